This is an optimization exercise on Yosys and OpenROAD, whose aim is small area, not a production implementation. RTL that was checked went through simulation tests only; none was proved equivalent to the original. The runs stand in the order in which they began. Some may have run side by side, so a run need not build on the results above it, and the first need not be the original design. Some runs may be left out. An edit can pass the tests and still lose a function that they never use. Function not checked in run 6: the RTL went through the layout flow alone. Power and IR drop assume default switching activity.

<file path="flow/design.v">
module iot_sae (
    input  wire        clk,
    input  wire        rst,             
    input  wire        FAULT_POLICY,    
    output wire        bus_req,
    input  wire        bus_ack,
    output reg  [2:0]  bus_op,
    output wire        bus_cont,
    output reg  [7:0]  bus_cmd,
    output wire [63:0] bus_addr,
    input  wire [1:0]  bus_status,
    input  wire [7:0]  bus_rdata,
    input  wire [63:0] bus_raddr,
    output wire        pin_req,
    input  wire        pin_ack,
    output wire        pin_op,
    output wire        pin_level,
    output wire        pin_ch,
    input  wire        pin_err,
    input  wire [9:0]  adc_data,
    output wire        pers_req,
    input  wire        pers_ack,
    output reg  [7:0]  pers_sid,
    output wire [1:0]  pers_vkind,
    output wire [38:0] pers_vnum,
    input  wire        pers_err,
    output wire        dly_req,
    input  wire        dly_ack,
    output reg  [25:0] dly_us,
    output reg         diag_valid,
    output reg  [7:0]  diag_sid,
    output reg  [3:0]  diag_kind,
    output wire [3:0]  st,
    output wire [3:0]  ph,
    output reg         fault,
    output reg  [3:0]  fault_code,
    output reg  [7:0]  fault_sid,
    output wire [7:0]  pidx
);
    localparam integer N_PROBES = 4;
    localparam [7:0] SID_DUST = N_PROBES + 1;
    localparam [7:0] SID_HUM  = N_PROBES + 2;
    localparam [7:0] CMD_CONVERT_T       = 8'h44;
    localparam [7:0] CMD_READ_SCRATCHPAD = 8'hBE;
    localparam [3:0] S_INIT_RESET = 4'd0, S_INIT_ENUM = 4'd1, S_IDLE = 4'd2,
                     S_START_CONV = 4'd3, S_AWAIT_CONV = 4'd4, S_READ_TEMP = 4'd5,
                     S_READ_DUST  = 4'd6, S_READ_HUM   = 4'd7, S_SLEEP    = 4'd8,
                     S_FAULT      = 4'd9;
    localparam [7:0] W_INIT_RESET = 8'h00, W_INIT_ENUM = 8'h10, W_IDLE = 8'h20,
                     W_START_CONV = 8'h30, W_AWAIT_CONV = 8'h40,
                     W_RT_CMD = 8'h50, W_RT_BYTE = 8'h51, W_RT_CHECK = 8'h52, W_RT_PERSIST = 8'h53,
                     W_DS_LED_ON = 8'h60, W_DS_HOLD_RISE = 8'h61, W_DS_SAMPLE = 8'h62,
                     W_DS_HOLD_PULSE = 8'h63, W_DS_LED_OFF = 8'h64, W_DS_HOLD_SETTLE = 8'h65,
                     W_DS_CONVERT = 8'h66, W_DS_PERSIST = 8'h67,
                     W_HM_SAMPLE = 8'h70, W_HM_PERSIST = 8'h71,
                     W_SLEEP = 8'h80, W_FAULT = 8'h90;
    localparam [3:0] E_NO_DEVICES = 4'd1, E_INSUFFICIENT = 4'd2, E_BUS_DATA = 4'd3,
                     E_PIN_WRITE = 4'd5, E_CRC = 4'd6, E_BATCH = 4'd7, E_PERSIST = 4'd8;
    localparam [1:0] V_NONE = 2'd0, V_TEMP = 2'd1, V_DUST = 2'd2, V_HUM = 2'd3;
    reg  [3:0]  st_q, ph_q;
    reg         pol;
    reg  [7:0]  eidx;
    reg  [7:0]  pidx_q;
    reg  [63:0] addr_tab [0:N_PROBES-1];
    reg  [7:0]  sp [0:8];
    reg  [3:0]  bcnt;
    reg  [4:0]  k;
    reg  [13:0] sum;
    reg  [1:0]  vkind;
    reg  [38:0] vnum;
    reg         run;
    reg         diag2_pend;
    wire [7:0] w = {st_q, ph_q};
    assign st   = st_q;
    assign ph   = ph_q;
    assign pidx = pidx_q;
    reg is_bus, is_pin, is_pers, is_dly;
    always @* begin
        is_bus  = 1'b0;
        is_pin  = 1'b0;
        is_pers = 1'b0;
        is_dly  = 1'b0;
        case (w)
            W_INIT_RESET, W_INIT_ENUM, W_START_CONV, W_RT_CMD, W_RT_BYTE: is_bus = 1'b1;
            W_DS_LED_ON, W_DS_SAMPLE, W_DS_LED_OFF, W_HM_SAMPLE:          is_pin = 1'b1;
            W_RT_PERSIST, W_DS_PERSIST, W_HM_PERSIST:                     is_pers = 1'b1;
            W_AWAIT_CONV, W_DS_HOLD_RISE, W_DS_HOLD_PULSE, W_DS_HOLD_SETTLE, W_SLEEP:
                                                                           is_dly = 1'b1;
            default: ;
        endcase
    end
    wire can_call = run & ~diag2_pend;
    assign bus_req  = is_bus  & can_call;
    assign pin_req  = is_pin  & can_call;
    assign pers_req = is_pers & can_call;
    assign dly_req  = is_dly  & can_call;
    always @* begin
        case (w)
            W_INIT_RESET: bus_op = 3'd0;
            W_INIT_ENUM:  bus_op = 3'd1;
            W_RT_BYTE:    bus_op = 3'd3;
            default:      bus_op = 3'd2;
        endcase
        bus_cmd = (w == W_RT_CMD) ? CMD_READ_SCRATCHPAD : CMD_CONVERT_T;
    end
    assign bus_cont = (eidx != 8'd0);
    assign bus_addr = addr_tab[pidx_q[1:0]];
    assign pin_op    = (w == W_DS_SAMPLE) || (w == W_HM_SAMPLE);
    assign pin_level = (w == W_DS_LED_ON);
    assign pin_ch    = (w == W_HM_SAMPLE);
    always @* begin
        case (w)
            W_DS_PERSIST: pers_sid = SID_DUST;
            W_HM_PERSIST: pers_sid = SID_HUM;
            default:      pers_sid = pidx_q + 8'd1;
        endcase
    end
    assign pers_vkind = vkind;
    assign pers_vnum  = vnum;
    always @* begin
        case (w)
            W_DS_HOLD_RISE:   dly_us = 26'd280;
            W_DS_HOLD_PULSE:  dly_us = 26'd40;
            W_DS_HOLD_SETTLE: dly_us = 26'd9680;
            W_SLEEP:          dly_us = 26'd60000000;
            default:          dly_us = 26'd1000000;
        endcase
    end
    reg [7:0] crc;
    reg [7:0] crc_b;
    reg       crc_mix;
    integer   ci, cj;
    always @* begin
        crc = 8'h00;
        for (ci = 0; ci < 8; ci = ci + 1) begin
            crc_b = sp[ci];
            for (cj = 0; cj < 8; cj = cj + 1) begin
                crc_mix = crc[0] ^ crc_b[0];
                crc     = crc >> 1;
                if (crc_mix) crc = crc ^ 8'h8C;
                crc_b   = crc_b >> 1;
            end
        end
    end
    wire crc_match = (crc == sp[8]);
    wire [15:0] t16 = {sp[1], sp[0]};
    reg [38:0] dust_num;
    always @* begin
        if (sum <= 14'd1964)
            dust_num = 39'd0;
        else if (sum <= 14'd11457)
            dust_num = 39'd125 * {25'd0, sum} - 39'd245520;
        else
            dust_num = 39'd1424016;
    end
    wire signed [39:0] hum_r   = {30'd0, adc_data};
    wire signed [39:0] hum_num = 40'sd31325 * hum_r * hum_r
                               + 40'sd132637065 * hum_r
                               - 40'sd7892921718;
    wire last_probe = (pidx_q == N_PROBES - 1);
    task automatic enter_fault(input [3:0] code, input [7:0] sid);
        begin
            st_q       <= S_FAULT;
            ph_q       <= 4'd0;
            fault      <= 1'b1;
            fault_code <= code;
            fault_sid  <= sid;
        end
    endtask
    task automatic emit(input [7:0] sid, input [3:0] kind);
        begin
            diag_valid <= 1'b1;
            diag_sid   <= sid;
            diag_kind  <= kind;
        end
    endtask
    task automatic advance;
        begin
            if (!last_probe) begin
                pidx_q <= pidx_q + 8'd1;
                st_q   <= S_START_CONV;
                ph_q   <= 4'd0;
            end else begin
                pidx_q <= 8'd0;
                st_q   <= S_READ_DUST;
                ph_q   <= 4'd0;
                k      <= 5'd0;
                sum    <= 14'd0;
            end
        end
    endtask
    task automatic batch_fail;
        begin
            emit(SID_DUST, E_PIN_WRITE);
            diag2_pend <= 1'b1;
            if (pol) begin
                st_q <= S_READ_HUM;
                ph_q <= 4'd0;
            end else begin
                enter_fault(E_BATCH, SID_DUST);
            end
        end
    endtask
    always @(posedge clk) begin
        if (rst) begin
            run        <= 1'b0;
            st_q       <= S_INIT_RESET;
            ph_q       <= 4'd0;
            pol        <= FAULT_POLICY;
            eidx       <= 8'd0;
            pidx_q     <= 8'd0;
            bcnt       <= 4'd0;
            k          <= 5'd0;
            sum        <= 14'd0;
            vkind      <= V_NONE;
            vnum       <= 39'd0;
            fault      <= 1'b0;
            fault_code <= 4'd0;
            fault_sid  <= 8'd0;
            diag_valid <= 1'b0;
            diag_sid   <= 8'd0;
            diag_kind  <= 4'd0;
            diag2_pend <= 1'b0;
        end else begin
            run        <= 1'b1;
            diag_valid <= 1'b0;
            if (diag2_pend) begin
                emit(SID_DUST, E_BATCH);
                diag2_pend <= 1'b0;
            end else if (run) begin
                case (w)
                W_INIT_RESET:
                    if (bus_ack) begin
                        case (bus_status)
                            2'd0: st_q <= S_INIT_ENUM;
                            2'd1: begin
                                emit(8'd0, E_NO_DEVICES);
                                enter_fault(E_NO_DEVICES, 8'd0);
                            end
                            default: begin
                                emit(8'd0, E_BUS_DATA);
                                enter_fault(E_BUS_DATA, 8'd0);
                            end
                        endcase
                    end
                W_INIT_ENUM:
                    if (bus_ack) begin
                        if (bus_status == 2'd0) begin
                            addr_tab[eidx[1:0]] <= bus_raddr;
                            eidx <= eidx + 8'd1;
                            if (eidx == N_PROBES - 1)
                                st_q <= S_IDLE;
                        end else if (eidx == 8'd0) begin
                            emit(8'd0, E_NO_DEVICES);
                            enter_fault(E_NO_DEVICES, 8'd0);
                        end else begin
                            emit(8'd0, E_INSUFFICIENT);
                            enter_fault(E_INSUFFICIENT, 8'd0);
                        end
                    end
                W_IDLE:
                    st_q <= S_START_CONV;
                W_START_CONV:
                    if (bus_ack) st_q <= S_AWAIT_CONV;
                W_AWAIT_CONV:
                    if (dly_ack) begin
                        st_q <= S_READ_TEMP;
                        ph_q <= 4'd0;
                    end
                W_RT_CMD:
                    if (bus_ack) begin
                        bcnt <= 4'd0;
                        ph_q <= 4'd1;
                    end
                W_RT_BYTE:
                    if (bus_ack) begin
                        sp[bcnt] <= bus_rdata;
                        bcnt     <= bcnt + 4'd1;
                        if (bcnt == 4'd8) ph_q <= 4'd2;
                    end
                W_RT_CHECK:
                    if (crc_match) begin
                        vkind <= V_TEMP;
                        vnum  <= {{23{t16[15]}}, t16};
                        ph_q  <= 4'd3;
                    end else begin
                        emit(pidx_q + 8'd1, E_CRC);
                        if (pol) advance;
                        else     enter_fault(E_CRC, pidx_q + 8'd1);
                    end
                W_RT_PERSIST:
                    if (pers_ack) begin
                        if (!pers_err) begin
                            advance;
                        end else begin
                            emit(pidx_q + 8'd1, E_PERSIST);
                            if (pol) advance;
                            else     enter_fault(E_PERSIST, pidx_q + 8'd1);
                        end
                    end
                W_DS_LED_ON:
                    if (pin_ack) begin
                        if (!pin_err) ph_q <= 4'd1;
                        else          batch_fail;
                    end
                W_DS_HOLD_RISE:
                    if (dly_ack) ph_q <= 4'd2;
                W_DS_SAMPLE:
                    if (pin_ack) begin
                        sum  <= sum + {4'd0, adc_data};
                        ph_q <= 4'd3;
                    end
                W_DS_HOLD_PULSE:
                    if (dly_ack) ph_q <= 4'd4;
                W_DS_LED_OFF:
                    if (pin_ack) begin
                        if (!pin_err) ph_q <= 4'd5;
                        else          batch_fail;
                    end
                W_DS_HOLD_SETTLE:
                    if (dly_ack) begin
                        k <= k + 5'd1;
                        if (k == 5'd15) ph_q <= 4'd6;
                        else            ph_q <= 4'd0;
                    end
                W_DS_CONVERT: begin
                    vkind <= V_DUST;
                    vnum  <= dust_num;
                    ph_q  <= 4'd7;
                end
                W_DS_PERSIST:
                    if (pers_ack) begin
                        if (!pers_err) begin
                            st_q <= S_READ_HUM;
                            ph_q <= 4'd0;
                        end else begin
                            emit(SID_DUST, E_PERSIST);
                            if (pol) begin
                                st_q <= S_READ_HUM;
                                ph_q <= 4'd0;
                            end else begin
                                enter_fault(E_PERSIST, SID_DUST);
                            end
                        end
                    end
                W_HM_SAMPLE:
                    if (pin_ack) begin
                        vkind <= V_HUM;
                        vnum  <= hum_num[38:0];
                        ph_q  <= 4'd1;
                    end
                W_HM_PERSIST:
                    if (pers_ack) begin
                        if (!pers_err) begin
                            st_q <= S_SLEEP;
                            ph_q <= 4'd0;
                        end else begin
                            emit(SID_HUM, E_PERSIST);
                            if (pol) begin
                                st_q <= S_SLEEP;
                                ph_q <= 4'd0;
                            end else begin
                                enter_fault(E_PERSIST, SID_HUM);
                            end
                        end
                    end
                W_SLEEP:
                    if (dly_ack) begin
                        st_q <= S_START_CONV;
                        ph_q <= 4'd0;
                    end
                W_FAULT: ;
                default: begin
                    st_q  <= S_FAULT;
                    ph_q  <= 4'd0;
                    fault <= 1'b1;
                end
                endcase
            end
        end
    end
endmodule
</file>
<file path="flow/run.sh">
#!/bin/bash
# synth_recipe.tcl (not shown) runs the flow's synth.tcl, then flattens the netlist and writes it again
# the make line also repeats each setting of config.mk as NAME=value (left out here)
make -C /OpenROAD-flow-scripts/flow DESIGN_CONFIG=/design/flow/config.mk WORK_HOME=/design/flow/orfs CLKGATE_MAP_FILE= SYNTH_SCRIPT=/design/flow/synth_recipe.tcl finish
</file>
<file path="flow/config.mk">
export PLATFORM = sky130hd
export DESIGN_NAME = iot_sae
export DESIGN_NICKNAME = iot_sae
export VERILOG_FILES = /design/flow/design.v
export SDC_FILE = /design/flow/constraint.sdc
export NUM_CORES = 4
export LEC_CHECK = 0
export CAP_MARGIN = 20
export CORE_MARGIN = 2
export CORE_UTILIZATION = 40
export SLEW_MARGIN = 20
</file>
<file path="flow/constraint.sdc">
create_clock -name core_clock -period 18.0 [get_ports {clk}]
set_input_delay 3.6000 -clock core_clock [delete_from_list [all_inputs] [get_ports {clk}]]
set_output_delay 3.6000 -clock core_clock [all_outputs]
set_load 0.01 [all_outputs]
</file>
==> impl_metrics.env, run 1 <==
export IMPL_die_area_sq_um=97430
export IMPL_period_share=0.8952
export IMPL_max_stage_delay_ns=0.64
export IMPL_worstSkewPairLatency_ns=0.60
export IMPL_dieWidth_microns=312.1
export IMPL_netlist_area_sq_um=37980
export IMPL_ios=293
export IMPL_drc=0
export IMPL_async_flop_share=0
export IMPL_synthXorXnorAreaFrac=0.07999
export IMPL_post_cts_buffers=0
export IMPL_cts_tree="done"
export IMPL_setup_worst_path_end_class="register"
export IMPL_cts_resized=0
export IMPL_path_class="input port to register"
export IMPL_via_count=24980
export IMPL_h_tree_depth=2
export IMPL_slew_headroom=0.2365
export IMPL_drt_initial_drc_count=1681
export IMPL_holdPathStages=2
export IMPL_setup_viol=0
export IMPL_grt_max_degree=65
export IMPL_r2r_end="vnum[38]$_SDFFE_PP0P_"
export IMPL_max_freq_mhz=62.06
export IMPL_rsz0062_at_grt="false"
export IMPL_min_period_ns=16.11
export IMPL_synthAdderAreaFrac=0.3240
export IMPL_yosysWarnings=1
export IMPL_wl_microns=101700
export IMPL_rows=113
export IMPL_finalNetCount=4417
export IMPL_syn_area_per_cell_sq_um=11.40
export IMPL_crit_arrival_ns=16.59
export IMPL_min_to="vkind[1]$_SDFFE_PP0P_"
export IMPL_synth_largest_area_cell="edfxtp_1"
export IMPL_worst_slew_pin_slew_ns=1.137
export IMPL_routed_via_density=5.104
export IMPL_start_util=0.4015
export IMPL_grt_usage=0.2125
export IMPL_path_clk_slew_ns=0.07
export IMPL_wl_per_cell_microns=20.78
export IMPL_grt_pass1_vias=26410
export IMPL_clock_path_buffers=3
export IMPL_gr_total_overflow=0
export IMPL_crit_reg2reg_launch="sum[1]$_SDFFE_PP0P_"
export IMPL_numCtsBuffers=44
export IMPL_cp_start_kind="input port"
export IMPL_muxShareOfSynthArea=0.04507
export IMPL_place_gp_congestion=0.9247
export IMPL_required_ns=18.48
export IMPL_portBuffers=281
export IMPL_slew_viol_final=0
export IMPL_reg2reg_setup_slack_ns=10.71
export IMPL_area_growth_pct=14.66
export IMPL_synth_flop_cell="edfxtp_1"
export IMPL_hold_viol_final=0
export IMPL_status="complete, no violations"
export IMPL_cts_hold_buf=0
export IMPL_min_path_type="register to register"
export IMPL_clock_skew_ns=0.02711
export IMPL_grt_pass1_wl_microns=160000
export IMPL_first_pass_iters=6
export IMPL_worst_slack_ns=1.887
export IMPL_drive_gt1_frac=0.05876
export IMPL_synthCells=3331
export IMPL_cts_root_buf="clkbuf_16"
export IMPL_synthSimpleGateAreaFrac=0.09264
export IMPL_cap_violations=0
export IMPL_cpMostUsedCell="fa_1"
export IMPL_pre_cts_ws_ns=1.448
export IMPL_synth_area_top_cells="edfxtp_1, fa_1, ha_1"
export IMPL_synth_edff_count=329
export IMPL_cp_slowest_cell="nor3b_1"
export IMPL_fillers=8836
export IMPL_synth_top_area_share=0.2601
export IMPL_synth_compound_area_frac=0.06665
export IMPL_ff2ff_path_depth=25
export IMPL_antenna_left=0
export IMPL_synth_seq_cells=446
export IMPL_synth_seq_area_share=0.3218
export IMPL_min_from="vkind[1]$_SDFFE_PP0P_"
export IMPL_crit_fanout=24
export IMPL_core_area_sq_um=94590
export IMPL_die_h_microns=312.1
export IMPL_synth_comb_area_leader="adder cells"
export IMPL_hpwl_microns=79360
export IMPL_synth_cell_type_count=79
export IMPL_fin_tns_setup_ns=0
export IMPL_antenna_found_initial=5
export IMPL_numClockSinks=446
## cell type report
class                      count  area, sq um  share of cell area
clock buffer                  54         1159             0.02661
clock inverter                27        230.2            0.005287
antenna                        3        7.507           0.0001724
tap                         1265         1583             0.03635
inverter                     561         2106             0.04836
timing repair buffer         320         3067             0.07042
multi-input combinational   2217        23170              0.5320
sequential                   446        12230              0.2808
## worst max-delay path by stage
| stage | startpoint | to | cells past startpoint |
|---|---|---|---|
| 2_1_floorplan | adc_data[8] | vnum[37]$_SDFFE_PP0P_ | 45 |
| 3_3_place_gp | adc_data[7] | vnum[37]$_SDFFE_PP0P_ | 44 |
| 3_5_place_dp | adc_data[3] | vnum[37]$_SDFFE_PP0P_ | 48 |
| 4_1_cts | adc_data[7] | vnum[37]$_SDFFE_PP0P_ | 44 |
| 5_1_grt | adc_data[3] | vnum[37]$_SDFFE_PP0P_ | 48 |
| 6_report | adc_data[3] | vnum[37]$_SDFFE_PP0P_ | 48 |
## placed cells by master, fill, tap and decap left out, types with 11 or more instances in the layout
master           synthesis  final
edfxtp_1               329    329
clkbuf_16                0     44
xnor3_1                 43     43
or3_1                   15     15
fa_1                   416    416
ha_1                   318    318
nor2b_1                 23     23
nand2_1                230    230
mux4_2                  64     64
nand3_1                 40     40
dfxtp_1                117    115
a21oi_1                114    113
nand4_1                 12     12
mux2i_1                 27     27
o21ai_0                 91     91
xnor2_1                130    130
nor4_1                  12     12
nand2b_1                22     22
buf_4                   25     36
a21o_1                  22     22
and3_1                  20     16
a211oi_1                16     16
clkinv_1                 4     11
conb_1                   2     11
nor2_1                 189    188
nor3_1                  58     57
a21boi_0                18     18
a211o_1                 18     18
a22o_1                  16     16
inv_1                  556    556
xor2_1                  52     52
and2_1                  97     97
clkdlybuf4s50_1          0    273
o21a_1                  18     18
## worst max-delay path, delay by kind of cell
kind	cells	cell delay, ns
buf+inv	7	1.09
xor+xnor	1	0.08
simple gates	5	1.46
compound gates	21	4.29
fa+ha+maj	14	6.03
## cell families after synthesis
logic type | Yosys count
XOR/XNOR | 248
AO/OA/AOI/OAI | 391
buffers and inverters | 677
flip-flops | 446
adder cells (fa/ha/maj) | 734
AND/OR/NAND/NOR | 742
other | 2
multiplexers | 91
## synth_stat cells (5+ instances only)
library cell,n
inv_1,556
buf_4,25
dfxtp_1,117
nor2_1,189
a21o_1,22
o211a_1,7
mux4_2,64
fa_1,416
nand4_1,12
o21bai_1,5
nor4_1,12
a22oi_1,5
o2111ai_1,6
nor2b_1,23
clkbuf_1,72
ha_1,318
a211oi_1,16
nand2_1,230
buf_1,12
a22o_1,16
and3_1,20
o21ai_1,8
mux2i_1,27
a31oi_1,8
o21a_1,18
or4_1,7
xor2_1,52
buf_2,7
and2_1,97
xor3_1,8
a21boi_0,18
nand2b_1,22
or3_1,15
nor3_1,58
edfxtp_1,329
xnor2_1,130
nand3_1,40
o21ai_0,91
xnor3_1,43
a222oi_1,7
a21oi_1,114
a211o_1,18
xnor2_2,8
## state kept, by name (all words and copies together) (netlist names), 8 cells and up, named ones only
signal	cells
sp	72
diag_sid	8
addr_tab	256
pidx_q	8
vnum	39
eidx	8
fault_sid	8
sum	14
## through the flow
step	hold slack (ns)	std cells	instance area, sq um	utilization
after floorplan	0.4424	3340	38010	-
after global placement	0.4343	4805	42110	0.4452
after detailed placement	0.4401	4805	42110	0.4452
after CTS	0.4511	4886	43500	0.4599
after global routing	0.4643	4893	43550	0.4604
final	0.4463	4893	43550	0.4604
## layer usage
| layer | vias to the layer above | wire length [microns] | GRT usage |
|---|---|---|---|
| li1 | 11580 | - | - |
| met1 | 12660 | 45380 | 0.2954 |
| met2 | 618 | 48310 | 0.3478 |
| met3 | 112 | 5892 | 0.03769 |
| met4 | 2 | 2076 | 0.04851 |
| met5 | - | 13 | 0 |
Power of run 1 is not shown: default switching activity piles up to over one toggle a cycle in this logic, so the estimate is an artifact.
==> inputs of run 2 (changes only) <==
==> flow/design.v (replaced) <==
module iot_sae (
    input  wire        clk,
    input  wire        rst,             
    input  wire        FAULT_POLICY,    
    output wire        bus_req,
    input  wire        bus_ack,
    output wire [2:0]  bus_op,
    output wire        bus_cont,
    output wire [7:0]  bus_cmd,
    output wire [63:0] bus_addr,
    input  wire [1:0]  bus_status,
    input  wire [7:0]  bus_rdata,
    input  wire [63:0] bus_raddr,
    output wire        pin_req,
    input  wire        pin_ack,
    output wire        pin_op,
    output wire        pin_level,
    output wire        pin_ch,
    input  wire        pin_err,
    input  wire [9:0]  adc_data,
    output wire        pers_req,
    input  wire        pers_ack,
    output wire [7:0]  pers_sid,
    output wire [1:0]  pers_vkind,
    output wire [38:0] pers_vnum,
    input  wire        pers_err,
    output wire        dly_req,
    input  wire        dly_ack,
    output wire [25:0] dly_us,
    output reg         diag_valid,
    output wire [7:0]  diag_sid,
    output wire [3:0]  diag_kind,
    output wire [3:0]  st,
    output wire [3:0]  ph,
    output wire        fault,
    output wire [3:0]  fault_code,
    output wire [7:0]  fault_sid,
    output wire [7:0]  pidx
);
    localparam [6:0] W_INIT_RESET = 7'h00, W_PRE       = 7'h01,
                     W_INIT_ENUM  = 7'h08, W_ENUM_SW   = 7'h09,
                     W_IDLE       = 7'h10,
                     W_START_CONV = 7'h18, W_AWAIT_CONV = 7'h20,
                     W_RT_CMD     = 7'h28, W_RT_BYTE   = 7'h29, W_RT_CHECK = 7'h2A,
                     W_RT_PERSIST = 7'h2B, W_RT_ASR    = 7'h2C,
                     W_DS_LED_ON  = 7'h30, W_DS_HOLD_RISE = 7'h31, W_DS_SAMPLE = 7'h32,
                     W_DS_HOLD_PULSE = 7'h33, W_DS_LED_OFF = 7'h34, W_DS_HOLD_SETTLE = 7'h35,
                     W_DS_CONV    = 7'h36, W_DS_PERSIST = 7'h37,
                     W_HM_SAMPLE  = 7'h38, W_HM_PERSIST = 7'h39, W_HM_P1 = 7'h3A,
                     W_HM_P2      = 7'h3B, W_HM_FIN    = 7'h3C,
                     W_SLEEP      = 7'h40, W_DS_CLR    = 7'h41, W_DS_ACC = 7'h42,
                     W_DS_CONV_LO = 7'h43, W_DS_CONV_HI = 7'h44, W_DS_ACLR = 7'h45,
                     W_BF2        = 7'h46,
                     W_FAULT      = 7'h48;
    localparam [3:0] E_NO_DEVICES = 4'd1, E_INSUFFICIENT = 4'd2, E_BUS_DATA = 4'd3,
                     E_PIN_WRITE = 4'd5, E_CRC = 4'd6, E_BATCH = 4'd7, E_PERSIST = 4'd8;
    localparam [27:0] K_HUM_MUL = 28'd31325;        
    localparam [27:0] K_HUM_B   = 28'd132637065;    
    localparam [27:0] K_HUM_DLO = 28'd160141962;    
    localparam [10:0] K_HUM_DHI = 11'd2018;         
    localparam [27:0] K_DUST_L  = 28'd268189936;    
    localparam [27:0] K_DUST_HI = 28'd1424016;
    reg  [6:0]  w;
    reg         pol;
    reg  [1:0]  pidx_q;
    reg  [4:0]  cnt;
    reg  [1:0]  dph;
    reg  [63:0] a_out, r0, r1, r2;
    reg  [38:0] vnum;
    reg  [9:0]  rr;           
    reg  [2:0]  dsid;
    reg  [3:0]  dkind;
    assign st   = w[6:3];
    assign ph   = {1'b0, w[2:0]};
    assign pidx = {6'd0, pidx_q};
    wire [3:0] st_w = w[6:3];
    assign fault      = (w == W_FAULT);
    assign fault_code = fault ? dkind : 4'd0;
    assign fault_sid  = fault ? {5'd0, dsid} : 8'd0;
    assign diag_sid   = {5'd0, dsid};
    assign diag_kind  = dkind;
    wire c_bus  = (w == W_INIT_RESET) | (w == W_INIT_ENUM) | (w == W_START_CONV) |
                  (w == W_RT_CMD) | (w == W_RT_BYTE);
    wire c_pin  = (w == W_DS_LED_ON) | (w == W_DS_SAMPLE) | (w == W_DS_LED_OFF) |
                  (w == W_HM_SAMPLE);
    wire c_pers = (w == W_RT_PERSIST) | (w == W_DS_PERSIST) | (w == W_HM_PERSIST);
    wire c_dly  = (w == W_AWAIT_CONV) | (w == W_DS_HOLD_RISE) | (w == W_DS_HOLD_PULSE) |
                  (w == W_DS_HOLD_SETTLE) | (w == W_SLEEP);
    assign bus_req  = c_bus;
    assign pin_req  = c_pin;
    assign pers_req = c_pers;
    assign dly_req  = c_dly;
    assign bus_op   = {1'b0, st_w[2] | st_w[1], st_w[0] & ~st_w[1] & (~st_w[2] | w[0])};
    assign bus_cont = (cnt != 5'd0);
    wire   rcmd     = st_w[2];
    assign bus_cmd  = {rcmd, ~rcmd, rcmd, rcmd, rcmd, 1'b1, rcmd, 1'b0};
    assign bus_addr = a_out;
    assign pin_op    = st_w[0] | w[1];
    assign pin_level = ~w[2];
    assign pin_ch    = st_w[0];
    wire sx = st_w[1];
    assign pers_sid   = {5'd0, sx | (pidx_q == 2'd3),
                         sx ? st_w[0] : (pidx_q[0] ^ pidx_q[1]),
                         sx ? ~st_w[0] : ~pidx_q[0]};
    assign pers_vkind = {st_w[1], st_w[0] | ~st_w[1]};
    assign pers_vnum  = vnum;
    reg [25:0] dly_v;
    always @* begin
        case (w)
            W_DS_HOLD_RISE:   dly_v = 26'd280;
            W_DS_HOLD_PULSE:  dly_v = 26'd40;
            W_DS_HOLD_SETTLE: dly_v = 26'd9680;
            W_SLEEP:          dly_v = 26'd60000000;
            default:          dly_v = 26'd1000000;
        endcase
    end
    assign dly_us = dly_v;
    function [7:0] crc_byte(input [7:0] c_in);
        reg [7:0] c;
        integer j;
        begin
            c = c_in;
            for (j = 0; j < 8; j = j + 1)
                c = c[0] ? ((c >> 1) ^ 8'h8C) : (c >> 1);
            crc_byte = c;
        end
    endfunction
    wire [7:0] crc_next = crc_byte(rr[7:0] ^ bus_rdata);
    wire swap_w = (w == W_ENUM_SW) | (w == W_IDLE);
    wire swap   = swap_w & (dph == 2'd0);
    wire enum_ok = (w == W_INIT_ENUM) & bus_ack & (bus_status == 2'd0);
    always @(posedge clk) begin
        r1 <= r0;
        r2 <= r1;
        r0 <= swap ? a_out : r2;
        if (enum_ok)   a_out <= bus_raddr;
        else if (swap) a_out <= r2;
    end
    wire [10:0] A = vnum[38:28];
    wire        last = (cnt == 5'd27);
    reg        op_shift, op_adda, op_ldb0, keepA, m, cin;
    reg [10:0] addend;
    always @* begin
        op_shift = 1'b0; op_adda = 1'b0; op_ldb0 = 1'b0;
        keepA = 1'b1; m = 1'b0; cin = 1'b0; addend = 11'd0;
        case (w)
            W_RT_BYTE: if (bus_ack) begin
                if (cnt == 5'd0) op_ldb0 = 1'b1;
                if (cnt == 5'd1) begin
                    op_adda = 1'b1; keepA = 1'b0;
                    addend = {{3{bus_rdata[7]}}, bus_rdata};
                end
            end
            W_RT_ASR: op_shift = 1'b1;
            W_DS_CLR, W_DS_CONV_LO: begin
                op_shift = 1'b1; keepA = 1'b0;
            end
            W_DS_CONV_HI: begin
                op_shift = 1'b1; keepA = 1'b0; cin = K_DUST_HI[cnt];
            end
            W_DS_ACC: begin
                op_shift = 1'b1; keepA = (cnt != 5'd0); cin = vnum[0];
                addend = (cnt == 5'd0) ? {1'b0, rr} : {10'd0, cnt == 5'd23};
            end
            W_DS_CONV: begin
                op_shift = 1'b1; keepA = (cnt != 5'd0);
                m = vnum[0] & (cnt < 5'd14);
                addend = m ? 11'd125 : 11'd0;
                cin = K_DUST_L[cnt];
            end
            W_DS_ACLR: begin
                op_adda = 1'b1; keepA = 1'b0;
            end
            W_HM_P1: begin
                op_shift = 1'b1; keepA = (cnt != 5'd0);
                m = K_HUM_MUL[cnt];
                addend = m ? {1'b0, rr} : 11'd0;
                cin = K_HUM_B[cnt];
            end
            W_HM_P2: begin
                op_shift = 1'b1;
                m = vnum[0];
                addend = m ? {1'b0, rr} : 11'd0;
                cin = K_HUM_DLO[cnt];
            end
            W_HM_FIN: begin
                op_adda = 1'b1; addend = K_HUM_DHI;
            end
            default: ;
        endcase
    end
    wire [10:0] sum = (keepA ? A : 11'd0) + addend + {10'd0, cin};
    always @(posedge clk) begin
        if (op_shift)
            vnum <= {keepA & vnum[38], sum, vnum[27:1]};
        else if (op_adda)
            vnum[38:28] <= sum;
        else if (op_ldb0)
            vnum[27:20] <= bus_rdata;
    end
    wire [2:0] psid = {1'b0, pidx_q} + 3'd1;
    reg [6:0] w_n;
    reg       ev;
    reg [2:0] ev_sid;
    reg [3:0] ev_kind;
    reg [4:0] cnt_n;
    reg [1:0] pidx_n;
    task automatic advance;
        begin
            if (pidx_q != 2'd3) begin
                pidx_n = pidx_q + 2'd1;
                w_n    = W_IDLE;
            end else begin
                pidx_n = 2'd0;
                w_n    = W_DS_CLR;
                cnt_n  = 5'd0;
            end
        end
    endtask
    always @* begin
        w_n = w; ev = 1'b0; ev_sid = 3'd0; ev_kind = 4'd0;
        cnt_n = cnt; pidx_n = pidx_q;
        case (w)
            W_PRE: w_n = W_INIT_RESET;
            W_INIT_RESET: if (bus_ack) begin
                if (bus_status == 2'd0) w_n = W_INIT_ENUM;
                else begin
                    ev = 1'b1;
                    ev_kind = (bus_status == 2'd1) ? E_NO_DEVICES : E_BUS_DATA;
                    w_n = W_FAULT;
                end
            end
            W_INIT_ENUM: if (bus_ack) begin
                if (bus_status == 2'd0) begin
                    cnt_n = cnt + 5'd1;
                    w_n = (cnt == 5'd3) ? W_IDLE : W_ENUM_SW;
                end else begin
                    ev = 1'b1;
                    ev_kind = (cnt == 5'd0) ? E_NO_DEVICES : E_INSUFFICIENT;
                    w_n = W_FAULT;
                end
            end
            W_ENUM_SW: if (dph == 2'd0) w_n = W_INIT_ENUM;
            W_IDLE:    if (dph == 2'd0) w_n = W_START_CONV;
            W_START_CONV: if (bus_ack) w_n = W_AWAIT_CONV;
            W_AWAIT_CONV: if (dly_ack) w_n = W_RT_CMD;
            W_RT_CMD: if (bus_ack) begin
                cnt_n = 5'd0;
                w_n = W_RT_BYTE;
            end
            W_RT_BYTE: if (bus_ack) begin
                cnt_n = cnt + 5'd1;
                if (cnt == 5'd8) w_n = W_RT_CHECK;
            end
            W_RT_CHECK: begin
                cnt_n = 5'd0;
                if (rr[7:0] == 8'd0) w_n = W_RT_ASR;
                else begin
                    ev = 1'b1; ev_sid = psid; ev_kind = E_CRC;
                    if (pol) advance;
                    else     w_n = W_FAULT;
                end
            end
            W_RT_ASR: begin
                cnt_n = cnt + 5'd1;
                if (cnt == 5'd19) w_n = W_RT_PERSIST;
            end
            W_RT_PERSIST: if (pers_ack) begin
                if (!pers_err) advance;
                else begin
                    ev = 1'b1; ev_sid = psid; ev_kind = E_PERSIST;
                    if (pol) advance;
                    else     w_n = W_FAULT;
                end
            end
            W_DS_CLR: begin
                cnt_n = cnt + 5'd1;
                if (last) begin cnt_n = 5'd0; w_n = W_DS_LED_ON; end
            end
            W_DS_LED_ON: if (pin_ack) begin
                if (!pin_err) w_n = W_DS_HOLD_RISE;
                else begin
                    ev = 1'b1; ev_sid = 3'd5; ev_kind = E_PIN_WRITE; w_n = W_BF2;
                end
            end
            W_DS_HOLD_RISE: if (dly_ack) w_n = W_DS_SAMPLE;
            W_DS_SAMPLE: if (pin_ack) begin
                cnt_n = 5'd0;
                w_n = W_DS_ACC;
            end
            W_DS_ACC: begin
                cnt_n = cnt + 5'd1;
                if (last) begin cnt_n = 5'd0; w_n = W_DS_HOLD_PULSE; end
            end
            W_DS_HOLD_PULSE: if (dly_ack) w_n = W_DS_LED_OFF;
            W_DS_LED_OFF: if (pin_ack) begin
                if (!pin_err) w_n = W_DS_HOLD_SETTLE;
                else begin
                    ev = 1'b1; ev_sid = 3'd5; ev_kind = E_PIN_WRITE; w_n = W_BF2;
                end
            end
            W_DS_HOLD_SETTLE: if (dly_ack) begin
                cnt_n = 5'd0;
                if (!vnum[27]) w_n = W_DS_LED_ON;
                else if (vnum[13:0] <= 14'd1964)  w_n = W_DS_CONV_LO;
                else if (vnum[13:0] >= 14'd11458) w_n = W_DS_CONV_HI;
                else w_n = W_DS_CONV;
            end
            W_DS_CONV, W_DS_CONV_LO, W_DS_CONV_HI: begin
                cnt_n = cnt + 5'd1;
                if (last) w_n = W_DS_ACLR;
            end
            W_DS_ACLR: w_n = W_DS_PERSIST;
            W_DS_PERSIST: if (pers_ack) begin
                if (!pers_err) w_n = W_HM_SAMPLE;
                else begin
                    ev = 1'b1; ev_sid = 3'd5; ev_kind = E_PERSIST;
                    w_n = pol ? W_HM_SAMPLE : W_FAULT;
                end
            end
            W_BF2: begin
                ev = 1'b1; ev_sid = 3'd5; ev_kind = E_BATCH;
                w_n = pol ? W_HM_SAMPLE : W_FAULT;
            end
            W_HM_SAMPLE: if (pin_ack) begin
                cnt_n = 5'd0;
                w_n = W_HM_P1;
            end
            W_HM_P1: begin
                cnt_n = cnt + 5'd1;
                if (last) begin cnt_n = 5'd0; w_n = W_HM_P2; end
            end
            W_HM_P2: begin
                cnt_n = cnt + 5'd1;
                if (last) w_n = W_HM_FIN;
            end
            W_HM_FIN: w_n = W_HM_PERSIST;
            W_HM_PERSIST: if (pers_ack) begin
                if (!pers_err) w_n = W_SLEEP;
                else begin
                    ev = 1'b1; ev_sid = 3'd6; ev_kind = E_PERSIST;
                    w_n = pol ? W_SLEEP : W_FAULT;
                end
            end
            W_SLEEP: if (dly_ack) w_n = W_IDLE;
            default: ;
        endcase
    end
    always @(posedge clk) begin
        if (rst) begin
            w          <= W_PRE;
            pol        <= FAULT_POLICY;
            pidx_q     <= 2'd0;
            cnt        <= 5'd0;
            dph        <= 2'd0;
            diag_valid <= 1'b0;
        end else begin
            w          <= w_n;
            pidx_q     <= pidx_n;
            cnt        <= cnt_n;
            dph        <= swap ? 2'd0 : (dph == 2'd0) ? 2'd2 : dph - 2'd1;
            diag_valid <= ev;
        end
        if (!rst && ev) begin
            dsid  <= ev_sid;
            dkind <= ev_kind;
        end
    end
    always @(posedge clk) begin
        if ((w == W_DS_SAMPLE || w == W_HM_SAMPLE) && pin_ack)
            rr <= adc_data;
        else if (w == W_RT_CMD && bus_ack)
            rr[7:0] <= 8'd0;
        else if (w == W_RT_BYTE && bus_ack)
            rr[7:0] <= crc_next;
    end
endmodule
==> impl_metrics.env, run 2 <==
export IMPL_cts_tree="done"
export IMPL_post_cts_buffers=0
export IMPL_synth_top_area_share=0.3130
export IMPL_die_h_microns=186.8
export IMPL_crit_arrival_ns=7.62
export IMPL_reg2reg_setup_slack_ns=12.83
export IMPL_cpLargestDelayFamily="simple AND/OR/NAND/NOR gates"
export IMPL_cts_root_buf="clkbuf_16"
export IMPL_synth_cell_type_count=83
export IMPL_synth_largest_area_cell="dfxtp_1"
export IMPL_gr_total_overflow=0
export IMPL_setup_worst_path_end_class="register"
export IMPL_first_pass_iters=5
export IMPL_synth_area_top_cells="dfxtp_1, edfxtp_1, mux2_2"
export IMPL_finalNetCount=1434
export IMPL_synth_most_common_cell="dfxtp_1"
export IMPL_final_cell_mix="clkdlybuf4s50_1, dfxtp_1, mux2_2"
export IMPL_max_freq_mhz=136.1
export IMPL_required_ns=18.27
export IMPL_wl_microns=34600
export IMPL_netlist_area_sq_um=13370
export IMPL_die_area_sq_um=34900
export IMPL_period_share=0.4082
export IMPL_clock_path_buffers=3
export IMPL_fillers=2896
export IMPL_synth_seq_area_share=0.5847
export IMPL_fin_tns_setup_ns=0
export IMPL_cap_violations=0
export IMPL_drt_initial_drc_count=621
export IMPL_dieWidth_microns=186.8
export IMPL_grt_max_degree=66
export IMPL_crit_fanout=10
export IMPL_path_cells="clkdlybuf4s50_1, and4_1, a2111oi_2, nor2_1, nor2b_1, fa_1, inv_1, fa_1, nor2b_1, o2111ai_1, nand4_1, a31o_2, a21oi_1, xnor2_1, mux2_2"
export IMPL_start_util=0.4088
export IMPL_min_period_ns=7.347
export IMPL_cp_start_kind="input port"
export IMPL_h_tree_depth=2
export IMPL_routed_via_density=5.188
export IMPL_area_growth_pct=30.07
export IMPL_synth_edff_count=121
export IMPL_worst_slack_ns=10.65
export IMPL_clock_skew_ns=0.02789
export IMPL_yosysWarnings=1
export IMPL_synthTopCellsByCount="dfxtp_1, mux2_2, edfxtp_1, buf_4, nand2_1"
export IMPL_syn_area_per_cell_sq_um=12.33
export IMPL_drc=0
export IMPL_portBuffers=260
export IMPL_max_stage_delay_ns=0.79
export IMPL_ir_drop_mv=0.09596
export IMPL_cp_slowest_cell="clkdlybuf4s50_1"
export IMPL_powerDensity_nw_per_um2=138.7
export IMPL_multiInputGateArea_sq_um=4936
export IMPL_setup_viol=0
export IMPL_wl_per_cell_microns=19.25
export IMPL_hold_viol_final=0
export IMPL_drive_gt1_frac=0.1821
export IMPL_core_area_sq_um=32700
export IMPL_numClockSinks=330
export IMPL_min_path_type="register to register"
export IMPL_worst_slew_pin_slew_ns=0.9888
export IMPL_rsz0062_at_grt="false"
export IMPL_pre_cts_ws_ns=10.12
export IMPL_synth_flop_cell="dfxtp_1"
export IMPL_synth_seq_cells=330
export IMPL_hpwl_microns=24010
export IMPL_antenna_found_initial=4
export IMPL_via_count=9322
export IMPL_status="complete, no violations"
export IMPL_power_leakage_nw=6.625
export IMPL_antenna_left=0
export IMPL_grt_pass1_wl_microns=53950
export IMPL_crit_buf_inv=2
export IMPL_place_gp_congestion=0.9044
export IMPL_slew_viol_final=0
export IMPL_layout_commonest_cell="clkdlybuf4s50_1"
export IMPL_cts_hold_buf=0
export IMPL_async_flop_share=0
export IMPL_path_class="input port to register"
export IMPL_ios=293
export IMPL_cts_resized=0
export IMPL_grt_usage=0.1934
export IMPL_numCtsBuffers=36
export IMPL_path_clk_slew_ns=0.05
export IMPL_seq_area_sq_um=7818
export IMPL_finalPower_mw=2.412
export IMPL_grt_pass1_vias=9408
export IMPL_rows=66
export IMPL_synthCells=1084
export IMPL_slew_headroom=0.3408
export IMPL_worstSkewPairLatency_ns=0.53
run 2: changes by cell type in the layout (fill, tap and decap cells not counted), moves of 79 or more:
cell      before  now
inv_1        556   26
fa_1         416    2
ha_1         318   16
edfxtp_1     329  121
nand2_1      230   47
nor2_1       188   41
mux2_2         0  146
xnor2_1      130   27
dfxtp_1      115  209
and2_1        97    4
a21oi_1      113   34
run 2: worst paths after layout:
check | from | end | depth (start not counted)
max | bus_ack | vnum[37]$_DFFE_PP_ | 15
min | r1[49]$_DFF_P_ | r2[49]$_DFF_P_ | 0
max reg2reg | w[5]$_SDFFE_PP0P_ | vnum[38]$_DFFE_PP_ | 17
min reg2reg | r1[49]$_DFF_P_ | r2[49]$_DFF_P_ | 0
run 2: metrics by stage:
| step | instances | hold WS, ns | utilization | instance area (sq um) |
|---|---|---|---|---|
| after floorplan | 1114 | 0.3096 | - | 13480 |
| after global placement | 1727 | 0.3096 | 0.4930 | 16120 |
| after detailed placement | 1727 | 0.3121 | 0.4930 | 16120 |
| after CTS | 1793 | 0.3112 | 0.5315 | 17380 |
| after global routing | 1793 | 0.3176 | 0.5315 | 17380 |
| final | 1797 | 0.3149 | 0.5318 | 17390 |
run 2: kinds of logic after synthesis:
logic type,after synthesis,synth area share
fa+ha+maj,18,0.01797
simple gates,252,0.1039
xor+xnor,35,0.02293
mux,152,0.1284
buf+inv,131,0.05550
compound gates,164,0.08601
other cells,2,0.0005617
flops,330,0.5847
run 2: power breakdown:
group / internal, mW / leakage [nW] / switching (mW) / total (mW)
logic: 0.276 / 3.18 / 0.236 / 0.512
registers: 1.05 / 2.83 / 0.0941 / 1.14
clock network: 0.461 / 0.617 / 0.295 / 0.756
run 2: metal layers:
metal  vias to the layer above  track usage  part of all wire
met2                       406       0.2993              0.45
met1                      4470       0.2386              0.41
met5                         -            0                 0
met3                        91      0.07936              0.11
li1                       4355            -                 -
met4                         0      0.08120             0.037
run 2: cell type report:
type                    count  share of cell area
diodes                      4           0.0005756
repair buffers            275              0.1561
multi-input cells         653              0.2839
well taps                 442             0.03180
clock inverters            15             0.01072
flip-flops and latches    330              0.4496
inverters                  27            0.005828
clock buffers              51             0.06152
==> inputs of run 3 (changes only) <==
==> flow/flow/run.sh (new file) <==
#!/bin/bash
set -euo pipefail
export BUFFER_PORTS_ARGS="-buffer_cell sky130_fd_sc_hd__buf_1"
export CTS_ARGS="-sink_clustering_enable -repair_clock_nets -dont_use_dummy_load"
bash standard.sh > standard.log 2>&1
==> flow/standard.sh (new file) <==
#!/bin/bash
# synth_recipe.tcl (not shown) runs the flow's synth.tcl, then flattens the netlist and writes it again
# the make line also repeats each setting of config.mk as NAME=value (left out here)
make -C /OpenROAD-flow-scripts/flow DESIGN_CONFIG=/design/flow/config.mk WORK_HOME=/design/flow/orfs CLKGATE_MAP_FILE= SYNTH_SCRIPT=/design/flow/synth_recipe.tcl "${@:-finish}"
removed: flow/run.sh
==> impl_metrics.env, run 3 <==
export IMPL_synth_seq_cells=330
export IMPL_clock_path_buffers=3
export IMPL_routed_via_density=5.221
export IMPL_cp_start_kind="input port"
export IMPL_worst_slack_ns=10.90
export IMPL_wl_microns=33190
export IMPL_max_freq_mhz=140.8
export IMPL_crit_arrival_ns=7.34
export IMPL_synth_largest_area_cell="dfxtp_1"
export IMPL_drc=0
export IMPL_cts_tree="done"
export IMPL_synth_seq_area_share=0.5847
export IMPL_numCtsBuffers=36
export IMPL_seq_area_sq_um=7818
export IMPL_status="complete, no violations"
export IMPL_grt_max_degree=66
export IMPL_via_count=9209
export IMPL_wl_per_cell_microns=18.82
export IMPL_h_tree_depth=2
export IMPL_crit_fanout=10
export IMPL_ios=293
export IMPL_min_path_type="register to register"
export IMPL_multiInputGateArea_sq_um=4941
export IMPL_fillers=3104
export IMPL_start_util=0.4088
export IMPL_place_gp_congestion=0.9521
export IMPL_grt_pass1_wl_microns=51380
export IMPL_cts_resized=0
export IMPL_path_class="input port to register"
export IMPL_placed_cells=1727
export IMPL_finalPower_mw=2.199
export IMPL_antenna_left=0
export IMPL_finalNetCount=1434
export IMPL_hpwl_microns=23080
export IMPL_area_growth_pct=15.23
export IMPL_synth_flop_cell="dfxtp_1"
export IMPL_powerDensity_nw_per_um2=142.7
export IMPL_pre_cts_ws_ns=10.42
export IMPL_holdPathStages=0
export IMPL_clock_skew_ns=0.06822
export IMPL_power_leakage_nw=5.768
export IMPL_gr_total_overflow=0
export IMPL_core_area_sq_um=32700
export IMPL_slew_viol_final=0
export IMPL_fin_tns_setup_ns=0
export IMPL_drive_gt1_frac=0.1696
export IMPL_placed_area_sq_um=14500
export IMPL_final_cell_mix="buf_1, dfxtp_1, mux2_2"
export IMPL_synth_edff_count=121
export IMPL_dieWidth_microns=186.8
export IMPL_synthTopCellsByCount="dfxtp_1, mux2_2, edfxtp_1, buf_4, nand2_1"
export IMPL_synth_most_common_cell="dfxtp_1"
export IMPL_final_util=0.4711
export IMPL_cts_root_buf="clkbuf_16"
export IMPL_slew_headroom=0.3358
export IMPL_ir_drop_mv=0.1057
export IMPL_worstSkewPairLatency_ns=0.53
export IMPL_cp_slowest_cell="and4_1"
export IMPL_cts_hold_buf=0
export IMPL_numClockSinks=330
export IMPL_final_cells=1764
export IMPL_setup_worst_path_end_class="register"
export IMPL_grt_usage=0.1849
export IMPL_required_ns=18.24
export IMPL_layout_commonest_cell="buf_1"
export IMPL_setup_viol=0
export IMPL_worst_slew_pin_slew_ns=0.9963
export IMPL_synthCells=1084
export IMPL_die_area_sq_um=34900
export IMPL_synth_cell_type_count=83
export IMPL_post_cts_buffers=0
export IMPL_netlist_area_sq_um=13370
export IMPL_antenna_found_initial=1
export IMPL_hold_viol_final=0
export IMPL_rows=66
export IMPL_path_cells="buf_1, and4_1, a2111oi_2, nor2_1, nor2b_1, fa_1, inv_1, fa_1, nor2b_1, o2111ai_1, nand4_1, a31o_2, a21oi_1, xnor2_1, mux2_2"
export IMPL_syn_area_per_cell_sq_um=12.33
export IMPL_finalHoldWorstSlack_ns=0.2924
export IMPL_synth_top_area_share=0.3130
export IMPL_yosysWarnings=1
export IMPL_grt_pass1_vias=8866
export IMPL_min_period_ns=7.104
export IMPL_drt_initial_drc_count=637
export IMPL_async_flop_share=0
export IMPL_path_clk_slew_ns=0.06
export IMPL_cap_violations=0
export IMPL_portBuffers=260
export IMPL_final_area_sq_um=15400
export IMPL_die_h_microns=186.8
export IMPL_synth_area_top_cells="dfxtp_1, edfxtp_1, mux2_2"
export IMPL_first_pass_iters=5
export IMPL_period_share=0.3947
export IMPL_max_stage_delay_ns=0.54
export IMPL_rsz0062_at_grt="false"
export IMPL_ff2ff_path_depth=17
-- run 3: per-layer routing --
layer / GRT usage / routed length, microns
met5: 0 / 0
met4: 0.06380 / 951
met3: 0.06642 / 3583
met2: 0.2857 / 14590
met1: 0.2400 / 14070
-- run 3: path summary, 6_finish.rpt --
| kind | startpoint | end | slack [ns] |
|---|---|---|---|
| hold / removal | r0[11]$_DFF_P_ | r1[11]$_DFF_P_ | 0.29 |
| setup reg to reg | w[6]$_SDFFE_PP0P_ | vnum[38]$_DFFE_PP_ | 13.16 |
| hold reg to reg | r0[11]$_DFF_P_ | r1[11]$_DFF_P_ | 0.29 |
| setup / recovery | bus_ack | vnum[37]$_DFFE_PP_ | 10.90 |
-- run 3: critical path, delay by kind of cell --
| kind | cells | cell delay [ns] |
|---|---|---|
| AND/OR/NAND/NOR | 5 | 1.44 |
| AO/OA/AOI/OAI | 4 | 0.73 |
| adder cells (fa/ha/maj) | 2 | 0.64 |
| buffers and inverters | 2 | 0.59 |
| multiplexers | 1 | 0.25 |
| XOR/XNOR | 1 | 0.08 |
-- run 3: power breakdown --
group | switching (mW) | total [mW] | internal, mW
sequential | 0.0958 | 1.15 | 1.05
combinational | 0.231 | 0.438 | 0.208
clock | 0.264 | 0.614 | 0.350
-- run 3: kinds of logic (layout without fill, tap and decap cells) --
kind of cell / after synthesis / count (layout) / synth area share
adder cells (fa/ha/maj): 18 / 18 / 0.01797
flip-flops: 330 / 330 / 0.5847
XOR/XNOR: 35 / 35 / 0.02293
multiplexers: 152 / 152 / 0.1284
AO/OA/AOI/OAI: 164 / 164 / 0.08601
other: 2 / 33 / 0.0005617
AND/OR/NAND/NOR: 252 / 252 / 0.1039
buffers and inverters: 131 / 338 / 0.05550
-- run 3: area by class of cell --
| class | count | area share |
|---|---|---|
| inverters | 27 | 0.006579 |
| clock buffers | 36 | 0.05848 |
| flip-flops and latches | 330 | 0.5075 |
| repair buffers | 275 | 0.07066 |
| multi-input cells | 653 | 0.3207 |
| diodes | 1 | 0.0001624 |
| well taps | 442 | 0.03590 |
==> inputs of run 4 (changes only) <==
==> flow/flow/run.sh (replaced) <==
#!/bin/bash
set -euo pipefail
export BUFFER_PORTS_ARGS="-buffer_cell sky130_fd_sc_hd__buf_1"
export CTS_ARGS="-sink_clustering_enable -repair_clock_nets -dont_use_dummy_load -buf_list sky130_fd_sc_hd__clkbuf_2 -root_buf sky130_fd_sc_hd__clkbuf_4"
bash standard.sh > standard.log 2>&1
--- a/flow/config.mk
+++ b/flow/config.mk
@@ -7,5 +7,5 @@
 export LEC_CHECK = 0
 export CAP_MARGIN = 20
 export CORE_MARGIN = 2
-export CORE_UTILIZATION = 40
+export CORE_UTILIZATION = 65
 export SLEW_MARGIN = 20
==> impl_metrics.env, run 4 <==
export IMPL_wl_per_cell_microns=18.76
export IMPL_cts_resized=0
export IMPL_internal_power_mw=1.382
export IMPL_routed_via_density=5.769
export IMPL_period_share=0.3835
export IMPL_antenna_found_initial=1
export IMPL_finalPower_mw=1.959
export IMPL_worst_slew_pin_slew_ns=1.015
export IMPL_path_clk_slew_ns=0.10
export IMPL_max_freq_mhz=144.9
export IMPL_worstSkewPairLatency_ns=0.67
export IMPL_synth_area_top_cells="dfxtp_1, edfxtp_1, mux2_2"
export IMPL_drt_initial_drc_count=665
export IMPL_slew_headroom=0.3232
export IMPL_final_cell_mix="buf_1, dfxtp_1, mux2_2"
export IMPL_hold_viol_final=0
export IMPL_drive_gt1_frac=0.1952
export IMPL_powerDensity_nw_per_um2=133.3
export IMPL_comb_power_share=0.224
export IMPL_start_util=0.6607
export IMPL_pre_cts_ws_ns=10.47
export IMPL_place_gp_congestion=1.007
export IMPL_switching_power_uw=577.0
export IMPL_grt_usage=0.2794
export IMPL_area_growth_pct=9.911
export IMPL_min_path_type="register to register"
export IMPL_fin_tns_setup_ns=0
export IMPL_synth_edff_count=121
export IMPL_status="complete, no violations"
export IMPL_crit_arrival_ns=7.30
export IMPL_clock_skew_ns=0.07652
export IMPL_hpwl_microns=21120
export IMPL_grt_max_degree=66
export IMPL_rsz0062_at_grt="false"
export IMPL_cts_hold_buf=0
export IMPL_yosysWarnings=1
export IMPL_synthCells=1084
export IMPL_cts_tree="done"
export IMPL_synth_cell_type_count=83
export IMPL_numClockSinks=330
export IMPL_synthTopCellsByCount="dfxtp_1, mux2_2, edfxtp_1, buf_4, nand2_1"
export IMPL_crit_fanout=10
export IMPL_synth_top_area_share=0.3130
export IMPL_min_period_ns=6.903
export IMPL_finalNetCount=1476
export IMPL_power_leakage_nw=5.641
export IMPL_antenna_left=0
export IMPL_die_area_sq_um=21730
export IMPL_cap_violations=0
export IMPL_synth_largest_area_cell="dfxtp_1"
export IMPL_first_pass_iters=6
export IMPL_seqPwrFrac=0.586
export IMPL_path_class="input port to register"
export IMPL_cts_root_buf="clkbuf_4"
export IMPL_dieWidth_microns=147.4
export IMPL_cp_start_kind="input port"
export IMPL_post_cts_buffers=0
export IMPL_async_flop_share=0
export IMPL_netlist_area_sq_um=13370
export IMPL_required_ns=18.40
export IMPL_synth_flop_cell="dfxtp_1"
export IMPL_ios=293
export IMPL_setup_viol=0
export IMPL_h_tree_depth=3
export IMPL_setup_worst_path_end_class="register"
export IMPL_syn_area_per_cell_sq_um=12.33
export IMPL_clock_path_buffers=3
export IMPL_p_sw_frac=0.2945
export IMPL_numCtsBuffers=80
export IMPL_ir_drop_mv=0.08673
export IMPL_drc=0
export IMPL_wl_microns=30680
export IMPL_synth_seq_area_share=0.5847
export IMPL_layout_commonest_cell="buf_1"
export IMPL_synth_seq_cells=330
export IMPL_grt_pass1_vias=9377
export IMPL_via_count=9433
export IMPL_worst_slack_ns=11.10
export IMPL_slew_viol_final=0
export IMPL_rows=52
export IMPL_grt_pass1_wl_microns=48040
export IMPL_die_h_microns=147.4
export IMPL_clockPowerShare=0.190
export IMPL_core_area_sq_um=20230
export IMPL_synth_most_common_cell="dfxtp_1"
export IMPL_gr_total_overflow=0
export IMPL_portBuffers=260
-- run 4: cell counts after synthesis --
No cell type changed its count.
-- run 4: kinds of logic (layout without fill, tap and decap cells) --
group,Yosys count,after routing,synth area share
DFF,330,330,0.5847
and+or+nand+nor,252,252,0.1039
AOI/OAI and AO/OA,164,164,0.08601
muxes,152,152,0.1284
buffers and inverters,131,380,0.05550
xor gates and xnor gates,35,35,0.02293
adders and majority gates,18,18,0.01797
other,2,34,0.0005617
-- run 4: layout make-up --
cell class	instances	area, sq um
Fill cell	1504	5540
Inverter	27	101.3
Timing Repair Buffer	273	1074
Antenna cell	2	5.005
Multi-Input combinational cell	653	4936
Tap cell	270	337.8
Clock buffer	80	422.9
Sequential cell	330	7818
-- run 4: final timing paths --
path	depth (start not counted)	to	slack, ns	start
max	15	vnum[37]$_DFFE_PP_	11.10	bus_ack
min	0	r2[19]$_DFF_P_	0.27	r1[19]$_DFF_P_
max reg2reg	17	vnum[37]$_DFFE_PP_	13.10	w[1]$_SDFFE_PP0P_
min reg2reg	0	r2[19]$_DFF_P_	0.27	r1[19]$_DFF_P_
-- run 4: routing by layer --
metal | global-route usage | part of all wire
met1 | 0.3490 | 0.40
met4 | 0.1438 | 0.040
met3 | 0.09321 | 0.099
met5 | 0 | 0
met2 | 0.4364 | 0.46
-- run 4: metrics by stage --
step / area [sq um] / utilization / hold slack, ns / instances
floorplan: 13480 / - / 0.3096 / 1114
global placement: 14270 / 0.7050 / 0.3096 / 1553
detailed placement: 14270 / 0.7050 / 0.3121 / 1553
CTS: 14690 / 0.7259 / 0.2741 / 1633
global route: 14690 / 0.7261 / 0.2720 / 1634
finish: 14690 / 0.7262 / 0.2684 / 1635
-- run 4: power groups by stage --
stage / sequential [mW] / combinational (mW) / clock (mW)
after floorplan: 1.14 / 0.316 / 0
after global placement: 1.15 / 0.423 / 0
after detailed placement: 1.16 / 0.434 / 0
after CTS: 1.15 / 0.437 / 0.388
after global routing: 1.17 / 0.475 / 0.421
final: 1.15 / 0.438 / 0.373
-- run 4: critical path: stages --
cell	delay (ns)
buf_1	0.42
and4_1	0.50
a2111oi_2	0.09
nor2_1	0.54
nor2b_1	0.15
fa_1	0.44
inv_1	0.08
fa_1	0.20
nor2b_1	0.08
o2111ai_1	0.26
nand4_1	0.17
a31o_2	0.27
a21oi_1	0.17
xnor2_1	0.09
mux2_2	0.26
==> inputs of run 5 (changes only) <==
==> flow/flow/run.sh (replaced) <==
#!/bin/bash
set -euo pipefail
export BUFFER_PORTS_ARGS="-buffer_cell sky130_fd_sc_hd__buf_1"
export CTS_ARGS="-sink_clustering_enable -repair_clock_nets -dont_use_dummy_load -buf_list sky130_fd_sc_hd__clkbuf_4 -root_buf sky130_fd_sc_hd__clkbuf_4"
bash standard.sh > standard.log 2>&1
--- a/flow/config.mk
+++ b/flow/config.mk
@@ -7,5 +7,5 @@
 export LEC_CHECK = 0
 export CAP_MARGIN = 20
 export CORE_MARGIN = 2
-export CORE_UTILIZATION = 65
+export CORE_UTILIZATION = 40
 export SLEW_MARGIN = 20
==> impl_metrics.env, run 5 <==
export IMPL_synth_flop_cell="dfxtp_1"
export IMPL_status="complete, no violations"
export IMPL_required_ns=18.45
export IMPL_worst_slew_pin_slew_ns=1.018
export IMPL_async_flop_share=0
export IMPL_min_from="r1[16]$_DFF_P_"
export IMPL_power_leakage_nw=5.725
export IMPL_h_tree_depth=3
export IMPL_cts_hold_buf=0
export IMPL_min_period_ns=6.900
export IMPL_synthTopCellsByCount="dfxtp_1, mux2_2, edfxtp_1, buf_4, nand2_1"
export IMPL_via_count=9461
export IMPL_powerDensity_nw_per_um2=136.0
export IMPL_die_area_sq_um=34900
export IMPL_setup_viol=0
export IMPL_grt_max_degree=66
export IMPL_die_h_microns=186.8
export IMPL_finalPower_mw=2.061
export IMPL_first_pass_iters=6
export IMPL_dieWidth_microns=186.8
export IMPL_synth_area_top_cells="dfxtp_1, edfxtp_1, mux2_2"
export IMPL_cts_resized=0
export IMPL_drive_gt1_frac=0.2004
export IMPL_finalNetCount=1485
export IMPL_portBuffers=260
export IMPL_post_cts_buffers=0
export IMPL_synth_cell_type_count=83
export IMPL_switching_power_uw=585.0
export IMPL_wl_per_cell_microns=18.51
export IMPL_synth_edff_count=121
export IMPL_pre_cts_ws_ns=10.42
export IMPL_start_util=0.4088
export IMPL_clock_skew_ns=0.07811
export IMPL_drc=0
export IMPL_gr_total_overflow=0
export IMPL_holdPathStages=0
export IMPL_period_share=0.3833
export IMPL_syn_area_per_cell_sq_um=12.33
export IMPL_synthCells=1084
export IMPL_synth_largest_area_cell="dfxtp_1"
export IMPL_cap_violations=0
export IMPL_slew_viol_final=0
export IMPL_cts_root_buf="clkbuf_4"
export IMPL_rsz0062_at_grt="false"
export IMPL_final_cell_mix="buf_1, dfxtp_1, mux2_2"
export IMPL_ff2ff_path_depth=17
export IMPL_seqPwrFrac=0.556
export IMPL_min_to="r2[16]$_DFF_P_"
export IMPL_crit_arrival_ns=7.35
export IMPL_slew_headroom=0.3210
export IMPL_drt_initial_drc_count=610
export IMPL_path_clk_slew_ns=0.06
export IMPL_path_class="input port to register"
export IMPL_cts_tree="done"
export IMPL_ir_drop_mv=0.08892
export IMPL_antenna_left=0
export IMPL_antenna_found_initial=3
export IMPL_core_area_sq_um=32700
export IMPL_clock_path_buffers=3
export IMPL_ios=293
export IMPL_numClockSinks=330
export IMPL_numCtsBuffers=87
export IMPL_synth_seq_cells=330
export IMPL_synth_seq_area_share=0.5847
export IMPL_max_freq_mhz=144.9
export IMPL_synth_most_common_cell="dfxtp_1"
export IMPL_crit_reg2reg_launch="w[6]$_SDFFE_PP0P_"
export IMPL_reg2reg_setup_slack_ns=13.12
export IMPL_setup_worst_path_end_class="register"
export IMPL_hpwl_microns=23080
export IMPL_clockPowerShare=0.231
export IMPL_area_growth_pct=13.39
export IMPL_cp_start_kind="input port"
export IMPL_grt_pass1_vias=9261
export IMPL_grt_usage=0.1888
export IMPL_netlist_area_sq_um=13370
export IMPL_comb_power_share=0.213
export IMPL_internal_power_mw=1.476
export IMPL_p_sw_frac=0.2838
export IMPL_final_util=0.4636
export IMPL_crit_fanout=10
export IMPL_fin_tns_setup_ns=0
export IMPL_grt_pass1_wl_microns=51950
export IMPL_finalHoldWorstSlack_ns=0.2979
export IMPL_min_path_type="register to register"
export IMPL_place_gp_congestion=0.9521
export IMPL_worst_slack_ns=11.10
export IMPL_routed_via_density=5.210
export IMPL_rows=66
export IMPL_synth_top_area_share=0.3130
export IMPL_hold_viol_final=0
export IMPL_yosysWarnings=1
export IMPL_r2r_end="vnum[38]$_DFFE_PP_"
export IMPL_worstSkewPairLatency_ns=0.73
export IMPL_layout_commonest_cell="buf_1"
export IMPL_wl_microns=33610
-- run 5: cell counts after synthesis --
No cell type changed its count.
-- run 5: critical path: stages --
cell       delay, ns
buf_1           0.50
and4_1          0.54
a2111oi_2       0.09
nor2_1          0.52
nor2b_1         0.16
fa_1            0.45
inv_1           0.08
fa_1            0.19
nor2b_1         0.07
o2111ai_1       0.22
nand4_1         0.15
a31o_2          0.26
a21oi_1         0.16
xnor2_1         0.08
mux2_2          0.25
-- run 5: final cells by class --
class / count / area [sq um]
inverters: 27 / 101.3
diodes: 2 / 5.005
fillers: 3182 / 17540
clock buffers: 87 / 653.1
repair buffers: 275 / 1089
well taps: 442 / 553.0
multi-input cells: 653 / 4941
flip-flops and latches: 330 / 7818
-- run 5: metrics by stage --
stage          cells  instance area, sq um
6_report        1816                 15160
5_1_grt         1815                 15160
4_1_cts         1814                 15150
3_5_place_dp    1727                 14500
3_3_place_gp    1727                 14500
2_1_floorplan   1114                 13480
-- run 5: worst max path at each step --
stage / start / endpoint / slack [ns] / cells after the start
after floorplan: bus_ack / vnum[37]$_DFFE_PP_ / 11.24 / 16
after global placement: bus_ack / vnum[37]$_DFFE_PP_ / 10.47 / 15
after detailed placement: bus_ack / vnum[37]$_DFFE_PP_ / 10.42 / 15
after CTS: bus_ack / vnum[37]$_DFFE_PP_ / 11.23 / 15
after global routing: bus_ack / vnum[38]$_DFFE_PP_ / 10.77 / 15
final: bus_ack / vnum[37]$_DFFE_PP_ / 11.10 / 15
-- run 5: power by group through the flow --
| stage | clock network, mW | logic (mW) | registers, mW |
|---|---|---|---|
| floorplan | 0 | 0.316 | 1.14 |
| global placement | 0 | 0.431 | 1.15 |
| detailed placement | 0 | 0.437 | 1.16 |
| CTS | 0.505 | 0.439 | 1.15 |
| global route | 0.536 | 0.481 | 1.17 |
| finish | 0.476 | 0.439 | 1.15 |
-- run 5: cells by family (layout without fill, tap and decap cells) --
group | Yosys count | in the layout | share of synthesized area
xor gates and xnor gates | 35 | 35 | 0.02293
adders and majority gates | 18 | 18 | 0.01797
other | 2 | 34 | 0.0005617
buffers and inverters | 131 | 389 | 0.05550
muxes | 152 | 152 | 0.1284
DFF | 330 | 330 | 0.5847
and+or+nand+nor | 252 | 252 | 0.1039
AOI/OAI and AO/OA | 164 | 164 | 0.08601
-- run 5: metal layers --
layer  part of all wire  GRT usage  wire length [microns]  up-vias
met2               0.44     0.2850                  14750      457
met3               0.11    0.07430                   3593       94
met1               0.42     0.2362                  13950     4452
met4              0.039    0.09158                   1298        2
met5            0.00039          0                     13        -
li1                   -          -                      -     4456
==> inputs of run 6 (changes only) <==
==> flow/design.v (replaced) <==
module iot_sae (
    input  wire        clk,
    input  wire        rst,             
    input  wire        FAULT_POLICY,    
    output wire        bus_req,
    input  wire        bus_ack,
    output wire [2:0]  bus_op,
    output wire        bus_cont,
    output wire [7:0]  bus_cmd,
    output wire [63:0] bus_addr,
    input  wire [1:0]  bus_status,
    input  wire [7:0]  bus_rdata,
    input  wire [63:0] bus_raddr,
    output wire        pin_req,
    input  wire        pin_ack,
    output wire        pin_op,
    output wire        pin_level,
    output wire        pin_ch,
    input  wire        pin_err,
    input  wire [9:0]  adc_data,
    output wire        pers_req,
    input  wire        pers_ack,
    output wire [7:0]  pers_sid,
    output wire [1:0]  pers_vkind,
    output wire [38:0] pers_vnum,
    input  wire        pers_err,
    output wire        dly_req,
    input  wire        dly_ack,
    output wire [25:0] dly_us,
    output wire        diag_valid,
    output wire [7:0]  diag_sid,
    output wire [3:0]  diag_kind,
    output wire [3:0]  st,
    output wire [3:0]  ph,
    output wire        fault,
    output wire [3:0]  fault_code,
    output wire [7:0]  fault_sid,
    output wire [7:0]  pidx
);
    localparam [6:0] W_INIT_RESET = 7'h00, W_INIT_ENUM  = 7'h08,
                     W_START_CONV = 7'h18, W_AWAIT_CONV = 7'h20,
                     W_RT_CMD     = 7'h28, W_RT_BYTE    = 7'h29, W_RT_PERSIST = 7'h2B,
                     W_DS_LED_ON  = 7'h30, W_DS_HOLD_RISE = 7'h31, W_DS_SAMPLE = 7'h32,
                     W_DS_HOLD_PULSE = 7'h33, W_DS_LED_OFF = 7'h34, W_DS_HOLD_SETTLE = 7'h35,
                     W_DS_PERSIST = 7'h37,
                     W_HM_SAMPLE  = 7'h38, W_HM_PERSIST = 7'h39,
                     W_SLEEP      = 7'h40,
                     W_FAULT      = 7'h48,
                     W_PRE     = 7'h50, W_IDLE    = 7'h51, W_RT_ASR  = 7'h52, W_HM_FIN = 7'h53,
                     W_DS_CLR  = 7'h60, W_DS_ACC  = 7'h61, W_DS_CONV = 7'h62,
                     W_CONV_LO = 7'h63, W_CONV_HI = 7'h64, W_HM_P1   = 7'h65,
                     W_HM_P2   = 7'h66,
                     W_EV_NODEV = 7'h69, W_EV_INSUF = 7'h6A, W_EV_BUS = 7'h6B,
                     W_EV_PIN   = 7'h6D, W_EV_CRC   = 7'h6E, W_EV_BATCH = 7'h6F,
                     W_EV_PERSP = 7'h78, W_EV_PERSD = 7'h7D, W_EV_PERSH = 7'h7E;
    localparam [31:0] K_HUM_MUL = 32'd31325;        
    localparam [31:0] K_HUM_B   = 32'd132637065;    
    localparam [31:0] K_HUM_DLO = 32'd160141962;    
    localparam [10:0] K_HUM_DHI = 11'd2018;         
    localparam [31:0] K_DUST_X  = 32'd14419;        
    localparam [31:0] K_DUST_C  = 32'd105;          
    localparam [31:0] K_DUST_HI = 32'd1424016;
    reg  [6:0]  w;
    reg         pol;
    reg  [1:0]  pidx_q;
    reg  [4:0]  cnt;
    reg  [1:0]  dph;
    reg  [63:0] a_out, r0, r1, r2;
    reg  [38:0] vnum;
    reg  [9:0]  rr;           
    wire [3:0] s  = w[6:3];
    wire [2:0] p  = w[2:0];
    assign st   = s;
    assign ph   = {1'b0, p};
    assign pidx = {6'd0, pidx_q};
    wire s0 = (s == 4'd0), s1 = (s == 4'd1), s3 = (s == 4'd3), s4 = (s == 4'd4);
    wire s5 = (s == 4'd5), s6 = (s == 4'd6), s7 = (s == 4'd7), s8 = (s == 4'd8);
    wire sA = (s == 4'd10), sC = (s == 4'd12), sD = (s == 4'd13), sF = (s == 4'd15);
    assign fault      = (s == 4'd9);
    assign fault_code = fault ? cnt[3:0] : 4'd0;
    assign fault_sid  = fault ? {5'd0, cnt[4], pidx_q} : 8'd0;
    wire [2:0] psid = {pidx_q == 2'd3, pidx_q[0] ^ pidx_q[1], ~pidx_q[0]};    
    assign diag_valid = s[3] & s[2] & s[0];
    assign diag_kind  = {s[1], p & {3{~s[1]}}};
    wire   ev_p   = s[1] ? (p == 3'd0) : (p == 3'd6);
    wire   ev_z   = ~s[1] & ~p[2];
    wire   ev_6   = p[1] & ~p[0];
    wire [2:0] ev_sid = ev_p ? psid : ev_z ? 3'd0 : {1'b1, ev_6, ~ev_6};
    assign diag_sid   = {5'd0, ev_sid};
    wire call = ~s[3] | s8;
    assign bus_req  = (~s[3] & ~s[2]) | (s5 & ~p[1]);
    assign pin_req  = (s6 | s7) & ~p[0];
    assign pers_req = (s5 & p[1]) | (s6 & p[2] & p[1]) | (s7 & p[0]);
    assign dly_req  = s4 | s8 | (s6 & p[0] & ~(p[2] & p[1]));
    assign bus_op   = {1'b0, s[2] | s[1], s[0] & ~s[1] & (~s[2] | p[0])};
    assign bus_cont = (cnt != 5'd0);
    wire   rcmd     = s[2];
    assign bus_cmd  = {rcmd, ~rcmd, rcmd, rcmd, rcmd, 1'b1, rcmd, 1'b0};
    assign bus_addr = a_out;
    assign pin_op    = s[0] | p[1];
    assign pin_level = ~p[2];
    assign pin_ch    = s[0];
    wire sx = s[1];
    assign pers_sid   = {5'd0, sx ? 1'b1 : psid[2], sx ? s[0] : psid[1], sx ? ~s[0] : psid[0]};
    assign pers_vkind = {s[1], s[0] | ~s[1]};
    assign pers_vnum  = vnum;
    wire d40 = s[2] & ~s[1];
    wire d80 = s[3];
    wire d61 = s[1] & ~p[2] & ~p[1];
    wire d63 = s[1] & p[1];
    wire d65 = s[1] & p[2];
    assign dly_us = {d80, d80, d80, 1'b0, 1'b0, d80, d40, d40, ~s[1], ~s[1], d80, d40,
                     d65, 1'b0, 1'b0, d65 | d80, ~s[1], d61 | d65 | d80, d65, d40 | d65,
                     d63, d61 | d65, d61 | d63, 1'b0, 1'b0, 1'b0};
    function [7:0] crc_byte(input [7:0] c_in);
        reg [7:0] c;
        integer j;
        begin
            c = c_in;
            for (j = 0; j < 8; j = j + 1)
                c = c[0] ? ((c >> 1) ^ 8'h8C) : (c >> 1);
            crc_byte = c;
        end
    endfunction
    wire [7:0] crc_next = crc_byte(rr[7:0] ^ bus_rdata);
    wire swap    = (w == W_IDLE) & (dph == 2'd0);
    wire enum_ok = s1 & bus_ack & (bus_status == 2'd0);
    always @(posedge clk) begin
        r1 <= r0;
        r2 <= r1;
        r0 <= swap ? a_out : r2;
        if (enum_ok)   a_out <= bus_raddr;
        else if (swap) a_out <= r2;
    end
    wire [10:0] A    = vnum[38:28];
    wire        c0   = (cnt == 5'd0);
    wire        last = (cnt == 5'd27);
    wire        ack  = bus_ack | pin_ack | pers_ack | dly_ack;
    wire        byte_ack = (w == W_RT_BYTE) & ack;
    wire        pass = sC;    
    reg        op_adda, op_ldb0, keepA, m, cin;
    reg [10:0] addend;
    always @* begin
        op_adda = 1'b0; op_ldb0 = 1'b0;
        keepA = ~c0; m = 1'b0; cin = 1'b0; addend = 11'd0;
        case (w)
            W_RT_BYTE: if (ack) begin
                if (cnt == 5'd0) op_ldb0 = 1'b1;
                if (cnt == 5'd1) begin
                    op_adda = 1'b1; keepA = 1'b0;
                    addend = {{3{bus_rdata[7]}}, bus_rdata};
                end
            end
            W_RT_ASR: keepA = 1'b1;
            W_DS_CLR:  cin = K_DUST_X[cnt];
            W_CONV_HI: cin = K_DUST_HI[cnt];
            W_DS_ACC: begin
                cin = vnum[0];
                addend = c0 ? {1'b0, rr} : {10'd0, cnt == 5'd23};
            end
            W_DS_CONV: begin
                m = vnum[0] & (cnt < 5'd14);
                addend = m ? 11'd125 : 11'd0;
                cin = K_DUST_C[cnt];
            end
            W_HM_P1: begin
                m = K_HUM_MUL[cnt];
                addend = m ? {1'b0, rr} : 11'd0;
                cin = K_HUM_B[cnt];
            end
            W_HM_P2: begin
                m = vnum[0];
                addend = m ? {1'b0, rr} : 11'd0;
                cin = K_HUM_DLO[cnt];
            end
            W_HM_FIN: begin op_adda = 1'b1; keepA = 1'b1; addend = K_HUM_DHI; end
            default: ;
        endcase
    end
    wire op_shift = pass | (w == W_RT_ASR);
    wire [10:0] sum = (keepA ? A : 11'd0) + addend + {10'd0, cin};
    always @(posedge clk) begin
        if (op_shift)
            vnum <= {keepA & vnum[38], sum, vnum[27:1]};
        else if (op_adda)
            vnum[38:28] <= sum;
        else if (op_ldb0)
            vnum[27:20] <= bus_rdata;
    end
    wire err = ((s0 | s1) & (bus_status != 2'd0)) | (s6 & ~p[1] & ~p[0] & pin_err) | (pers_req & pers_err);
    wire adv_ds = (pidx_q == 2'd3);
    wire [6:0] w_adv = adv_ds ? W_DS_CLR : W_IDLE;
    wire crc_ok = (crc_next == 8'd0);
    reg        go;
    reg [6:0]  nxt;
    always @* begin
        go  = 1'b0;
        nxt = W_FAULT;
        case (w)
            W_PRE:        begin go = 1'b1; nxt = W_INIT_RESET; end
            W_INIT_RESET: begin go = ack; nxt = ~err ? W_INIT_ENUM : bus_status[1] ? W_EV_BUS : W_EV_NODEV; end
            W_INIT_ENUM:  begin go = ack; nxt = ~err ? W_IDLE : c0 ? W_EV_NODEV : W_EV_INSUF; end
            W_IDLE:       begin go = (dph == 2'd0); nxt = (cnt[1] | cnt[0]) ? W_INIT_ENUM : W_START_CONV; end
            W_START_CONV: begin go = ack; nxt = W_AWAIT_CONV; end
            W_AWAIT_CONV: begin go = ack; nxt = W_RT_CMD; end
            W_RT_CMD:     begin go = ack; nxt = W_RT_BYTE; end
            W_RT_BYTE:    begin go = ack & (cnt == 5'd8); nxt = crc_ok ? W_RT_ASR : W_EV_CRC; end
            W_RT_ASR:     begin go = (cnt == 5'd19); nxt = W_RT_PERSIST; end
            W_RT_PERSIST: begin go = ack; nxt = err ? W_EV_PERSP : w_adv; end
            W_DS_CLR:     begin go = last; nxt = W_DS_LED_ON; end
            W_DS_LED_ON:  begin go = ack; nxt = err ? W_EV_PIN : W_DS_HOLD_RISE; end
            W_DS_HOLD_RISE:  begin go = ack; nxt = W_DS_SAMPLE; end
            W_DS_SAMPLE:  begin go = ack; nxt = W_DS_ACC; end
            W_DS_ACC:     begin go = last; nxt = W_DS_HOLD_PULSE; end
            W_DS_HOLD_PULSE: begin go = ack; nxt = W_DS_LED_OFF; end
            W_DS_LED_OFF: begin go = ack; nxt = err ? W_EV_PIN : W_DS_HOLD_SETTLE; end
            W_DS_HOLD_SETTLE: begin
                go = ack;
                nxt = ~vnum[27] ? W_DS_LED_ON : ~vnum[14] ? W_CONV_LO :
                      (vnum[13:0] >= 14'd9493) ? W_CONV_HI : W_DS_CONV;
            end
            W_DS_CONV, W_CONV_LO, W_CONV_HI: begin go = last; nxt = W_DS_PERSIST; end
            W_DS_PERSIST: begin go = ack; nxt = err ? W_EV_PERSD : W_HM_SAMPLE; end
            W_HM_SAMPLE:  begin go = ack; nxt = W_HM_P1; end
            W_HM_P1:      begin go = last; nxt = W_HM_P2; end
            W_HM_P2:      begin go = last; nxt = W_HM_FIN; end
            W_HM_FIN:     begin go = 1'b1; nxt = W_HM_PERSIST; end
            W_HM_PERSIST: begin go = ack; nxt = err ? W_EV_PERSH : W_SLEEP; end
            W_SLEEP:      begin go = ack; nxt = W_IDLE; end
            W_EV_NODEV, W_EV_INSUF, W_EV_BUS: go = 1'b1;
            W_EV_CRC, W_EV_PERSP: begin go = 1'b1; if (pol) nxt = w_adv; end
            W_EV_PIN:     begin go = 1'b1; nxt = W_EV_BATCH; end
            W_EV_BATCH, W_EV_PERSD: begin go = 1'b1; if (pol) nxt = W_HM_SAMPLE; end
            W_EV_PERSH:   begin go = 1'b1; if (pol) nxt = W_SLEEP; end
            default: ;
        endcase
    end
    wire to_fault = diag_valid & (nxt == W_FAULT);
    wire adv = go & ((w == W_RT_PERSIST) | (w == W_EV_CRC) | (w == W_EV_PERSP)) & (nxt != W_FAULT) & (nxt != W_EV_PERSP);
    reg [4:0] cnt_n;
    always @* begin
        if (pass)
            cnt_n = last ? 5'd0 : cnt + 5'd1;
        else if (w == W_RT_ASR)
            cnt_n = cnt + 5'd1;
        else if (ack)
            cnt_n = (s1 | (w == W_RT_BYTE & cnt != 5'd8)) ? cnt + 5'd1 : 5'd0;
        else
            cnt_n = cnt;
        if (to_fault) cnt_n = {ev_sid[2], diag_kind};
    end
    always @(posedge clk) begin
        if (rst) begin
            w      <= W_PRE;
            pol    <= FAULT_POLICY;
            pidx_q <= 2'd0;
            cnt    <= 5'd0;
            dph    <= 2'd0;
        end else begin
            if (go) w <= nxt;
            cnt <= cnt_n;
            if (to_fault)  pidx_q <= ev_sid[1:0];
            else if (adv)  pidx_q <= pidx_q + 2'd1;
            dph    <= swap ? 2'd0 : (dph == 2'd0) ? 2'd2 : dph - 2'd1;
        end
    end
    always @(posedge clk) begin
        if ((w == W_DS_SAMPLE || w == W_HM_SAMPLE) && ack)
            rr <= adc_data;
        else if (w == W_RT_CMD && ack)
            rr[7:0] <= 8'd0;
        else if (byte_ack)
            rr[7:0] <= crc_next;
    end
endmodule
==> flow/flow/run.sh (replaced) <==
#!/bin/bash
# The standard layout with these changes:
#  - synthesis maps the logic with an area-oriented ABC script (flow/area.abc);
#    everything else in synthesis, registers included, is the standard one
#  - ports are buffered with the smallest buffer cell
#  - clock tree synthesis uses small buffers and inserts no dummy loads
set -euo pipefail
W=$PWD
{
  echo 'proc synth {args} { yosys synth -nofsm -noshare {*}$args }'
  echo "proc abc {args} { set i [lsearch -exact \$args -script]; if {\$i >= 0} { lset args [expr {\$i + 1}] $W/flow/area.abc }; yosys abc {*}\$args }"
  tail -n +2 synth_recipe.tcl
} > my_synth.tcl
sed -e "s#SYNTH_SCRIPT=[^ ]*#SYNTH_SCRIPT=$W/my_synth.tcl#" standard.sh > my_standard.sh
export BUFFER_PORTS_ARGS="-buffer_cell sky130_fd_sc_hd__buf_1"
export CTS_ARGS="-sink_clustering_enable -repair_clock_nets -dont_use_dummy_load -buf_list sky130_fd_sc_hd__clkbuf_2 -root_buf sky130_fd_sc_hd__clkbuf_4"
bash my_standard.sh > standard.log 2>&1
==> flow/flow/area.abc (new file) <==
strash; dc2; strash; dch -f; map -a; strash; dch -f; map -a; mfs2 -a; strash; dch -f; amap; topo
--- a/flow/config.mk
+++ b/flow/config.mk
@@ -7,5 +7,5 @@
 export LEC_CHECK = 0
 export CAP_MARGIN = 20
 export CORE_MARGIN = 2
-export CORE_UTILIZATION = 40
+export CORE_UTILIZATION = 50
 export SLEW_MARGIN = 20
==> impl_metrics.env, run 6 <==
export IMPL_syn_area_per_cell_sq_um=11.42
export IMPL_synth_top_area_share=0.3461
export IMPL_ios=293
export IMPL_antenna_found_initial=4
export IMPL_slew_headroom=0.3169
export IMPL_reg2reg_setup_slack_ns=11.62
export IMPL_grt_max_degree=67
export IMPL_period_share=0.4014
export IMPL_antenna_left=0
export IMPL_comb_power_share=0.256
export IMPL_final_cell_mix="buf_1, dfxtp_1, o22a_1"
export IMPL_worst_slack_ns=10.77
export IMPL_via_count=9226
export IMPL_r2r_end="vnum[38]$_DFFE_PP_"
export IMPL_synthTopCellsByCount="dfxtp_1, o22a_1, edfxtp_1, nor2_1, clkinv_1"
export IMPL_switching_power_uw=642.8
export IMPL_dieWidth_microns=159.1
export IMPL_die_h_microns=159.1
export IMPL_rows=56
export IMPL_synthCells=1053
export IMPL_pre_cts_ws_ns=10.16
export IMPL_synth_cell_type_count=50
export IMPL_portBuffers=260
export IMPL_setup_viol=0
export IMPL_netlist_area_sq_um=12030
export IMPL_ir_drop_mv=0.07751
export IMPL_cap_violations=0
export IMPL_ff2ff_path_depth=29
export IMPL_first_pass_iters=5
export IMPL_drc=0
export IMPL_cts_resized=0
export IMPL_crit_reg2reg_launch="w[4]$_SDFFE_PP1P_"
export IMPL_status="complete, no violations"
export IMPL_grt_usage=0.2396
export IMPL_layout_commonest_cell="buf_1"
export IMPL_min_period_ns=7.225
export IMPL_yosysWarnings=1
export IMPL_grt_pass1_wl_microns=48610
export IMPL_cp_start_kind="input port"
export IMPL_wl_microns=31100
export IMPL_core_area_sq_um=23540
export IMPL_place_gp_congestion=0.8816
export IMPL_p_sw_frac=0.3171
export IMPL_clockPowerShare=0.183
export IMPL_cts_hold_buf=0
export IMPL_synth_seq_area_share=0.6307
export IMPL_async_flop_share=0
export IMPL_powerDensity_nw_per_um2=148.8
export IMPL_start_util=0.5110
export IMPL_synth_flop_cell="dfxtp_1"
export IMPL_seqPwrFrac=0.561
export IMPL_internal_power_mw=1.384
export IMPL_synth_seq_cells=322
export IMPL_clock_skew_ns=0.1172
export IMPL_rsz0062_at_grt="false"
export IMPL_max_freq_mhz=138.4
export IMPL_drt_initial_drc_count=650
export IMPL_wl_per_cell_microns=18.26
export IMPL_synth_area_top_cells="dfxtp_1, edfxtp_1, o22a_1"
export IMPL_power_leakage_nw=5.031
export IMPL_post_cts_buffers=0
export IMPL_path_clk_slew_ns=0.09
export IMPL_area_growth_pct=13.28
export IMPL_fillers=2172
export IMPL_finalHoldWorstSlack_ns=0.2673
export IMPL_finalPower_mw=2.027
export IMPL_grt_pass1_vias=9150
export IMPL_fin_tns_setup_ns=0
export IMPL_worstSkewPairLatency_ns=0.68
export IMPL_crit_fanout=11
export IMPL_clock_path_buffers=3
export IMPL_synth_most_common_cell="dfxtp_1"
export IMPL_synth_largest_area_cell="dfxtp_1"
export IMPL_holdPathStages=0
export IMPL_setup_worst_path_end_class="register"
export IMPL_min_path_type="register to register"
export IMPL_synth_edff_count=114
export IMPL_hpwl_microns=21070
export IMPL_cts_tree="done"
export IMPL_numClockSinks=322
export IMPL_final_util=0.5789
export IMPL_die_area_sq_um=25320
export IMPL_min_to="r1[59]$_DFF_P_"
export IMPL_slew_viol_final=0
export IMPL_required_ns=18.34
export IMPL_path_class="input port to register"
export IMPL_drive_gt1_frac=0.07034
export IMPL_worst_slew_pin_slew_ns=1.020
export IMPL_numCtsBuffers=80
export IMPL_crit_arrival_ns=7.56
export IMPL_finalNetCount=1492
export IMPL_gr_total_overflow=0
export IMPL_cts_root_buf="clkbuf_4"
export IMPL_routed_via_density=5.417
export IMPL_min_from="r0[59]$_DFF_P_"
export IMPL_h_tree_depth=3
export IMPL_hold_viol_final=0
## run 6: cell count changes after synthesis, moves of 25 or more
| cell | previous run | this run |
|---|---|---|
| o22a_1 | 0 | 136 |
| nor2_1 | 41 | 110 |
| clkbuf_1 | 25 | 0 |
| xnor2_1 | 27 | 0 |
| mux2_2 | 146 | 0 |
| inv_1 | 26 | 0 |
| clkinv_1 | 0 | 97 |
## run 6: through the flow
stage               cell area (sq um)  std cells
floorplan                       12140       1083
global placement                13190       1617
detailed placement              13190       1618
CTS                             13620       1698
global route                    13620       1701
finish                          13630       1703
## run 6: cell families (layout without fill, tap and decap cells)
| logic type | count (synthesis) | count (layout) | synth area share |
|---|---|---|---|
| flops | 322 | 322 | 0.6307 |
| compound gates | 315 | 315 | 0.1939 |
| simple gates | 243 | 243 | 0.08965 |
| buf+inv | 153 | 449 | 0.06521 |
| fa+ha+maj | 18 | 18 | 0.01997 |
| other cells | 2 | 37 | 0.0006243 |
## run 6: layer usage
layer	global-route usage	vias to the layer above	part of all wire
met5	0	-	0.00051
met4	0.09215	2	0.027
met3	0.08726	69	0.086
met2	0.3856	360	0.46
met1	0.2957	4318	0.42
li1	-	4477	-
## run 6: worst max-delay path by stage
| stage | cells after the start | start | slack [ns] | to |
|---|---|---|---|---|
| final | 27 | bus_ack | 10.77 | vnum[38]$_DFFE_PP_ |
| after global routing | 27 | bus_ack | 10.11 | vnum[37]$_DFFE_PP_ |
| after CTS | 5 | w[4]$_SDFFE_PP1P_ | 10.76 | pers_req |
| after detailed placement | 27 | bus_ack | 10.16 | vnum[38]$_DFFE_PP_ |
| after global placement | 27 | bus_ack | 9.93 | vnum[37]$_DFFE_PP_ |
| after floorplan | 25 | bus_ack | 10.78 | vnum[38]$_DFFE_PP_ |
## run 6: final cells by class
| cell class | count | area [sq um] | share of cell area |
|---|---|---|---|
| Sequential cell | 322 | 7587 | 0.5567 |
| Timing Repair Buffer | 272 | 1064 | 0.07804 |
| Clock buffer | 80 | 422.9 | 0.03103 |
| Tap cell | 319 | 399.1 | 0.02929 |
| Inverter | 97 | 364.1 | 0.02672 |
| Multi-Input combinational cell | 608 | 3779 | 0.2773 |
| Antenna cell | 5 | 12.51 | 0.0009181 |
## run 6: critical path, cell delays in order
cell and delay (ns):
buf_1 0.09, nor4_1 0.06, buf_4 0.17, nor2_1 0.20, nand3_1 0.16, a21boi_1 0.77, nor2b_1 0.15, fa_1 0.45
clkinv_1 0.07, fa_1 0.18, clkinv_1 0.08, a21oi_1 0.15, o21bai_1 0.09, nand2_1 0.09, nand2_1 0.06, nand2_1 0.05
nand2_1 0.07, a21oi_1 0.15, nor2_1 0.05, nor2_1 0.13, clkinv_1 0.10, a21oi_1 0.15, nor2_1 0.05, nor2_1 0.12
nor2_1 0.06, a21oi_1 0.15, o22ai_1 0.09
## run 6: power by group through the flow
stage / combinational (mW) / clock [mW] / sequential, mW
2_1_floorplan: 0.375 / 0 / 1.13
3_3_place_gp: 0.510 / 0 / 1.14
3_5_place_dp: 0.516 / 0 / 1.15
4_1_cts: 0.518 / 0.390 / 1.14
5_1_grt: 0.566 / 0.420 / 1.16
6_report: 0.519 / 0.371 / 1.14
==> inputs of run 7 (changes only) <==
--- a/flow/design.v
+++ b/flow/design.v
@@ -129,8 +129,7 @@
         r1 <= r0;
         r2 <= r1;
         r0 <= swap ? a_out : r2;
-        if (enum_ok)   a_out <= bus_raddr;
-        else if (swap) a_out <= r2;
+        a_out <= ({64{enum_ok}} & bus_raddr) | ({64{swap}} & r2) | ({64{~(enum_ok | swap)}} & a_out);
     end
     wire [10:0] A    = vnum[38:28];
     wire        c0   = (cnt == 5'd0);
@@ -180,12 +179,14 @@
     wire op_shift = pass | (w == W_RT_ASR);
     wire [10:0] sum = (keepA ? A : 11'd0) + addend + {10'd0, cin};
     always @(posedge clk) begin
+        vnum[38:28] <= ({11{op_shift}} & {keepA & vnum[38], sum[10:1]}) |
+                       ({11{op_adda}} & sum) |
+                       ({11{~(op_shift | op_adda)}} & vnum[38:28]);
+        vnum[27:20] <= ({8{op_shift}} & {sum[0], vnum[27:21]}) |
+                       ({8{op_ldb0}} & bus_rdata) |
+                       ({8{~(op_shift | op_ldb0)}} & vnum[27:20]);
         if (op_shift)
-            vnum <= {keepA & vnum[38], sum, vnum[27:1]};
-        else if (op_adda)
-            vnum[38:28] <= sum;
-        else if (op_ldb0)
-            vnum[27:20] <= bus_rdata;
+            vnum[19:0] <= vnum[20:1];
     end
     wire err = ((s0 | s1) & (bus_status != 2'd0)) | (s6 & ~p[1] & ~p[0] & pin_err) | (pers_req & pers_err);
     wire adv_ds = (pidx_q == 2'd3);
--- a/flow/flow/run.sh
+++ b/flow/flow/run.sh
@@ -13,5 +13,5 @@
 } > my_synth.tcl
 sed -e "s#SYNTH_SCRIPT=[^ ]*#SYNTH_SCRIPT=$W/my_synth.tcl#" standard.sh > my_standard.sh
 export BUFFER_PORTS_ARGS="-buffer_cell sky130_fd_sc_hd__buf_1"
-export CTS_ARGS="-sink_clustering_enable -repair_clock_nets -dont_use_dummy_load -buf_list sky130_fd_sc_hd__clkbuf_2 -root_buf sky130_fd_sc_hd__clkbuf_4"
+export CTS_ARGS="-sink_clustering_enable -repair_clock_nets -dont_use_dummy_load -buf_list sky130_fd_sc_hd__clkbuf_4 -root_buf sky130_fd_sc_hd__clkbuf_4 -sink_clustering_size 10 -sink_clustering_max_diameter 50"
 bash my_standard.sh > standard.log 2>&1
==> flow/flow/area.abc (replaced) <==
strash; dc2; strash; dch -f; map -a; strash; dch -f; map -a; mfs2 -a; strash; dch -f; map -a; mfs2 -a; strash; dch -f; amap; topo
==> impl_metrics.env, run 7 <==
export IMPL_status="complete, no violations"
export IMPL_drt_initial_drc_count=1080
export IMPL_grt_pass1_wl_microns=47270
export IMPL_syn_area_per_cell_sq_um=10.17
export IMPL_clock_path_buffers=3
export IMPL_path_cells="buf_1, nor4_1, nor2_1, nand4_1, clkinv_1, nor2_1, clkinv_1, o21ai_0, o21ai_0, ha_1, a21oi_1, clkinv_1, a21oi_1, nor2_1, nor2_1, nand2_1, o21ai_0, o22a_1, o21ai_0"
export IMPL_period_share=0.4110
export IMPL_numCtsBuffers=40
export IMPL_drc=0
export IMPL_worstSkewPairLatency_ns=0.65
export IMPL_layout_commonest_cell="dfxtp_1"
export IMPL_area_growth_pct=12.28
export IMPL_drive_gt1_frac=0.03649
export IMPL_dieWidth_microns=156.5
export IMPL_start_util=0.5121
export IMPL_synth_largest_area_cell="dfxtp_1"
export IMPL_final_cell_mix="dfxtp_1, buf_1, clkinv_1"
export IMPL_max_freq_mhz=135.2
export IMPL_synth_seq_cells=322
export IMPL_synth_cell_type_count=46
export IMPL_path_clk_slew_ns=0.10
export IMPL_synth_flop_cell="dfxtp_1"
export IMPL_grt_pass1_vias=9030
export IMPL_cpLargestDelayFamily="simple AND/OR/NAND/NOR gates"
export IMPL_slew_viol_final=0
export IMPL_antenna_left=0
export IMPL_cap_violations=0
export IMPL_core_area_sq_um=22710
export IMPL_path_class="input port to register"
export IMPL_place_gp_congestion=0.9431
export IMPL_power_leakage_nw=4.812
export IMPL_busiest_layer="met2"
export IMPL_cp_start_kind="input port"
export IMPL_synth_top_area_share=0.5010
export IMPL_min_period_ns=7.398
export IMPL_wl_microns=30530
export IMPL_netlist_area_sq_um=11630
export IMPL_hold_viol_final=0
export IMPL_finalPower_mw=2.133
export IMPL_rsz0062_at_grt="false"
export IMPL_finalNetCount=1538
export IMPL_required_ns=18.49
export IMPL_cts_root_buf="clkbuf_4"
export IMPL_powerDensity_nw_per_um2=163.4
export IMPL_placed_cells=1669
export IMPL_cts_hold_buf=0
export IMPL_grt_max_degree=103
export IMPL_fin_tns_setup_ns=0
export IMPL_yosysWarnings=1
export IMPL_h_tree_depth=2
export IMPL_clock_skew_ns=0.08937
export IMPL_grtUsageMet3=0.06037
export IMPL_max_stage_delay_ns=0.82
export IMPL_synth_area_top_cells="dfxtp_1, edfxtp_1, a222oi_1"
export IMPL_setup_worst_path_end_class="register"
export IMPL_cts_resized=0
export IMPL_async_flop_share=0
export IMPL_post_cts_buffers=0
export IMPL_numClockSinks=322
export IMPL_antenna_found_initial=2
export IMPL_synth_edff_count=31
export IMPL_synth_seq_area_share=0.5810
export IMPL_use_met2=0.3856
export IMPL_crit_buf_inv=4
export IMPL_slew_headroom=0.3315
export IMPL_grt_usage=0.2409
export IMPL_via_count=9744
export IMPL_ir_drop_mv=0.08987
export IMPL_min_path_type="register to register"
export IMPL_gr_total_overflow=0
export IMPL_crit_fanout=12
export IMPL_grt_use_met1=0.3153
export IMPL_ios=293
export IMPL_cp_slowest_cell="nor4_1"
export IMPL_synth_most_common_cell="dfxtp_1"
export IMPL_synthCells=1143
export IMPL_die_area_sq_um=24490
export IMPL_portBuffers=260
export IMPL_rows=55
export IMPL_routed_via_density=5.692
export IMPL_crit_arrival_ns=7.88
export IMPL_hpwl_microns=21260
export IMPL_first_pass_iters=6
export IMPL_die_h_microns=156.5
export IMPL_cts_tree="done"
export IMPL_final_cells=1712
export IMPL_setup_viol=0
export IMPL_worst_slew_pin_slew_ns=0.9966
export IMPL_synthTopCellsByCount="dfxtp_1, clkinv_1, nor2_1, o21ai_0, o22a_1"
export IMPL_wl_per_cell_microns=17.83
[run 7: changes by cell type after synthesis, moves of 5 or more]
cell | previous run | this run
o21bai_1 | 1 | 6
nor2b_1 | 12 | 4
nor2_1 | 110 | 117
clkinv_1 | 97 | 170
nand2_1 | 52 | 47
dfxtp_1 | 208 | 291
a21oi_1 | 43 | 37
a32oi_1 | 1 | 7
a222oi_1 | 1 | 66
o21ai_0 | 46 | 73
nand3_1 | 7 | 13
edfxtp_1 | 114 | 31
o22a_1 | 136 | 73
[run 7: per-stage QoR]
stage	utilization	cell area [sq um]	setup WS [ns]	hold slack, ns
floorplan	-	11740	7.752	0.3096
global placement	0.5603	12720	10.22	0.3097
detailed placement	0.5603	12720	10.09	0.3121
CTS	0.5735	13020	10.72	0.2664
global route	0.5748	13050	9.988	0.2685
finish	0.5749	13060	10.60	0.2704
[run 7: cells by family after synthesis]
kind of cell	after synthesis	share of synthesized area
DFF	322	0.5810
adders and majority gates	18	0.02066
and+or+nand+nor	236	0.08834
AOI/OAI and AO/OA	339	0.2183
buffers and inverters	226	0.09103
other	2	0.0006458
[run 7: final timing paths]
path	from	endpoint	slack [ns]	depth (start not counted)
worst max-delay path	bus_ack	vnum[37]$_DFF_P_	10.60	19
worst min-delay path	r1[0]$_DFF_P_	r2[0]$_DFF_P_	0.27	0
worst max register to register	w[5]$_SDFFE_PP0P_	vnum[37]$_DFF_P_	11.58	32
worst min register to register	r1[0]$_DFF_P_	r2[0]$_DFF_P_	0.27	0
[run 7: worst register-to-register path, delay by kind of cell (launching register included)]
kind	cells	cell delay, ns
compound gates	13	1.72
fa+ha+maj	2	0.70
simple gates	12	2.50
flops	1	0.58
buf+inv	5	0.79
[run 7: layout make-up]
type / count / area [sq um]
Multi-Input combinational cell: 625 / 3941
Fill cell: 2185 / 9653
Inverter: 170 / 640.6
Clock buffer: 40 / 300.3
Tap cell: 285 / 356.6
Sequential cell: 322 / 6756
Antenna cell: 2 / 5.005
Timing Repair Buffer: 268 / 1056
[run 7: routing by layer]
metal,vias to the layer above,share of wire
li1,4640,-
met1,4567,0.43
met2,461,0.45
met3,76,0.087
met4,0,0.031
met5,-,0
[run 7: report_power, final]
part | internal, mW | leakage [nW] | total, mW | switching, mW
clock network | 0.103 | 0.184 | 0.315 | 0.213
registers | 1.03 | 2.70 | 1.18 | 0.155
logic | 0.260 | 1.93 | 0.636 | 0.376
total | 1.39 | 4.81 | 2.13 | 0.743
==> inputs of run 8 (changes only) <==
--- a/flow/flow/run.sh
+++ b/flow/flow/run.sh
@@ -13,5 +13,5 @@
 } > my_synth.tcl
 sed -e "s#SYNTH_SCRIPT=[^ ]*#SYNTH_SCRIPT=$W/my_synth.tcl#" standard.sh > my_standard.sh
 export BUFFER_PORTS_ARGS="-buffer_cell sky130_fd_sc_hd__buf_1"
-export CTS_ARGS="-sink_clustering_enable -repair_clock_nets -dont_use_dummy_load -buf_list sky130_fd_sc_hd__clkbuf_4 -root_buf sky130_fd_sc_hd__clkbuf_4 -sink_clustering_size 10 -sink_clustering_max_diameter 50"
+export CTS_ARGS="-sink_clustering_enable -repair_clock_nets -dont_use_dummy_load -buf_list sky130_fd_sc_hd__clkbuf_2 -root_buf sky130_fd_sc_hd__clkbuf_4"
 bash my_standard.sh > standard.log 2>&1
==> impl_metrics.env, run 8 <==
export IMPL_setup_worst_path_end_class="register"
export IMPL_worst_slew_pin_slew_ns=0.9641
export IMPL_syn_area_per_cell_sq_um=10.17
export IMPL_die_area_sq_um=24490
export IMPL_area_growth_pct=13.18
export IMPL_grt_pass1_wl_microns=48100
export IMPL_reg2reg_setup_slack_ns=11.53
export IMPL_cts_root_buf="clkbuf_4"
export IMPL_wl_microns=30900
export IMPL_ff2ff_path_depth=32
export IMPL_clock_path_buffers=3
export IMPL_synth_area_top_cells="dfxtp_1, edfxtp_1, a222oi_1"
export IMPL_synth_largest_area_cell="dfxtp_1"
export IMPL_grt_usage=0.2468
export IMPL_synthCells=1143
export IMPL_rsz0062_at_grt="false"
export IMPL_async_flop_share=0
export IMPL_place_gp_congestion=0.9431
export IMPL_min_from="r1[35]$_DFF_P_"
export IMPL_via_count=9847
export IMPL_wl_per_cell_microns=17.67
export IMPL_r2r_end="vnum[37]$_DFF_P_"
export IMPL_internal_power_mw=1.410
export IMPL_first_pass_iters=6
export IMPL_crit_buf_inv=4
export IMPL_ios=293
export IMPL_p_sw_frac=0.3540
export IMPL_cp_start_kind="input port"
export IMPL_numClockSinks=322
export IMPL_post_cts_buffers=0
export IMPL_routed_via_density=5.633
export IMPL_drt_initial_drc_count=1053
export IMPL_core_area_sq_um=22710
export IMPL_crit_reg2reg_launch="w[5]$_SDFFE_PP0P_"
export IMPL_hpwl_microns=21260
export IMPL_comb_power_share=0.291
export IMPL_antenna_found_initial=1
export IMPL_max_freq_mhz=135.1
export IMPL_layout_commonest_cell="dfxtp_1"
export IMPL_cts_tree="done"
export IMPL_crit_fanout=12
export IMPL_final_util=0.5796
export IMPL_path_class="input port to register"
export IMPL_max_stage_delay_ns=0.82
export IMPL_netlist_area_sq_um=11630
export IMPL_status="complete, no violations"
export IMPL_synth_seq_area_share=0.5810
export IMPL_synth_top_area_share=0.5010
export IMPL_crit_arrival_ns=7.89
export IMPL_final_cell_mix="dfxtp_1, buf_1, clkinv_1"
export IMPL_numCtsBuffers=77
export IMPL_synth_most_common_cell="dfxtp_1"
export IMPL_clockPowerShare=0.167
export IMPL_worst_slack_ns=10.60
export IMPL_cts_resized=0
export IMPL_min_path_type="register to register"
export IMPL_ir_drop_mv=0.08541
export IMPL_cpLargestDelayFamily="simple AND/OR/NAND/NOR gates"
export IMPL_drive_gt1_frac=0.06088
export IMPL_start_util=0.5121
export IMPL_synth_seq_cells=322
export IMPL_synth_cell_type_count=46
export IMPL_cap_violations=0
export IMPL_finalNetCount=1575
export IMPL_required_ns=18.48
export IMPL_yosysWarnings=1
export IMPL_seqPwrFrac=0.542
export IMPL_cp_slowest_cell="nor4_1"
export IMPL_power_leakage_nw=4.952
export IMPL_drc=0
export IMPL_h_tree_depth=3
export IMPL_gr_total_overflow=0
export IMPL_clock_skew_ns=0.07746
export IMPL_min_to="r2[35]$_DFF_P_"
export IMPL_path_cells="buf_1, nor4_1, nor2_1, nand4_1, clkinv_1, nor2_1, clkinv_1, o21ai_0, o21ai_0, ha_1, a21oi_1, clkinv_1, a21oi_1, nor2_1, nor2_1, nand2_1, o21ai_0, o22a_1, o21ai_0"
export IMPL_die_h_microns=156.5
export IMPL_grt_pass1_vias=9322
export IMPL_pre_cts_ws_ns=10.09
export IMPL_rows=55
export IMPL_fin_tns_setup_ns=0
export IMPL_grt_max_degree=103
export IMPL_cts_hold_buf=0
export IMPL_period_share=0.4112
export IMPL_path_clk_slew_ns=0.10
export IMPL_slew_viol_final=0
export IMPL_portBuffers=260
export IMPL_antenna_left=0
export IMPL_holdPathStages=0
export IMPL_switching_power_uw=772.8
export IMPL_dieWidth_microns=156.5
export IMPL_slew_headroom=0.3514
export IMPL_synth_flop_cell="dfxtp_1"
export IMPL_powerDensity_nw_per_um2=165.9
export IMPL_worstSkewPairLatency_ns=0.68
export IMPL_min_period_ns=7.402
export IMPL_hold_viol_final=0
export IMPL_synthTopCellsByCount="dfxtp_1, clkinv_1, nor2_1, o21ai_0, o22a_1"
export IMPL_synth_edff_count=31
export IMPL_setup_viol=0
## run 8: how the worst max path moves through the flow
stage / start / end / cells after the start
CTS: bus_ack / vnum[37]$_DFF_P_ / 19
detailed placement: bus_ack / vnum[37]$_DFF_P_ / 19
finish: bus_ack / vnum[37]$_DFF_P_ / 19
global route: bus_ack / vnum[37]$_DFF_P_ / 19
floorplan: bus_status[1] / a_out[0]$_DFF_P_ / 6
global placement: bus_ack / vnum[37]$_DFF_P_ / 19
## run 8: power by group through the flow
stage	logic, mW	clock network, mW	registers, mW
2_1_floorplan	0.407	0	1.20
3_3_place_gp	0.634	0	1.18
3_5_place_dp	0.634	0	1.19
4_1_cts	0.637	0.381	1.18
5_1_grt	0.700	0.414	1.22
6_report	0.636	0.365	1.18
## run 8: metrics by stage
| step | instance area (sq um) | hold WS [ns] | power, mW | std cells |
|---|---|---|---|---|
| after detailed placement | 12720 | 0.3121 | 1.826 | 1669 |
| after CTS | 13130 | 0.2773 | 2.200 | 1746 |
| final | 13160 | 0.2795 | 2.183 | 1748 |
| after floorplan | 11740 | 0.3096 | 1.607 | 1173 |
| after global routing | 13160 | 0.2720 | 2.330 | 1748 |
| after global placement | 12720 | 0.3097 | 1.818 | 1669 |
## run 8: cell families after synthesis
kind of cell	after synthesis	share of synthesized area
AO/OA/AOI/OAI	339	0.2183
flip-flops	322	0.5810
AND/OR/NAND/NOR	236	0.08834
buffers and inverters	226	0.09103
adder cells (fa/ha/maj)	18	0.02066
other	2	0.0006458
## run 8: layout make-up
class	count	area [sq um]
Fill cell	2174	9548
Sequential cell	322	6756
Multi-Input combinational cell	625	3941
Timing Repair Buffer	268	1056
Inverter	170	640.6
Clock buffer	77	407.9
Tap cell	285	356.6
Antenna cell	1	2.502
## run 8: routing by layer
| layer | vias to the layer above | global-route usage | wire [microns] | part of all wire |
|---|---|---|---|---|
| met5 | - | 0 | 0 | 0 |
| met4 | 0 | 0.1101 | 1006 | 0.033 |
| met3 | 81 | 0.07920 | 2857 | 0.092 |
| met2 | 477 | 0.3864 | 13990 | 0.45 |
| met1 | 4573 | 0.3128 | 13040 | 0.42 |
| li1 | 4716 | - | - | - |
==> inputs of run 9 (changes only) <==
--- a/flow/flow/run.sh
+++ b/flow/flow/run.sh
@@ -13,5 +13,5 @@
 } > my_synth.tcl
 sed -e "s#SYNTH_SCRIPT=[^ ]*#SYNTH_SCRIPT=$W/my_synth.tcl#" standard.sh > my_standard.sh
 export BUFFER_PORTS_ARGS="-buffer_cell sky130_fd_sc_hd__buf_1"
-export CTS_ARGS="-sink_clustering_enable -repair_clock_nets -dont_use_dummy_load -buf_list sky130_fd_sc_hd__clkbuf_2 -root_buf sky130_fd_sc_hd__clkbuf_4"
+export CTS_ARGS="-sink_clustering_enable -repair_clock_nets -dont_use_dummy_load -buf_list sky130_fd_sc_hd__clkbuf_4 -root_buf sky130_fd_sc_hd__clkbuf_4 -sink_clustering_size 10 -sink_clustering_max_diameter 50"
 bash my_standard.sh > standard.log 2>&1
==> flow/flow/area.abc (replaced) <==
strash; dc2; strash; dch -f; amap; strash; dch -f; amap; mfs2 -a; strash; dch -f; amap; mfs2 -a; strash; dch -f; amap; topo
==> impl_metrics.env, run 9 <==
export IMPL_finalPower_mw=2.041
export IMPL_min_from="r1[52]$_DFF_P_"
export IMPL_synth_seq_area_share=0.5833
export IMPL_crit_fanout=8
export IMPL_required_ns=18.49
export IMPL_hpwl_microns=21510
export IMPL_finalNetCount=1530
export IMPL_worst_slew_pin_slew_ns=1.054
export IMPL_max_freq_mhz=136.8
export IMPL_rows=55
export IMPL_grt_pass1_vias=8865
export IMPL_wl_microns=30790
export IMPL_start_util=0.5101
export IMPL_wl_per_cell_microns=18.08
export IMPL_crit_arrival_ns=7.80
export IMPL_synth_most_common_cell="dfxtp_1"
export IMPL_h_tree_depth=2
export IMPL_path_class="input port to register"
export IMPL_via_count=9641
export IMPL_antenna_left=0
export IMPL_status="complete, no violations"
export IMPL_synthTopCellsByCount="dfxtp_1, clkinv_1, nor2_1, a222oi_1, o22a_1"
export IMPL_grt_pass1_wl_microns=47340
export IMPL_min_period_ns=7.309
export IMPL_cts_resized=0
export IMPL_path_clk_slew_ns=0.10
export IMPL_place_gp_congestion=0.9752
export IMPL_grt_usage=0.2448
export IMPL_powerDensity_nw_per_um2=156.5
export IMPL_cp_start_kind="input port"
export IMPL_r2r_end="vnum[37]$_DFF_P_"
export IMPL_min_path_type="register to register"
export IMPL_cts_tree="done"
export IMPL_gr_total_overflow=0
export IMPL_ff2ff_path_depth=32
export IMPL_die_h_microns=156.2
export IMPL_power_leakage_nw=4.817
export IMPL_grtUsageMet3=0.06167
export IMPL_layout_commonest_cell="dfxtp_1"
export IMPL_drc=0
export IMPL_synthCells=1131
export IMPL_cts_hold_buf=0
export IMPL_portBuffers=260
export IMPL_yosysWarnings=1
export IMPL_reg2reg_setup_slack_ns=11.58
export IMPL_core_area_sq_um=22710
export IMPL_synth_cell_type_count=48
export IMPL_drive_gt1_frac=0.03952
export IMPL_synth_largest_area_cell="dfxtp_1"
export IMPL_netlist_area_sq_um=11580
export IMPL_routed_via_density=5.661
export IMPL_ios=293
export IMPL_grt_max_degree=101
export IMPL_placed_area_sq_um=12700
export IMPL_use_met2=0.3932
export IMPL_die_area_sq_um=24400
export IMPL_clock_skew_ns=0.06898
export IMPL_synth_top_area_share=0.5029
export IMPL_post_cts_buffers=0
export IMPL_grt_use_met1=0.3162
export IMPL_synth_area_top_cells="dfxtp_1, edfxtp_1, a222oi_1"
export IMPL_setup_viol=0
export IMPL_ir_drop_mv=0.09859
export IMPL_numCtsBuffers=41
export IMPL_final_cell_mix="dfxtp_1, buf_1, clkinv_1"
export IMPL_final_area_sq_um=13040
export IMPL_dieWidth_microns=156.2
export IMPL_drt_initial_drc_count=838
export IMPL_numClockSinks=322
export IMPL_hold_viol_final=0
export IMPL_synth_seq_cells=322
export IMPL_synth_edff_count=31
export IMPL_fin_tns_setup_ns=0
export IMPL_setup_worst_path_end_class="register"
export IMPL_first_pass_iters=7
export IMPL_fillers=2089
export IMPL_syn_area_per_cell_sq_um=10.24
export IMPL_worstSkewPairLatency_ns=0.65
export IMPL_cts_root_buf="clkbuf_4"
export IMPL_period_share=0.4061
export IMPL_slew_headroom=0.2973
export IMPL_synth_flop_cell="dfxtp_1"
export IMPL_clock_path_buffers=3
export IMPL_min_to="r2[52]$_DFF_P_"
export IMPL_crit_reg2reg_launch="w[6]$_SDFFE_PP1P_"
export IMPL_area_growth_pct=12.58
export IMPL_busiest_layer="met2"
export IMPL_holdPathStages=0
export IMPL_async_flop_share=0
export IMPL_rsz0062_at_grt="false"
export IMPL_cap_violations=0
export IMPL_antenna_found_initial=1
export IMPL_slew_viol_final=0
run 9: layout make-up:
class                   instances  area [sq um]  share of cell area
clock buffers                  41         307.8             0.02360
diodes                          1         2.502           0.0001919
well taps                     285         356.6             0.02734
multi-input cells             617          3914              0.3001
inverters                     166         625.6             0.04797
flip-flops and latches        322          6756              0.5181
repair buffers                271          1079             0.08270
run 9: power breakdown:
group / internal, mW / total [mW] / switching (mW) / leakage (nW)
combinational: 0.237 / 0.579 / 0.343 / 1.92
sequential: 1.01 / 1.14 / 0.136 / 2.70
clock: 0.105 / 0.318 / 0.213 / 0.189
run 9: how the worst max path moves through the flow:
stage / start / endpoint / depth (start not counted)
2_1_floorplan: bus_status[1] / a_out[0]$_DFF_P_ / 6
3_3_place_gp: bus_ack / vnum[37]$_DFF_P_ / 28
3_5_place_dp: bus_rdata[0] / cnt[2]$_SDFFE_PP0P_ / 17
4_1_cts: bus_rdata[0] / cnt[2]$_SDFFE_PP0P_ / 17
5_1_grt: bus_rdata[0] / cnt[2]$_SDFFE_PP0P_ / 17
6_report: bus_rdata[0] / cnt[2]$_SDFFE_PP0P_ / 17
run 9: cell families (layout without fill, tap and decap cells):
kind of cell | after synthesis | after routing | synth area share
XOR/XNOR | 1 | 1 | 0.0007562
buffers and inverters | 222 | 478 | 0.09008
AND/OR/NAND/NOR | 247 | 247 | 0.09052
AO/OA/AOI/OAI | 319 | 319 | 0.2140
other | 2 | 33 | 0.0006483
adder cells (fa/ha/maj) | 18 | 18 | 0.02074
flip-flops | 322 | 322 | 0.5833
run 9: stage by stage:
stage / cells / hold WS, ns / worst slack (ns) / utilization
6_report: 1703 / 0.2728 / 10.69 / 0.5743
5_1_grt: 1703 / 0.2652 / 10.28 / 0.5743
4_1_cts: 1701 / 0.2727 / 10.77 / 0.5729
3_5_place_dp: 1660 / 0.3121 / 10.11 / 0.5594
3_3_place_gp: 1660 / 0.3102 / 10.24 / 0.5594
2_1_floorplan: 1161 / 0.3096 / 9.729 / -
run 9: layer usage:
| metal | wire, microns | vias to the layer above | part of all wire |
|---|---|---|---|
| li1 | - | 4618 | - |
| met1 | 12990 | 4518 | 0.42 |
| met2 | 14170 | 421 | 0.46 |
| met3 | 2549 | 84 | 0.083 |
| met4 | 1083 | 0 | 0.035 |
| met5 | 0 | - | 0 |
run 9: worst max-delay path, stage by stage:
cell,delay (ns)
buf_1,0.10
clkinv_1,0.10
o22ai_1,0.22
clkinv_1,0.15
o21ai_0,0.46
o21ai_0,0.23
o21ai_0,0.22
nor3b_1,0.33
a21oi_1,0.17
or2_0,0.25
nand3b_1,0.20
or3_1,0.42
nor2_1,0.40
clkinv_1,0.25
and3_1,0.29
a222oi_1,0.34
nor2_1,0.06
==> inputs of run 10 (changes only) <==
--- a/flow/flow/run.sh
+++ b/flow/flow/run.sh
@@ -13,5 +13,6 @@
 } > my_synth.tcl
 sed -e "s#SYNTH_SCRIPT=[^ ]*#SYNTH_SCRIPT=$W/my_synth.tcl#" standard.sh > my_standard.sh
 export BUFFER_PORTS_ARGS="-buffer_cell sky130_fd_sc_hd__buf_1"
-export CTS_ARGS="-sink_clustering_enable -repair_clock_nets -dont_use_dummy_load -buf_list sky130_fd_sc_hd__clkbuf_4 -root_buf sky130_fd_sc_hd__clkbuf_4 -sink_clustering_size 10 -sink_clustering_max_diameter 50"
+export SKIP_REPAIR_TIE_FANOUT=1
+export CTS_ARGS="-sink_clustering_enable -repair_clock_nets -dont_use_dummy_load -buf_list sky130_fd_sc_hd__clkbuf_4 -root_buf sky130_fd_sc_hd__clkbuf_4 -sink_clustering_size 11 -sink_clustering_max_diameter 40"
 bash my_standard.sh > standard.log 2>&1
--- a/flow/config.mk
+++ b/flow/config.mk
@@ -7,5 +7,6 @@
 export LEC_CHECK = 0
 export CAP_MARGIN = 20
 export CORE_MARGIN = 2
-export CORE_UTILIZATION = 50
+export CORE_UTILIZATION = 45
+export PLACE_DENSITY = 0.75
 export SLEW_MARGIN = 20
==> impl_metrics.env, run 10 <==
export IMPL_synth_edff_count=31
export IMPL_crit_reg2reg_launch="w[6]$_SDFFE_PP1P_"
export IMPL_grt_usage=0.2226
export IMPL_final_cell_mix="dfxtp_1, buf_1, clkinv_1"
export IMPL_layout_commonest_cell="dfxtp_1"
export IMPL_via_count=9659
export IMPL_die_area_sq_um=27040
export IMPL_synth_largest_area_cell="dfxtp_1"
export IMPL_fillers=2366
export IMPL_cpLargestDelayFamily="simple AND/OR/NAND/NOR gates"
export IMPL_wl_microns=30860
export IMPL_placed_area_sq_um=12650
export IMPL_synth_top_area_share=0.5029
export IMPL_crit_buf_inv=4
export IMPL_cp_start_kind="input port"
export IMPL_drive_gt1_frac=0.04037
export IMPL_drc=0
export IMPL_netlist_area_sq_um=11580
export IMPL_routed_via_density=5.612
export IMPL_slew_headroom=0.3260
export IMPL_path_cells="buf_1, clkinv_1, o22ai_1, clkinv_1, o21ai_0, o21ai_0, o21ai_0, nor3b_1, a21oi_1, or2_0, nand3b_1, or3_1, nor2_1, clkinv_1, and3_1, a222oi_1, nor2_1"
export IMPL_reg2reg_setup_slack_ns=11.65
export IMPL_portBuffers=260
export IMPL_grt_pass1_vias=9197
export IMPL_grt_max_degree=111
export IMPL_final_util=0.5138
export IMPL_max_freq_mhz=134.6
export IMPL_cts_tree="done"
export IMPL_cts_root_buf="clkbuf_4"
export IMPL_grt_pass1_wl_microns=48130
export IMPL_synth_area_top_cells="dfxtp_1, edfxtp_1, a222oi_1"
export IMPL_synthCells=1131
export IMPL_hold_viol_final=0
export IMPL_synth_most_common_cell="dfxtp_1"
export IMPL_cts_hold_buf=0
export IMPL_async_flop_share=0
export IMPL_min_period_ns=7.431
export IMPL_start_util=0.4587
export IMPL_setup_viol=0
export IMPL_gr_total_overflow=0
export IMPL_ff2ff_path_depth=32
export IMPL_numCtsBuffers=42
export IMPL_max_stage_delay_ns=0.46
export IMPL_synth_cell_type_count=48
export IMPL_rows=58
export IMPL_finalNetCount=1500
export IMPL_worst_slew_pin_slew_ns=1.005
export IMPL_slew_viol_final=0
export IMPL_synth_seq_cells=322
export IMPL_ir_drop_mv=0.09691
export IMPL_area_growth_pct=12.02
export IMPL_pre_cts_ws_ns=10.02
export IMPL_cts_resized=0
export IMPL_status="complete, no violations"
export IMPL_period_share=0.4128
export IMPL_r2r_end="vnum[37]$_DFF_P_"
export IMPL_fin_tns_setup_ns=0
export IMPL_dieWidth_microns=164.4
export IMPL_cp_slowest_cell="nor2_1"
export IMPL_clock_path_buffers=3
export IMPL_min_path_type="register to register"
export IMPL_rsz0062_at_grt="false"
export IMPL_die_h_microns=164.4
export IMPL_path_class="input port to register"
export IMPL_synth_seq_area_share=0.5833
export IMPL_core_area_sq_um=25250
export IMPL_antenna_left=0
export IMPL_h_tree_depth=2
export IMPL_crit_start="bus_rdata[0]"
export IMPL_worst_slack_ns=10.57
export IMPL_finalPower_mw=2.048
export IMPL_ios=293
export IMPL_synthTopCellsByCount="dfxtp_1, clkinv_1, nor2_1, a222oi_1, o22a_1"
export IMPL_post_cts_buffers=0
export IMPL_powerDensity_nw_per_um2=157.9
export IMPL_required_ns=18.50
export IMPL_antenna_found_initial=2
export IMPL_cap_violations=0
export IMPL_min_from="r1[60]$_DFF_P_"
export IMPL_multiInputGateArea_sq_um=3801
export IMPL_place_gp_congestion=0.9621
export IMPL_cp_num_cells=17
export IMPL_path_clk_slew_ns=0.11
export IMPL_crit_end="cnt[4]$_SDFFE_PP0P_"
export IMPL_first_pass_iters=6
export IMPL_crit_arrival_ns=7.94
export IMPL_wl_per_cell_microns=17.93
export IMPL_yosysWarnings=1
export IMPL_hpwl_microns=21670
export IMPL_clock_skew_ns=0.09450
export IMPL_setup_worst_path_end_class="register"
export IMPL_seq_area_sq_um=6756
export IMPL_final_area_sq_um=12980
export IMPL_power_leakage_nw=4.713
export IMPL_numClockSinks=322
export IMPL_drt_initial_drc_count=1028
export IMPL_synth_flop_cell="dfxtp_1"
export IMPL_worstSkewPairLatency_ns=0.68
export IMPL_crit_fanout=8
export IMPL_syn_area_per_cell_sq_um=10.24
-- run 10: layout make-up --
class | instances | area share
Antenna cell | 4 | 0.0007714
Clock buffer | 42 | 0.02430
Inverter | 166 | 0.04821
Multi-Input combinational cell | 587 | 0.2929
Sequential cell | 322 | 0.5207
Tap cell | 330 | 0.03182
Timing Repair Buffer | 270 | 0.08128
-- run 10: how the worst min path moves through the flow --
| stage | to | slack (ns) | depth (start not counted) |
|---|---|---|---|
| finish | r2[60]$_DFF_P_ | 0.29 | 0 |
| global route | r2[60]$_DFF_P_ | 0.29 | 0 |
| CTS | r2[60]$_DFF_P_ | 0.31 | 0 |
| detailed placement | r1[51]$_DFF_P_ | 0.31 | 0 |
| global placement | r1[43]$_DFF_P_ | 0.31 | 0 |
| floorplan | r1[0]$_DFF_P_ | 0.31 | 0 |
-- run 10: stage by stage --
| step | hold WS (ns) | cells |
|---|---|---|
| after floorplan | 0.3096 | 1131 |
| final | 0.2935 | 1721 |
| after global placement | 0.3096 | 1675 |
| after global routing | 0.2926 | 1719 |
| after CTS | 0.3057 | 1717 |
| after detailed placement | 0.3121 | 1675 |
-- run 10: metal layers --
metal / vias to the layer above / global-route usage / part of all wire
met5: - / 0 / 0
met4: 0 / 0.09130 / 0.033
met3: 83 / 0.06755 / 0.094
met2: 452 / 0.3598 / 0.46
met1: 4539 / 0.2780 / 0.41
li1: 4585 / - / -
-- run 10: report_power, final --
group / switching [mW] / internal [mW] / leakage, nW
Sequential: 0.146 / 1.01 / 2.70
Clock: 0.218 / 0.107 / 0.193
Combinational: 0.336 / 0.233 / 1.81
Total: 0.700 / 1.35 / 4.71
-- run 10: logic make-up after synthesis --
family,count (synthesis),synth area share
compound gates,319,0.2140
xor+xnor,1,0.0007562
fa+ha+maj,18,0.02074
buf+inv,222,0.09008
flops,322,0.5833
other cells,2,0.0006483
simple gates,247,0.09052
==> inputs of run 11 (changes only) <==
--- a/flow/flow/run.sh
+++ b/flow/flow/run.sh
@@ -13,6 +13,5 @@
 } > my_synth.tcl
 sed -e "s#SYNTH_SCRIPT=[^ ]*#SYNTH_SCRIPT=$W/my_synth.tcl#" standard.sh > my_standard.sh
 export BUFFER_PORTS_ARGS="-buffer_cell sky130_fd_sc_hd__buf_1"
-export SKIP_REPAIR_TIE_FANOUT=1
 export CTS_ARGS="-sink_clustering_enable -repair_clock_nets -dont_use_dummy_load -buf_list sky130_fd_sc_hd__clkbuf_4 -root_buf sky130_fd_sc_hd__clkbuf_4 -sink_clustering_size 11 -sink_clustering_max_diameter 40"
 bash my_standard.sh > standard.log 2>&1
==> impl_metrics.env, run 11 <==
export IMPL_status="complete, no violations"
export IMPL_wl_per_cell_microns=17.68
export IMPL_post_cts_buffers=0
export IMPL_muxShareOfSynthArea=0
export IMPL_clock_path_buffers=3
export IMPL_synth_area_top_cells="dfxtp_1, edfxtp_1, a222oi_1"
export IMPL_clock_skew_ns=0.06276
export IMPL_power_leakage_nw=4.805
export IMPL_cp_start_kind="input port"
export IMPL_synth_seq_area_share=0.5833
export IMPL_fin_tns_setup_ns=0
export IMPL_crit_fanout=8
export IMPL_cap_violations=0
export IMPL_drc=0
export IMPL_rsz0062_at_grt="false"
export IMPL_die_h_microns=164.4
export IMPL_antenna_found_initial=3
export IMPL_max_freq_mhz=136.4
export IMPL_grt_pass1_vias=9197
export IMPL_synth_flop_cell="dfxtp_1"
export IMPL_area_growth_pct=12.85
export IMPL_cts_tree="done"
export IMPL_setup_viol=0
export IMPL_period_share=0.4073
export IMPL_path_clk_slew_ns=0.10
export IMPL_finalNetCount=1529
export IMPL_antenna_left=0
export IMPL_worstSkewPairLatency_ns=0.63
export IMPL_synth_edff_count=31
export IMPL_placed_cells=1705
export IMPL_portBuffers=260
export IMPL_hold_viol_final=0
export IMPL_dieWidth_microns=164.4
export IMPL_layout_commonest_cell="dfxtp_1"
export IMPL_netlist_area_sq_um=11580
export IMPL_first_pass_iters=8
export IMPL_grt_max_degree=67
export IMPL_drive_gt1_frac=0.03884
export IMPL_numCtsBuffers=41
export IMPL_final_cell_mix="dfxtp_1, buf_1, clkinv_1"
export IMPL_grt_usage=0.2215
export IMPL_slew_headroom=0.1825
export IMPL_setup_worst_path_end_class="register"
export IMPL_synth_comb_area_leader="compound AO/OA/AOI/OAI gates"
export IMPL_synthXorXnorAreaFrac=0.0007561
export IMPL_ios=293
export IMPL_synthSimpleGateAreaFrac=0.09052
export IMPL_synth_top_area_share=0.5029
export IMPL_synth_most_common_cell="dfxtp_1"
export IMPL_min_path_type="register to register"
export IMPL_cts_root_buf="clkbuf_4"
export IMPL_via_count=9812
export IMPL_synth_cell_type_count=48
export IMPL_hpwl_microns=21850
export IMPL_synth_seq_cells=322
export IMPL_drt_initial_drc_count=1012
export IMPL_rows=58
export IMPL_gr_total_overflow=0
export IMPL_synthCells=1131
export IMPL_die_area_sq_um=27040
export IMPL_core_area_sq_um=25250
export IMPL_cts_hold_buf=0
export IMPL_ir_drop_mv=0.1033
export IMPL_path_class="input port to register"
export IMPL_synth_largest_area_cell="dfxtp_1"
export IMPL_final_cells=1748
export IMPL_h_tree_depth=2
export IMPL_async_flop_share=0
export IMPL_syn_area_per_cell_sq_um=10.24
export IMPL_path_cells="buf_1, clkinv_1, o22ai_1, clkinv_1, o21ai_0, o21ai_0, o21ai_0, nor3b_1, a21oi_1, or2_0, nand3b_1, or3_1, nor2_1, clkinv_1, and3_1, a222oi_1, nor2_1"
export IMPL_powerDensity_nw_per_um2=156.4
export IMPL_grt_pass1_wl_microns=48110
export IMPL_crit_arrival_ns=7.82
export IMPL_yosysWarnings=1
export IMPL_routed_via_density=5.613
export IMPL_crit_buf_inv=4
export IMPL_numClockSinks=322
export IMPL_start_util=0.4587
export IMPL_finalHoldWorstSlack_ns=0.3085
export IMPL_cts_resized=0
export IMPL_required_ns=18.48
export IMPL_worst_slew_pin_slew_ns=1.211
export IMPL_synthAdderAreaFrac=0.02074
export IMPL_max_stage_delay_ns=0.44
export IMPL_cp_slowest_cell="o21ai_0"
export IMPL_synthTopCellsByCount="dfxtp_1, clkinv_1, nor2_1, a222oi_1, o22a_1"
export IMPL_cpLargestDelayFamily="simple AND/OR/NAND/NOR gates"
export IMPL_place_gp_congestion=0.9515
export IMPL_min_period_ns=7.331
export IMPL_synth_compound_area_frac=0.2140
export IMPL_wl_microns=30900
export IMPL_slew_viol_final=0
run 11: where the power goes:
part	total, mW	leakage, nW	internal, mW	switching (mW)
registers	1.15	2.70	1.01	0.143
clock network	0.320	0.189	0.105	0.215
logic	0.574	1.91	0.234	0.340
run 11: path summary, 6_finish.rpt:
path,start,to,slack [ns],depth (start not counted)
max,bus_rdata[0],cnt[2]$_SDFFE_PP0P_,10.67,17
min,r1[50]$_DFF_P_,r2[50]$_DFF_P_,0.31,0
max reg2reg,w[5]$_SDFFE_PP0P_,vnum[37]$_DFF_P_,11.59,32
min reg2reg,r1[50]$_DFF_P_,r2[50]$_DFF_P_,0.31,0
run 11: worst reg2reg max path, delay by kind of cell, from the launching register on:
kind	cells	cell delay [ns]
flops	1	0.46
compound gates	10	1.76
simple gates	15	2.47
fa+ha+maj	2	0.71
buf+inv	5	0.85
run 11: through the flow:
| stage | setup WS, ns | utilization | instance area, sq um | power [mW] |
|---|---|---|---|---|
| after global placement | 10.34 | 0.5053 | 12760 | 1.712 |
| after detailed placement | 10.12 | 0.5053 | 12760 | 1.732 |
| after floorplan | 9.729 | - | 11700 | 1.530 |
| after global routing | 10.17 | 0.5176 | 13070 | 2.172 |
| final | 10.67 | 0.5176 | 13070 | 2.044 |
| after CTS | 10.81 | 0.5174 | 13070 | 2.056 |
run 11: final cells by class:
| class | instances | area, sq um |
|---|---|---|
| Inverter | 166 | 625.6 |
| Antenna cell | 2 | 5.005 |
| Fill cell | 2370 | 12180 |
| Timing Repair Buffer | 270 | 1051 |
| Tap cell | 330 | 412.9 |
| Sequential cell | 322 | 6756 |
| Multi-Input combinational cell | 617 | 3914 |
| Clock buffer | 41 | 307.8 |
run 11: cells by family after synthesis:
kind of cell             Yosys count
other                              2
buffers and inverters            222
adder cells (fa/ha/maj)           18
AO/OA/AOI/OAI                    319
XOR/XNOR                           1
AND/OR/NAND/NOR                  247
flip-flops                       322
run 11: routing by layer:
metal	track usage	wire length, microns	share of wire	vias up
met1	0.2821	12790	0.41	4622
met3	0.06931	3134	0.10	85
li1	-	-	-	4614
met4	0.08300	995	0.032	4
met2	0.3539	13950	0.45	487
met5	0	31	0.0010	-
==> inputs of run 12 (changes only) <==
--- a/flow/flow/run.sh
+++ b/flow/flow/run.sh
@@ -13,5 +13,5 @@
 } > my_synth.tcl
 sed -e "s#SYNTH_SCRIPT=[^ ]*#SYNTH_SCRIPT=$W/my_synth.tcl#" standard.sh > my_standard.sh
 export BUFFER_PORTS_ARGS="-buffer_cell sky130_fd_sc_hd__buf_1"
-export CTS_ARGS="-sink_clustering_enable -repair_clock_nets -dont_use_dummy_load -buf_list sky130_fd_sc_hd__clkbuf_4 -root_buf sky130_fd_sc_hd__clkbuf_4 -sink_clustering_size 11 -sink_clustering_max_diameter 40"
+export CTS_ARGS="-sink_clustering_enable -repair_clock_nets -dont_use_dummy_load -buf_list sky130_fd_sc_hd__clkbuf_8 -root_buf sky130_fd_sc_hd__clkbuf_8 -sink_clustering_size 20 -sink_clustering_max_diameter 35"
 bash my_standard.sh > standard.log 2>&1
==> impl_metrics.env, run 12 <==
export IMPL_antenna_found_initial=1
export IMPL_antenna_left=0
export IMPL_die_h_microns=164.4
export IMPL_final_cells=1747
export IMPL_grt_pass1_vias=9219
export IMPL_area_growth_pct=15.14
export IMPL_clock_skew_ns=0.1023
export IMPL_reg2reg_setup_slack_ns=11.59
export IMPL_worst_slew_pin_slew_ns=1.110
export IMPL_grt_usage=0.2217
export IMPL_synth_largest_area_cell="dfxtp_1"
export IMPL_h_tree_depth=2
export IMPL_routed_via_density=5.569
export IMPL_ir_drop_mv=0.1100
export IMPL_path_clk_slew_ns=0.09
export IMPL_post_cts_buffers=0
export IMPL_clockPowerShare=0.201
export IMPL_slew_headroom=0.2509
export IMPL_cts_tree="done"
export IMPL_drt_initial_drc_count=991
export IMPL_drc=0
export IMPL_required_ns=18.35
export IMPL_numCtsBuffers=42
export IMPL_status="complete, no violations"
export IMPL_synthTopCellsByCount="dfxtp_1, clkinv_1, nor2_1, a222oi_1, o22a_1"
export IMPL_setup_worst_path_end_class="register"
export IMPL_min_to="r1[16]$_DFF_P_"
export IMPL_period_share=0.4152
export IMPL_placed_cells=1705
export IMPL_grt_pass1_wl_microns=48220
export IMPL_gr_total_overflow=0
export IMPL_internal_power_mw=1.449
export IMPL_synth_flop_cell="dfxtp_1"
export IMPL_async_flop_share=0
export IMPL_grt_max_degree=67
export IMPL_rows=58
export IMPL_setup_viol=0
export IMPL_via_count=9729
export IMPL_fin_tns_setup_ns=0
export IMPL_netlist_area_sq_um=11580
export IMPL_worst_slack_ns=10.53
export IMPL_seqPwrFrac=0.534
export IMPL_min_path_type="register to register"
export IMPL_numClockSinks=322
export IMPL_min_period_ns=7.473
export IMPL_start_util=0.4587
export IMPL_holdPathStages=0
export IMPL_hpwl_microns=21850
export IMPL_synth_edff_count=31
export IMPL_die_area_sq_um=27040
export IMPL_synth_cell_type_count=48
export IMPL_cts_root_buf="clkbuf_8"
export IMPL_p_sw_frac=0.3291
export IMPL_pre_cts_ws_ns=10.12
export IMPL_first_pass_iters=6
export IMPL_hold_viol_final=0
export IMPL_min_from="r0[16]$_DFF_P_"
export IMPL_wl_microns=30910
export IMPL_ios=293
export IMPL_switching_power_uw=710.8
export IMPL_yosysWarnings=1
export IMPL_layout_commonest_cell="dfxtp_1"
export IMPL_portBuffers=260
export IMPL_cp_start_kind="input port"
export IMPL_place_gp_congestion=0.9515
export IMPL_ff2ff_path_depth=32
export IMPL_wl_per_cell_microns=17.69
export IMPL_synth_seq_cells=322
export IMPL_path_class="input port to register"
export IMPL_max_freq_mhz=133.8
export IMPL_synth_area_top_cells="dfxtp_1, edfxtp_1, a222oi_1"
export IMPL_crit_reg2reg_launch="w[5]$_SDFFE_PP0P_"
export IMPL_crit_arrival_ns=7.82
export IMPL_worstSkewPairLatency_ns=0.58
export IMPL_syn_area_per_cell_sq_um=10.24
export IMPL_drive_gt1_frac=0.03952
export IMPL_core_area_sq_um=25250
export IMPL_synth_most_common_cell="dfxtp_1"
export IMPL_finalNetCount=1530
export IMPL_dieWidth_microns=164.4
export IMPL_antenna_cells=0
export IMPL_power_leakage_nw=4.919
export IMPL_synth_seq_area_share=0.5833
export IMPL_clock_path_buffers=3
export IMPL_final_cell_mix="dfxtp_1, buf_1, clkinv_1"
export IMPL_crit_fanout=8
export IMPL_r2r_end="vnum[37]$_DFF_P_"
export IMPL_synth_top_area_share=0.5029
export IMPL_synthCells=1131
export IMPL_cts_resized=0
export IMPL_rsz0062_at_grt="false"
export IMPL_comb_power_share=0.265
export IMPL_powerDensity_nw_per_um2=161.9
export IMPL_slew_viol_final=0
export IMPL_cap_violations=0
export IMPL_cts_hold_buf=0
-- run 12: worst max path at each step --
| stage | startpoint | slack (ns) | endpoint |
|---|---|---|---|
| after floorplan | bus_status[1] | 9.73 | a_out[0]$_DFF_P_ |
| after global placement | bus_ack | 10.34 | vnum[37]$_DFF_P_ |
| after detailed placement | bus_rdata[0] | 10.12 | cnt[2]$_SDFFE_PP0P_ |
| after CTS | bus_rdata[0] | 10.61 | cnt[2]$_SDFFE_PP0P_ |
| after global routing | bus_rdata[0] | 9.99 | cnt[4]$_SDFFE_PP0P_ |
| final | bus_rdata[0] | 10.53 | cnt[2]$_SDFFE_PP0P_ |
-- run 12: cell type report --
| cell class | instances | area, sq um |
|---|---|---|
| clock buffer | 42 | 578.1 |
| fill | 2333 | 11920 |
| inverter | 166 | 625.6 |
| multi-input combinational | 617 | 3914 |
| sequential | 322 | 6756 |
| tap | 330 | 412.9 |
| timing repair buffer | 270 | 1051 |
-- run 12: routing by layer --
layer  wire length (microns)  part of all wire  up-vias  global-route usage
met1                   13040              0.42     4588              0.2829
li1                        -                 -     4600                   -
met2                   14100              0.46      458              0.3581
met5                      13           0.00042        -                   0
met3                    2872             0.093       81             0.06479
met4                     882             0.029        2             0.08103
-- run 12: critical path, cell delays in order --
cell and delay, ns:
buf_1 0.10, clkinv_1 0.11, o22ai_1 0.21, clkinv_1 0.15
o21ai_0 0.44, o21ai_0 0.23, o21ai_0 0.27, nor3b_1 0.30
a21oi_1 0.16, or2_0 0.25, nand3b_1 0.18, or3_1 0.43
nor2_1 0.44, clkinv_1 0.23, and3_1 0.29, a222oi_1 0.35
nor2_1 0.08
-- run 12: cells by family after synthesis --
group / synth area share
xor gates and xnor gates: 0.0007562
other: 0.0006483
buffers and inverters: 0.09008
adders and majority gates: 0.02074
and+or+nand+nor: 0.09052
AOI/OAI and AO/OA: 0.2140
DFF: 0.5833
-- run 12: power groups by stage --
stage	Clock [mW]	Combinational [mW]	Sequential, mW
2_1_floorplan	0	0.374	1.16
3_3_place_gp	0	0.563	1.15
3_5_place_dp	0	0.571	1.16
4_1_cts	0.447	0.575	1.15
5_1_grt	0.475	0.633	1.18
6_report	0.434	0.573	1.15
-- run 12: stage by stage --
stage	area, sq um	utilization	hold slack, ns	power (mW)
6_report	13340	0.5281	0.2970	2.160
5_1_grt	13340	0.5281	0.3054	2.289
4_1_cts	13340	0.5281	0.2976	2.173
3_5_place_dp	12760	0.5053	0.3121	1.732
3_3_place_gp	12760	0.5053	0.3101	1.712
2_1_floorplan	11700	-	0.3096	1.530
==> inputs of run 13 (changes only) <==
--- a/flow/design.v
+++ b/flow/design.v
@@ -134,7 +134,7 @@
     wire [10:0] A    = vnum[38:28];
     wire        c0   = (cnt == 5'd0);
     wire        last = (cnt == 5'd27);
-    wire        ack  = bus_ack | pin_ack | pers_ack | dly_ack;
+    wire        ack  = (bus_ack & bus_req) | (pin_ack & pin_req) | (pers_ack & pers_req) | (dly_ack & dly_req);
     wire        byte_ack = (w == W_RT_BYTE) & ack;
     wire        pass = sC;    
     reg        op_adda, op_ldb0, keepA, m, cin;
--- a/flow/flow/run.sh
+++ b/flow/flow/run.sh
@@ -13,5 +13,5 @@
 } > my_synth.tcl
 sed -e "s#SYNTH_SCRIPT=[^ ]*#SYNTH_SCRIPT=$W/my_synth.tcl#" standard.sh > my_standard.sh
 export BUFFER_PORTS_ARGS="-buffer_cell sky130_fd_sc_hd__buf_1"
-export CTS_ARGS="-sink_clustering_enable -repair_clock_nets -dont_use_dummy_load -buf_list sky130_fd_sc_hd__clkbuf_8 -root_buf sky130_fd_sc_hd__clkbuf_8 -sink_clustering_size 20 -sink_clustering_max_diameter 35"
+export CTS_ARGS="-sink_clustering_enable -repair_clock_nets -dont_use_dummy_load -buf_list sky130_fd_sc_hd__clkbuf_4 -root_buf sky130_fd_sc_hd__clkbuf_4 -sink_clustering_size 11 -sink_clustering_max_diameter 40"
 bash my_standard.sh > standard.log 2>&1
==> impl_metrics.env, run 13 <==
export IMPL_status="complete, no violations"
export IMPL_hold_viol_final=0
export IMPL_async_flop_share=0
export IMPL_cp_start_kind="input port"
export IMPL_placed_cells=1699
export IMPL_core_area_sq_um=25250
export IMPL_drive_gt1_frac=0.03827
export IMPL_grt_usage=0.2150
export IMPL_synth_cell_type_count=46
export IMPL_cp_slowest_cell="a21oi_1"
export IMPL_grt_pass1_vias=9134
export IMPL_cts_hold_buf=0
export IMPL_ios=293
export IMPL_min_period_ns=7.575
export IMPL_cpLargestDelayFamily="compound AO/OA/AOI/OAI gates"
export IMPL_worstSkewPairLatency_ns=0.63
export IMPL_place_gp_congestion=0.9286
export IMPL_h_tree_depth=2
export IMPL_gr_total_overflow=0
export IMPL_final_area_sq_um=13070
export IMPL_via_count=9609
export IMPL_finalHoldWorstSlack_ns=0.2743
export IMPL_grt_pass1_wl_microns=47000
export IMPL_synth_edff_count=31
export IMPL_netlist_area_sq_um=11590
export IMPL_portBuffers=260
export IMPL_cts_resized=0
export IMPL_fillers=2349
export IMPL_worst_slew_pin_slew_ns=0.9164
export IMPL_synth_seq_cells=322
export IMPL_period_share=0.4208
export IMPL_rows=58
export IMPL_yosysWarnings=1
export IMPL_placed_area_sq_um=12730
export IMPL_die_area_sq_um=27060
export IMPL_synthTopCellsByCount="dfxtp_1, clkinv_1, nor2_1, a222oi_1, o22a_1"
export IMPL_final_cell_mix="dfxtp_1, buf_1, clkinv_1"
export IMPL_synth_most_common_cell="dfxtp_1"
export IMPL_setup_worst_path_end_class="register"
export IMPL_syn_area_per_cell_sq_um=10.27
export IMPL_worst_slack_ns=10.43
export IMPL_crit_fanout=11
export IMPL_min_path_type="register to register"
export IMPL_dieWidth_microns=164.5
export IMPL_synthCells=1128
export IMPL_die_h_microns=164.5
export IMPL_setup_viol=0
export IMPL_cts_root_buf="clkbuf_4"
export IMPL_clock_skew_ns=0.07132
export IMPL_cts_tree="done"
export IMPL_slew_viol_final=0
export IMPL_max_freq_mhz=132.0
export IMPL_routed_via_density=5.507
export IMPL_area_growth_pct=12.76
export IMPL_cap_violations=0
export IMPL_final_util=0.5175
export IMPL_synth_flop_cell="dfxtp_1"
export IMPL_crit_arrival_ns=8.05
export IMPL_pre_cts_ws_ns=9.843
export IMPL_antenna_found_initial=2
export IMPL_numClockSinks=322
export IMPL_wl_per_cell_microns=17.20
export IMPL_hpwl_microns=21300
export IMPL_fin_tns_setup_ns=0
export IMPL_synth_top_area_share=0.5026
export IMPL_power_leakage_nw=4.789
export IMPL_finalPower_mw=2.158
export IMPL_ir_drop_mv=0.1075
export IMPL_drt_initial_drc_count=1038
export IMPL_rsz0062_at_grt="false"
export IMPL_clock_path_buffers=3
export IMPL_synth_area_top_cells="dfxtp_1, edfxtp_1, a222oi_1"
export IMPL_antenna_left=0
export IMPL_drc=0
export IMPL_required_ns=18.48
export IMPL_finalNetCount=1524
export IMPL_path_clk_slew_ns=0.11
export IMPL_numCtsBuffers=42
export IMPL_final_cells=1745
export IMPL_post_cts_buffers=0
export IMPL_slew_headroom=0.3891
export IMPL_synth_largest_area_cell="dfxtp_1"
export IMPL_path_class="input port to register"
export IMPL_grt_max_degree=107
export IMPL_synth_seq_area_share=0.5830
export IMPL_max_stage_delay_ns=0.77
export IMPL_layout_commonest_cell="dfxtp_1"
export IMPL_wl_microns=30020
export IMPL_crit_buf_inv=4
export IMPL_powerDensity_nw_per_um2=165.2
export IMPL_start_util=0.4589
export IMPL_first_pass_iters=6
-- run 13: kinds of logic after synthesis --
family          after synthesis  share of synthesized area
flops                       322                     0.5830
compound gates              319                     0.2107
simple gates                263                     0.1007
buf+inv                     204                    0.08421
fa+ha+maj                    18                    0.02073
other cells                   2                  0.0006480
-- run 13: path summary, 6_finish.rpt --
kind	from	slack [ns]	endpoint	depth (start not counted)
hold reg to reg	r0[26]$_DFF_P_	0.27	r1[26]$_DFF_P_	0
setup / recovery	bus_ack	10.43	vnum[37]$_DFF_P_	25
setup reg to reg	w[6]$_SDFFE_PP1P_	11.48	vnum[37]$_DFF_P_	34
hold / removal	r0[26]$_DFF_P_	0.27	r1[26]$_DFF_P_	0
-- run 13: area by class of cell --
class	instances	area, sq um	share of cell area
Sequential cell	322	6756	0.5170
Multi-Input combinational cell	632	3986	0.3050
Timing Repair Buffer	267	1030	0.07879
Inverter	148	558.0	0.04270
Tap cell	330	412.9	0.03159
Clock buffer	42	315.3	0.02413
Antenna cell	4	10.01	0.0007659
-- run 13: layer usage --
metal / routed length [microns] / share of wire / track usage
met3: 3146 / 0.10 / 0.07333
met1: 12450 / 0.41 / 0.2720
met5: 0 / 0 / 0
met2: 13530 / 0.45 / 0.3452
met4: 889 / 0.030 / 0.07154
-- run 13: report_power, final --
| part | switching [mW] | total [mW] | internal, mW |
|---|---|---|---|
| Sequential | 0.161 | 1.19 | 1.03 |
| Combinational | 0.388 | 0.647 | 0.259 |
| Clock | 0.217 | 0.325 | 0.107 |
| Total | 0.766 | 2.16 | 1.39 |
-- run 13: worst reg2reg max path: cells and delay by family (launching register included) --
kind | cells | cell delay (ns)
compound gates | 11 | 1.64
fa+ha+maj | 2 | 0.69
buf+inv | 7 | 1.25
flops | 1 | 0.49
simple gates | 14 | 2.27
==> inputs of run 14 (changes only) <==
==> flow/run.sh (new file) <==
#!/bin/bash
# synth_recipe.tcl (not shown) runs the flow's synth.tcl, then flattens the netlist and writes it again
# the make line also repeats each setting of config.mk as NAME=value (left out here)
make -C /OpenROAD-flow-scripts/flow DESIGN_CONFIG=/design/flow/config.mk WORK_HOME=/design/flow/orfs CLKGATE_MAP_FILE= SYNTH_SCRIPT=/design/flow/synth_recipe.tcl finish
--- a/flow/config.mk
+++ b/flow/config.mk
@@ -8,5 +8,8 @@
 export CAP_MARGIN = 20
 export CORE_MARGIN = 2
 export CORE_UTILIZATION = 45
+export CTS_BUF_LIST = sky130_fd_sc_hd__clkbuf_4
+export CTS_CLUSTER_DIAMETER = 40
+export CTS_CLUSTER_SIZE = 11
 export PLACE_DENSITY = 0.75
 export SLEW_MARGIN = 20
removed: flow/flow/run.sh
removed: flow/flow/area.abc
removed: flow/standard.sh
==> impl_metrics.env, run 14 <==
export IMPL_status="complete, no violations"
export IMPL_cts_hold_buf=0
export IMPL_synth_largest_area_cell="dfxtp_1"
export IMPL_worstSkewPairLatency_ns=0.67
export IMPL_placed_cells=1800
export IMPL_cts_tree="done"
export IMPL_numClockSinks=322
export IMPL_yosysWarnings=1
export IMPL_synth_top_area_share=0.4612
export IMPL_netlist_area_sq_um=12630
export IMPL_drt_initial_drc_count=838
export IMPL_place_gp_congestion=0.9473
export IMPL_rows=61
export IMPL_drc=0
export IMPL_h_tree_depth=2
export IMPL_cts_root_buf="clkbuf_4"
export IMPL_max_freq_mhz=139.4
export IMPL_clock_skew_ns=0.04038
export IMPL_cap_violations=0
export IMPL_worst_slew_pin_slew_ns=1.081
export IMPL_p_sw_frac=0.3117
export IMPL_required_ns=18.49
export IMPL_final_cells=1868
export IMPL_grt_pass1_wl_microns=50220
export IMPL_internal_power_mw=1.289
export IMPL_finalHoldWorstSlack_ns=0.3075
export IMPL_cts_resized=0
export IMPL_rsz0062_at_grt="false"
export IMPL_portBuffers=260
export IMPL_synth_edff_count=31
export IMPL_synth_area_top_cells="dfxtp_1, edfxtp_1, mux2_2"
export IMPL_period_share=0.3986
export IMPL_drive_gt1_frac=0.1149
export IMPL_crit_arrival_ns=7.67
export IMPL_clock_path_buffers=3
export IMPL_antenna_found_initial=2
export IMPL_die_h_microns=171.5
export IMPL_power_leakage_nw=6.369
export IMPL_path_class="input port to register"
export IMPL_start_util=0.4559
export IMPL_syn_area_per_cell_sq_um=10.18
export IMPL_synth_seq_cells=322
export IMPL_grt_pass1_vias=9630
export IMPL_seqPwrFrac=0.474
export IMPL_slew_viol_final=0
export IMPL_clockPowerShare=0.244
export IMPL_ir_drop_mv=0.08138
export IMPL_post_cts_buffers=0
export IMPL_ios=293
export IMPL_via_count=9951
export IMPL_min_period_ns=7.175
export IMPL_first_pass_iters=6
export IMPL_gr_total_overflow=0
export IMPL_finalPower_mw=1.873
export IMPL_final_cell_mix="dfxtp_1, clkdlybuf4s50_1, nand2_1"
export IMPL_async_flop_share=0
export IMPL_area_growth_pct=25.61
export IMPL_dieWidth_microns=171.5
export IMPL_synthCells=1241
export IMPL_switching_power_uw=583.7
export IMPL_synth_most_common_cell="dfxtp_1"
export IMPL_core_area_sq_um=27710
export IMPL_grt_max_degree=80
export IMPL_fillers=2429
export IMPL_wl_microns=32390
export IMPL_synthTopCellsByCount="dfxtp_1, nand2_1, a22oi_1, mux2_2, nor2_1"
export IMPL_grt_usage=0.2130
export IMPL_min_path_type="register to register"
export IMPL_die_area_sq_um=29430
export IMPL_antenna_left=0
export IMPL_synth_seq_area_share=0.5349
export IMPL_seq_area_sq_um=6756
export IMPL_finalNetCount=1578
export IMPL_synth_flop_cell="dfxtp_1"
export IMPL_hpwl_microns=22190
export IMPL_slew_headroom=0.2717
export IMPL_wl_per_cell_microns=17.34
export IMPL_numCtsBuffers=42
export IMPL_synth_cell_type_count=85
export IMPL_crit_fanout=11
export IMPL_cp_start_kind="input port"
export IMPL_path_clk_slew_ns=0.11
export IMPL_fin_tns_setup_ns=0
export IMPL_setup_viol=0
export IMPL_layout_commonest_cell="dfxtp_1"
export IMPL_routed_via_density=5.327
export IMPL_hold_viol_final=0
export IMPL_powerDensity_nw_per_um2=118.0
export IMPL_multiInputGateArea_sq_um=5221
export IMPL_setup_worst_path_end_class="register"
export IMPL_comb_power_share=0.282
[run 14: cell types whose count changed in the layout (fill, tap and decap cells not counted), moves of 23 or more]
cell	before	now
a22oi_1	8	75
clkdlybuf4s50_1	0	260
nor2_1	114	57
o21ai_0	57	25
clkinv_1	147	3
mux2_2	0	65
xnor2_1	0	23
o22a_1	64	0
buf_1	260	0
a222oi_1	67	2
nand2_1	58	189
[run 14: cells by family after synthesis]
| kind of cell | share of synthesized area |
|---|---|
| AOI/OAI and AO/OA | 0.1451 |
| xor gates and xnor gates | 0.02565 |
| adders and majority gates | 0.01902 |
| buffers and inverters | 0.06270 |
| DFF | 0.5349 |
| muxes | 0.06290 |
| other | 0.0005945 |
| and+or+nand+nor | 0.1492 |
[run 14: per-stage QoR]
stage / instance area, sq um / setup slack (ns) / util
after floorplan: 12740 / 11.22 / -
after global placement: 15250 / 10.05 / 0.5503
after detailed placement: 15250 / 9.888 / 0.5503
after CTS: 15850 / 10.60 / 0.5722
after global routing: 15870 / 10.60 / 0.5726
final: 15870 / 10.82 / 0.5727
[run 14: worst max-delay path, cell delays in order]
cell	delay (ns)
clkdlybuf4s50_1	0.40
a222oi_1	0.58
a211oi_1	0.16
buf_4	0.22
o21ai_0	0.53
nand2_1	0.20
inv_1	0.09
ha_1	0.22
a21o_1	0.18
a21oi_1	0.20
nor2b_1	0.07
o21a_1	0.19
o41ai_1	0.43
o21ai_0	0.22
xnor2_1	0.24
o221ai_1	0.13
[run 14: metal layers]
layer / wire length, microns / vias to the layer above / GRT usage
met3: 3509 / 80 / 0.08237
met5: 0 / - / 0
met1: 13020 / 4689 / 0.2574
met2: 14760 / 410 / 0.3421
li1: - / 4772 / -
met4: 1098 / 0 / 0.08290
[run 14: power groups by stage]
| stage | Clock (mW) | Combinational [mW] | Sequential [mW] |
|---|---|---|---|
| floorplan | 0 | 0.272 | 0.912 |
| global placement | 0 | 0.519 | 0.897 |
| detailed placement | 0 | 0.524 | 0.903 |
| CTS | 0.477 | 0.527 | 0.888 |
| global route | 0.507 | 0.571 | 0.901 |
| finish | 0.458 | 0.527 | 0.887 |
[run 14: path summary, 6_finish.rpt]
path,depth (start not counted),slack [ns],start,end
hold reg to reg,0,0.31,r1[35]$_DFF_P_,r2[35]$_DFF_P_
hold / removal,0,0.31,r1[35]$_DFF_P_,r2[35]$_DFF_P_
setup / recovery,16,10.82,pers_ack,vnum[36]$_DFF_P_
setup reg to reg,22,12.55,w[4]$_SDFFE_PP1P_,vnum[37]$_DFF_P_
[run 14: layout make-up]
class                      count  area share
antenna                        2   0.0003154
clock buffer                  43     0.02034
clock inverter                22     0.01782
inverter                      23    0.005441
multi-input combinational    802      0.3290
sequential                   322      0.4258
tap                          378     0.02981
timing repair buffer         276      0.1714
==> inputs of run 15 (changes only) <==
==> flow/flow/run.sh (new file) <==
#!/bin/bash
# The standard layout with these changes:
#  - synthesis maps the logic with an area-oriented ABC script (flow/area.abc);
#    everything else in synthesis, registers included, is the standard one
#  - ports are buffered with the smallest buffer cell
#  - clock tree synthesis uses small buffers and inserts no dummy loads
set -euo pipefail
W=$PWD
{
  echo 'proc synth {args} { yosys synth -nofsm -noshare {*}$args }'
  echo "proc abc {args} { set i [lsearch -exact \$args -script]; if {\$i >= 0} { lset args [expr {\$i + 1}] $W/flow/area.abc }; yosys abc {*}\$args }"
  tail -n +2 synth_recipe.tcl
} > my_synth.tcl
sed -e "s#SYNTH_SCRIPT=[^ ]*#SYNTH_SCRIPT=$W/my_synth.tcl#" standard.sh > my_standard.sh
export BUFFER_PORTS_ARGS="-buffer_cell sky130_fd_sc_hd__buf_1"
export CTS_ARGS="-sink_clustering_enable -repair_clock_nets -dont_use_dummy_load -buf_list sky130_fd_sc_hd__clkbuf_4 -root_buf sky130_fd_sc_hd__clkbuf_4 -sink_clustering_size 11 -sink_clustering_max_diameter 40"
bash my_standard.sh > standard.log 2>&1
==> flow/flow/area.abc (new file) <==
strash; dc2; &get -n; &deepsyn -T 60; &put; strash; dch -f; amap; mfs2 -a; strash; dch -f; amap; topo
==> flow/standard.sh (new file) <==
#!/bin/bash
# synth_recipe.tcl (not shown) runs the flow's synth.tcl, then flattens the netlist and writes it again
# the make line also repeats each setting of config.mk as NAME=value (left out here)
make -C /OpenROAD-flow-scripts/flow DESIGN_CONFIG=/design/flow/config.mk WORK_HOME=/design/flow/orfs CLKGATE_MAP_FILE= SYNTH_SCRIPT=/design/flow/synth_recipe.tcl "${@:-finish}"
--- a/flow/config.mk
+++ b/flow/config.mk
@@ -8,8 +8,5 @@
 export CAP_MARGIN = 20
 export CORE_MARGIN = 2
 export CORE_UTILIZATION = 45
-export CTS_BUF_LIST = sky130_fd_sc_hd__clkbuf_4
-export CTS_CLUSTER_DIAMETER = 40
-export CTS_CLUSTER_SIZE = 11
 export PLACE_DENSITY = 0.75
 export SLEW_MARGIN = 20
removed: flow/run.sh
==> impl_metrics.env, run 15 <==
export IMPL_slew_viol_final=0
export IMPL_hpwl_microns=20580
export IMPL_min_period_ns=7.684
export IMPL_final_area_sq_um=12930
export IMPL_cts_hold_buf=0
export IMPL_min_path_type="register to register"
export IMPL_worstSkewPairLatency_ns=0.64
export IMPL_place_gp_congestion=0.9307
export IMPL_ios=293
export IMPL_first_pass_iters=9
export IMPL_gr_total_overflow=0
export IMPL_portBuffers=260
export IMPL_syn_area_per_cell_sq_um=9.912
export IMPL_hold_viol_final=0
export IMPL_grt_pass1_wl_microns=45580
export IMPL_use_met2=0.3393
export IMPL_netlist_area_sq_um=11460
export IMPL_cts_root_buf="clkbuf_4"
export IMPL_post_cts_buffers=0
export IMPL_max_stage_delay_ns=0.79
export IMPL_required_ns=18.47
export IMPL_synth_largest_area_cell="dfxtp_1"
export IMPL_cp_slowest_cell="a21oi_1"
export IMPL_die_h_microns=163.6
export IMPL_setup_viol=0
export IMPL_grt_use_met1=0.2732
export IMPL_finalNetCount=1552
export IMPL_core_area_sq_um=25110
export IMPL_setup_worst_path_end_class="register"
export IMPL_path_class="input port to register"
export IMPL_synth_flop_cell="dfxtp_1"
export IMPL_drc=0
export IMPL_cap_violations=0
export IMPL_drt_initial_drc_count=731
export IMPL_via_count=9501
export IMPL_synth_most_common_cell="dfxtp_1"
export IMPL_max_freq_mhz=130.1
export IMPL_drive_gt1_frac=0.03683
export IMPL_status="complete, no violations"
export IMPL_cts_tree="done"
export IMPL_yosysWarnings=1
export IMPL_fillers=2383
export IMPL_cpMostUsedCell="nand2_1"
export IMPL_wl_microns=29050
export IMPL_multiInputGateArea_sq_um=3901
export IMPL_powerDensity_nw_per_um2=143.8
export IMPL_seq_area_sq_um=6756
export IMPL_finalPower_mw=1.860
export IMPL_slew_headroom=0.2790
export IMPL_die_area_sq_um=26760
export IMPL_grtUsageMet3=0.06044
export IMPL_start_util=0.4563
export IMPL_synth_top_area_share=0.5084
export IMPL_path_clk_slew_ns=0.10
export IMPL_routed_via_density=5.368
export IMPL_cp_start_kind="input port"
export IMPL_finalHoldWorstSlack_ns=0.2572
export IMPL_power_leakage_nw=4.747
export IMPL_rsz0062_at_grt="false"
export IMPL_synth_area_top_cells="dfxtp_1, edfxtp_1, o21ai_0"
export IMPL_synth_seq_area_share=0.5896
export IMPL_worst_slew_pin_slew_ns=1.070
export IMPL_synthTopCellsByCount="dfxtp_1, clkinv_1, nor2_1, o21ai_0, nand2_1"
export IMPL_clock_path_buffers=3
export IMPL_async_flop_share=0
export IMPL_wl_per_cell_microns=16.41
export IMPL_busiest_layer="met2"
export IMPL_grt_usage=0.2108
export IMPL_synth_seq_cells=322
export IMPL_numCtsBuffers=41
export IMPL_layout_commonest_cell="dfxtp_1"
export IMPL_synth_cell_type_count=45
export IMPL_clock_skew_ns=0.07473
export IMPL_crit_fanout=11
export IMPL_fin_tns_setup_ns=0
export IMPL_synth_edff_count=31
export IMPL_numClockSinks=322
export IMPL_antenna_found_initial=3
export IMPL_h_tree_depth=2
export IMPL_dieWidth_microns=163.6
export IMPL_final_util=0.5151
export IMPL_crit_arrival_ns=8.15
export IMPL_ir_drop_mv=0.08495
export IMPL_synthCells=1156
export IMPL_area_growth_pct=12.88
export IMPL_cts_resized=0
export IMPL_rows=58
export IMPL_grt_max_degree=114
export IMPL_antenna_left=0
export IMPL_placed_area_sq_um=12620
export IMPL_period_share=0.4269
export IMPL_grt_pass1_vias=8988
export IMPL_final_cell_mix="dfxtp_1, buf_1, clkinv_1"
==> run 15: changes by cell type after synthesis, moves of 21 or more <==
cell	change
a222oi_1	+36
a22o_1	+24
a22oi_1	-36
clkbuf_1	-50
clkinv_1	+137
inv_1	-21
mux2_2	-65
nand2_1	-94
nor2_1	+63
o21ai_0	+92
xnor2_1	-22
==> run 15: per-stage QoR <==
step / worst slack [ns] / instances
after CTS: 10.39 / 1769
final: 10.32 / 1770
after global placement: 9.940 / 1728
after floorplan: 5.480 / 1186
after global routing: 9.751 / 1770
after detailed placement: 9.753 / 1728
==> run 15: report_power, final <==
group,leakage [nW],internal (mW),switching [mW]
sequential,2.68,0.937,0.106
combinational,1.88,0.169,0.333
clock,0.189,0.105,0.210
==> run 15: cell type report <==
| type | count | area share |
|---|---|---|
| multi-input combinational | 670 | 0.3016 |
| clock buffer | 41 | 0.02380 |
| tap | 330 | 0.03192 |
| inverter | 138 | 0.04005 |
| sequential | 322 | 0.5223 |
| antenna | 1 | 0.0001935 |
| timing repair buffer | 268 | 0.08009 |
==> run 15: cell families (layout without fill, tap and decap cells) <==
group | Yosys count | after routing | synth area share
DFF | 322 | 322 | 0.5896
buffers and inverters | 194 | 447 | 0.08190
other | 2 | 33 | 0.0006554
AOI/OAI and AO/OA | 336 | 336 | 0.2016
adders and majority gates | 18 | 18 | 0.02097
xor gates and xnor gates | 1 | 1 | 0.0007645
and+or+nand+nor | 283 | 283 | 0.1045
==> run 15: worst max-delay path: cells and delay by family <==
family                     cells  cell delay (ns)
buffers and inverters          5             0.55
AOI/OAI and AO/OA             11             2.32
and+or+nand+nor               10             1.03
adders and majority gates      2             0.64
==> run 15: path summary, 6_finish.rpt <==
check / cells past startpoint / from / slack, ns / end
worst max-delay path: 28 / bus_ack / 10.32 / vnum[38]$_DFF_P_
worst max register to register: 31 / w[2]$_SDFFE_PP0P_ / 10.77 / vnum[38]$_DFF_P_
worst min register to register: 0 / r0[37]$_DFF_P_ / 0.26 / r1[37]$_DFF_P_
worst min-delay path: 0 / r0[37]$_DFF_P_ / 0.26 / r1[37]$_DFF_P_
==> run 15: layer usage <==
| metal | part of all wire | wire, microns |
|---|---|---|
| met3 | 0.099 | 2871 |
| met2 | 0.45 | 13010 |
| met1 | 0.43 | 12430 |
| met5 | 0.00045 | 13 |
| met4 | 0.025 | 728 |

-- port drivers added, routing unchanged --
The flow's constraints put no driver on any port. The routed layouts listed below were extracted and timed again, unchanged, in two steps. Step 1 (the two cells are an assumption about what drives the block):
set clk [get_ports {clk}]
set_driving_cell -lib_cell sky130_fd_sc_hd__clkbuf_16 $clk
set_driving_cell -lib_cell sky130_fd_sc_hd__buf_2 [delete_from_list [all_inputs] $clk]
Step 2 times the ports against the registers' clock, not the clock port: input delays grow and output delays shrink by t, the midpoint of the rising clock arrivals with the driver on. Three values: ideal ports, drivers, drivers and shift; two values: the first two.
run | t (ns) | setup slack, ns | latest minus earliest clock arrival (ns) | slew at the worst register clock pin (ns) | cell pins on the clock port's net
run 1 | 0.645 | 1.887 / 1.920 / 1.275 | 0.027 / 0.027 | 0.07 / 0.07 | 1
run 2 | 0.562 | 10.653 / 10.668 / 10.106 | 0.030 / 0.030 | 0.06 / 0.06 | 1
run 3 | 0.538 | 10.896 / 10.907 / 10.369 | 0.068 / 0.068 | 0.06 / 0.06 | 1
run 4 | 0.671 | 11.097 / 11.107 / 10.436 | 0.092 / 0.092 | 0.10 / 0.10 | 1
run 5 | 0.730 | 11.100 / 11.110 / 10.381 | 0.081 / 0.081 | 0.06 / 0.06 | 1
run 6 | 0.671 | 10.775 / 10.729 / 10.124 | 0.117 / 0.118 | 0.11 / 0.11 | 1
run 7 | 0.650 | 10.602 / 10.620 / 9.969 | 0.098 / 0.099 | 0.10 / 0.10 | 1
run 8 | 0.680 | 10.598 / 10.619 / 9.939 | 0.091 / 0.090 | 0.10 / 0.10 | 1
run 9 | 0.658 | 10.691 / 10.693 / 10.034 | 0.069 / 0.069 | 0.11 / 0.11 | 1
run 10 | 0.672 | 10.569 / 10.572 / 9.900 | 0.096 / 0.096 | 0.11 / 0.11 | 1
run 11 | 0.652 | 10.669 / 10.672 / 10.020 | 0.085 / 0.085 | 0.11 / 0.11 | 1
run 12 | 0.567 | 10.527 / 10.526 / 9.959 | 0.102 / 0.102 | 0.09 / 0.09 | 1
run 13 | 0.657 | 10.425 / 10.439 / 9.782 | 0.099 / 0.100 | 0.11 / 0.11 | 1
run 14 | 0.694 | 10.825 / 10.842 / 10.148 | 0.041 / 0.041 | 0.11 / 0.11 | 1
run 15 | 0.637 | 10.316 / 10.327 / 9.690 | 0.081 / 0.081 | 0.11 / 0.11 | 1
After both steps every run listed still meets setup and hold. The setup slack of run 5, which loses most, moves by +0.010 ns with the drivers and by -0.719 ns with both steps.
